This design comes from an exercise in tuning for small area on the open sky130 flow, not from production work. At most, simulation tests tie the RTL to the original design; equivalence was not proved. Order is by start time. A run may have started before the one above it ended, and the first run may already hold edits. The series may have gaps, and a smaller design here may also do less where the tests do not look. No functional check of the RTL was part of runs 6 to 9. Power is estimated from default activity; no workload was simulated.

<file path="design/flow/run.sh">
#!/bin/bash
# synth_recipe.tcl (not shown) runs the flow's synth.tcl, then flattens the netlist and writes it again
# the make line also repeats each setting of config.mk as NAME=value (left out here)
make -C /OpenROAD-flow-scripts/flow DESIGN_CONFIG=/design/flow/config.mk WORK_HOME=/design/flow/orfs CLKGATE_MAP_FILE= SYNTH_SCRIPT=/design/flow/synth_recipe.tcl finish
</file>
<file path="design/flow/config.mk">
export PLATFORM = sky130hd
export DESIGN_NAME = slink_engine
export DESIGN_NICKNAME = slink_engine
export VERILOG_FILES = /design/flow/design.v
export SDC_FILE = /design/flow/constraint.sdc
export NUM_CORES = 4
export LEC_CHECK = 0
export CAP_MARGIN = 20
export CORE_MARGIN = 2
export CORE_UTILIZATION = 40
export SLEW_MARGIN = 20
</file>
<file path="design/flow/constraint.sdc">
create_clock -name core_clock -period 20.0 [get_ports {clk}]
set_input_delay 4.0000 -clock core_clock [delete_from_list [all_inputs] [get_ports {clk}]]
set_output_delay 4.0000 -clock core_clock [all_outputs]
set_load 0.01 [all_outputs]
</file>
<file path="design/flow/design.v">
module slink_engine (
    input  wire         clk,
    input  wire         rst,           
    input  wire [31:0]  now,           
    input  wire         ev_valid,
    input  wire         ev_level,      
    input  wire [31:0]  ev_tick,
    input  wire         dec_en,
    input  wire         send_valid,
    input  wire [5:0]   send_len,
    input  wire [255:0] send_str,
    input  wire         hw_fail,
    output reg          tx,
    output reg          req_done,
    output reg  [1:0]   req_result,    
    output reg          send_ok,
    output reg          rx_byte_valid,
    output reg  [7:0]   rx_byte,
    output reg          rx_stray_valid,
    output reg  [2:0]   rx_stray_n,
    output reg          rx_frame_end
);
    localparam [31:0] T_DEBOUNCE  = 32'd100;
    localparam [31:0] T_IDLE      = 32'd21800;
    localparam [14:0] T_SYNC_MARK = 15'd2400;
    localparam [14:0] T_SPACE     = 15'd600;
    localparam [14:0] T_ONE_MARK  = 15'd1200;
    localparam [14:0] T_ZERO_MARK = 15'd600;
    localparam [14:0] T_GUARD     = 15'd20000;
    localparam [31:0] Q_DIV       = 32'd10;
    localparam [31:0] SAMPLE_MAX  = 32'd255;
    localparam [11:0] RAW_GAP     = 12'd2000;
    localparam [11:0] RAW_ONE     = 12'd900;
    localparam        FIFO_CAP    = 200;
    localparam        MAX_CHARS   = 32;
    localparam [1:0] RES_OK        = 2'd0;
    localparam [1:0] RES_MALFORMED = 2'd1;
    localparam [1:0] RES_BUSY      = 2'd2;
    localparam [1:0] TX_IDLE    = 2'd0;
    localparam [1:0] TX_PLAYING = 2'd1;
    localparam [1:0] TX_GUARD   = 2'd2;
    reg         halted;
    reg [31:0]  last_interrupt_tick;
    reg [31:0]  last_falling_edge_tick;
    reg [7:0]   current_byte;
    reg [3:0]   current_bit_count;
    reg         partial_frame;
    reg [7:0]   q_mem [0:FIFO_CAP-1];
    reg [7:0]   q_rd;
    reg [7:0]   q_wr;
    reg [7:0]   q_count;
    reg [1:0]   tx_state;
    reg         tx_mark;         
    reg [127:0] tx_bits;         
    reg [7:0]   tx_bits_left;
    reg [14:0]  tx_timer;        
    wire [31:0] idle_diff = now - last_falling_edge_tick;
    wire        bus_idle  = idle_diff > T_IDLE;
    function is_hex;
        input [7:0] c;
        begin
            is_hex = (c >= "0" && c <= "9") ||
                     (c >= "A" && c <= "F") ||
                     (c >= "a" && c <= "f");
        end
    endfunction
    function [3:0] hex_val;
        input [7:0] c;
        reg   [7:0] v;
        begin
            if (c >= "0" && c <= "9")
                v = c - "0";
            else if (c >= "A" && c <= "F")
                v = c - "A" + 8'd10;
            else
                v = c - "a" + 8'd10;
            hex_val = v[3:0];
        end
    endfunction
    reg         parse_ok;
    reg [127:0] parse_bytes;     
    integer     i;
    always @(*) begin
        parse_ok    = (send_len[0] == 1'b0) && (send_len <= MAX_CHARS);
        parse_bytes = 128'd0;
        for (i = 0; i < MAX_CHARS; i = i + 1) begin
            if (i < send_len) begin
                if (!is_hex(send_str[8*i +: 8]))
                    parse_ok = 1'b0;
                parse_bytes[127 - 4*i -: 4] = hex_val(send_str[8*i +: 8]);
            end
        end
    end
    wire [31:0] since_last_edge = ev_tick - last_interrupt_tick;
    wire        ev_accept       = ev_valid && (since_last_edge >= T_DEBOUNCE);
    wire [31:0] low_duration    = ev_tick - last_falling_edge_tick;
    wire [31:0] low_quot        = low_duration / Q_DIV;
    wire [7:0]  sample          = (low_quot > SAMPLE_MAX) ? SAMPLE_MAX[7:0] : low_quot[7:0];
    wire        q_push          = ev_accept && ev_level;
    wire        q_empty   = (q_count == 8'd0);
    wire [7:0]  q_head    = q_mem[q_rd];
    wire [11:0] raw       = q_head * 12'd10;
    wire        is_gap    = raw > RAW_GAP;
    wire        is_one    = raw > RAW_ONE;
    wire        dec_sample = dec_en && !q_empty;
    wire        dec_flush  = dec_en && q_empty && partial_frame && bus_idle;
    wire        q_pop      = dec_sample;
    reg  [7:0]  byte_with_bit;
    always @(*) begin
        byte_with_bit = current_byte;
        byte_with_bit[3'd7 - current_bit_count[2:0]] = is_one;
    end
    always @(posedge clk) begin
        if (rst) begin
            halted                 <= 1'b0;
            last_interrupt_tick    <= 32'd0;
            last_falling_edge_tick <= 32'd0;
            current_byte           <= 8'd0;
            current_bit_count      <= 4'd0;
            partial_frame          <= 1'b0;
            q_rd                   <= 8'd0;
            q_wr                   <= 8'd0;
            q_count                <= 8'd0;
            tx_state               <= TX_IDLE;
            tx_mark                <= 1'b0;
            tx_bits                <= 128'd0;
            tx_bits_left           <= 8'd0;
            tx_timer               <= 15'd0;
            tx                     <= 1'b0;
            req_done               <= 1'b0;
            req_result             <= RES_OK;
            send_ok                <= 1'b0;
            rx_byte_valid          <= 1'b0;
            rx_byte                <= 8'd0;
            rx_stray_valid         <= 1'b0;
            rx_stray_n             <= 3'd0;
            rx_frame_end           <= 1'b0;
        end else if (halted || hw_fail) begin
            halted         <= 1'b1;
            req_done       <= 1'b0;
            send_ok        <= 1'b0;
            rx_byte_valid  <= 1'b0;
            rx_stray_valid <= 1'b0;
            rx_frame_end   <= 1'b0;
        end else begin
            req_done       <= 1'b0;
            send_ok        <= 1'b0;
            rx_byte_valid  <= 1'b0;
            rx_stray_valid <= 1'b0;
            rx_frame_end   <= 1'b0;
            if (dec_sample) begin
                if (is_gap) begin
                    if (current_bit_count != 4'd0) begin
                        rx_stray_valid <= 1'b1;
                        rx_stray_n     <= current_bit_count[2:0];
                    end
                    current_bit_count <= 4'd0;
                    current_byte      <= 8'd0;
                end else begin
                    partial_frame <= 1'b1;
                    if (current_bit_count == 4'd7) begin
                        rx_byte_valid     <= 1'b1;
                        rx_byte           <= byte_with_bit;
                        current_byte      <= 8'd0;
                        current_bit_count <= 4'd0;
                    end else begin
                        current_byte      <= byte_with_bit;
                        current_bit_count <= current_bit_count + 4'd1;
                    end
                end
            end else if (dec_flush) begin
                if (current_bit_count != 4'd0) begin
                    rx_stray_valid <= 1'b1;
                    rx_stray_n     <= current_bit_count[2:0];
                end
                current_bit_count <= 4'd0;
                current_byte      <= 8'd0;
                rx_frame_end      <= 1'b1;
                partial_frame     <= 1'b0;
            end
            if (q_push)
                q_mem[q_wr] <= sample;
            if (q_push)
                q_wr <= (q_wr == FIFO_CAP - 1) ? 8'd0 : q_wr + 8'd1;
            if (q_pop || (q_push && q_count == FIFO_CAP))
                q_rd <= (q_rd == FIFO_CAP - 1) ? 8'd0 : q_rd + 8'd1;
            if (q_push && !q_pop && q_count != FIFO_CAP)
                q_count <= q_count + 8'd1;
            else if (q_pop && !q_push)
                q_count <= q_count - 8'd1;
            if (ev_accept) begin
                last_interrupt_tick <= ev_tick;
                if (!ev_level)
                    last_falling_edge_tick <= ev_tick;
            end
            if (send_valid) begin
                req_done <= 1'b1;
                if (!parse_ok) begin
                    req_result <= RES_MALFORMED;
                end else if (tx_state != TX_IDLE || !bus_idle) begin
                    req_result <= RES_BUSY;
                end else begin
                    req_result   <= RES_OK;
                    tx_state     <= TX_PLAYING;
                    tx_mark      <= 1'b1;
                    tx_bits      <= parse_bytes;
                    tx_bits_left <= {send_len[5:1], 3'b000};
                    tx_timer     <= T_SYNC_MARK - 15'd1;
                    tx           <= 1'b1;
                end
            end
            if (tx_state == TX_PLAYING) begin
                if (tx_timer != 15'd0) begin
                    tx_timer <= tx_timer - 15'd1;
                end else if (tx_mark) begin
                    tx_mark  <= 1'b0;
                    tx       <= 1'b0;
                    tx_timer <= T_SPACE - 15'd1;
                end else if (tx_bits_left == 8'd0) begin
                    tx_state <= TX_GUARD;
                    tx_timer <= T_GUARD - 15'd1;
                end else begin
                    tx_mark      <= 1'b1;
                    tx           <= 1'b1;
                    tx_timer     <= tx_bits[127] ? (T_ONE_MARK - 15'd1)
                                                 : (T_ZERO_MARK - 15'd1);
                    tx_bits      <= {tx_bits[126:0], 1'b0};
                    tx_bits_left <= tx_bits_left - 8'd1;
                end
            end else if (tx_state == TX_GUARD) begin
                if (tx_timer != 15'd0) begin
                    tx_timer <= tx_timer - 15'd1;
                end else begin
                    tx_state <= TX_IDLE;
                    send_ok  <= 1'b1;
                end
            end
        end
    end
endmodule
</file>
==> flow_summary_export.csv, run 1 <==
group,metric,value,unit
yosys,yosysMostFrequentCell,"edfxtp_1",
routing,drt_iter0_markers,5065,
worst_setup_path,crit_arrival,18.01,ns
routing,via_count,55900,
floorplanning,die-area,0.228,mm^2
yosys,synth_area_leaders,"edfxtp_1 54%, mux4_2 13%, dfxtp_1 6.3%, ha_1 3.5%, nor2_1 3.0%",
yosys,syn_area,0.0897,mm^2
min_path,whs_endpoint,"tx_bits[34]$_SDFFE_PP0N_",
clock_network,cts_buffer_depth,3,
yosys,synth_common_cells,"1600 x edfxtp_1, 709 x nor2_1, 521 x mux4_2",
clock_network,cts_resized,0,
yosys,ys_seq_area_frac,0.599,
global_routing,grt_use_total,0.197,
pwr,power.leakage,37.4,nW
pwr,powerDensity,95.1,mW/mm^2
floorplanning,start_util,0.403,
global_routing,grt_pass1_wl,348000,um
layout,drive_gt1_frac,0.144,
clock_network,cts.sinks,1883,
worst_setup_path,worstReg2RegEnd,"q_mem[21][1]$_DFFE_PP_",
floorplanning,coreArea,0.223,mm^2
worst_setup_path,cp.required,20.54,ns
yosys,synth.largest_area_cell,"edfxtp_1",
global_routing,overflow,0,
floorplanning,die_y,478,um
clock_network,clkTransAtPathRegs,0.06,ns
yosys,synth-seq-cells,1883,
sta,rsz0062_at_grt,"false",
routing,wire_per_inst,23.4,um
min_path,min_from,"tx_bits[34]$_SDFFE_PP0N_",
sta,max_slew_margin,0.197,
routing,drc,0,
sta,holdWs,0.470,ns
floorplanning,fp-row-count,173,
status,outcome,"timing/DRC/antenna clean",
min_path,whs_path_depth,2,
sta,min_period_over_period,0.874,
sta,max_freq,57.2,MHz
yosys,synth_cell_types,116,
sta,setup_viol,0,
yosys,synthArstFlopShare,0,
yosys,synth.avg_cell_area,14.0,um^2
layout,area_growth,14.6,%
worst_setup_path,critical_path_peak_fanout,60,
clock_network,cts_root_buf,"clkbuf_16",
place,post-dp-hpwl,152000,um
sta,worstMarginPinSlew,1.20,ns
place,io_buffers,351,
sta,min_period,17.47,ns
yosys,ys.warnings.count,1,
clock_network,postCtsSetupRepairBufs,0,
clock_network,cts_hold_buf,0,
sta,hold_viol,0,
worst_setup_path,r2r_start,"last_falling_edge_tick[0]$_SDFFE_PP0P_",
floorplanning,die_w,478,um
pwr,ir_drop,0.000121,V
sta,fin_setup_tns,0,ns
yosys,syn-instance-count,6395,
global_routing,grt_max_degree,201,
worst_setup_path,cpPeakStageDelay,0.79,ns
worst_setup_path,worstSetupStartpointType,"primary input",
global_routing,grt_pass1_vias,55300,
floorplanning,ios,352,
routing,first_pass_iters,8,
worst_setup_path,cpMostUsedCell,"nor2_1",
flow_run,cap_viol_max_count,0,
place,place_congestion,0.900,
routing,ant_nets,0,
routing,viasPerCell,5.70,
worst_setup_path,rrSetupSlack,5.87,ns
worst_setup_path,worst_setup_path_end_kind,"flip-flop",
layout,final_net_count,7268,
worst_setup_path,cp_slowest_cell,"nor2_1",
sta,final_max_slew_viol_count,0,
clock_network,cts-buffers-inserted,193,
routing,drt-total-wl,230000,um
yosys,synthFlopType,"edfxtp_1",
clock_network,clock_latency,0.84,ns
worst_setup_path,setup.worst_path.class,"in2reg",
min_path,hp-class,"reg2reg",
clock_network,cts_tree,"done",
sta,finClkSkew,0.0467,ns
yosys,synth.top_cell.area_share,0.536,
clock_network,htreeDepth,4,
yosys,synth_edf_count,1600,
worst_setup_path,reg2reg_depth,43,
global_routing,antenna_found_initial,10,
through the flow:
step / worst slack [ns] / cell area [um^2] / utilization / power (mW) / instances
floorplan: 0.979 / 89700 / - / 5.81 / 6395
global placement: 2.27 / 96400 / 0.433 / 6.20 / 9457
detailed placement: 1.96 / 96500 / 0.433 / 6.23 / 9460
CTS: 2.81 / 103000 / 0.462 / 9.83 / 9814
global route: 1.57 / 103000 / 0.462 / 10.2 / 9815
finish: 2.53 / 103000 / 0.462 / 9.78 / 9820
layer usage:
layer / wire length, um / GRT usage
met1: 102000 / 0.277
met2: 108000 / 0.317
met3: 15100 / 0.0361
met4: 4900 / 0.0474
met5: 42 / 0
area by class of cell:
cell class / count / area, um^2
antenna: 6 / 15.0
clock buffer: 246 / 5190
clock inverter: 108 / 1150
fill: 19400 / 120000
inverter: 222 / 833
multi-input combinational: 3954 / 34000
sequential: 1883 / 53700
tap: 2975 / 3720
timing repair buffer: 426 / 4210
critical path: cells and delay by family:
kind / cells / cell delay [ns]
compound gates: 24 / 6.74
simple gates: 12 / 4.15
buf+inv: 4 / 1.17
mux: 2 / 0.65
xor+xnor: 1 / 0.62
fa+ha+maj: 2 / 0.56
kinds of logic (layout without fill, tap and decap cells):
kind of cell	Yosys count	in the layout	synth area share
AOI/OAI and AO/OA	1207	1207	0.0870
xor gates and xnor gates	209	209	0.0207
adders and majority gates	256	256	0.0361
buffers and inverters	558	1002	0.0240
DFF	1883	1883	0.599
muxes	684	684	0.149
other	0	6	0
and+or+nand+nor	1598	1598	0.0839
sequential cells by signal (all words and copies together) (netlist names), named ones only:
name,flops
rx_stray_valid,1
rx_stray_n,3
current_bit_count,4
tx_mark,1
q_wr,8
partial_frame,1
halted,1
q_mem,1600
rx_byte_valid,1
last_interrupt_tick,32
send_ok,1
tx,1
tx_bits,128
tx_timer,15
last_falling_edge_tick,32
current_byte,8
req_result,2
tx_state,2
q_rd,8
q_count,8
rx_byte,8
rx_frame_end,1
tx_bits_left,8
req_done,1
worst max-delay path by stage:
| stage | start | endpoint | slack [ns] | cells after the start |
|---|---|---|---|---|
| 2_1_floorplan | ev_tick[0] | q_mem[0][5]$_DFFE_PP_ | 0.98 | 44 |
| 3_3_place_gp | ev_tick[0] | q_mem[22][1]$_DFFE_PP_ | 2.27 | 45 |
| 3_5_place_dp | ev_tick[0] | q_mem[70][2]$_DFFE_PP_ | 1.96 | 44 |
| 4_1_cts | ev_tick[0] | q_mem[160][2]$_DFFE_PP_ | 2.81 | 44 |
| 5_1_grt | ev_tick[0] | q_mem[4][1]$_DFFE_PP_ | 1.57 | 44 |
| 6_report | ev_tick[0] | q_mem[21][1]$_DFFE_PP_ | 2.53 | 45 |
report_power, final:
part           switching (mW)  total [mW]  internal, mW  leakage, nW
clock network            1.53        3.60          2.07         3.08
registers              0.0191        4.23          4.21         21.2
logic                    1.18        1.95         0.776         13.1
total                    2.73        9.78          7.06         37.4
placed cells by master, fill, tap and decap left out, drive strengths merged, types with 55 or more instances in the layout:
| cell type | Yosys | layout |
|---|---|---|
| edfxtp | 1600 | 1600 |
| nor2 | 709 | 709 |
| mux4 | 521 | 521 |
| clkdlybuf4s50 | 0 | 350 |
| nand2 | 347 | 347 |
| o21ai | 318 | 318 |
| a21oi | 313 | 313 |
| dfxtp | 283 | 283 |
| ha | 250 | 250 |
| clkbuf | 249 | 246 |
| inv | 222 | 228 |
| xnor2 | 155 | 155 |
| mux2i | 152 | 152 |
| a31oi | 113 | 113 |
| nand3 | 111 | 111 |
| clkinv | 0 | 77 |
| buf | 87 | 76 |
| nor3 | 73 | 73 |
| nor2b | 55 | 55 |
==> inputs of run 2 (changes only) <==
==> design/flow/design.v (replaced) <==
module slink_engine (
    input  wire         clk,
    input  wire         rst,           
    input  wire [31:0]  now,           
    input  wire         ev_valid,
    input  wire         ev_level,      
    input  wire [31:0]  ev_tick,
    input  wire         dec_en,
    input  wire         send_valid,
    input  wire [5:0]   send_len,
    input  wire [255:0] send_str,
    input  wire         hw_fail,
    output wire         tx,
    output reg          req_done,
    output reg  [1:0]   req_result,    
    output reg          send_ok,
    output reg          rx_byte_valid,
    output wire [7:0]   rx_byte,
    output reg          rx_stray_valid,
    output wire [2:0]   rx_stray_n,
    output reg          rx_frame_end
);
    localparam FIFO_CAP = 200;
    localparam [1:0] TX_IDLE  = 2'b00;
    localparam [1:0] TX_GUARD = 2'b01;
    localparam [1:0] TX_SPACE = 2'b10;
    localparam [1:0] TX_MARK  = 2'b11;
    function [31:0] sub32;           
        input [31:0] a;
        input [31:0] b;
        reg          bw;
        integer      k;
        begin
            bw = 1'b0;
            for (k = 0; k < 32; k = k + 1) begin
                sub32[k] = a[k] ^ b[k] ^ bw;
                bw       = (~a[k] & b[k]) | (~(a[k] ^ b[k]) & bw);
            end
        end
    endfunction
    function [14:0] dec15;           
        input [14:0] a;
        reg          bw;
        integer      k;
        begin
            bw = 1'b1;
            for (k = 0; k < 15; k = k + 1) begin
                dec15[k] = a[k] ^ bw;
                bw       = bw & ~a[k];
            end
        end
    endfunction
    function [7:0] inc8;             
        input [7:0] a;
        reg         cy;
        integer     k;
        begin
            cy = 1'b1;
            for (k = 0; k < 8; k = k + 1) begin
                inc8[k] = a[k] ^ cy;
                cy      = cy & a[k];
            end
        end
    endfunction
    reg         halted;
    wire        run = !halted && !hw_fail;
    reg [31:0]  last_interrupt_tick;
    reg [31:0]  last_falling_edge_tick;
    reg [7:0]   shreg;
    reg [2:0]   bit_cnt;
    reg         cnt_zero;
    reg         partial_frame;
    reg         q_gap [0:FIFO_CAP-1];
    reg         q_one [0:FIFO_CAP-1];
    reg [7:0]   q_rd;
    reg [7:0]   q_wr;
    reg         q_dir;           
    reg [1:0]   tx_state;
    reg [127:0] tx_bits;         
    reg [4:0]   tx_nbytes;
    reg [7:0]   tx_idx;          
    reg [14:0]  tx_timer;        
    assign tx         = (tx_state == TX_MARK);
    assign rx_byte    = shreg;
    assign rx_stray_n = bit_cnt;
    wire [31:0] idle_diff = sub32(now, last_falling_edge_tick);
    wire        bus_idle  = (|idle_diff[31:15]) || idle_diff[14:0] > 15'd21800;
    reg         parse_ok;
    reg [127:0] parse_bits;
    reg [7:0]   c;
    reg         hex;
    integer     i;
    always @(*) begin
        parse_ok   = !send_len[0] && (!send_len[5] || send_len[4:0] == 5'd0);
        parse_bits = 128'd0;
        for (i = 0; i < 32; i = i + 1) begin
            c   = send_str[8*i +: 8];
            hex = (c[7:4] == 4'h3 && c[3:0] <= 4'd9) ||
                  (c[7] == 1'b0 && c[6] && c[4:3] == 2'b00 &&
                   c[2:0] != 3'd0 && c[2:0] != 3'd7);
            if (i < send_len && !hex)
                parse_ok = 1'b0;
            parse_bits[127 - 4*i] = c[3] | c[6];
            parse_bits[126 - 4*i] = c[2] ^ (c[6] & c[1] & c[0]);
            parse_bits[125 - 4*i] = c[1] ^ (c[6] & c[0]);
            parse_bits[124 - 4*i] = c[0] ^ c[6];
        end
    end
    wire [31:0] since_last_edge = sub32(ev_tick, last_interrupt_tick);
    wire        ev_accept       = ev_valid && ((|since_last_edge[31:7]) || since_last_edge[6:0] >= 7'd100);
    wire [31:0] low_duration    = sub32(ev_tick, last_falling_edge_tick);
    wire        s_hi            = |low_duration[31:12];
    wire        s_gap           = s_hi || low_duration[11:0] >= 12'd2010;
    wire        s_one           = s_hi || low_duration[11:0] >= 12'd910;
    wire        q_push          = run && ev_accept && ev_level;
    wire        q_same    = (q_rd == q_wr);
    wire        q_empty   = q_same && !q_dir;
    wire        q_full    = q_same && q_dir;
    wire        head_gap  = q_gap[q_rd];
    wire        head_one  = q_one[q_rd];
    wire        dec_sample = run && dec_en && !q_empty;
    wire        dec_flush  = run && dec_en && q_empty && partial_frame && bus_idle;
    wire        q_pop      = dec_sample;
    wire        cnt_nz     = !cnt_zero && bit_cnt != 3'd0;
    wire [7:0]  q_rd_inc = (q_rd == FIFO_CAP - 1) ? 8'd0 : inc8(q_rd);
    wire [7:0]  q_wr_inc = (q_wr == FIFO_CAP - 1) ? 8'd0 : inc8(q_wr);
    wire        tx_busy   = (tx_state != TX_IDLE) || !bus_idle;
    wire        send_acc  = run && send_valid && parse_ok && !tx_busy;
    wire        tx_seg_end = (tx_timer == 15'd0);
    wire        tx_last    = (tx_idx == {tx_nbytes, 3'b000});
    wire        tx_bit     = tx_bits[~tx_idx[6:0]];
    always @(posedge clk) begin
        if (q_push)
            {q_gap[q_wr], q_one[q_wr]} <= {s_gap, s_one};
        if (send_acc)
            tx_bits <= parse_bits;
        req_result <= {parse_ok && tx_busy, !parse_ok};
        if (rst) begin
            halted                 <= 1'b0;
            last_interrupt_tick    <= 32'd0;
            last_falling_edge_tick <= 32'd0;
            cnt_zero               <= 1'b1;
            partial_frame          <= 1'b0;
            q_rd                   <= 8'd0;
            q_wr                   <= 8'd0;
            q_dir                  <= 1'b0;
            tx_state               <= TX_IDLE;
            req_done               <= 1'b0;
            send_ok                <= 1'b0;
            rx_byte_valid          <= 1'b0;
            rx_stray_valid         <= 1'b0;
            rx_frame_end           <= 1'b0;
        end else begin
            if (hw_fail)
                halted <= 1'b1;
            req_done       <= run && send_valid;
            send_ok        <= run && tx_state == TX_GUARD && tx_seg_end;
            rx_byte_valid  <= dec_sample && !head_gap && !cnt_zero && bit_cnt == 3'd7;
            rx_stray_valid <= (dec_flush || (dec_sample && head_gap)) && cnt_nz;
            rx_frame_end   <= dec_flush;
            if (dec_sample && !head_gap) begin
                partial_frame <= 1'b1;
                shreg         <= {shreg[6:0], head_one};
                bit_cnt       <= cnt_zero ? 3'd1 : {bit_cnt[2] ^ (bit_cnt[1] & bit_cnt[0]), bit_cnt[1] ^ bit_cnt[0], ~bit_cnt[0]};
                cnt_zero      <= 1'b0;
            end else if (dec_sample || dec_flush) begin
                cnt_zero      <= 1'b1;
            end
            if (dec_flush)
                partial_frame <= 1'b0;
            if (q_push)
                q_wr <= q_wr_inc;
            if (q_pop || (q_push && q_full))
                q_rd <= q_rd_inc;
            if (q_push && !q_pop)
                q_dir <= 1'b1;
            else if (q_pop && !q_push)
                q_dir <= 1'b0;
            if (run && ev_accept) begin
                last_interrupt_tick <= ev_tick;
                if (!ev_level)
                    last_falling_edge_tick <= ev_tick;
            end
            if (send_acc) begin
                tx_state  <= TX_MARK;
                tx_nbytes <= send_len[5:1];
                tx_idx    <= 8'd0;
                tx_timer  <= 15'd2399;
            end else if (run && tx_state != TX_IDLE) begin
                if (!tx_seg_end) begin
                    tx_timer <= dec15(tx_timer);
                end else if (tx_state == TX_MARK) begin
                    tx_state <= TX_SPACE;
                    tx_timer <= 15'd599;
                end else if (tx_state == TX_GUARD) begin
                    tx_state <= TX_IDLE;
                end else if (tx_last) begin
                    tx_state <= TX_GUARD;
                    tx_timer <= 15'd19999;
                end else begin
                    tx_state <= TX_MARK;
                    tx_timer <= tx_bit ? 15'd1199 : 15'd599;
                    tx_idx   <= inc8(tx_idx);
                end
            end
        end
    end
endmodule
==> run 2 against run 1 <==
Wire length is 59% lower. Sequential share of layout area is 4.2 points lower. Via count is 61% lower. First-iteration DRC count is 61% lower. Area after synthesis is 63% lower. Hold slack worse by 0.018 ns. Worst setup slack worse by 0.62 ns. Synthesized cell count is 62% lower. Largest cell class unchanged.
==> flow_summary_export.csv, run 2 <==
group,metric,value,unit
status,outcome,"timing/DRC/antenna clean",
sta,hold_viol,0,
yosys,synth_common_cells,"567 x edfxtp_1, 286 x nor2_1, 167 x nand2_1",
min_path,hp-class,"reg2reg",
global_routing,antenna_found_initial,2,
worst_setup_path,worstSetupStartpointType,"primary input",
sta,final_max_slew_viol_count,0,
floorplanning,coreArea,0.0817,mm^2
worst_setup_path,worst_setup_path_end_kind,"flip-flop",
worst_setup_path,critical_path_peak_fanout,16,
floorplanning,fp-row-count,105,
sta,max_freq,55.3,MHz
sta,min_period_over_period,0.904,
yosys,synth-seq-cells,668,
clock_network,htreeDepth,3,
worst_setup_path,crit_start,"ev_tick[0]",
clock_network,postCtsSetupRepairBufs,0,
global_routing,overflow,0,
floorplanning,start_util,0.402,
sta,min_period,18.09,ns
clock_network,clock_latency,0.62,ns
pwr,power.leakage,14.3,nW
clock_network,cts.sinks,668,
sta,fin_setup_tns,0,ns
routing,ant_nets,0,
routing,first_pass_iters,6,
flow_run,cap_viol_max_count,0,
worst_setup_path,setup.worst_path.class,"in2reg",
layout,area_growth,21.0,%
layout,final_area,0.0397,mm^2
clock_network,cts_tree,"done",
place,placed_cells,3755,
global_routing,grt_pass1_vias,22700,
worst_setup_path,worstReg2RegEnd,"q_rd[7]$_SDFFE_PP0P_",
pwr,ir_drop,0.0000515,V
floorplanning,ios,352,
sta,finClkSkew,0.0275,ns
yosys,synth_area_leaders,"edfxtp_1 52%, mux4_2 9.1%, dfxtp_1 6.2%, fa_1 5.5%, nor2_1 3.3%",
floorplanning,die_y,290,um
clock_network,cts_resized,0,
worst_setup_path,reg2reg_depth,43,
clock_network,cts_buffer_depth,3,
layout,layout.cells.non_filler,3887,
worst_setup_path,crit_arrival,18.62,ns
layout,layout_commonest_cell,"edfxtp_1",
place,placed_cell_area,0.0375,mm^2
sta,max_slew_margin,0.168,
layout,final_net_count,3258,
pwr,powerDensity,75.5,mW/mm^2
yosys,synth_edf_count,567,
clock_network,clkTransAtPathRegs,0.06,ns
yosys,synthFlopType,"edfxtp_1",
layout,final_cell_mix,"567 x edfxtp_1, 350 x clkdlybuf4s50_1, 286 x nor2_1, 167 x nand2_1, 132 x mux4_2",
clock_network,cts_root_buf,"clkbuf_16",
sta,worstMarginPinSlew,1.24,ns
routing,drc,0,
place,post-dp-hpwl,65000,um
floorplanning,die_w,290,um
place,dp_slack,1.31,ns
routing,viasPerCell,5.63,
yosys,syn-instance-count,2422,
worst_setup_path,rrSetupSlack,5.58,ns
place,io_buffers,351,
routing,drt-total-wl,95000,um
yosys,ys.warnings.count,1,
clock_network,cts_hold_buf,0,
global_routing,grt_use_total,0.224,
yosys,yosysMostFrequentCell,"edfxtp_1",
yosys,synth.avg_cell_area,13.6,um^2
clock_network,cts-buffers-inserted,74,
layout,fill_cells,7097,
yosys,syn_area,0.0328,mm^2
yosys,synth.largest_area_cell,"edfxtp_1",
worst_setup_path,critPathCapture,"q_rd[7]$_SDFFE_PP0P_",
routing,via_count,21900,
yosys,synthArstFlopShare,0,
global_routing,grt_pass1_wl,143000,um
layout,drive_gt1_frac,0.112,
sta,setup_slack,1.91,ns
worst_setup_path,cpMostUsedCell,"fa_1",
place,place_congestion,0.905,
sta,rsz0062_at_grt,"false",
yosys,synth.top_cell.area_share,0.519,
yosys,synth_cell_types,85,
floorplanning,die-area,0.0844,mm^2
routing,wire_per_inst,24.4,um
worst_setup_path,r2r_start,"last_interrupt_tick[0]$_SDFFE_PP0N_",
yosys,ys_seq_area_frac,0.580,
layout,diodes,0,
sta,setup_viol,0,
worst_setup_path,cpPeakStageDelay,0.74,ns
layout,post-route-util,0.486,
global_routing,grt_max_degree,201,
worst_setup_path,cp_slowest_cell,"a31oi_1",
worst_setup_path,cp.required,20.54,ns
routing,drt_iter0_markers,1956,
-- run 2: changes by cell type in the layout (fill, tap and decap cells not counted), sizes merged, moves of 116 or more --
cell    previous run  this run
xnor2            155        39
mux4             521       132
o21ai            318        43
nor2             709       286
ha               250        74
edfxtp          1600       567
nand2            347       167
a21oi            313        93
dfxtp            283       101
clkbuf           246        96
-- run 2: cell families after synthesis --
| logic type | after synthesis | synth area share |
|---|---|---|
| AO/OA/AOI/OAI | 264 | 0.0528 |
| adder cells (fa/ha/maj) | 164 | 0.0831 |
| multiplexers | 208 | 0.114 |
| flip-flops | 668 | 0.580 |
| buffers and inverters | 234 | 0.0285 |
| AND/OR/NAND/NOR | 802 | 0.120 |
| XOR/XNOR | 82 | 0.0219 |
-- run 2: final cells by class --
| cell class | count | area, um^2 | share of cell area |
|---|---|---|---|
| Multi-Input combinational cell | 1520 | 12900 | 0.324 |
| Timing Repair Buffer | 375 | 3720 | 0.0936 |
| Inverter | 122 | 460 | 0.0116 |
| Sequential cell | 668 | 19100 | 0.480 |
| Clock inverter | 36 | 274 | 0.00690 |
| Clock buffer | 96 | 1980 | 0.0498 |
| Tap cell | 1070 | 1340 | 0.0337 |
-- run 2: per-layer routing --
metal | track usage | routed length, um
met5 | 0 | 7
met4 | 0.0709 | 3060
met3 | 0.0405 | 7110
met2 | 0.371 | 46100
met1 | 0.299 | 38700
-- run 2: worst min path at each step --
stage | start | end | slack (ns) | cells past startpoint
after CTS | shreg[0]$_DFFE_PP_ | shreg[1]$_DFFE_PP_ | 0.45 | 0
after floorplan | last_falling_edge_tick[3]$_SDFFE_PP0P_ | last_falling_edge_tick[3]$_SDFFE_PP0P_ | 0.44 | 2
final | shreg[0]$_DFFE_PP_ | shreg[1]$_DFFE_PP_ | 0.45 | 0
after global routing | shreg[0]$_DFFE_PP_ | shreg[1]$_DFFE_PP_ | 0.46 | 0
after detailed placement | shreg[3]$_DFFE_PP_ | shreg[4]$_DFFE_PP_ | 0.44 | 0
after global placement | last_falling_edge_tick[7]$_SDFFE_PP0P_ | last_falling_edge_tick[7]$_SDFFE_PP0P_ | 0.44 | 2
-- run 2: critical path: cells and delay by family --
kind	cells	cell delay, ns
buffers and inverters	7	1.18
AO/OA/AOI/OAI	5	1.90
adder cells (fa/ha/maj)	31	11.01
AND/OR/NAND/NOR	2	0.51
-- run 2: where the power goes --
part | switching, mW | internal [mW] | leakage [nW]
Sequential | 0.00548 | 1.50 | 7.04
Clock | 0.544 | 0.736 | 1.09
Combinational | 0.103 | 0.107 | 6.21
-- run 2: through the flow --
step	power, mW	hold WS, ns
2_1_floorplan	1.62	0.436
3_3_place_gp	1.74	0.442
3_5_place_dp	1.75	0.439
4_1_cts	3.03	0.455
5_1_grt	3.10	0.465
6_report	3.00	0.453
==> inputs of run 3 (changes only) <==
==> design/flow/design.v (replaced) <==
module slink_engine (
    input  wire         clk,
    input  wire         rst,           
    input  wire [31:0]  now,           
    input  wire         ev_valid,
    input  wire         ev_level,      
    input  wire [31:0]  ev_tick,
    input  wire         dec_en,
    input  wire         send_valid,
    input  wire [5:0]   send_len,
    input  wire [255:0] send_str,
    input  wire         hw_fail,
    output wire         tx,
    output reg          req_done,
    output reg  [1:0]   req_result,    
    output reg          send_ok,
    output reg          rx_byte_valid,
    output wire [7:0]   rx_byte,
    output reg          rx_stray_valid,
    output wire [2:0]   rx_stray_n,
    output reg          rx_frame_end
);
    localparam       Q_GROUPS = 67;
    localparam [1:0] TX_IDLE  = 2'b00;
    localparam [1:0] TX_GUARD = 2'b01;
    localparam [1:0] TX_SPACE = 2'b10;
    localparam [1:0] TX_MARK  = 2'b11;
    localparam [14:0] TM_END   = 15'h0001;
    localparam [14:0] TM_2400  = 15'h0b57;
    localparam [14:0] TM_600   = 15'h7e99;
    localparam [14:0] TM_1200  = 15'h1f5c;
    localparam [14:0] TM_20000 = 15'h44c3;
    function [31:0] sub32;           
        input [31:0] a;
        input [31:0] b;
        reg          bw;
        integer      k;
        begin
            bw = 1'b0;
            for (k = 0; k < 32; k = k + 1) begin
                sub32[k] = a[k] ^ b[k] ^ bw;
                bw       = (~a[k] & b[k]) | (~(a[k] ^ b[k]) & bw);
            end
        end
    endfunction
    function [7:0] inc8;             
        input [7:0] a;
        reg         cy;
        integer     k;
        begin
            cy = 1'b1;
            for (k = 0; k < 8; k = k + 1) begin
                inc8[k] = a[k] ^ cy;
                cy      = cy & a[k];
            end
        end
    endfunction
    function [6:0] incdec7;          
        input [6:0] a;
        input       up;
        reg         cy;
        integer     k;
        begin
            cy = 1'b1;
            for (k = 0; k < 7; k = k + 1) begin
                incdec7[k] = a[k] ^ cy;
                cy         = cy & (a[k] ^ ~up);
            end
        end
    endfunction
    function [4:0] pack3;
        input [1:0] t0;
        input [1:0] t1;
        input [1:0] t2;
        begin
            case ({t0[1], t1[1], t2[1]})
                3'b000:  pack3 = {2'b00, t2[0], t1[0], t0[0]};
                3'b001:  pack3 = {3'b110, t1[0], t0[0]};
                3'b111:  pack3 = 5'b11100;
                3'b010:  pack3 = {2'b10, 1'b0, t2[0], t0[0]};
                3'b011:  pack3 = {2'b10, 1'b1, 1'b0, t0[0]};
                3'b100:  pack3 = {2'b01, t2[0], t1[0], 1'b0};
                3'b110:  pack3 = {2'b01, t2[0], 2'b01};
                default: pack3 = {2'b01, t1[0], 2'b11};       
            endcase
        end
    endfunction
    function [1:0] unpack3;          
        input [4:0] g;
        input [1:0] k;
        reg   [1:0] t0, t1, t2;
        begin
            case (g[4:3])
                2'b00: begin
                    t0 = {1'b0, g[0]}; t1 = {1'b0, g[1]}; t2 = {1'b0, g[2]};
                end
                2'b11: begin
                    t0 = {g[2], g[0]}; t1 = {g[2], g[1]}; t2 = 2'b10;
                end
                2'b10: begin
                    t0 = {1'b0, g[0]}; t1 = 2'b10;      t2 = {g[2], g[1]};
                end
                default: begin
                    t0 = 2'b10;
                    t1 = {g[0] & ~g[1], g[0] ? g[2] : g[1]};
                    t2 = {g[0] & g[1], g[2]};
                end
            endcase
            unpack3 = (k == 2'd0) ? t0 : (k == 2'd1) ? t1 : t2;
        end
    endfunction
    reg         halted;
    wire        run = !halted && !hw_fail;
    reg [31:0]  last_interrupt_tick;
    reg [31:0]  last_falling_edge_tick;
    reg [7:0]   shreg;
    reg [2:0]   bit_cnt;
    reg         cnt_zero;
    reg         partial_frame;
    reg [5*Q_GROUPS-1:0] q_mem;
    reg [6:0]   q_groups;
    reg [1:0]   q_off;
    reg [1:0]   q_stn;
    reg [1:0]   q_st0;
    reg [1:0]   q_st1;
    reg [1:0]   tx_state;
    reg [127:0] tx_bits;         
    reg [4:0]   tx_nbytes;
    reg [7:0]   tx_idx;          
    reg [14:0]  tx_timer;        
    assign tx         = (tx_state == TX_MARK);
    assign rx_byte    = shreg;
    assign rx_stray_n = bit_cnt;
    wire [31:0] idle_diff = sub32(now, last_falling_edge_tick);
    wire        bus_idle  = (|idle_diff[31:15]) || idle_diff[14:0] > 15'd21800;
    reg         parse_ok;
    reg [127:0] parse_bits;
    reg [7:0]   c;
    reg         hex;
    integer     i;
    always @(*) begin
        parse_ok   = !send_len[0] && (!send_len[5] || send_len[4:0] == 5'd0);
        parse_bits = 128'd0;
        for (i = 0; i < 32; i = i + 1) begin
            c   = send_str[8*i +: 8];
            hex = (c[7:4] == 4'h3 && c[3:0] <= 4'd9) ||
                  (c[7] == 1'b0 && c[6] && c[4:3] == 2'b00 &&
                   c[2:0] != 3'd0 && c[2:0] != 3'd7);
            if ((i / 2) < send_len[5:1] && !hex)
                parse_ok = 1'b0;
            parse_bits[127 - 4*i] = c[3] | c[6];
            parse_bits[126 - 4*i] = c[2] ^ (c[6] & c[1] & c[0]);
            parse_bits[125 - 4*i] = c[1] ^ (c[6] & c[0]);
            parse_bits[124 - 4*i] = c[0] ^ c[6];
        end
    end
    wire [31:0] since_last_edge = sub32(ev_tick, last_interrupt_tick);
    wire        ev_accept       = ev_valid && ((|since_last_edge[31:7]) || since_last_edge[6:0] >= 7'd100);
    wire [31:0] low_duration    = sub32(ev_tick, last_falling_edge_tick);
    wire        s_hi            = |low_duration[31:12];
    wire        s_gap           = s_hi || low_duration[11:0] >= 12'd2010;
    wire        s_one           = s_hi || low_duration[11:0] >= 12'd910;
    wire [1:0]  s_cls           = {s_gap, s_one};
    wire        q_push          = ev_accept && ev_level;
    wire        q_nogroup = (q_groups == 7'd0);
    wire        q_empty   = q_nogroup && q_stn == 2'd0;
    wire        q_full    = (q_groups == Q_GROUPS &&
                             ((q_off == 2'd1 && q_stn == 2'd0) || (q_off == 2'd2 && q_stn == 2'd1))) ||
                            (q_groups == Q_GROUPS - 1 && q_off == 2'd0 && q_stn == 2'd2);
    wire [5*Q_GROUPS+4:0] q_ext = {q_mem, 5'd0};
    wire [4:0]  q_oldest  = q_ext[5*q_groups +: 5];
    wire [1:0]  head      = q_nogroup ? q_st0 : unpack3(q_oldest, q_off);
    wire        head_gap  = head[1];
    wire        head_one  = head[0];
    wire        dec_sample = dec_en && !q_empty;
    wire        dec_flush  = dec_en && q_empty && partial_frame && bus_idle;
    wire        cnt_nz     = !cnt_zero && bit_cnt != 3'd0;
    wire        q_drop     = dec_sample || (q_push && q_full);
    wire        q_drop_grp = q_drop && !q_nogroup;
    wire        q_drop_st  = q_drop && q_nogroup;
    wire        q_pack     = q_push && !q_drop_st && q_stn == 2'd2;
    wire        q_grp_gone = q_drop_grp && q_off == 2'd2;
    wire        tx_busy   = (tx_state != TX_IDLE) || !bus_idle;
    wire        send_acc  = send_valid && parse_ok && !tx_busy;
    wire        tx_seg_end = (tx_timer == TM_END);
    wire        tx_last    = (tx_idx == {tx_nbytes, 3'b000});
    wire        tx_bit     = tx_bits[~tx_idx[6:0]];
    always @(posedge clk) begin
        if (q_pack)
            q_mem <= {q_mem[5*Q_GROUPS-6:0], pack3(q_st0, q_st1, s_cls)};
        if (send_acc)
            tx_bits <= parse_bits;
        req_result <= {parse_ok && tx_busy, !parse_ok};
        if (rst) begin
            halted                 <= 1'b0;
            last_interrupt_tick    <= 32'd0;
            last_falling_edge_tick <= 32'd0;
            cnt_zero               <= 1'b1;
            partial_frame          <= 1'b0;
            q_groups               <= 7'd0;
            q_off                  <= 2'd0;
            q_stn                  <= 2'd0;
            tx_state               <= TX_IDLE;
            req_done               <= 1'b0;
            send_ok                <= 1'b0;
            rx_byte_valid          <= 1'b0;
            rx_stray_valid         <= 1'b0;
            rx_frame_end           <= 1'b0;
        end else begin
            if (hw_fail)
                halted <= 1'b1;
            req_done       <= run && send_valid;
            send_ok        <= run && tx_state == TX_GUARD && tx_seg_end;
            rx_byte_valid  <= run && dec_sample && !head_gap && !cnt_zero && bit_cnt == 3'd7;
            rx_stray_valid <= run && (dec_flush || (dec_sample && head_gap)) && cnt_nz;
            rx_frame_end   <= run && dec_flush;
            if (dec_sample && !head_gap) begin
                partial_frame <= 1'b1;
                shreg         <= {shreg[6:0], head_one};
                bit_cnt       <= cnt_zero ? 3'd1 : {bit_cnt[2] ^ (bit_cnt[1] & bit_cnt[0]),
                                                    bit_cnt[1] ^ bit_cnt[0], ~bit_cnt[0]};
                cnt_zero      <= 1'b0;
            end else if (dec_sample || dec_flush) begin
                cnt_zero      <= 1'b1;
            end
            if (dec_flush)
                partial_frame <= 1'b0;
            if (q_drop_grp)
                q_off <= (q_off == 2'd2) ? 2'd0 : {q_off[0], ~q_off[0]};
            if (q_pack != q_grp_gone)
                q_groups <= incdec7(q_groups, q_pack);
            if (q_drop_st) begin
                if (q_push) begin
                    if (q_stn == 2'd2) begin
                        q_st0 <= q_st1;
                        q_st1 <= s_cls;
                    end else begin
                        q_st0 <= s_cls;
                    end
                end else begin
                    q_st0 <= q_st1;
                    q_stn <= q_stn - 2'd1;
                end
            end else if (q_push) begin
                if (q_stn == 2'd0)
                    q_st0 <= s_cls;
                else
                    q_st1 <= s_cls;
                q_stn <= q_pack ? 2'd0 : q_stn + 2'd1;
            end
            if (ev_accept) begin
                last_interrupt_tick <= ev_tick;
                if (!ev_level)
                    last_falling_edge_tick <= ev_tick;
            end
            if (send_acc) begin
                tx_state  <= TX_MARK;
                tx_nbytes <= send_len[5:1];
                tx_idx    <= 8'd0;
                tx_timer  <= TM_2400;
            end else begin
                tx_timer <= {tx_timer[13:0], tx_timer[14] ^ tx_timer[13]};
                if (tx_seg_end) begin
                    case (tx_state)
                        TX_MARK: begin
                            tx_state <= TX_SPACE;
                            tx_timer <= TM_600;
                        end
                        TX_GUARD: begin
                            tx_state <= TX_IDLE;
                        end
                        TX_SPACE: begin
                            if (tx_last) begin
                                tx_state <= TX_GUARD;
                                tx_timer <= TM_20000;
                            end else begin
                                tx_state <= TX_MARK;
                                tx_timer <= tx_bit ? TM_1200 : TM_600;
                                tx_idx   <= inc8(tx_idx);
                            end
                        end
                        default: ;
                    endcase
                end
            end
        end
    end
endmodule
==> run 3 against run 2 <==
Still clean. Via count decreased by 17%. First-iteration DRC count decreased by 29%. Clock-buffer cell count is 14 lower. Sequential power is 7% lower. Utilization grew 1.2 points. Power decreased by 2.4%. Synthesized cell count decreased by 17%. Non-clock buffer count decreased by 7. Global-route usage decreased by 3.3 points. Die area decreased by 12%. Critical endpoint is now q_mem[82]$_DFFE_PP_.
==> flow_summary_export.csv, run 3 <==
group,metric,value,unit
clock_network,cts_root_buf,"clkbuf_16",
yosys,synth_common_cells,"506 x edfxtp_1, 131 x nand2_1, 110 x inv_1",
layout,layout.cells.non_filler,3372,
layout,area_growth,23.6,%
routing,wl_met3,3390,um
routing,first_pass_iters,7,
sta,worstMarginPinSlew,1.04,ns
worst_setup_path,cpMostUsedCell,"fa_2",
clock_network,clock_latency,0.60,ns
flow_run,cap_viol_max_count,0,
clock_network,cts_resized,0,
worst_setup_path,cpPeakStageDelay,0.67,ns
global_routing,grt_use_total,0.190,
yosys,synth.largest_area_cell,"edfxtp_1",
clock_network,cts_buffer_depth,3,
yosys,syn_area,0.0287,mm^2
sta,max_slew_margin,0.305,
sta,min_period,17.29,ns
yosys,syn-instance-count,2005,
routing,via_count,18100,
clock_network,cts_hold_buf,0,
floorplanning,die_y,272,um
yosys,synth.top_cell.area_share,0.529,
yosys,synth_area_leaders,"edfxtp_1 53%, mux4_2 8.2%, fa_1 6.3%, dfxtp_1 6.1%, ha_1 2.4%",
clock_network,cts_tree,"done",
routing,drt-total-wl,70600,um
yosys,ys.warnings.count,1,
place,dp_slack,2.12,ns
sta,final_max_slew_viol_count,0,
clock_network,postCtsSetupRepairBufs,0,
yosys,synth.mux.area_fraction,0.114,
sta,rsz0062_at_grt,"false",
yosys,synth-simple-area-share,0.0940,
floorplanning,fp-row-count,98,
routing,met2_length,34800,um
place,place_congestion,0.888,
routing,drc,0,
place,io_buffers,351,
worst_setup_path,critical_path_peak_fanout,178,
place,post-dp-hpwl,51600,um
yosys,synthFlopType,"edfxtp_1",
pwr,power.leakage,11.7,nW
yosys,synth_fa_ha_area_frac,0.0862,
routing,viasPerCell,5.36,
sta,setup_viol,0,
yosys,synth-seq-cells,593,
layout,final_net_count,2845,
sta,fin_setup_tns,0,ns
global_routing,grt_pass1_vias,18800,
pwr,powerDensity,82.3,mW/mm^2
sta,max_freq,57.8,MHz
routing,wire_per_inst,20.9,um
global_routing,grt_pass1_wl,110000,um
clock_network,cts.sinks,593,
place,placed_cells,3248,
floorplanning,coreArea,0.0714,mm^2
worst_setup_path,cp.required,20.21,ns
global_routing,grt_max_degree,179,
layout,final_area,0.0355,mm^2
yosys,synth_edf_count,506,
clock_network,htreeDepth,3,
worst_setup_path,worstSetupStartpointType,"primary input",
worst_setup_path,crit_arrival,17.50,ns
yosys,yosysMostFrequentCell,"edfxtp_1",
clock_network,clkTransAtPathRegs,0.06,ns
status,outcome,"timing/DRC/antenna clean",
yosys,synth.avg_cell_area,14.3,um^2
min_path,hp-class,"reg2reg",
yosys,ys_seq_area_frac,0.589,
worst_setup_path,worst_setup_path_end_kind,"flip-flop",
sta,finClkSkew,0.0178,ns
layout,largest_reg_flops,335,
sta,min_period_over_period,0.865,
yosys,synth_xor_area_frac,0.0259,
floorplanning,die_w,272,um
pwr,total_power,2.93,mW
sta,hold_viol,0,
yosys,synth_cell_types,80,
yosys,synthArstFlopShare,0,
layout,final_cell_mix,"506 x edfxtp_1, 350 x clkdlybuf4s50_1, 129 x nand2_1, 105 x mux4_2, 103 x inv_1",
clock_network,cts-buffers-inserted,68,
routing,ant_nets,0,
layout,drive_gt1_frac,0.134,
floorplanning,die-area,0.0740,mm^2
global_routing,antenna_found_initial,0,
layout,post-route-util,0.498,
routing,wl_met1,31200,um
yosys,synth_comb_area_leader,"multiplexers",
sta,holdWs,0.437,ns
worst_setup_path,setup.worst_path.class,"in2reg",
floorplanning,start_util,0.403,
worst_setup_path,path_delay_family,"adder cells",
yosys,synth-compound-area-share,0.0622,
sta,setup_slack,2.71,ns
routing,topRoutingLayerUsed,"met4",
layout,layout_commonest_cell,"edfxtp_1",
place,placed_cell_area,0.0333,mm^2
pwr,ir_drop,0.0000653,V
floorplanning,ios,352,
worst_setup_path,path_buf_inv,9,
routing,drt_iter0_markers,1390,
worst_setup_path,cp_slowest_cell,"clkdlybuf4s50_1",
global_routing,overflow,0,
layout,diodes,0,
layout,top_register,"q_mem",
-- run 3: kinds of logic (layout without fill, tap and decap cells) --
kind of cell,Yosys count,in the layout
simple gates,530,530
flops,593,593
compound gates,282,282
xor+xnor,85,85
fa+ha+maj,144,144
mux,185,185
buf+inv,186,603
-- run 3: path summary, 6_finish.rpt --
| path | from | to | slack [ns] | cells after the start |
|---|---|---|---|---|
| worst max-delay path | ev_tick[0] | q_mem[82]$_DFFE_PP_ | 2.71 | 47 |
| worst min-delay path | q_mem[147]$_DFFE_PP_ | q_mem[152]$_DFFE_PP_ | 0.44 | 0 |
| worst max register to register | last_interrupt_tick[0]$_SDFFE_PP0N_ | q_mem[82]$_DFFE_PP_ | 6.47 | 45 |
| worst min register to register | q_mem[147]$_DFFE_PP_ | q_mem[152]$_DFFE_PP_ | 0.44 | 0 |
-- run 3: layout make-up --
| cell class | count | area, um^2 |
|---|---|---|
| fillers | 6092 | 35800 |
| repair buffers | 368 | 3650 |
| well taps | 950 | 1190 |
| inverters | 111 | 435 |
| clock buffers | 82 | 1780 |
| multi-input cells | 1226 | 11100 |
| clock inverters | 42 | 440 |
| flip-flops and latches | 593 | 16900 |
-- run 3: metal layers --
metal / up-vias / track usage
met5: - / 0
met4: 0 / 0.0448
met3: 88 / 0.0357
met2: 504 / 0.315
met1: 9163 / 0.261
li1: 8331 / -
-- run 3: power breakdown --
group          total (mW)  internal [mW]  leakage [nW]  switching [mW]
combinational       0.280          0.138          5.66           0.142
sequential           1.41           1.39          5.00          0.0237
clock                1.24          0.740          1.06           0.495
==> inputs of run 4 (changes only) <==
==> design/flow/flow/run.sh (new file) <==
#!/bin/bash
# The standard layout, with two changes: the port buffers are the smallest
# buffer cell, and CTS inserts no dummy loads.
set -euo pipefail
bash standard.sh \
  "BUFFER_PORTS_ARGS=-buffer_cell sky130_fd_sc_hd__buf_1" \
  "CTS_ARGS=-sink_clustering_enable -repair_clock_nets -dont_use_dummy_load" \
  finish > standard.log 2>&1
==> design/flow/standard.sh (new file) <==
#!/bin/bash
# synth_recipe.tcl (not shown) runs the flow's synth.tcl, then flattens the netlist and writes it again
# the make line also repeats each setting of config.mk as NAME=value (left out here)
make -C /OpenROAD-flow-scripts/flow DESIGN_CONFIG=/design/flow/config.mk WORK_HOME=/design/flow/orfs CLKGATE_MAP_FILE= SYNTH_SCRIPT=/design/flow/synth_recipe.tcl "${@:-finish}"
removed: design/flow/run.sh
==> run 4 against run 3 <==
Critical path depth did not move. Die area is the same. Critical endpoint is now q_mem[242]$_DFFE_PP_. Final cell count down 1.9%. Largest cell class unchanged. Still clean on timing, DRC and antenna. Hold slack got worse by 0.031 ns. Sequential power about the same. Global-route usage fell by 1.1 points. Highest routed layer unchanged.
==> flow_summary_export.csv, run 4 <==
group,metric,value,unit
clock_network,cts_hold_buf,0,
global_routing,overflow,0,
layout,final_area,0.0327,mm^2
sta,setup_viol,0,
worst_setup_path,worstReg2RegEnd,"q_mem[242]$_DFFE_PP_",
pwr,powerDensity,79.5,mW/mm^2
clock_network,clock_latency,0.63,ns
sta,finClkSkew,0.0565,ns
sta,max_freq,56.8,MHz
yosys,synth.largest_area_cell,"edfxtp_1",
layout,layout_commonest_cell,"edfxtp_1",
clock_network,cts-buffers-inserted,61,
worst_setup_path,worstSetupStartpointType,"primary input",
clock_network,clkTransAtPathRegs,0.06,ns
pwr,swShare,0.226,
floorplanning,fp-row-count,98,
min_path,hp-class,"reg2reg",
routing,drc,0,
pwr,ir_drop,0.0000705,V
global_routing,grt_pass1_vias,18400,
place,dp_slack,1.95,ns
yosys,ys_seq_area_frac,0.589,
yosys,synth_edf_count,506,
worst_setup_path,cpPeakStageDelay,0.77,ns
global_routing,grt_use_total,0.179,
routing,drt_iter0_markers,1351,
sta,holdWs,0.406,ns
layout,area_growth,13.6,%
yosys,synth.top_cell.area_share,0.529,
sta,worstMarginPinSlew,1.01,ns
worst_setup_path,critical_path_peak_fanout,189,
worst_setup_path,crit_arrival,17.79,ns
yosys,synth_area_leaders,"edfxtp_1 53%, mux4_2 8.2%, fa_1 6.3%, dfxtp_1 6.1%, ha_1 2.4%",
yosys,synth.avg_cell_area,14.3,um^2
layout,seq_area,0.0169,mm^2
min_path,min_from,"q_mem[322]$_DFFE_PP_",
routing,first_pass_iters,5,
place,place_congestion,0.930,
clock_network,cts_tree,"done",
sta,min_period,17.60,ns
sta,final_max_slew_viol_count,0,
worst_setup_path,cp.required,20.19,ns
worst_setup_path,rrSetupSlack,5.82,ns
sta,min_period_over_period,0.880,
yosys,synth_common_cells,"506 x edfxtp_1, 131 x nand2_1, 110 x inv_1",
yosys,syn-instance-count,2005,
status,outcome,"timing/DRC/antenna clean",
worst_setup_path,cp_slowest_cell,"buf_12",
place,post-dp-hpwl,48900,um
clock_network,cts_root_buf,"clkbuf_16",
pwr,pwr-share-seq,0.543,
routing,via_count,18000,
clock_network,htreeDepth,2,
worst_setup_path,worst_setup_path_end_kind,"flip-flop",
layout,top_register,"q_mem",
yosys,ys.warnings.count,1,
pwr,internal-power,2.01,mW
global_routing,antenna_found_initial,3,
yosys,synthArstFlopShare,0,
layout,final_net_count,2835,
worst_setup_path,setup.worst_path.class,"in2reg",
place,io_buffers,351,
yosys,synthFlopType,"edfxtp_1",
routing,viasPerCell,5.45,
place,placed_cell_area,0.0311,mm^2
yosys,yosysMostFrequentCell,"edfxtp_1",
layout,largest_reg_flops,335,
worst_setup_path,cpMostUsedCell,"fa_2",
routing,drt-total-wl,67400,um
worst_setup_path,r2r_start,"last_interrupt_tick[0]$_SDFFE_PP0N_",
sta,fin_setup_tns,0,ns
yosys,synth_cell_types,80,
pwr,pwr-share-comb,0.090,
clock_network,cts.sinks,593,
floorplanning,die-area,0.0740,mm^2
pwr,power.leakage,10.5,nW
yosys,synth-seq-cells,593,
floorplanning,die_y,272,um
pwr,p_sw,0.587,mW
min_path,whs_path_depth,0,
clock_network,postCtsSetupRepairBufs,0,
layout,drive_gt1_frac,0.121,
sta,rsz0062_at_grt,"false",
worst_setup_path,reg2reg_depth,45,
routing,ant_nets,0,
sta,setup_slack,2.40,ns
pwr,clkPwrFrac,0.367,
sta,max_slew_margin,0.313,
floorplanning,die_w,272,um
floorplanning,coreArea,0.0714,mm^2
yosys,syn_area,0.0287,mm^2
pwr,total_power,2.60,mW
layout,multi_input_area,0.0111,mm^2
sta,hold_viol,0,
global_routing,grt_pass1_wl,104000,um
clock_network,cts_resized,0,
clock_network,cts_buffer_depth,3,
layout,final_cell_mix,"506 x edfxtp_1, 350 x buf_1, 129 x nand2_1, 105 x mux4_2, 103 x inv_1",
global_routing,grt_max_degree,190,
layout,fill_cells,6407,
floorplanning,ios,352,
routing,wire_per_inst,20.4,um
floorplanning,start_util,0.403,
flow_run,cap_viol_max_count,0,
min_path,whs_endpoint,"q_mem[327]$_DFFE_PP_",
==> run 4: cell count changes in the layout (fill, tap and decap cells not counted), sizes merged <==
cell           change
clkdlybuf4s50    -350
clkinvlp           -7
diode              +3
clkinv            -20
clkbuf            -21
bufinv             -8
inv                -7
buf              +347
==> run 4: power by group through the flow <==
stage	registers, mW	logic [mW]	clock network, mW
after floorplan	1.43	0.145	0
after global placement	1.43	0.226	0
after detailed placement	1.44	0.233	0
after CTS	1.41	0.235	0.983
after global routing	1.41	0.263	1.03
final	1.41	0.234	0.952
==> run 4: cell type report <==
cell class | count | area share
multi-input combinational | 1226 | 0.340
tap | 950 | 0.0364
timing repair buffer | 365 | 0.0444
sequential | 593 | 0.519
clock buffer | 61 | 0.0467
inverter | 111 | 0.0133
antenna | 3 | 0.000230
==> run 4: worst max-delay path, delay by kind of cell <==
| kind | cells | cell delay (ns) |
|---|---|---|
| AND/OR/NAND/NOR | 4 | 0.89 |
| buffers and inverters | 9 | 2.05 |
| AO/OA/AOI/OAI | 2 | 0.40 |
| adder cells (fa/ha/maj) | 32 | 10.27 |
==> run 4: cell families (layout without fill, tap and decap cells) <==
| kind of cell | Yosys count | count (layout) | share of synthesized area |
|---|---|---|---|
| flip-flops | 593 | 593 | 0.589 |
| AND/OR/NAND/NOR | 530 | 530 | 0.0940 |
| AO/OA/AOI/OAI | 282 | 282 | 0.0622 |
| buffers and inverters | 186 | 537 | 0.0289 |
| multiplexers | 185 | 185 | 0.114 |
| adder cells (fa/ha/maj) | 144 | 144 | 0.0862 |
| XOR/XNOR | 85 | 85 | 0.0259 |
| other | 0 | 3 | 0 |
==> run 4: layer usage <==
layer / GRT usage / routed length, um / up-vias
met5: 0 / 0 / -
met1: 0.249 / 30300 / 9160
met2: 0.290 / 32100 / 508
met3: 0.0243 / 3050 / 114
met4: 0.0607 / 1970 / 0
li1: - / - / 8262
==> run 4: stage by stage <==
| step | util | std cells |
|---|---|---|
| after global routing | 0.458 | 3309 |
| after floorplan | - | 2005 |
| after detailed placement | 0.436 | 3245 |
| after CTS | 0.457 | 3306 |
| final | 0.458 | 3309 |
| after global placement | 0.436 | 3245 |
==> run 4: worst max-delay path by stage <==
stage / startpoint / to
final: ev_tick[0] / q_mem[242]$_DFFE_PP_
after global routing: ev_tick[0] / q_mem[237]$_DFFE_PP_
after CTS: ev_tick[0] / q_mem[237]$_DFFE_PP_
after detailed placement: ev_tick[0] / q_mem[252]$_DFFE_PP_
after global placement: ev_tick[0] / q_mem[247]$_DFFE_PP_
after floorplan: ev_tick[0] / q_groups[6]$_SDFFE_PP0P_
==> inputs of run 5 (changes only) <==
==> design/flow/flow/run.sh (replaced) <==
#!/bin/bash
# The standard layout, with two changes: the port buffers are the smallest
# buffer cell, and CTS inserts no dummy loads.
set -euo pipefail
bash standard.sh \
  "BUFFER_PORTS_ARGS=-buffer_cell sky130_fd_sc_hd__buf_1" \
  "CTS_ARGS=-sink_clustering_enable -repair_clock_nets -dont_use_dummy_load -buf_list sky130_fd_sc_hd__clkbuf_4" \
  finish > standard.log 2>&1
==> run 5 against run 4 <==
Combinational power about the same. Non-clock buffer count is the same. Wire length increased by 1.2%. Power decreased by 6.5%. First-iteration DRC count fell by 0.89%. Worst setup slack better by 0.36 ns. Utilization shrank 0.47 points. Design area fell by 1.0%. Synthesized cell count unchanged. Hold slack lost 0.0053 ns. Sequential power barely moved. Via count grew 2.7%. Critical endpoint is now q_mem[257]$_DFFE_PP_. Largest cell class unchanged.
==> flow_summary_export.csv, run 5 <==
group,metric,value,unit
clock_network,clkTransAtPathRegs,0.06,ns
yosys,synth-compound-area-share,0.0622,
clock_network,cts_buffer_depth,3,
floorplanning,die_w,272,um
sta,final_max_slew_viol_count,0,
layout,final_net_count,2932,
yosys,synth_cell_types,80,
worst_setup_path,critical_path_peak_fanout,189,
worst_setup_path,crit_start,"ev_tick[0]",
clock_network,clock_latency,0.95,ns
yosys,synth.top_cell.area_share,0.529,
min_path,min_from,"q_mem[15]$_DFFE_PP_",
worst_setup_path,cpMostUsedCell,"fa_2",
pwr,power.leakage,10.4,nW
min_path,whs_endpoint,"q_mem[20]$_DFFE_PP_",
global_routing,met2_usage,0.291,
pwr,total_power,2.43,mW
worst_setup_path,worstSetupStartpointType,"primary input",
yosys,synth_xor_area_frac,0.0259,
layout,final_area,0.0323,mm^2
yosys,syn-instance-count,2005,
worst_setup_path,reg2reg_depth,45,
place,place_congestion,0.930,
worst_setup_path,path_buf_inv,9,
yosys,synth_area_leaders,"edfxtp_1 53%, mux4_2 8.2%, fa_1 6.3%, dfxtp_1 6.1%, ha_1 2.4%",
yosys,ys_seq_area_frac,0.589,
sta,setup_slack,2.77,ns
routing,drt_iter0_markers,1339,
global_routing,use_met3,0.0380,
routing,ant_nets,0,
global_routing,grt_pass1_vias,19200,
routing,viasPerCell,5.44,
routing,via_count,18500,
sta,min_period_over_period,0.862,
global_routing,grt_use_total,0.184,
place,dp_slack,1.95,ns
place,io_buffers,351,
clock_network,cts.sinks,593,
global_routing,grt-busiest-layer,"met2",
sta,max_freq,58.0,MHz
worst_setup_path,cpPeakStageDelay,0.71,ns
layout,post-route-util,0.453,
floorplanning,coreArea,0.0714,mm^2
clock_network,htreeDepth,4,
pwr,ir_drop,0.0000434,V
pwr,powerDensity,75.1,mW/mm^2
global_routing,overflow,0,
worst_setup_path,cp.required,20.49,ns
clock_network,cts_hold_buf,0,
clock_network,cts_root_buf,"clkbuf_4",
worst_setup_path,setup.worst_path.class,"in2reg",
yosys,synth_common_cells,"506 x edfxtp_1, 131 x nand2_1, 110 x inv_1",
yosys,synth-simple-area-share,0.0940,
yosys,synth_fa_ha_area_frac,0.0862,
yosys,yosysMostFrequentCell,"edfxtp_1",
worst_setup_path,rrSetupSlack,5.88,ns
sta,min_period,17.23,ns
place,placed_cells,3245,
layout,drive_gt1_frac,0.156,
worst_setup_path,worstReg2RegEnd,"q_mem[257]$_DFFE_PP_",
clock_network,cts_tree,"done",
routing,wire_per_inst,20.0,um
routing,drt-total-wl,68200,um
floorplanning,ios,352,
yosys,ys.warnings.count,1,
layout,area_growth,12.4,%
flow_run,cap_viol_max_count,0,
worst_setup_path,crit_arrival,17.72,ns
place,post-dp-hpwl,48900,um
sta,worstMarginPinSlew,1.01,ns
clock_network,postCtsSetupRepairBufs,0,
layout,top_register,"q_mem",
routing,first_pass_iters,5,
clock_network,cts-buffers-inserted,158,
yosys,syn_area,0.0287,mm^2
worst_setup_path,cp_slowest_cell,"buf_12",
floorplanning,die_y,272,um
sta,finClkSkew,0.100,ns
yosys,synthArstFlopShare,0,
yosys,synth-seq-cells,593,
floorplanning,fp-row-count,98,
layout,final_cell_mix,"506 x edfxtp_1, 350 x buf_1, 158 x clkbuf_4, 129 x nand2_1, 105 x mux4_2",
yosys,synth.largest_area_cell,"edfxtp_1",
sta,hold_viol,0,
worst_setup_path,path_delay_family,"adder cells",
place,placed_cell_area,0.0311,mm^2
yosys,synth_comb_area_leader,"multiplexers",
floorplanning,die-area,0.0740,mm^2
layout,layout_commonest_cell,"edfxtp_1",
yosys,synth.avg_cell_area,14.3,um^2
global_routing,grt_max_degree,190,
min_path,whs_path_depth,0,
yosys,synth.mux.area_fraction,0.114,
layout,layout.cells.non_filler,3408,
routing,drc,0,
global_routing,antenna_found_initial,5,
sta,max_slew_margin,0.309,
yosys,synth_edf_count,506,
min_path,hp-class,"reg2reg",
floorplanning,start_util,0.403,
worst_setup_path,r2r_start,"last_interrupt_tick[0]$_SDFFE_PP0N_",
status,outcome,"timing/DRC/antenna clean",
worst_setup_path,worst_setup_path_end_kind,"flip-flop",
global_routing,grt_pass1_wl,106000,um
layout,largest_reg_flops,335,
clock_network,cts_resized,0,
yosys,synthFlopType,"edfxtp_1",
sta,setup_viol,0,
sta,rsz0062_at_grt,"false",
global_routing,grt_util_met1,0.245,
-- run 5: changes by cell type in the layout (fill, tap and decap cells not counted) --
cell       delta
clkbuf_16    -61
clkbuf_4    +158
diode_2       +2
-- run 5: stage by stage --
step	hold slack [ns]	setup TNS (ns)
floorplan	0.417	-176.71
CTS	0.386	0
finish	0.401	0
detailed placement	0.428	0
global route	0.394	0
global placement	0.422	0
-- run 5: worst max path at each step --
stage                                to  cells after the start  slack, ns
2_1_floorplan  q_groups[6]$_SDFFE_PP0P_                     49      -0.85
3_3_place_gp       q_mem[247]$_DFFE_PP_                     47       2.27
3_5_place_dp       q_mem[252]$_DFFE_PP_                     47       1.95
4_1_cts            q_mem[257]$_DFFE_PP_                     47       2.93
5_1_grt            q_mem[257]$_DFFE_PP_                     47       2.35
6_report           q_mem[257]$_DFFE_PP_                     47       2.77
-- run 5: layer usage --
layer,share of wire,wire (um)
met1,0.44,30100
met2,0.48,32400
met3,0.055,3770
met4,0.027,1870
met5,0,0
-- run 5: logic make-up (layout without fill, tap and decap cells) --
family,after synthesis,in the layout
AO/OA/AOI/OAI,282,282
XOR/XNOR,85,85
adder cells (fa/ha/maj),144,144
buffers and inverters,186,634
flip-flops,593,593
multiplexers,185,185
other,0,5
AND/OR/NAND/NOR,530,530
-- run 5: area by class of cell --
class                   count  area (um^2)
flip-flops and latches    593        16900
clock buffers             158         1190
repair buffers            365         1450
well taps                 950         1190
fillers                  6513        39000
inverters                 111          435
multi-input cells        1226        11100
diodes                      5         12.5
-- run 5: worst reg2reg max path: cells and delay by family (launching register included) --
kind / cells / cell delay (ns)
buf+inv: 7 / 1.65
simple gates: 4 / 0.87
compound gates: 2 / 0.40
flops: 1 / 0.34
fa+ha+maj: 32 / 10.27
-- run 5: power by group --
part	total (mW)	internal (mW)	leakage, nW	switching, mW
registers	1.41	1.39	5.00	0.0246
logic	0.234	0.0946	4.70	0.140
clock network	0.784	0.357	0.727	0.427
==> inputs of run 6 (changes only) <==
--- a/design/flow/design.v
+++ b/design/flow/design.v
@@ -143,9 +143,8 @@
         parse_bits = 128'd0;
         for (i = 0; i < 32; i = i + 1) begin
             c   = send_str[8*i +: 8];
-            hex = (c[7:4] == 4'h3 && c[3:0] <= 4'd9) ||
-                  (c[7] == 1'b0 && c[6] && c[4:3] == 2'b00 &&
-                   c[2:0] != 3'd0 && c[2:0] != 3'd7);
+            hex = !c[7] & ((!c[6] & c[5] & c[4] & ~(c[3] & (c[2] | c[1]))) |
+                           (c[6] & !c[4] & !c[3] & (c[2] | c[1] | c[0]) & ~(c[2] & c[1] & c[0])));
             if ((i / 2) < send_len[5:1] && !hex)
                 parse_ok = 1'b0;
             parse_bits[127 - 4*i] = c[3] | c[6];
@@ -188,8 +187,10 @@
     always @(posedge clk) begin
         if (q_pack)
             q_mem <= {q_mem[5*Q_GROUPS-6:0], pack3(q_st0, q_st1, s_cls)};
-        if (send_acc)
-            tx_bits <= parse_bits;
+        if (tx_state == TX_IDLE) begin
+            tx_bits   <= parse_bits;
+            tx_nbytes <= send_len[5:1];
+        end
         req_result <= {parse_ok && tx_busy, !parse_ok};
         if (rst) begin
             halted                 <= 1'b0;
@@ -255,7 +256,6 @@
             end
             if (send_acc) begin
                 tx_state  <= TX_MARK;
-                tx_nbytes <= send_len[5:1];
                 tx_idx    <= 8'd0;
                 tx_timer  <= TM_2400;
             end else begin
==> design/flow/flow/run.sh (replaced) <==
#!/bin/bash
# The standard layout (standard.sh, with the standard flow's own synthesis), with these
# changes: the port buffers are the smallest buffer cell; CTS uses one
# clock buffer size, larger sink clusters and no dummy loads; the floorplan
# step removes synthesis buffers instead of sizing up gates against the
# unplaced, unbuffered netlist; and after global routing, gates with slack
# to spare are sized down again (ORFS's power recovery step).
set -euo pipefail
bash standard.sh \
  "BUFFER_PORTS_ARGS=-buffer_cell sky130_fd_sc_hd__buf_1" \
  "CTS_ARGS=-sink_clustering_enable -repair_clock_nets -dont_use_dummy_load -buf_list sky130_fd_sc_hd__clkbuf_8 -sink_clustering_size 16 -sink_clustering_max_diameter 60" \
  REMOVE_ABC_BUFFERS=1 \
  RECOVER_POWER=100 \
  finish > standard.log 2>&1
==> run 6 against run 5 <==
Now fails the layout checks on max-capacitance violations, max-slew violations. Utilization is 0.79 points lower. Wire length is 0.50% lower. Sequential cell count stayed put. Largest cell class unchanged. Largest power group unchanged. Highest routed layer is now met5.
==> flow_summary_export.csv, run 6 <==
group,metric,value,unit
floorplanning,die-area,0.0740,mm^2
worst_setup_path,cpMostUsedCell,"fa_1",
sta,setup_viol,0,
routing,drt_iter0_markers,1339,
global_routing,overflow,0,
sta,max_slew_margin,-1.70,
yosys,synth-simple-area-share,0.109,
global_routing,antenna_found_initial,15,
floorplanning,coreArea,0.0714,mm^2
clock_network,htreeDepth,2,
place,post-dp-hpwl,49200,um
worst_setup_path,critical_path_peak_fanout,104,
yosys,synth.top_cell.area_share,0.529,
sta,max_freq,54.8,MHz
layout,drive_gt1_frac,0.104,
pwr,total_power,2.21,mW
layout,final_net_count,2814,
yosys,synth-seq-cells,593,
sta,final_max_slew_viol_count,294,
layout,fill_cells,6448,
place,place_congestion,0.894,
layout,top_register,"q_mem",
floorplanning,ios,352,
layout,seq_area,0.0169,mm^2
sta,rsz0062_at_grt,"false",
yosys,ys.warnings.count,1,
clock_network,cts_resized,0,
routing,viasPerCell,5.43,
clock_network,cts_root_buf,"clkbuf_8",
worst_setup_path,crit_arrival,18.47,ns
worst_setup_path,setup.worst_path.class,"in2reg",
global_routing,grt_pass1_vias,18300,
sta,min_period,18.26,ns
pwr,powerDensity,69.5,mW/mm^2
flow_run,cap_viol_max_count,7,
yosys,synth_comb_area_leader,"multiplexers",
global_routing,grt_max_degree,105,
sta,finClkSkew,0.0987,ns
worst_setup_path,r2r_start,"last_interrupt_tick[0]$_SDFFE_PP0N_",
yosys,synth_common_cells,"506 x edfxtp_1, 117 x nand2_1, 113 x mux4_2",
clock_network,clkTransAtPathRegs,0.09,ns
sta,worstMarginPinSlew,4.06,ns
worst_setup_path,worst_setup_path_end_kind,"flip-flop",
clock_network,cts-buffers-inserted,51,
clock_network,postCtsSetupRepairBufs,0,
sta,setup_slack,1.74,ns
pwr,power.leakage,10.2,nW
yosys,synth_fa_ha_area_frac,0.0862,
routing,drc,0,
global_routing,grt_pass1_wl,105000,um
clock_network,clock_latency,0.68,ns
routing,ant_nets,0,
worst_setup_path,cp.required,20.21,ns
worst_setup_path,cp_slowest_cell,"clkbuf_2",
routing,via_count,17900,
pwr,ir_drop,0.0000395,V
sta,min_period_over_period,0.913,
yosys,yosysMostFrequentCell,"edfxtp_1",
status,failed_checks,"max-capacitance violations, max-slew violations",
layout,largest_reg_flops,335,
routing,first_pass_iters,8,
worst_setup_path,cpPeakStageDelay,0.83,ns
sta,hold_viol,0,
worst_setup_path,crit_start,"ev_tick[0]",
yosys,synth.largest_area_cell,"edfxtp_1",
yosys,synth.avg_cell_area,14.4,um^2
sta,fin_setup_tns,0,ns
yosys,synth.mux.area_fraction,0.113,
global_routing,grt_use_total,0.181,
yosys,synthFlopType,"edfxtp_1",
clock_network,cts_hold_buf,0,
sta,holdWs,0.416,ns
status,outcome,"finished with violations",
layout,final_cell_mix,"506 x edfxtp_1, 329 x buf_1, 117 x nand2_1, 113 x mux4_2, 105 x inv_1",
worst_setup_path,worstSetupStartpointType,"primary input",
place,io_buffers,351,
floorplanning,die_w,272,um
yosys,synth_xor_area_frac,0.0262,
yosys,syn-instance-count,1989,
min_path,hp-class,"reg2reg",
clock_network,cts.sinks,593,
floorplanning,start_util,0.403,
routing,drt-total-wl,67900,um
yosys,synth-compound-area-share,0.0494,
place,dp_slack,1.34,ns
routing,wire_per_inst,20.6,um
floorplanning,fp-row-count,98,
layout,area_growth,10.5,%
yosys,synthArstFlopShare,0,
yosys,synth_area_leaders,"edfxtp_1 53%, mux4_2 8.9%, fa_1 6.3%, dfxtp_1 6.1%, ha_1 2.4%",
clock_network,cts_tree,"done",
yosys,ys_seq_area_frac,0.589,
layout,layout_commonest_cell,"edfxtp_1",
min_path,min_from,"q_mem[287]$_DFFE_PP_",
layout,multi_input_area,0.0110,mm^2
clock_network,cts_buffer_depth,3,
yosys,synth_edf_count,506,
yosys,synth_cell_types,69,
yosys,syn_area,0.0287,mm^2
floorplanning,die_y,272,um
run 6: final timing paths:
path / to / slack, ns / depth (start not counted)
worst min register to register: q_mem[292]$_DFFE_PP_ / 0.42 / 0
worst min-delay path: q_mem[292]$_DFFE_PP_ / 0.42 / 0
worst max register to register: q_mem[253]$_DFFE_PP_ / 5.00 / 45
worst max-delay path: q_mem[253]$_DFFE_PP_ / 1.74 / 47
run 6: area by class of cell:
type	count	share of cell area
Inverter	107	0.0129
Multi-Input combinational cell	1215	0.347
Tap cell	950	0.0374
Antenna cell	11	0.000867
Timing Repair Buffer	369	0.0459
Clock buffer	51	0.0221
Sequential cell	593	0.533
run 6: cells by family after synthesis:
| group | count (synthesis) |
|---|---|
| AO/OA/AOI/OAI | 226 |
| XOR/XNOR | 86 |
| adder cells (fa/ha/maj) | 144 |
| buffers and inverters | 181 |
| flip-flops | 593 |
| multiplexers | 181 |
| AND/OR/NAND/NOR | 578 |
run 6: per-stage QoR:
stage          area, um^2  cells  utilization
3_3_place_gp        31100   3234        0.435
3_5_place_dp        31100   3234        0.436
6_report            31800   3296        0.445
2_1_floorplan       28400   1915            -
4_1_cts             31800   3285        0.445
5_1_grt             31800   3295        0.445
run 6: report_power, final:
group / total [mW] / switching, mW / internal, mW
logic: 0.200 / 0.113 / 0.0876
clock network: 0.609 / 0.382 / 0.227
registers: 1.40 / 0.0202 / 1.38
total: 2.21 / 0.515 / 1.69
run 6: layer usage:
layer / vias up / wire, um / track usage
li1: 8201 / - / -
met5: - / 27 / 0
met1: 8991 / 29400 / 0.248
met3: 126 / 4050 / 0.0331
met4: 4 / 2340 / 0.0685
met2: 580 / 32100 / 0.288
run 6: critical path, delay by kind of cell:
family                   cells  cell delay [ns]
XOR/XNOR                     2             0.32
adder cells (fa/ha/maj)     32            10.94
AO/OA/AOI/OAI                1             0.16
AND/OR/NAND/NOR              2             0.46
buffers and inverters       10             2.49
==> inputs of run 7 (changes only) <==
--- a/design/flow/flow/run.sh
+++ b/design/flow/flow/run.sh
@@ -8,7 +8,7 @@
 set -euo pipefail
 bash standard.sh \
   "BUFFER_PORTS_ARGS=-buffer_cell sky130_fd_sc_hd__buf_1" \
-  "CTS_ARGS=-sink_clustering_enable -repair_clock_nets -dont_use_dummy_load -buf_list sky130_fd_sc_hd__clkbuf_8 -sink_clustering_size 16 -sink_clustering_max_diameter 60" \
+  "CTS_ARGS=-sink_clustering_enable -repair_clock_nets -dont_use_dummy_load -buf_list sky130_fd_sc_hd__clkbuf_16 -sink_clustering_size 32 -sink_clustering_max_diameter 80" \
   REMOVE_ABC_BUFFERS=1 \
   RECOVER_POWER=100 \
   finish > standard.log 2>&1
==> run 7 against run 6 <==
The layout still fails its checks (max-capacitance violations, max-slew violations). Final cell count down 0.55%. Critical path depth stayed put. Combinational power is essentially flat. Synthesized cell count stayed put. Non-clock buffer count unchanged. Sequential cell count unchanged. Design area rose by 0.45%. Sequential power hardly changed. Via count fell by 0.26%. Hold slack got worse by 0.0091 ns. First-iteration DRC count up 3.0%. Maximum frequency is 0.40% lower. Largest cell class unchanged.
==> flow_summary_export.csv, run 7 <==
group,metric,value,unit
status,outcome,"finished with violations",
worst_setup_path,cp_slowest_cell,"clkbuf_2",
layout,final_area,0.0319,mm^2
status,failed_checks,"max-capacitance violations, max-slew violations",
sta,rsz0062_at_grt,"false",
sta,finClkSkew,0.0711,ns
yosys,synth_cell_types,69,
place,io_buffers,351,
worst_setup_path,cpPeakStageDelay,0.82,ns
sta,hold_viol,0,
yosys,synth.avg_cell_area,14.4,um^2
yosys,ys_seq_area_frac,0.589,
sta,min_period,18.33,ns
place,placed_cell_area,0.0311,mm^2
yosys,synth_edf_count,506,
floorplanning,die_w,272,um
clock_network,cts.sinks,593,
sta,max_freq,54.6,MHz
routing,drt-total-wl,67100,um
sta,setup_viol,0,
routing,drt_iter0_markers,1379,
routing,ant_nets,0,
layout,final_cell_mix,"506 x edfxtp_1, 329 x buf_1, 117 x nand2_1, 113 x mux4_2, 105 x inv_1",
yosys,synthFlopType,"edfxtp_1",
floorplanning,coreArea,0.0714,mm^2
pwr,total_power,2.28,mW
worst_setup_path,critical_path_peak_fanout,104,
pwr,ir_drop,0.0000455,V
floorplanning,fp-row-count,98,
clock_network,cts_hold_buf,0,
clock_network,cts_root_buf,"clkbuf_16",
sta,holdWs,0.407,ns
clock_network,htreeDepth,2,
worst_setup_path,worstSetupStartpointType,"primary input",
clock_network,cts-buffers-inserted,34,
layout,layout_commonest_cell,"edfxtp_1",
yosys,ys.warnings.count,1,
global_routing,grt_max_degree,105,
place,dp_slack,1.34,ns
floorplanning,ios,352,
place,place_congestion,0.894,
floorplanning,die_y,272,um
routing,wire_per_inst,20.5,um
layout,top_register,"q_mem",
layout,layout.cells.non_filler,3278,
layout,drive_gt1_frac,0.0979,
clock_network,cts_tree,"done",
sta,final_max_slew_viol_count,294,
yosys,synth_common_cells,"506 x edfxtp_1, 117 x nand2_1, 113 x mux4_2",
routing,drc,0,
yosys,synth.top_cell.area_share,0.529,
clock_network,cts_buffer_depth,3,
clock_network,cts_resized,0,
sta,min_period_over_period,0.916,
min_path,hp-class,"reg2reg",
sta,setup_slack,1.67,ns
worst_setup_path,setup.worst_path.class,"in2reg",
clock_network,clkTransAtPathRegs,0.09,ns
yosys,synthArstFlopShare,0,
yosys,yosysMostFrequentCell,"edfxtp_1",
worst_setup_path,crit_arrival,18.49,ns
layout,largest_reg_flops,335,
place,post-dp-hpwl,49200,um
clock_network,postCtsSetupRepairBufs,0,
yosys,synth-seq-cells,593,
worst_setup_path,cp.required,20.16,ns
yosys,syn-instance-count,1989,
worst_setup_path,worst_setup_path_end_kind,"flip-flop",
global_routing,grt_pass1_wl,104000,um
clock_network,clock_latency,0.59,ns
routing,first_pass_iters,5,
layout,final_net_count,2797,
worst_setup_path,rrSetupSlack,5.02,ns
layout,area_growth,11.0,%
pwr,power.leakage,10.2,nW
global_routing,grt_use_total,0.179,
routing,via_count,17900,
pwr,powerDensity,71.5,mW/mm^2
floorplanning,die-area,0.0740,mm^2
sta,max_slew_margin,-1.73,
global_routing,overflow,0,
place,placed_cells,3234,
yosys,synth.largest_area_cell,"edfxtp_1",
global_routing,grt_pass1_vias,18100,
worst_setup_path,cpMostUsedCell,"fa_1",
global_routing,antenna_found_initial,13,
floorplanning,start_util,0.403,
yosys,synth_area_leaders,"edfxtp_1 53%, mux4_2 8.9%, fa_1 6.3%, dfxtp_1 6.1%, ha_1 2.4%",
yosys,syn_area,0.0287,mm^2
routing,viasPerCell,5.45,
sta,fin_setup_tns,0,ns
layout,post-route-util,0.447,
sta,worstMarginPinSlew,4.09,ns
flow_run,cap_viol_max_count,7,
run 7: where the power goes:
part / internal, mW / switching, mW
Sequential: 1.38 / 0.0202
Clock: 0.304 / 0.377
Combinational: 0.0876 / 0.113
run 7: worst paths after layout:
check | startpoint | to | cells after the start
max | ev_tick[0] | q_mem[173]$_DFFE_PP_ | 47
min | q_mem[33]$_DFFE_PP_ | q_mem[38]$_DFFE_PP_ | 0
max reg2reg | last_interrupt_tick[0]$_SDFFE_PP0N_ | q_mem[173]$_DFFE_PP_ | 45
min reg2reg | q_mem[33]$_DFFE_PP_ | q_mem[38]$_DFFE_PP_ | 0
run 7: final cells by class:
class                      count  area, um^2
multi-input combinational   1215       11000
tap                          950        1190
sequential                   593       16900
antenna                       10        25.0
inverter                     107         409
clock buffer                  34         851
fill                        6427       39500
timing repair buffer         369        1460
run 7: cells by family after synthesis:
kind of cell / share of synthesized area
muxes: 0.113
buffers and inverters: 0.0271
adders and majority gates: 0.0862
AOI/OAI and AO/OA: 0.0494
and+or+nand+nor: 0.109
DFF: 0.589
xor gates and xnor gates: 0.0262
run 7: layer usage:
layer	up-vias	routed length, um	track usage	share of wire
met2	514	31800	0.288	0.47
li1	8177	-	-	-
met4	4	2260	0.0622	0.034
met3	115	3680	0.0303	0.055
met1	9045	29300	0.247	0.44
met5	-	27	0	0.00040
run 7: critical path, delay by kind of cell:
family | cells | cell delay, ns
xor+xnor | 2 | 0.32
buf+inv | 10 | 2.46
fa+ha+maj | 32 | 10.94
compound gates | 1 | 0.16
simple gates | 2 | 0.47
==> inputs of run 8 (changes only) <==
--- a/design/flow/design.v
+++ b/design/flow/design.v
@@ -148,9 +148,9 @@
             if ((i / 2) < send_len[5:1] && !hex)
                 parse_ok = 1'b0;
             parse_bits[127 - 4*i] = c[3] | c[6];
-            parse_bits[126 - 4*i] = c[2] ^ (c[6] & c[1] & c[0]);
-            parse_bits[125 - 4*i] = c[1] ^ (c[6] & c[0]);
-            parse_bits[124 - 4*i] = c[0] ^ c[6];
+            parse_bits[126 - 4*i] = c[2] | (c[6] & ~c[2] & ~c[1] & c[0]);
+            parse_bits[125 - 4*i] = c[1] | (c[6] & ~c[2] & ~c[1] & c[0]);
+            parse_bits[124 - 4*i] = c[0];
         end
     end
     wire [31:0] since_last_edge = sub32(ev_tick, last_interrupt_tick);
@@ -183,7 +183,12 @@
     wire        send_acc  = send_valid && parse_ok && !tx_busy;
     wire        tx_seg_end = (tx_timer == TM_END);
     wire        tx_last    = (tx_idx == {tx_nbytes, 3'b000});
-    wire        tx_bit     = tx_bits[~tx_idx[6:0]];
+    wire [3:0]  tx_code    = {tx_bits[~{tx_idx[6:2], 2'd0}], tx_bits[~{tx_idx[6:2], 2'd1}],
+                              tx_bits[~{tx_idx[6:2], 2'd2}], tx_bits[~{tx_idx[6:2], 2'd3}]};
+    wire        tx_letter  = tx_code[3] && tx_code[2:1] != 2'b00;
+    wire [2:0]  tx_low     = (tx_code[2:0] == 3'b111) ? 3'b001 : tx_code[2:0];
+    wire [3:0]  tx_nibble  = tx_letter ? {1'b1, tx_low[2:0] + 3'd1} : tx_code;
+    wire        tx_bit     = tx_nibble[~tx_idx[1:0]];
     always @(posedge clk) begin
         if (q_pack)
             q_mem <= {q_mem[5*Q_GROUPS-6:0], pack3(q_st0, q_st1, s_cls)};
==> design/flow/flow/run.sh (replaced) <==
#!/bin/bash
# The standard layout (standard.sh, with the standard flow's own synthesis), with these
# changes: the port buffers are the smallest buffer cell; CTS uses one
# clock buffer size, larger sink clusters and no dummy loads; and the
# floorplan step removes synthesis buffers instead of sizing up gates
# against the unplaced, unbuffered netlist.
set -euo pipefail
bash standard.sh \
  "BUFFER_PORTS_ARGS=-buffer_cell sky130_fd_sc_hd__buf_1" \
  "CTS_ARGS=-sink_clustering_enable -repair_clock_nets -dont_use_dummy_load -buf_list sky130_fd_sc_hd__clkbuf_16 -sink_clustering_size 36 -sink_clustering_max_diameter 70" \
  REMOVE_ABC_BUFFERS=1 \
  finish > standard.log 2>&1
==> run 8 against run 7 <==
The run now finishes clean. Register-to-register slack better by 0.06 ns. Utilization grew 0.42 points. Clock-buffer cell count grew 3. Synthesized cell count up 2.7%. Clock skew is 0.016 ns higher. Wire length is 5.8% higher. Non-clock buffer count decreased by 3. Final cell count up 0.88%. Power grew 1.2%. Combinational power is essentially flat. Sequential share of layout area is 0.44 points higher. First-iteration DRC count is 5.0% higher.
==> flow_summary_export.csv, run 8 <==
group,metric,value,unit
worst_setup_path,cp.required,20.15,ns
global_routing,grt_pass1_wl,109000,um
floorplanning,ios,352,
yosys,synth_area_leaders,"edfxtp_1 53%, mux4_2 6.9%, fa_1 6.3%, dfxtp_1 6.1%, mux2i_1 3.4%",
layout,multi_input_area,0.0107,mm^2
layout,final_area,0.0317,mm^2
floorplanning,fp-row-count,97,
global_routing,grt_pass1_vias,18400,
worst_setup_path,cpMostUsedCell,"fa_1",
routing,via_count,18200,
status,outcome,"timing/DRC/antenna clean",
pwr,powerDensity,73.0,mW/mm^2
worst_setup_path,setup.worst_path.class,"in2reg",
pwr,power.leakage,10.3,nW
sta,rsz0062_at_grt,"false",
layout,top_register,"q_mem",
sta,worstMarginPinSlew,1.02,ns
clock_network,cts_hold_buf,0,
floorplanning,die_y,271,um
yosys,yosysMostFrequentCell,"edfxtp_1",
yosys,ys.warnings.count,1,
layout,final_cell_mix,"506 x edfxtp_1, 350 x buf_1, 166 x nand2_1, 117 x inv_1, 109 x nor2_1",
place,placed_cells,3268,
layout,layout_commonest_cell,"edfxtp_1",
clock_network,cts_root_buf,"clkbuf_16",
sta,max_freq,54.6,MHz
routing,first_pass_iters,5,
yosys,syn_area,0.0284,mm^2
sta,fin_setup_tns,0,ns
place,place_congestion,0.951,
layout,layout.cells.non_filler,3307,
worst_setup_path,cpPeakStageDelay,0.62,ns
min_path,hp-class,"reg2reg",
floorplanning,die-area,0.0732,mm^2
yosys,synth-seq-cells,593,
sta,max_slew_margin,0.320,
worst_setup_path,worst_setup_path_end_kind,"flip-flop",
yosys,ys_seq_area_frac,0.596,
sta,min_period,18.32,ns
place,io_buffers,351,
routing,wire_per_inst,21.5,um
sta,min_period_over_period,0.916,
yosys,syn-instance-count,2042,
floorplanning,die_w,271,um
pwr,ir_drop,0.0000524,V
yosys,synth_cell_types,78,
yosys,synth.largest_area_cell,"edfxtp_1",
layout,largest_reg_flops,335,
layout,drive_gt1_frac,0.0863,
place,post-dp-hpwl,52200,um
routing,drc,0,
clock_network,clock_latency,0.60,ns
layout,seq_area,0.0169,mm^2
pwr,total_power,2.31,mW
routing,viasPerCell,5.51,
sta,holdWs,0.414,ns
worst_setup_path,path_buf_inv,10,
worst_setup_path,critical_path_peak_fanout,137,
sta,setup_viol,0,
flow_run,cap_viol_max_count,0,
global_routing,antenna_found_initial,6,
yosys,synth_common_cells,"506 x edfxtp_1, 166 x nand2_1, 118 x inv_1",
global_routing,grt_use_total,0.191,
clock_network,cts_resized,0,
clock_network,htreeDepth,2,
worst_setup_path,crit_arrival,18.47,ns
place,placed_cell_area,0.0307,mm^2
clock_network,clkTransAtPathRegs,0.10,ns
sta,finClkSkew,0.0875,ns
floorplanning,coreArea,0.0701,mm^2
yosys,synth.avg_cell_area,13.9,um^2
layout,area_growth,11.4,%
sta,hold_viol,0,
layout,final_net_count,2813,
clock_network,postCtsSetupRepairBufs,0,
yosys,synthArstFlopShare,0,
worst_setup_path,path_delay_family,"adder cells",
global_routing,grt_max_degree,138,
clock_network,cts.sinks,593,
clock_network,cts_buffer_depth,3,
routing,ant_nets,0,
sta,final_max_slew_viol_count,0,
clock_network,cts-buffers-inserted,37,
global_routing,overflow,0,
yosys,synth_edf_count,506,
clock_network,cts_tree,"done",
layout,fill_cells,6438,
routing,drt-total-wl,71000,um
worst_setup_path,cp_slowest_cell,"inv_8",
yosys,synthFlopType,"edfxtp_1",
worst_setup_path,worstSetupStartpointType,"primary input",
yosys,synth.top_cell.area_share,0.535,
routing,drt_iter0_markers,1448,
floorplanning,start_util,0.405,
run 8: cell count changes in the layout (fill, tap and decap cells not counted), sizes merged, moves of 16 or more:
cell	change
nand2	+49
a31oi	+17
xnor2	-31
ha	-31
buf	+25
clkbuf	-25
o21bai	+64
xor2	-37
mux4	-26
o21ai	-17
nand4	+16
a21oi	+18
nand3	-48
mux2i	+52
run 8: kinds of logic after synthesis:
| logic type | after synthesis | share of synthesized area |
|---|---|---|
| compound gates | 363 | 0.0874 |
| xor+xnor | 18 | 0.00555 |
| fa+ha+maj | 115 | 0.0743 |
| buf+inv | 199 | 0.0281 |
| flops | 593 | 0.596 |
| mux | 195 | 0.108 |
| simple gates | 559 | 0.101 |
run 8: final timing paths:
| check | startpoint | endpoint | slack, ns | cells after the start |
|---|---|---|---|---|
| max reg2reg | last_interrupt_tick[0]$_SDFFE_PP0N_ | q_mem[195]$_DFFE_PP_ | 5.08 | 45 |
| min reg2reg | q_mem[145]$_DFFE_PP_ | q_mem[150]$_DFFE_PP_ | 0.41 | 0 |
| max | ev_tick[0] | q_mem[195]$_DFFE_PP_ | 1.68 | 47 |
| min | q_mem[145]$_DFFE_PP_ | q_mem[150]$_DFFE_PP_ | 0.41 | 0 |
run 8: cell type report:
class / count / share of cell area
well taps: 940 / 0.0372
diodes: 2 / 0.000158
multi-input cells: 1250 / 0.338
inverters: 119 / 0.0143
clock buffers: 37 / 0.0292
repair buffers: 366 / 0.0456
flip-flops and latches: 593 / 0.535
run 8: metal layers:
metal	track usage	wire length [um]	vias up
met5	0	55	-
met4	0.0648	2250	8
met3	0.0372	4770	116
met2	0.307	33500	626
met1	0.261	30400	9103
li1	-	-	8382
run 8: worst reg2reg max path: cells and delay by family, from the launching register on:
kind            cells  cell delay, ns
compound gates      1            0.16
xor+xnor            2            0.31
fa+ha+maj          32           11.00
buf+inv             8            2.14
flops               1            0.32
simple gates        2            0.47
run 8: stage by stage:
step / util / worst slack, ns
floorplan: - / -6.25
global placement: 0.438 / 1.46
detailed placement: 0.438 / 1.05
CTS: 0.451 / 1.68
global route: 0.451 / 0.880
finish: 0.451 / 1.68
run 8: power breakdown:
part	internal (mW)	total, mW	switching (mW)
Clock	0.330	0.715	0.385
Combinational	0.0818	0.201	0.120
Sequential	1.37	1.39	0.0208
Total	1.78	2.31	0.525
==> inputs of run 9 (changes only) <==
--- a/design/flow/flow/run.sh
+++ b/design/flow/flow/run.sh
@@ -7,6 +7,6 @@
 set -euo pipefail
 bash standard.sh \
   "BUFFER_PORTS_ARGS=-buffer_cell sky130_fd_sc_hd__buf_1" \
-  "CTS_ARGS=-sink_clustering_enable -repair_clock_nets -dont_use_dummy_load -buf_list sky130_fd_sc_hd__clkbuf_16 -sink_clustering_size 36 -sink_clustering_max_diameter 70" \
+  "CTS_ARGS=-sink_clustering_enable -repair_clock_nets -dont_use_dummy_load -buf_list sky130_fd_sc_hd__clkbuf_8 -sink_clustering_size 18 -sink_clustering_max_diameter 50" \
   REMOVE_ABC_BUFFERS=1 \
   finish > standard.log 2>&1
==> run 9 against run 8 <==
First-iteration DRC count increased by 3.7%. Combinational power about the same. Wire length about the same. Critical endpoint is now q_mem[235]$_DFFE_PP_. Largest cell class unchanged.
==> flow_summary_export.csv, run 9 <==
group,metric,value,unit
status,outcome,"timing/DRC/antenna clean",
yosys,synth.top_cell.area_share,0.535,
pwr,pwr-share-comb,0.090,
yosys,synth-seq-cells,593,
clock_network,clock_latency,0.70,ns
yosys,synth_fa_ha_area_frac,0.0743,
layout,final_net_count,2835,
worst_setup_path,worstReg2RegEnd,"q_mem[235]$_DFFE_PP_",
yosys,synth.largest_area_cell,"edfxtp_1",
routing,ant_nets,0,
yosys,synth_xor_area_frac,0.00555,
place,post-dp-hpwl,52200,um
yosys,yosysMostFrequentCell,"edfxtp_1",
pwr,total_power,2.24,mW
clock_network,cts_buffer_depth,3,
layout,final_cell_mix,"506 x edfxtp_1, 350 x buf_1, 166 x nand2_1, 117 x inv_1, 109 x nor2_1",
floorplanning,die_w,271,um
place,place_congestion,0.951,
yosys,synth_cell_types,78,
layout,area_growth,11.0,%
worst_setup_path,worst_setup_path_end_kind,"flip-flop",
worst_setup_path,cp_slowest_cell,"inv_8",
yosys,syn_area,0.0284,mm^2
flow_run,cap_viol_max_count,0,
pwr,swShare,0.234,
worst_setup_path,crit_start,"ev_tick[0]",
global_routing,overflow,0,
worst_setup_path,cpPeakStageDelay,0.60,ns
sta,finClkSkew,0.128,ns
pwr,clkPwrFrac,0.287,
layout,fill_cells,6467,
worst_setup_path,path_delay_family,"adder cells",
layout,drive_gt1_frac,0.0947,
clock_network,cts.sinks,593,
floorplanning,coreArea,0.0701,mm^2
worst_setup_path,path_buf_inv,10,
layout,largest_reg_flops,335,
routing,viasPerCell,5.49,
clock_network,cts_resized,0,
yosys,synth.mux.area_fraction,0.108,
pwr,pwr-share-seq,0.623,
clock_network,postCtsSetupRepairBufs,0,
sta,hold_viol,0,
yosys,synth_common_cells,"506 x edfxtp_1, 166 x nand2_1, 118 x inv_1",
routing,drt-total-wl,71000,um
global_routing,grt-busiest-layer,"met2",
sta,final_max_slew_viol_count,0,
place,placed_cells,3268,
place,placed_cell_area,0.0307,mm^2
place,io_buffers,351,
yosys,synth-simple-area-share,0.101,
layout,layout_commonest_cell,"edfxtp_1",
worst_setup_path,cp.depth,47,
global_routing,grt_pass1_wl,109000,um
yosys,synth_comb_area_leader,"multiplexers",
yosys,syn-instance-count,2042,
yosys,synth_area_leaders,"edfxtp_1 53%, mux4_2 6.9%, fa_1 6.3%, dfxtp_1 6.1%, mux2i_1 3.4%",
sta,setup_viol,0,
worst_setup_path,worstSetupStartpointType,"primary input",
global_routing,grt_util_met1,0.261,
worst_setup_path,critPathCapture,"q_mem[235]$_DFFE_PP_",
routing,drt_iter0_markers,1502,
yosys,ys.warnings.count,1,
yosys,synth.avg_cell_area,13.9,um^2
floorplanning,die_y,271,um
sta,fin_setup_tns,0,ns
pwr,powerDensity,70.9,mW/mm^2
worst_setup_path,crit_arrival,18.49,ns
yosys,synthArstFlopShare,0,
clock_network,cts_hold_buf,0,
yosys,synth-compound-area-share,0.0874,
min_path,hp-class,"reg2reg",
global_routing,grt_max_degree,138,
sta,min_period_over_period,0.914,
routing,drc,0,
pwr,ir_drop,0.0000388,V
sta,max_slew_margin,0.292,
routing,via_count,18300,
yosys,synth_edf_count,506,
clock_network,cts_root_buf,"clkbuf_8",
floorplanning,die-area,0.0732,mm^2
routing,wire_per_inst,21.3,um
global_routing,grt_use_total,0.192,
pwr,power.leakage,10.2,nW
sta,rsz0062_at_grt,"false",
yosys,synthFlopType,"edfxtp_1",
global_routing,use_met3,0.0376,
worst_setup_path,setup.worst_path.class,"in2reg",
global_routing,met2_usage,0.306,
worst_setup_path,cp.required,20.20,ns
worst_setup_path,cpMostUsedCell,"fa_1",
pwr,internal-power,1.72,mW
global_routing,grt_pass1_vias,18500,
layout,final_area,0.0315,mm^2
clock_network,cts_tree,"done",
sta,max_freq,54.7,MHz
sta,min_period,18.29,ns
clock_network,clkTransAtPathRegs,0.10,ns
yosys,ys_seq_area_frac,0.596,
worst_setup_path,reg2reg_depth,45,
sta,worstMarginPinSlew,1.06,ns
clock_network,cts-buffers-inserted,59,
floorplanning,ios,352,
global_routing,antenna_found_initial,7,
floorplanning,start_util,0.405,
worst_setup_path,critical_path_peak_fanout,137,
worst_setup_path,rrSetupSlack,4.99,ns
routing,first_pass_iters,5,
layout,top_register,"q_mem",
layout,layout.cells.non_filler,3331,
worst_setup_path,r2r_start,"last_interrupt_tick[0]$_SDFFE_PP0N_",
pwr,p_sw,0.523,mW
floorplanning,fp-row-count,97,
clock_network,htreeDepth,2,
==> run 9: through the flow <==
step	util	worst slack (ns)	hold WS, ns
after global placement	0.438	1.46	0.423
after CTS	0.450	1.76	0.357
after global routing	0.450	0.940	0.381
after detailed placement	0.438	1.05	0.430
final	0.450	1.71	0.366
after floorplan	-	-6.25	0.418
==> run 9: final cells by class <==
class                      instances  area [um^2]  area share
inverter                         119          454      0.0144
multi-input combinational       1250        10700       0.339
antenna                            4         10.0    0.000317
sequential                       593        16900       0.537
tap                              940         1180      0.0373
clock buffer                      59          812      0.0257
timing repair buffer             366         1440      0.0458
==> run 9: how the worst min path moves through the flow <==
stage	cells past startpoint	start	slack [ns]	endpoint
6_report	0	q_mem[313]$_DFFE_PP_	0.37	q_mem[318]$_DFFE_PP_
5_1_grt	0	q_mem[313]$_DFFE_PP_	0.38	q_mem[318]$_DFFE_PP_
3_5_place_dp	0	q_mem[49]$_DFFE_PP_	0.43	q_mem[54]$_DFFE_PP_
3_3_place_gp	0	q_mem[12]$_DFFE_PP_	0.42	q_mem[17]$_DFFE_PP_
4_1_cts	0	q_mem[313]$_DFFE_PP_	0.36	q_mem[318]$_DFFE_PP_
2_1_floorplan	0	q_mem[161]$_DFFE_PP_	0.42	q_mem[166]$_DFFE_PP_
==> run 9: power by group through the flow <==
| stage | sequential (mW) | combinational, mW | clock, mW |
|---|---|---|---|
| floorplan | 1.42 | 0.113 | 0 |
| global placement | 1.42 | 0.195 | 0 |
| detailed placement | 1.42 | 0.201 | 0 |
| CTS | 1.39 | 0.202 | 0.672 |
| global route | 1.40 | 0.227 | 0.715 |
| finish | 1.39 | 0.201 | 0.643 |
==> run 9: layer usage <==
metal  wire (um)  part of all wire
met5          52           0.00073
met4        2320             0.033
met3        4720             0.066
met2       33500              0.47
met1       30500              0.43
==> run 9: logic make-up (layout without fill, tap and decap cells) <==
family                   Yosys count  count (layout)
XOR/XNOR                          18              18
other                              0               4
AO/OA/AOI/OAI                    363             363
flip-flops                       593             593
buffers and inverters            199             544
multiplexers                     195             195
adder cells (fa/ha/maj)          115             115
AND/OR/NAND/NOR                  559             559
==> run 9: worst reg2reg max path, delay by kind of cell (launching register included) <==
family,cells,cell delay (ns)
adder cells (fa/ha/maj),32,11.02
AO/OA/AOI/OAI,1,0.16
XOR/XNOR,2,0.31
AND/OR/NAND/NOR,2,0.47
flip-flops,1,0.32
buffers and inverters,8,2.11
==> inputs of run 10 (changes only) <==
--- a/design/flow/design.v
+++ b/design/flow/design.v
@@ -192,6 +192,14 @@
     always @(posedge clk) begin
         if (q_pack)
             q_mem <= {q_mem[5*Q_GROUPS-6:0], pack3(q_st0, q_st1, s_cls)};
+        if (send_acc)
+            tx_timer <= TM_2400;
+        else if (tx_seg_end && tx_state == TX_MARK)
+            tx_timer <= TM_600;
+        else if (tx_seg_end && tx_state == TX_SPACE)
+            tx_timer <= tx_last ? TM_20000 : tx_bit ? TM_1200 : TM_600;
+        else
+            tx_timer <= {tx_timer[13:0], tx_timer[14] ^ tx_timer[13]};
         if (tx_state == TX_IDLE) begin
             tx_bits   <= parse_bits;
             tx_nbytes <= send_len[5:1];
@@ -262,14 +270,11 @@
             if (send_acc) begin
                 tx_state  <= TX_MARK;
                 tx_idx    <= 8'd0;
-                tx_timer  <= TM_2400;
             end else begin
-                tx_timer <= {tx_timer[13:0], tx_timer[14] ^ tx_timer[13]};
                 if (tx_seg_end) begin
                     case (tx_state)
                         TX_MARK: begin
                             tx_state <= TX_SPACE;
-                            tx_timer <= TM_600;
                         end
                         TX_GUARD: begin
                             tx_state <= TX_IDLE;
@@ -277,10 +282,8 @@
                         TX_SPACE: begin
                             if (tx_last) begin
                                 tx_state <= TX_GUARD;
-                                tx_timer <= TM_20000;
                             end else begin
                                 tx_state <= TX_MARK;
-                                tx_timer <= tx_bit ? TM_1200 : TM_600;
                                 tx_idx   <= inc8(tx_idx);
                             end
                         end
--- a/design/flow/flow/run.sh
+++ b/design/flow/flow/run.sh
@@ -7,6 +7,6 @@
 set -euo pipefail
 bash standard.sh \
   "BUFFER_PORTS_ARGS=-buffer_cell sky130_fd_sc_hd__buf_1" \
-  "CTS_ARGS=-sink_clustering_enable -repair_clock_nets -dont_use_dummy_load -buf_list sky130_fd_sc_hd__clkbuf_8 -sink_clustering_size 18 -sink_clustering_max_diameter 50" \
+  "CTS_ARGS=-sink_clustering_enable -repair_clock_nets -dont_use_dummy_load -buf_list sky130_fd_sc_hd__clkbuf_8 -sink_clustering_size 16 -sink_clustering_max_diameter 60" \
   REMOVE_ABC_BUFFERS=1 \
   finish > standard.log 2>&1
==> run 10 against run 9 <==
Still clean. Die area fell by 0.72%. Final cell count fell by 0.99%. Synthesized cell count decreased by 1.2%. Clock skew shrank 0.066 ns. Critical path type unchanged. Highest routed layer is now met4.
==> flow_summary_export.csv, run 10 <==
group,metric,value,unit
global_routing,grt_util_met1,0.249,
clock_network,htreeDepth,2,
global_routing,met2_usage,0.299,
place,placed_cell_area,0.0306,mm^2
floorplanning,die_w,270,um
sta,max_freq,55.3,MHz
clock_network,cts_root_buf,"clkbuf_8",
layout,layout_commonest_cell,"edfxtp_1",
place,post-dp-hpwl,47600,um
routing,viasPerCell,5.49,
pwr,powerDensity,71.8,mW/mm^2
yosys,synth-seq-cells,593,
place,placed_cells,3249,
layout,final_net_count,2806,
routing,ant_nets,0,
clock_network,cts_buffer_depth,3,
worst_setup_path,path_buf_inv,10,
yosys,synth.top_cell.area_share,0.523,
min_path,hp-class,"reg2reg",
floorplanning,fp-row-count,97,
global_routing,grt_max_degree,94,
routing,wire_per_inst,20.0,um
pwr,ir_drop,0.0000475,V
sta,setup_viol,0,
sta,setup_slack,1.92,ns
worst_setup_path,cp_slowest_cell,"buf_4",
global_routing,grt_pass1_wl,105000,um
sta,min_period_over_period,0.904,
layout,diodes,0,
yosys,synthFlopType,"edfxtp_1",
yosys,synth_common_cells,"491 x edfxtp_1, 179 x nand2_1, 123 x nor2_1",
floorplanning,coreArea,0.0699,mm^2
layout,fill_cells,6377,
sta,final_max_slew_viol_count,0,
routing,drc,0,
clock_network,cts_resized,0,
layout,final_area,0.0312,mm^2
worst_setup_path,cpPeakStageDelay,0.54,ns
pwr,p_sw,0.542,mW
pwr,pwr-share-seq,0.631,
sta,rsz0062_at_grt,"false",
clock_network,postCtsSetupRepairBufs,0,
global_routing,overflow,0,
place,place_congestion,0.921,
sta,holdWs,0.417,ns
yosys,syn_area,0.0282,mm^2
layout,top_register,"q_mem",
pwr,pwr-share-comb,0.104,
worst_setup_path,critical_path_peak_fanout,93,
routing,drt_iter0_markers,1290,
worst_setup_path,path_delay_family,"adder cells",
clock_network,cts_hold_buf,0,
global_routing,use_met3,0.0272,
floorplanning,start_util,0.403,
global_routing,grt_use_total,0.181,
pwr,power.leakage,9.94,nW
global_routing,antenna_found_initial,0,
worst_setup_path,worst_setup_path_end_kind,"flip-flop",
worst_setup_path,setup.worst_path.class,"in2reg",
layout,layout.cells.non_filler,3298,
place,io_buffers,351,
pwr,swShare,0.242,
sta,hold_viol,0,
layout,area_growth,10.8,%
yosys,synth_edf_count,491,
sta,max_slew_margin,0.348,
floorplanning,die-area,0.0726,mm^2
yosys,synth_cell_types,77,
clock_network,cts.sinks,593,
worst_setup_path,worstSetupStartpointType,"primary input",
sta,finClkSkew,0.0612,ns
sta,worstMarginPinSlew,0.979,ns
pwr,internal-power,1.70,mW
yosys,yosysMostFrequentCell,"edfxtp_1",
layout,largest_reg_flops,335,
floorplanning,die_y,270,um
worst_setup_path,cpMostUsedCell,"fa_1",
worst_setup_path,cp.required,20.25,ns
status,outcome,"timing/DRC/antenna clean",
sta,min_period,18.08,ns
global_routing,grt_pass1_vias,18800,
yosys,syn-instance-count,2017,
flow_run,cap_viol_max_count,0,
global_routing,grt-busiest-layer,"met2",
yosys,synth.avg_cell_area,14.0,um^2
pwr,clkPwrFrac,0.265,
clock_network,cts-buffers-inserted,49,
place,dp_slack,1.29,ns
yosys,ys.warnings.count,1,
layout,final_cell_mix,"491 x edfxtp_1, 350 x buf_1, 179 x nand2_1, 123 x nor2_1, 103 x inv_1",
worst_setup_path,crit_arrival,18.33,ns
layout,post-route-util,0.447,
yosys,ys_seq_area_frac,0.595,
yosys,synthArstFlopShare,0,
routing,via_count,18100,
yosys,synth_area_leaders,"edfxtp_1 52%, mux4_2 7.9%, dfxtp_1 7.2%, fa_1 6.4%, nand2_1 2.4%",
layout,drive_gt1_frac,0.103,
routing,first_pass_iters,5,
yosys,synth.largest_area_cell,"edfxtp_1",
clock_network,cts_tree,"done",
worst_setup_path,rrSetupSlack,5.17,ns
clock_network,clock_latency,0.67,ns
routing,drt-total-wl,66100,um
floorplanning,ios,352,
clock_network,clkTransAtPathRegs,0.09,ns
run 10: cell count changes in the layout (fill, tap and decap cells not counted), moves of 9 or more:
cell      delta
clkbuf_8    -10
edfxtp_1    -15
nor2_1      +14
dfxtp_1     +15
mux4_2      +12
o311ai_0     +9
nand4_1      -9
mux2i_1     -32
nand2_1     +13
a221oi_1    -11
nand2b_1    +12
inv_1       -14
run 10: path summary, 6_finish.rpt:
check | startpoint | endpoint | cells past startpoint
min reg2reg | q_mem[233]$_DFFE_PP_ | q_mem[238]$_DFFE_PP_ | 0
min | q_mem[233]$_DFFE_PP_ | q_mem[238]$_DFFE_PP_ | 0
max | ev_tick[0] | q_mem[206]$_DFFE_PP_ | 47
max reg2reg | last_interrupt_tick[0]$_SDFFE_PP0N_ | q_mem[206]$_DFFE_PP_ | 45
run 10: kinds of logic after synthesis:
logic type                 count (synthesis)  share of synthesized area
buffers and inverters                    183                     0.0267
adders and majority gates                113                     0.0741
DFF                                      593                      0.595
muxes                                    183                      0.112
xor gates and xnor gates                  19                    0.00590
AOI/OAI and AO/OA                        353                     0.0857
and+or+nand+nor                          573                      0.100
run 10: cell type report:
| cell class | instances | area [um^2] | share of cell area |
|---|---|---|---|
| sequential | 593 | 16800 | 0.538 |
| multi-input combinational | 1241 | 10700 | 0.343 |
| timing repair buffer | 368 | 1480 | 0.0475 |
| tap | 940 | 1180 | 0.0376 |
| clock buffer | 49 | 674 | 0.0216 |
| inverter | 107 | 409 | 0.0131 |
run 10: worst reg2reg max path, delay by kind of cell (launching register included):
family,cells,cell delay [ns]
simple gates,2,0.56
fa+ha+maj,32,10.98
flops,1,0.32
xor+xnor,2,0.32
compound gates,1,0.19
buf+inv,8,1.99
run 10: through the flow:
step	power, mW	TNS, ns
final	2.24	0
after global routing	2.34	0
after CTS	2.27	0
after detailed placement	1.68	0
after global placement	1.67	0
after floorplan	1.58	-1847.37
run 10: per-layer routing:
metal / share of wire / vias to the layer above
met5: 0 / -
met4: 0.023 / 0
met3: 0.052 / 104
met2: 0.49 / 551
met1: 0.43 / 9168
li1: - / 8290
run 10: power groups by stage:
stage	combinational, mW	sequential (mW)	clock (mW)
after floorplan	0.136	1.45	0
after global placement	0.225	1.44	0
after detailed placement	0.233	1.44	0
after CTS	0.234	1.41	0.622
after global routing	0.262	1.42	0.663
final	0.233	1.41	0.595
==> inputs of run 11 (changes only) <==
==> design/flow/flow/run.sh (replaced) <==
#!/bin/bash
# The standard layout (standard.sh, with the standard flow's own synthesis script), with
# these changes:
# - synthesis maps the logic with ABC for area (flow/abc_area.script: three
#   rounds of choice computation and area-oriented mapping) in place of
#   ORFS's delay-oriented script; everything else in synthesis, and so every
#   register, is as in the standard synthesis;
# - the port buffers are the smallest buffer cell;
# - CTS uses clkbuf_8 only, larger sink clusters and no dummy loads;
# - the floorplan step removes synthesis buffers instead of sizing up gates
#   against the unplaced, unbuffered netlist.
# Each step's full output is in synth.log / layout.log here, and ORFS's own
# logs under orfs/logs.
set -euo pipefail
work=$(pwd)
rm -rf "$work/abc_scripts"
cp -r "$FLOW_HOME/scripts" "$work/abc_scripts"
cp "$work/flow/abc_area.script" "$work/abc_scripts/abc_speed.script"
bash standard.sh "SCRIPTS_DIR=$work/abc_scripts" synth > synth.log 2>&1
bash standard.sh \
  "BUFFER_PORTS_ARGS=-buffer_cell sky130_fd_sc_hd__buf_1" \
  "CTS_ARGS=-sink_clustering_enable -repair_clock_nets -dont_use_dummy_load -buf_list sky130_fd_sc_hd__clkbuf_8 -sink_clustering_size 16 -sink_clustering_max_diameter 60" \
  REMOVE_ABC_BUFFERS=1 \
  finish > layout.log 2>&1
==> design/flow/flow/abc_area.script (new file) <==
strash
dch -f
map -a
strash
dch -f
map -a
strash
dch -f
map -a
topo
==> run 11 against run 10 <==
Die area fell by 4.5%. Worst setup slack lost 0.38 ns. Combinational power up 64%. Utilization grew 0.61 points. Clock-buffer cell count decreased by 1. Critical endpoint is now q_mem[153]$_DFFE_PP_.
==> flow_summary_export.csv, run 11 <==
group,metric,value,unit
clock_network,cts_resized,0,
place,place_congestion,0.931,
yosys,synth.largest_area_cell,"edfxtp_1",
worst_setup_path,rrSetupSlack,4.83,ns
sta,finClkSkew,0.0594,ns
min_path,hp-class,"reg2reg",
global_routing,grt_pass1_vias,20400,
pwr,pwr-share-seq,0.598,
pwr,ir_drop,0.0000530,V
flow_run,cap_viol_max_count,0,
layout,fill_cells,6192,
yosys,synth_area_leaders,"edfxtp_1 55%, dfxtp_1 7.6%, fa_1 6.7%, o21ai_0 4.3%, a22oi_1 4.2%",
global_routing,antenna_found_initial,1,
sta,final_max_slew_viol_count,0,
pwr,power.leakage,9.37,nW
sta,min_period,18.46,ns
yosys,synthFlopType,"edfxtp_1",
global_routing,grt_pass1_wl,111000,um
routing,drt_iter0_markers,1698,
global_routing,grt_max_degree,137,
clock_network,cts_tree,"done",
layout,final_net_count,3146,
yosys,syn_area,0.0269,mm^2
sta,min_period_over_period,0.923,
yosys,synth.avg_cell_area,11.8,um^2
pwr,powerDensity,80.1,mW/mm^2
worst_setup_path,critPathCapture,"q_mem[153]$_DFFE_PP_",
layout,layout.cells.non_filler,3573,
clock_network,clock_latency,0.66,ns
sta,setup_viol,0,
floorplanning,start_util,0.402,
worst_setup_path,cp_slowest_cell,"buf_4",
status,outcome,"timing/DRC/antenna clean",
sta,holdWs,0.422,ns
routing,viasPerCell,5.61,
yosys,synthArstFlopShare,0,
worst_setup_path,worst_setup_path_end_kind,"flip-flop",
worst_setup_path,cpPeakStageDelay,0.86,ns
yosys,yosysMostFrequentCell,"edfxtp_1",
worst_setup_path,reg2reg_depth,47,
layout,layout_commonest_cell,"edfxtp_1",
worst_setup_path,r2r_start,"last_interrupt_tick[0]$_SDFFE_PP0N_",
worst_setup_path,critical_path_peak_fanout,100,
routing,drc,0,
worst_setup_path,worstReg2RegEnd,"q_mem[153]$_DFFE_PP_",
layout,area_growth,12.6,%
floorplanning,coreArea,0.0669,mm^2
yosys,synth.top_cell.area_share,0.548,
sta,hold_viol,0,
routing,first_pass_iters,5,
worst_setup_path,cp.required,20.25,ns
sta,worstMarginPinSlew,0.977,ns
place,post-dp-hpwl,49300,um
yosys,synth_common_cells,"491 x edfxtp_1, 288 x clkinv_1, 233 x o21ai_0",
floorplanning,die-area,0.0694,mm^2
pwr,p_sw,0.669,mW
layout,post-route-util,0.453,
clock_network,postCtsSetupRepairBufs,0,
global_routing,overflow,0,
floorplanning,die_y,263,um
yosys,ys_seq_area_frac,0.623,
sta,rsz0062_at_grt,"false",
floorplanning,ios,352,
pwr,pwr-share-comb,0.158,
routing,drt-total-wl,70800,um
layout,top_register,"q_mem",
clock_network,clkTransAtPathRegs,0.09,ns
floorplanning,die_w,263,um
worst_setup_path,crit_arrival,18.71,ns
worst_setup_path,crit_start,"ev_tick[0]",
worst_setup_path,worstSetupStartpointType,"primary input",
layout,largest_reg_flops,335,
place,placed_cells,3522,
yosys,ys.warnings.count,1,
clock_network,cts-buffers-inserted,48,
clock_network,cts.sinks,593,
clock_network,htreeDepth,2,
routing,wire_per_inst,19.8,um
pwr,swShare,0.275,
yosys,synth_edf_count,491,
clock_network,cts_buffer_depth,3,
pwr,internal-power,1.76,mW
pwr,total_power,2.43,mW
clock_network,cts_hold_buf,0,
yosys,synth-seq-cells,593,
layout,final_cell_mix,"491 x edfxtp_1, 351 x buf_1, 287 x clkinv_1, 233 x o21ai_0, 185 x a21oi_1",
routing,via_count,20100,
place,io_buffers,351,
routing,ant_nets,0,
clock_network,cts_root_buf,"clkbuf_8",
sta,max_slew_margin,0.345,
floorplanning,fp-row-count,95,
pwr,clkPwrFrac,0.244,
layout,drive_gt1_frac,0.0393,
worst_setup_path,setup.worst_path.class,"in2reg",
yosys,syn-instance-count,2274,
global_routing,grt_use_total,0.200,
worst_setup_path,cpMostUsedCell,"fa_1",
sta,max_freq,54.2,MHz
yosys,synth_cell_types,46,
==> run 11: cell types whose count changed after synthesis, moves of 61 or more <==
| cell | previous run | this run |
|---|---|---|
| a21oi_1 | 81 | 185 |
| a22oi_1 | 9 | 150 |
| clkinv_1 | 1 | 288 |
| inv_1 | 104 | 0 |
| mux2i_1 | 65 | 0 |
| mux4_2 | 99 | 0 |
| nor2_1 | 123 | 185 |
| o21ai_0 | 40 | 233 |
| o21bai_1 | 67 | 6 |
==> run 11: through the flow <==
stage / worst slack, ns / instance area (um^2) / setup TNS (ns)
after floorplan: -5.52 / 26900 / -1809.78
after CTS: 1.58 / 30300 / 0
final: 1.54 / 30300 / 0
after detailed placement: 0.893 / 29600 / 0
after global routing: 0.750 / 30300 / 0
after global placement: 1.18 / 29600 / 0
==> run 11: cell families after synthesis <==
logic type	after synthesis	share of synthesized area
AOI/OAI and AO/OA	735	0.170
xor gates and xnor gates	9	0.00293
adders and majority gates	113	0.0776
buffers and inverters	288	0.0402
DFF	593	0.623
and+or+nand+nor	536	0.0859
==> run 11: worst min-delay path by stage <==
stage                                       from                      to  slack [ns]  depth (start not counted)
after floorplan           tx_timer[4]$_SDFF_PP1_  tx_timer[5]$_SDFF_PP0_        0.40                          2
after global placement    tx_timer[4]$_SDFF_PP1_  tx_timer[5]$_SDFF_PP0_        0.41                          2
after detailed placement  tx_timer[4]$_SDFF_PP1_  tx_timer[5]$_SDFF_PP0_        0.42                          2
after CTS                 tx_timer[4]$_SDFF_PP1_  tx_timer[5]$_SDFF_PP0_        0.43                          2
after global routing      tx_timer[4]$_SDFF_PP1_  tx_timer[5]$_SDFF_PP0_        0.43                          2
final                     tx_timer[4]$_SDFF_PP1_  tx_timer[5]$_SDFF_PP0_        0.42                          2
==> run 11: worst max-delay path, delay by kind of cell <==
| family | cells | cell delay (ns) |
|---|---|---|
| buffers and inverters | 9 | 2.00 |
| AO/OA/AOI/OAI | 1 | 0.21 |
| AND/OR/NAND/NOR | 7 | 1.32 |
| adder cells (fa/ha/maj) | 32 | 11.11 |
==> run 11: layout make-up <==
type	instances	area [um^2]	area share
well taps	873	1090	0.0360
flip-flops and latches	593	16800	0.554
diodes	2	5.00	0.000165
inverters	288	1090	0.0359
multi-input cells	1393	9110	0.301
repair buffers	376	1570	0.0518
clock buffers	48	661	0.0218
==> run 11: layer usage <==
layer,vias to the layer above,share of wire,GRT usage
met5,-,0,0
met3,107,0.052,0.0275
met1,9956,0.43,0.266
li1,9319,-,-
met2,680,0.50,0.345
met4,0,0.020,0.0537
==> run 11: power groups by stage <==
stage          clock network [mW]  registers, mW  logic, mW
5_1_grt                     0.657           1.46      0.432
4_1_cts                     0.613           1.45      0.384
2_1_floorplan                   0           1.49      0.242
6_report                    0.592           1.45      0.383
3_5_place_dp                    0           1.48      0.383
3_3_place_gp                    0           1.48      0.368
==> inputs of run 12 (changes only) <==
--- a/design/flow/flow/run.sh
+++ b/design/flow/flow/run.sh
@@ -1,7 +1,7 @@
 #!/bin/bash
 # The standard layout (standard.sh, with the standard flow's own synthesis script), with
 # these changes:
-# - synthesis maps the logic with ABC for area (flow/abc_area.script: three
+# - synthesis maps the logic with ABC for area (flow/abc_area.script:
 #   rounds of choice computation and area-oriented mapping) in place of
 #   ORFS's delay-oriented script; everything else in synthesis, and so every
 #   register, is as in the standard synthesis;
==> design/flow/flow/abc_area.script (replaced) <==
strash
dch -f
map -a
strash
dch -f
map -a
strash
dch -f
map -a
strash
dch -f
amap -F 2 -m
strash
dch -f
amap -F 2 -m
topo
==> run 12 against run 11 <==
Sequential cell count unchanged. Utilization rose by 0.11 points. Clock power is 2% lower. Critical endpoint is now q_mem[120]$_DFFE_PP_. Highest routed layer is now met5.
==> flow_summary_export.csv, run 12 <==
group,metric,value,unit
floorplanning,die_w,262,um
global_routing,overflow,0,
layout,seq_area,0.0168,mm^2
place,place_congestion,0.938,
layout,top_register,"q_mem",
clock_network,clkTransAtPathRegs,0.10,ns
yosys,synth.top_cell.area_share,0.556,
yosys,synth_edf_count,491,
layout,layout.cells.non_filler,3327,
global_routing,grt_use_total,0.201,
sta,max_freq,53.5,MHz
yosys,synth.largest_area_cell,"edfxtp_1",
global_routing,grt_max_degree,150,
routing,drc,0,
floorplanning,ios,352,
routing,via_count,19300,
global_routing,grt_pass1_vias,19300,
layout,largest_reg_flops,335,
global_routing,grt_pass1_wl,108000,um
pwr,power.leakage,9.14,nW
pwr,powerDensity,82.0,mW/mm^2
worst_setup_path,cp.required,20.28,ns
worst_setup_path,rrSetupSlack,4.58,ns
sta,setup_viol,0,
global_routing,antenna_found_initial,1,
clock_network,clock_latency,0.66,ns
place,dp_slack,0.668,ns
layout,final_cell_mix,"491 x edfxtp_1, 350 x buf_1, 194 x clkinv_1, 134 x nor2_1, 131 x a21oi_1",
worst_setup_path,cp_slowest_cell,"buf_12",
floorplanning,die_y,262,um
routing,drt_iter0_markers,1531,
min_path,hp-class,"reg2reg",
layout,multi_input_area,0.00905,mm^2
worst_setup_path,cpMostUsedCell,"fa_1",
place,io_buffers,351,
worst_setup_path,critical_path_peak_fanout,149,
yosys,synth-seq-cells,593,
worst_setup_path,setup.worst_path.class,"in2reg",
layout,diodes,0,
flow_run,cap_viol_max_count,0,
floorplanning,die-area,0.0684,mm^2
layout,area_growth,12.6,%
sta,rsz0062_at_grt,"false",
clock_network,cts-buffers-inserted,47,
worst_setup_path,worst_setup_path_end_kind,"flip-flop",
sta,setup_slack,1.32,ns
worst_setup_path,cpPeakStageDelay,0.61,ns
floorplanning,coreArea,0.0657,mm^2
yosys,synth_area_leaders,"edfxtp_1 56%, dfxtp_1 7.7%, fa_1 6.8%, clkinv_1 2.8%, a21oi_1 2.5%",
sta,hold_viol,0,
place,post-dp-hpwl,48000,um
clock_network,cts_hold_buf,0,
routing,drt-total-wl,69500,um
yosys,syn_area,0.0265,mm^2
pwr,total_power,2.45,mW
yosys,synth_cell_types,53,
layout,fill_cells,5973,
routing,first_pass_iters,5,
yosys,syn-instance-count,2037,
routing,ant_nets,0,
routing,wire_per_inst,20.9,um
clock_network,cts_tree,"done",
floorplanning,start_util,0.403,
sta,final_max_slew_viol_count,0,
yosys,yosysMostFrequentCell,"edfxtp_1",
layout,drive_gt1_frac,0.0337,
yosys,synthArstFlopShare,0,
clock_network,cts_resized,0,
sta,min_period,18.68,ns
sta,min_period_over_period,0.934,
sta,finClkSkew,0.0628,ns
worst_setup_path,worstSetupStartpointType,"primary input",
clock_network,postCtsSetupRepairBufs,0,
layout,final_net_count,2911,
yosys,synthFlopType,"edfxtp_1",
yosys,ys_seq_area_frac,0.633,
sta,holdWs,0.438,ns
clock_network,cts.sinks,593,
place,placed_cells,3280,
sta,max_slew_margin,0.314,
floorplanning,fp-row-count,94,
yosys,synth_common_cells,"491 x edfxtp_1, 195 x clkinv_1, 139 x nor2_1",
layout,post-route-util,0.454,
worst_setup_path,crit_arrival,18.96,ns
clock_network,cts_root_buf,"clkbuf_8",
yosys,ys.warnings.count,1,
yosys,synth.avg_cell_area,13.0,um^2
pwr,ir_drop,0.0000503,V
routing,viasPerCell,5.79,
sta,worstMarginPinSlew,1.03,ns
clock_network,cts_buffer_depth,3,
clock_network,htreeDepth,2,
layout,layout_commonest_cell,"edfxtp_1",
status,outcome,"timing/DRC/antenna clean",
run 12: cell type report:
type | instances | area share
well taps | 864 | 0.0362
flip-flops and latches | 593 | 0.562
multi-input cells | 1249 | 0.303
clock buffers | 47 | 0.0217
inverters | 195 | 0.0248
repair buffers | 379 | 0.0520
run 12: critical path: cells and delay by family:
family,cells,cell delay (ns)
AOI/OAI and AO/OA,3,0.65
buffers and inverters,12,2.07
and+or+nand+nor,5,0.84
adders and majority gates,32,11.14
run 12: power breakdown:
part	internal (mW)	switching [mW]
clock	0.210	0.372
combinational	0.144	0.258
sequential	1.42	0.0431
total	1.78	0.673
run 12: logic make-up after synthesis:
| family | count (synthesis) | synth area share |
|---|---|---|
| XOR/XNOR | 1 | 0.000330 |
| flip-flops | 593 | 0.633 |
| AO/OA/AOI/OAI | 704 | 0.184 |
| adder cells (fa/ha/maj) | 113 | 0.0788 |
| buffers and inverters | 195 | 0.0276 |
| AND/OR/NAND/NOR | 431 | 0.0767 |
run 12: routing by layer:
layer / part of all wire / track usage
met3: 0.055 / 0.0278
met5: 0.00017 / 0
met2: 0.50 / 0.339
met4: 0.025 / 0.0587
met1: 0.42 / 0.271
run 12: stage by stage:
step                      instance area (um^2)  setup TNS (ns)
after global routing                     29900               0
final                                    29900               0
after CTS                                29900               0
after global placement                   29200               0
after detailed placement                 29200               0
after floorplan                          26500        -2263.30
run 12: final timing paths:
kind                                       startpoint                   end  cells after the start
hold reg to reg                   q_mem[25]$_DFFE_PP_   q_mem[30]$_DFFE_PP_                      0
setup reg to reg  last_interrupt_tick[0]$_SDFFE_PP0N_  q_mem[120]$_DFFE_PP_                     50
setup / recovery                           ev_tick[0]  q_mem[120]$_DFFE_PP_                     52
hold / removal                    q_mem[25]$_DFFE_PP_   q_mem[30]$_DFFE_PP_                      0
==> inputs of run 13 (changes only) <==
--- a/design/flow/flow/run.sh
+++ b/design/flow/flow/run.sh
@@ -19,6 +19,6 @@
 bash standard.sh "SCRIPTS_DIR=$work/abc_scripts" synth > synth.log 2>&1
 bash standard.sh \
   "BUFFER_PORTS_ARGS=-buffer_cell sky130_fd_sc_hd__buf_1" \
-  "CTS_ARGS=-sink_clustering_enable -repair_clock_nets -dont_use_dummy_load -buf_list sky130_fd_sc_hd__clkbuf_8 -sink_clustering_size 16 -sink_clustering_max_diameter 60" \
+  "CTS_ARGS=-sink_clustering_enable -repair_clock_nets -dont_use_dummy_load -buf_list sky130_fd_sc_hd__clkbuf_8 -sink_clustering_size 18 -sink_clustering_max_diameter 70" \
   REMOVE_ABC_BUFFERS=1 \
   finish > layout.log 2>&1
==> run 13 against run 12 <==
Area after synthesis unchanged. Critical endpoint is now q_mem[305]$_DFFE_PP_. Worst setup slack improved by 0.015 ns. Still clean. Clock skew increased by 0.0039 ns. Non-clock buffer count unchanged. First-iteration DRC count increased by 1.2%. Wire length decreased by 0.45%. Global-route usage about the same. Maximum frequency about the same. Die area unchanged. Final cell count decreased by 0.12%.
==> flow_summary_export.csv, run 13 <==
group,metric,value,unit
status,outcome,"timing/DRC/antenna clean",
worst_setup_path,path_buf_inv,12,
yosys,synth_cell_types,53,
place,post-dp-hpwl,48000,um
layout,area_growth,12.3,%
worst_setup_path,setup.worst_path.class,"in2reg",
clock_network,clock_latency,0.67,ns
pwr,ir_drop,0.0000473,V
clock_network,cts_hold_buf,0,
worst_setup_path,r2r_start,"last_interrupt_tick[0]$_SDFFE_PP0N_",
worst_setup_path,critPathCapture,"q_mem[305]$_DFFE_PP_",
worst_setup_path,crit_start,"ev_tick[0]",
routing,ant_nets,0,
yosys,yosysMostFrequentCell,"edfxtp_1",
sta,hold_viol,0,
yosys,ys_seq_area_frac,0.633,
pwr,clkPwrFrac,0.230,
sta,final_max_slew_viol_count,0,
place,place_congestion,0.938,
routing,drc,0,
yosys,synth.largest_area_cell,"edfxtp_1",
sta,rsz0062_at_grt,"false",
floorplanning,start_util,0.403,
layout,seq_area,0.0168,mm^2
clock_network,postCtsSetupRepairBufs,0,
worst_setup_path,cp_slowest_cell,"buf_12",
worst_setup_path,rrSetupSlack,4.60,ns
pwr,powerDensity,81.4,mW/mm^2
clock_network,cts_tree,"done",
pwr,pwr-share-seq,0.604,
worst_setup_path,cpPeakStageDelay,0.61,ns
worst_setup_path,cpMostUsedCell,"fa_1",
layout,layout_commonest_cell,"edfxtp_1",
routing,drt_iter0_markers,1550,
worst_setup_path,reg2reg_depth,50,
yosys,synth-seq-cells,593,
layout,final_cell_mix,"491 x edfxtp_1, 350 x buf_1, 194 x clkinv_1, 134 x nor2_1, 131 x a21oi_1",
clock_network,cts_root_buf,"clkbuf_8",
worst_setup_path,cp.required,20.23,ns
sta,min_period_over_period,0.933,
sta,holdWs,0.387,ns
clock_network,htreeDepth,2,
yosys,synthFlopType,"edfxtp_1",
yosys,synth.avg_cell_area,13.0,um^2
global_routing,overflow,0,
yosys,synth_area_leaders,"edfxtp_1 56%, dfxtp_1 7.7%, fa_1 6.8%, clkinv_1 2.8%, a21oi_1 2.5%",
min_path,hp-class,"reg2reg",
pwr,pwr-share-comb,0.166,
routing,drt-total-wl,69200,um
clock_network,cts.sinks,593,
floorplanning,ios,352,
sta,fin_setup_tns,0,ns
sta,max_slew_margin,0.332,
layout,largest_reg_flops,335,
place,dp_slack,0.668,ns
worst_setup_path,critical_path_peak_fanout,149,
clock_network,cts_resized,0,
pwr,swShare,0.276,
floorplanning,fp-row-count,94,
worst_setup_path,cp.depth,52,
sta,setup_viol,0,
layout,final_net_count,2906,
sta,worstMarginPinSlew,0.998,ns
routing,viasPerCell,5.78,
global_routing,grt_pass1_vias,19200,
place,io_buffers,351,
sta,max_freq,53.6,MHz
pwr,internal-power,1.76,mW
floorplanning,die_y,262,um
routing,wire_per_inst,20.8,um
clock_network,cts-buffers-inserted,42,
clock_network,clkTransAtPathRegs,0.11,ns
floorplanning,coreArea,0.0657,mm^2
flow_run,cap_viol_max_count,0,
yosys,ys.warnings.count,1,
global_routing,antenna_found_initial,3,
worst_setup_path,crit_arrival,18.89,ns
layout,fill_cells,5979,
sta,finClkSkew,0.0667,ns
yosys,synth.top_cell.area_share,0.556,
sta,min_period,18.66,ns
yosys,synthArstFlopShare,0,
routing,via_count,19200,
worst_setup_path,worstSetupStartpointType,"primary input",
pwr,p_sw,0.669,mW
layout,multi_input_area,0.00905,mm^2
global_routing,grt_use_total,0.200,
layout,post-route-util,0.453,
worst_setup_path,worstReg2RegEnd,"q_mem[305]$_DFFE_PP_",
sta,setup_slack,1.34,ns
yosys,syn-instance-count,2037,
yosys,synth_common_cells,"491 x edfxtp_1, 195 x clkinv_1, 139 x nor2_1",
worst_setup_path,worst_setup_path_end_kind,"flip-flop",
yosys,synth_edf_count,491,
pwr,power.leakage,9.11,nW
layout,top_register,"q_mem",
yosys,syn_area,0.0265,mm^2
global_routing,grt_pass1_wl,108000,um
global_routing,grt_max_degree,150,
routing,first_pass_iters,8,
worst_setup_path,path_delay_family,"adder cells",
clock_network,cts_buffer_depth,3,
floorplanning,die_w,262,um
layout,drive_gt1_frac,0.0317,
floorplanning,die-area,0.0684,mm^2
==> run 13: cell types whose count changed in the layout (fill, tap and decap cells not counted), sizes merged <==
cell    previous run  this run
clkbuf            48        43
diode              0         1
==> run 13: per-layer routing <==
layer / vias up / global-route usage / wire length (um)
met1: 9609 / 0.269 / 29100
met3: 120 / 0.0292 / 3950
met2: 622 / 0.340 / 34300
met5: - / 0 / 24
li1: 8863 / - / -
met4: 4 / 0.0579 / 1780
==> run 13: cell families after synthesis <==
kind of cell | share of synthesized area
AO/OA/AOI/OAI | 0.184
flip-flops | 0.633
AND/OR/NAND/NOR | 0.0767
buffers and inverters | 0.0276
adder cells (fa/ha/maj) | 0.0788
XOR/XNOR | 0.000330
==> run 13: per-stage QoR <==
step | instance area, um^2 | cells | power, mW
after detailed placement | 29200 | 3280 | 1.89
after global placement | 29200 | 3280 | 1.88
final | 29800 | 3323 | 2.42
after global routing | 29800 | 3322 | 2.55
after floorplan | 26500 | 2037 | 1.75
after CTS | 29800 | 3322 | 2.45
==> run 13: area by class of cell <==
cell class | count | share of cell area
Sequential cell | 593 | 0.563
Multi-Input combinational cell | 1249 | 0.304
Timing Repair Buffer | 379 | 0.0522
Tap cell | 864 | 0.0363
Inverter | 195 | 0.0248
Clock buffer | 42 | 0.0194
Antenna cell | 1 | 0.0000840
==> run 13: worst min-delay path by stage <==
| stage | from | to | slack [ns] | cells past startpoint |
|---|---|---|---|---|
| after global routing | q_mem[295]$_DFFE_PP_ | q_mem[300]$_DFFE_PP_ | 0.41 | 0 |
| final | q_mem[295]$_DFFE_PP_ | q_mem[300]$_DFFE_PP_ | 0.39 | 0 |
| after floorplan | tx_timer[3]$_SDFF_PP0_ | tx_timer[4]$_SDFF_PP1_ | 0.40 | 1 |
| after CTS | q_mem[295]$_DFFE_PP_ | q_mem[300]$_DFFE_PP_ | 0.39 | 0 |
| after detailed placement | tx_timer[8]$_SDFF_PP1_ | tx_timer[9]$_SDFF_PP1_ | 0.43 | 1 |
| after global placement | tx_timer[8]$_SDFF_PP1_ | tx_timer[9]$_SDFF_PP1_ | 0.42 | 1 |
==> run 13: power by group through the flow <==
stage | Clock (mW) | Combinational [mW] | Sequential [mW]
final | 0.558 | 0.401 | 1.47
after floorplan | 0 | 0.251 | 1.50
after detailed placement | 0 | 0.402 | 1.49
after global routing | 0.622 | 0.449 | 1.47
after CTS | 0.582 | 0.404 | 1.46
after global placement | 0 | 0.390 | 1.49
==> run 13: worst reg2reg max path: cells and delay by family, from the launching register on <==
kind	cells	cell delay, ns
AO/OA/AOI/OAI	3	0.65
buffers and inverters	10	1.95
flip-flops	1	0.32
adder cells (fa/ha/maj)	32	11.06
AND/OR/NAND/NOR	5	0.84
==> inputs of run 14 (changes only) <==
--- a/design/flow/flow/run.sh
+++ b/design/flow/flow/run.sh
@@ -19,6 +19,6 @@
 bash standard.sh "SCRIPTS_DIR=$work/abc_scripts" synth > synth.log 2>&1
 bash standard.sh \
   "BUFFER_PORTS_ARGS=-buffer_cell sky130_fd_sc_hd__buf_1" \
-  "CTS_ARGS=-sink_clustering_enable -repair_clock_nets -dont_use_dummy_load -buf_list sky130_fd_sc_hd__clkbuf_8 -sink_clustering_size 18 -sink_clustering_max_diameter 70" \
-  REMOVE_ABC_BUFFERS=1 \
+  "CTS_ARGS=-sink_clustering_enable -repair_clock_nets -dont_use_dummy_load -buf_list sky130_fd_sc_hd__clkbuf_8 -sink_clustering_size 16 -sink_clustering_max_diameter 60" \
+  REMOVE_ABC_BUFFERS=1 CAP_MARGIN=0 SLEW_MARGIN=0 \
   finish > layout.log 2>&1
==> run 14 against run 13 <==
Synthesized cell count did not move. Critical path depth is the same. Utilization grew 0.10 points. Largest cell class unchanged. Highest routed layer unchanged. Critical path type unchanged. Register-to-register slack worse by 0.02 ns. Largest power group unchanged.
==> flow_summary_export.csv, run 14 <==
group,metric,value,unit
yosys,synth-compound-area-share,0.184,
routing,ant_nets,0,
routing,first_pass_iters,5,
floorplanning,start_util,0.403,
place,dp_slack,0.668,ns
yosys,ys.warnings.count,1,
place,post-dp-hpwl,48000,um
routing,drt-total-wl,69500,um
layout,layout_commonest_cell,"edfxtp_1",
clock_network,cts_root_buf,"clkbuf_8",
sta,rsz0062_at_grt,"false",
yosys,synth_xor_area_frac,0.000330,
sta,min_period,18.68,ns
sta,final_max_slew_viol_count,0,
yosys,synth_edf_count,491,
layout,area_growth,12.6,%
sta,holdWs,0.438,ns
clock_network,cts.sinks,593,
layout,top_register,"q_mem",
floorplanning,coreArea,0.0657,mm^2
routing,wl_met1,29500,um
routing,met2_length,34400,um
worst_setup_path,setup.worst_path.class,"in2reg",
worst_setup_path,crit_arrival,18.96,ns
global_routing,grt_use_total,0.201,
yosys,synth_comb_area_leader,"compound AO/OA/AOI/OAI gates",
yosys,synth.largest_area_cell,"edfxtp_1",
clock_network,htreeDepth,2,
yosys,synth_common_cells,"491 x edfxtp_1, 195 x clkinv_1, 139 x nor2_1",
yosys,synthFlopType,"edfxtp_1",
flow_run,cap_viol_max_count,0,
sta,setup_slack,1.32,ns
layout,largest_reg_flops,335,
worst_setup_path,critical_path_peak_fanout,149,
routing,drt_iter0_markers,1531,
clock_network,postCtsSetupRepairBufs,0,
yosys,yosysMostFrequentCell,"edfxtp_1",
yosys,synth_fa_ha_area_frac,0.0788,
worst_setup_path,cp_slowest_cell,"buf_12",
layout,drive_gt1_frac,0.0337,
routing,via_count,19300,
place,io_buffers,351,
place,place_congestion,0.938,
global_routing,antenna_found_initial,1,
yosys,ys_seq_area_frac,0.633,
global_routing,grt_max_degree,150,
floorplanning,die_w,262,um
yosys,synth-simple-area-share,0.0767,
clock_network,clkTransAtPathRegs,0.10,ns
status,outcome,"timing/DRC/antenna clean",
yosys,synth.top_cell.area_share,0.556,
floorplanning,die-area,0.0684,mm^2
worst_setup_path,cp.required,20.28,ns
pwr,powerDensity,82.0,mW/mm^2
sta,setup_viol,0,
min_path,whs_path_depth,0,
sta,max_slew_margin,0.314,
yosys,syn-instance-count,2037,
worst_setup_path,reg2reg_depth,50,
routing,wire_per_inst,20.9,um
sta,max_freq,53.5,MHz
sta,finClkSkew,0.0628,ns
worst_setup_path,cpPeakStageDelay,0.61,ns
worst_setup_path,worst_setup_path_end_kind,"flip-flop",
worst_setup_path,cp.depth,52,
place,placed_cell_area,0.0292,mm^2
pwr,ir_drop,0.0000503,V
layout,final_cell_mix,"491 x edfxtp_1, 350 x buf_1, 194 x clkinv_1, 134 x nor2_1, 131 x a21oi_1",
global_routing,grt_pass1_wl,108000,um
min_path,hp-class,"reg2reg",
yosys,synth.mux.area_fraction,0,
yosys,synth-seq-cells,593,
worst_setup_path,worstSetupStartpointType,"primary input",
yosys,synth_cell_types,53,
yosys,synthArstFlopShare,0,
routing,wl_met3,3790,um
routing,topRoutingLayerUsed,"met5",
yosys,synth_area_leaders,"edfxtp_1 56%, dfxtp_1 7.7%, fa_1 6.8%, clkinv_1 2.8%, a21oi_1 2.5%",
floorplanning,die_y,262,um
clock_network,cts_resized,0,
worst_setup_path,path_buf_inv,12,
place,placed_cells,3280,
layout,final_net_count,2911,
yosys,syn_area,0.0265,mm^2
layout,layout.cells.non_filler,3327,
global_routing,overflow,0,
layout,final_area,0.0299,mm^2
clock_network,cts-buffers-inserted,47,
routing,drc,0,
worst_setup_path,cpMostUsedCell,"fa_1",
routing,viasPerCell,5.79,
clock_network,clock_latency,0.66,ns
clock_network,cts_buffer_depth,3,
clock_network,cts_tree,"done",
sta,min_period_over_period,0.934,
sta,worstMarginPinSlew,1.03,ns
yosys,synth.avg_cell_area,13.0,um^2
sta,hold_viol,0,
floorplanning,fp-row-count,94,
clock_network,cts_hold_buf,0,
worst_setup_path,path_delay_family,"adder cells",
pwr,power.leakage,9.14,nW
floorplanning,ios,352,
global_routing,grt_pass1_vias,19300,
layout,post-route-util,0.454,
layout,diodes,0,
run 14: cell counts after synthesis:
No cell type changed its count.
run 14: cell type report:
type | instances | area [um^2]
fillers | 5973 | 35900
flip-flops and latches | 593 | 16800
well taps | 864 | 1080
inverters | 195 | 739
repair buffers | 379 | 1550
clock buffers | 47 | 647
multi-input cells | 1249 | 9050
run 14: path summary, 6_finish.rpt:
kind / from / endpoint / slack [ns]
worst max register to register: last_interrupt_tick[0]$_SDFFE_PP0N_ / q_mem[120]$_DFFE_PP_ / 4.58
worst min register to register: q_mem[25]$_DFFE_PP_ / q_mem[30]$_DFFE_PP_ / 0.44
worst min-delay path: q_mem[25]$_DFFE_PP_ / q_mem[30]$_DFFE_PP_ / 0.44
worst max-delay path: ev_tick[0] / q_mem[120]$_DFFE_PP_ / 1.32
run 14: kinds of logic after synthesis:
family / Yosys count
compound gates: 704
flops: 593
simple gates: 431
buf+inv: 195
fa+ha+maj: 113
xor+xnor: 1
run 14: through the flow:
stage / total power [mW] / TNS (ns)
after floorplan: 1.75 / -2263.30
after global placement: 1.88 / 0
after detailed placement: 1.89 / 0
after CTS: 2.47 / 0
after global routing: 2.57 / 0
final: 2.45 / 0
run 14: layer usage:
layer / vias up / track usage
li1: 8876 / -
met1: 9618 / 0.271
met2: 646 / 0.339
met3: 115 / 0.0278
met4: 2 / 0.0587
met5: - / 0
run 14: report_power, final:
part / leakage, nW / internal [mW] / switching [mW]
sequential: 5.13 / 1.42 / 0.0431
clock: 0.338 / 0.210 / 0.372
combinational: 3.67 / 0.144 / 0.258
==> inputs of run 15 (changes only) <==
--- a/design/flow/flow/run.sh
+++ b/design/flow/flow/run.sh
@@ -20,5 +20,5 @@
 bash standard.sh \
   "BUFFER_PORTS_ARGS=-buffer_cell sky130_fd_sc_hd__buf_1" \
   "CTS_ARGS=-sink_clustering_enable -repair_clock_nets -dont_use_dummy_load -buf_list sky130_fd_sc_hd__clkbuf_8 -sink_clustering_size 16 -sink_clustering_max_diameter 60" \
-  REMOVE_ABC_BUFFERS=1 CAP_MARGIN=0 SLEW_MARGIN=0 \
+  REMOVE_ABC_BUFFERS=1 CORE_UTILIZATION=60 PLACE_DENSITY=0.7 \
   finish > layout.log 2>&1
==> run 15 against run 14 <==
Sequential cell count stayed put. Clock power is 2% lower. Largest cell class unchanged. Design area is 1.2% lower. Maximum frequency is 0.12% lower. Combinational power hardly changed. Area after synthesis stayed put. Via count is 0.20% higher. Synthesized cell count stayed put. Sequential share of layout area is 0.68 points higher. Final cell count is 8.0% lower.
==> flow_summary_export.csv, run 15 <==
group,metric,value,unit
sta,hold_viol,0,
clock_network,cts_hold_buf,0,
worst_setup_path,cpPeakStageDelay,0.49,ns
status,outcome,"timing/DRC/antenna clean",
worst_setup_path,cpMostUsedCell,"fa_1",
worst_setup_path,reg2reg_depth,57,
floorplanning,ios,352,
sta,finClkSkew,0.0866,ns
worst_setup_path,setup.worst_path.class,"in2reg",
min_path,min_from,"shreg[1]$_DFFE_PP_",
flow_run,cap_viol_max_count,0,
min_path,whs_endpoint,"shreg[2]$_DFFE_PP_",
yosys,syn-instance-count,2037,
sta,rsz0062_at_grt,"false",
global_routing,grt_pass1_vias,19100,
layout,final_net_count,2909,
floorplanning,die_w,214,um
worst_setup_path,cp_slowest_cell,"fa_1",
global_routing,antenna_found_initial,7,
clock_network,htreeDepth,2,
place,placed_cells,3007,
sta,fin_setup_tns,0,ns
floorplanning,fp-row-count,77,
global_routing,grt_pass1_wl,106000,um
sta,min_period,18.70,ns
pwr,ir_drop,0.0000550,V
clock_network,cts_buffer_depth,3,
routing,viasPerCell,6.31,
worst_setup_path,cp.required,20.55,ns
routing,via_count,19300,
routing,drc,0,
yosys,synth.top_cell.area_share,0.556,
worst_setup_path,worstSetupStartpointType,"primary input",
sta,setup_viol,0,
yosys,synth.avg_cell_area,13.0,um^2
layout,seq_area,0.0168,mm^2
yosys,ys_seq_area_frac,0.633,
worst_setup_path,worst_setup_path_end_kind,"flip-flop",
pwr,powerDensity,82.5,mW/mm^2
yosys,synth_common_cells,"491 x edfxtp_1, 195 x clkinv_1, 139 x nor2_1",
layout,top_register,"q_mem",
layout,final_cell_mix,"491 x edfxtp_1, 350 x buf_1, 194 x clkinv_1, 134 x nor2_1, 131 x a21oi_1",
worst_setup_path,rrSetupSlack,4.55,ns
routing,first_pass_iters,6,
yosys,syn_area,0.0265,mm^2
clock_network,clkTransAtPathRegs,0.10,ns
sta,max_slew_margin,0.270,
clock_network,postCtsSetupRepairBufs,0,
yosys,synth-seq-cells,593,
global_routing,grt_use_total,0.294,
layout,multi_input_area,0.00905,mm^2
layout,fill_cells,3372,
routing,drt_iter0_markers,1825,
yosys,ys.warnings.count,1,
floorplanning,coreArea,0.0439,mm^2
global_routing,grt_max_degree,176,
place,place_congestion,0.988,
routing,drt-total-wl,67800,um
yosys,synth_cell_types,53,
yosys,synth.largest_area_cell,"edfxtp_1",
layout,area_growth,11.2,%
place,dp_slack,0.750,ns
pwr,power.leakage,9.13,nW
clock_network,cts_resized,0,
floorplanning,start_util,0.604,
min_path,whs_path_depth,0,
sta,setup_slack,1.30,ns
yosys,synth_area_leaders,"edfxtp_1 56%, dfxtp_1 7.7%, fa_1 6.8%, clkinv_1 2.8%, a21oi_1 2.5%",
yosys,synthFlopType,"edfxtp_1",
clock_network,cts_root_buf,"clkbuf_8",
worst_setup_path,r2r_start,"last_interrupt_tick[0]$_SDFFE_PP0N_",
place,post-dp-hpwl,48100,um
clock_network,clock_latency,0.66,ns
yosys,synth_edf_count,491,
layout,largest_reg_flops,335,
floorplanning,die-area,0.0459,mm^2
layout,layout.cells.non_filler,3060,
clock_network,cts_tree,"done",
layout,layout_commonest_cell,"edfxtp_1",
clock_network,cts.sinks,593,
sta,min_period_over_period,0.935,
routing,ant_nets,0,
place,io_buffers,351,
global_routing,overflow,0,
yosys,synthArstFlopShare,0,
routing,wire_per_inst,22.1,um
layout,drive_gt1_frac,0.0329,
sta,max_freq,53.5,MHz
worst_setup_path,crit_arrival,19.25,ns
worst_setup_path,worstReg2RegEnd,"q_groups[6]$_SDFFE_PP0P_",
min_path,hp-class,"reg2reg",
clock_network,cts-buffers-inserted,46,
yosys,yosysMostFrequentCell,"edfxtp_1",
worst_setup_path,critical_path_peak_fanout,52,
floorplanning,die_y,214,um
sta,final_max_slew_viol_count,0,
sta,worstMarginPinSlew,1.09,ns
==> run 15: cell counts after synthesis <==
Identical to the previous run, type by type.
==> run 15: layer usage <==
| metal | share of wire | track usage | vias up |
|---|---|---|---|
| met5 | 0.00024 | 0 | - |
| met4 | 0.037 | 0.111 | 2 |
| met3 | 0.064 | 0.0471 | 137 |
| met2 | 0.49 | 0.490 | 743 |
| met1 | 0.41 | 0.395 | 9556 |
| li1 | - | - | 8858 |
==> run 15: worst max path at each step <==
stage	startpoint	end	cells after the start
floorplan	ev_tick[0]	q_groups[6]$_SDFFE_PP0P_	48
detailed placement	ev_tick[0]	q_groups[5]$_SDFFE_PP0P_	57
global route	ev_tick[0]	q_groups[6]$_SDFFE_PP0P_	59
finish	ev_tick[0]	q_groups[6]$_SDFFE_PP0P_	59
global placement	ev_tick[0]	q_groups[6]$_SDFFE_PP0P_	54
CTS	ev_tick[0]	q_groups[6]$_SDFFE_PP0P_	59
==> run 15: power breakdown <==
group | switching, mW | internal (mW) | leakage [nW]
Combinational | 0.255 | 0.144 | 3.67
Clock | 0.363 | 0.206 | 0.331
Sequential | 0.0416 | 1.42 | 5.13
Total | 0.660 | 1.77 | 9.13
==> run 15: kinds of logic (layout without fill, tap and decap cells) <==
kind of cell | count (synthesis) | after routing | share of synthesized area
buffers and inverters | 195 | 619 | 0.0276
XOR/XNOR | 1 | 1 | 0.000330
flip-flops | 593 | 593 | 0.633
AND/OR/NAND/NOR | 431 | 431 | 0.0767
adder cells (fa/ha/maj) | 113 | 113 | 0.0788
AO/OA/AOI/OAI | 704 | 704 | 0.184
other | 0 | 7 | 0
==> run 15: layout make-up <==
class                           instances  area share
Sequential cell                       593       0.569
Multi-Input combinational cell       1249       0.307
Tap cell                              592      0.0251
Clock buffer                           46      0.0215
Antenna cell                            7    0.000594
Timing Repair Buffer                  378      0.0520
Inverter                              195      0.0251
==> run 15: worst max-delay path: cells and delay by family <==
family | cells | cell delay, ns
and+or+nand+nor | 7 | 0.99
buffers and inverters | 13 | 1.73
AOI/OAI and AO/OA | 7 | 1.36
adders and majority gates | 32 | 11.13
==> run 15: per-stage QoR <==
step | instance area (um^2) | power [mW] | hold slack, ns | utilization
6_report | 29500 | 2.43 | 0.409 | 0.672
3_3_place_gp | 28900 | 1.87 | 0.412 | 0.657
2_1_floorplan | 26500 | 1.75 | 0.404 | -
5_1_grt | 29500 | 2.55 | 0.417 | 0.671
4_1_cts | 29500 | 2.45 | 0.400 | 0.671
3_5_place_dp | 28900 | 1.89 | 0.420 | 0.657
==> inputs of run 16 (changes only) <==
--- a/design/flow/flow/run.sh
+++ b/design/flow/flow/run.sh
@@ -6,7 +6,7 @@
 #   ORFS's delay-oriented script; everything else in synthesis, and so every
 #   register, is as in the standard synthesis;
 # - the port buffers are the smallest buffer cell;
-# - CTS uses clkbuf_8 only, larger sink clusters and no dummy loads;
+# - CTS uses clkbuf_4 only, larger sink clusters and no dummy loads;
 # - the floorplan step removes synthesis buffers instead of sizing up gates
 #   against the unplaced, unbuffered netlist.
 # Each step's full output is in synth.log / layout.log here, and ORFS's own
@@ -19,6 +19,6 @@
 bash standard.sh "SCRIPTS_DIR=$work/abc_scripts" synth > synth.log 2>&1
 bash standard.sh \
   "BUFFER_PORTS_ARGS=-buffer_cell sky130_fd_sc_hd__buf_1" \
-  "CTS_ARGS=-sink_clustering_enable -repair_clock_nets -dont_use_dummy_load -buf_list sky130_fd_sc_hd__clkbuf_8 -sink_clustering_size 16 -sink_clustering_max_diameter 60" \
-  REMOVE_ABC_BUFFERS=1 CORE_UTILIZATION=60 PLACE_DENSITY=0.7 \
+  "CTS_ARGS=-sink_clustering_enable -repair_clock_nets -dont_use_dummy_load -buf_list sky130_fd_sc_hd__clkbuf_4 -sink_clustering_size 10 -sink_clustering_max_diameter 40" \
+  REMOVE_ABC_BUFFERS=1 \
   finish > layout.log 2>&1
==> run 16 against run 15 <==
Clock-buffer cell count rose by 45. Die area rose by 49%. Clock power rose by 4.7%. Utilization fell by 22 points. Critical endpoint is now q_mem[300]$_DFFE_PP_.
==> flow_summary_export.csv, run 16 <==
group,metric,value,unit
yosys,synth.largest_area_cell,"edfxtp_1",
yosys,synth_cell_types,53,
routing,drc,0,
routing,drt-total-wl,69800,um
routing,drt_iter0_markers,1368,
place,io_buffers,351,
routing,via_count,19500,
yosys,synth-compound-area-share,0.184,
routing,first_pass_iters,6,
yosys,synth-simple-area-share,0.0767,
pwr,ir_drop,0.0000497,V
status,outcome,"timing/DRC/antenna clean",
yosys,synth.avg_cell_area,13.0,um^2
clock_network,clkTransAtPathRegs,0.11,ns
yosys,synth_comb_area_leader,"compound AO/OA/AOI/OAI gates",
clock_network,postCtsSetupRepairBufs,0,
sta,hold_viol,0,
pwr,power.leakage,9.22,nW
floorplanning,die-area,0.0684,mm^2
clock_network,cts-buffers-inserted,91,
yosys,synth.top_cell.area_share,0.556,
layout,top_register,"q_mem",
sta,max_freq,54.1,MHz
floorplanning,coreArea,0.0657,mm^2
layout,largest_reg_flops,335,
pwr,total_power,2.46,mW
routing,wire_per_inst,20.7,um
pwr,p_sw,0.691,mW
layout,area_growth,12.8,%
clock_network,cts_buffer_depth,3,
worst_setup_path,worstSetupStartpointType,"primary input",
global_routing,antenna_found_initial,5,
pwr,clkPwrFrac,0.242,
sta,finClkSkew,0.0937,ns
routing,ant_nets,0,
yosys,ys_seq_area_frac,0.633,
sta,final_max_slew_viol_count,0,
global_routing,grt_max_degree,150,
worst_setup_path,cp_slowest_cell,"buf_12",
yosys,synth_area_leaders,"edfxtp_1 56%, dfxtp_1 7.7%, fa_1 6.8%, clkinv_1 2.8%, a21oi_1 2.5%",
place,dp_slack,0.668,ns
layout,final_net_count,2955,
global_routing,grt_use_total,0.203,
routing,viasPerCell,5.79,
layout,layout_commonest_cell,"edfxtp_1",
pwr,powerDensity,82.4,mW/mm^2
yosys,synth_fa_ha_area_frac,0.0788,
global_routing,grt_pass1_vias,19500,
pwr,pwr-share-comb,0.163,
global_routing,grt_pass1_wl,109000,um
clock_network,cts_tree,"done",
clock_network,htreeDepth,3,
worst_setup_path,critical_path_peak_fanout,149,
layout,drive_gt1_frac,0.0507,
flow_run,cap_viol_max_count,0,
clock_network,clock_latency,0.86,ns
yosys,synth-seq-cells,593,
yosys,synthArstFlopShare,0,
yosys,syn_area,0.0265,mm^2
clock_network,cts_hold_buf,0,
worst_setup_path,reg2reg_depth,50,
worst_setup_path,cp.required,20.45,ns
yosys,synthFlopType,"edfxtp_1",
place,place_congestion,0.938,
pwr,swShare,0.280,
clock_network,cts.sinks,593,
global_routing,overflow,0,
yosys,syn-instance-count,2037,
sta,setup_slack,1.51,ns
min_path,hp-class,"reg2reg",
clock_network,cts_resized,0,
place,placed_cell_area,0.0292,mm^2
yosys,synth.mux.area_fraction,0,
sta,max_slew_margin,0.310,
yosys,ys.warnings.count,1,
floorplanning,ios,352,
min_path,whs_path_depth,0,
layout,final_cell_mix,"491 x edfxtp_1, 350 x buf_1, 194 x clkinv_1, 134 x nor2_1, 131 x a21oi_1",
place,post-dp-hpwl,48000,um
sta,min_period_over_period,0.925,
worst_setup_path,cpPeakStageDelay,0.62,ns
floorplanning,die_w,262,um
yosys,synth_edf_count,491,
yosys,yosysMostFrequentCell,"edfxtp_1",
worst_setup_path,cpMostUsedCell,"fa_1",
worst_setup_path,crit_arrival,18.94,ns
pwr,internal-power,1.77,mW
sta,rsz0062_at_grt,"false",
worst_setup_path,setup.worst_path.class,"in2reg",
sta,worstMarginPinSlew,1.03,ns
yosys,synth_xor_area_frac,0.000330,
yosys,synth_common_cells,"491 x edfxtp_1, 195 x clkinv_1, 139 x nor2_1",
floorplanning,die_y,262,um
floorplanning,start_util,0.403,
sta,min_period,18.49,ns
clock_network,cts_root_buf,"clkbuf_4",
pwr,pwr-share-seq,0.595,
floorplanning,fp-row-count,94,
worst_setup_path,worst_setup_path_end_kind,"flip-flop",
sta,setup_viol,0,
layout,final_area,0.0299,mm^2
layout,post-route-util,0.455,
run 16: cell counts after synthesis:
No cell type changed its count.
run 16: worst paths after layout:
kind	from	to	slack [ns]
worst max register to register	last_interrupt_tick[0]$_SDFFE_PP0N_	q_mem[300]$_DFFE_PP_	4.60
worst max-delay path	ev_tick[0]	q_mem[300]$_DFFE_PP_	1.51
worst min register to register	q_mem[169]$_DFFE_PP_	q_mem[174]$_DFFE_PP_	0.41
worst min-delay path	q_mem[169]$_DFFE_PP_	q_mem[174]$_DFFE_PP_	0.41
run 16: kinds of logic after synthesis:
logic type	Yosys count
buffers and inverters	195
AOI/OAI and AO/OA	704
adders and majority gates	113
and+or+nand+nor	431
xor gates and xnor gates	1
DFF	593
run 16: routing by layer:
layer	share of wire	global-route usage	wire length (um)	up-vias
met3	0.062	0.0380	4330	121
met1	0.42	0.270	29300	9689
met4	0.022	0.0614	1510	2
met2	0.50	0.339	34600	715
met5	0.00023	0	16	-
li1	-	-	-	9012
run 16: power by group through the flow:
stage	registers, mW	logic (mW)	clock network [mW]
after floorplan	1.50	0.251	0
after global placement	1.49	0.390	0
after detailed placement	1.49	0.402	0
after CTS	1.47	0.404	0.624
after global routing	1.47	0.450	0.674
final	1.47	0.402	0.597
run 16: worst max-delay path: cells and delay by family:
family / cells / cell delay [ns]
adder cells (fa/ha/maj): 32 / 11.19
AO/OA/AOI/OAI: 3 / 0.65
buffers and inverters: 12 / 2.08
AND/OR/NAND/NOR: 5 / 0.84
run 16: area by class of cell:
type,instances,area (um^2)
inverter,195,739
fill,6007,35800
sequential,593,16800
clock buffer,91,683
timing repair buffer,379,1550
tap,864,1080
antenna,4,10.0
multi-input combinational,1249,9050
run 16: per-stage QoR:
stage / setup TNS (ns) / hold slack, ns / instances
final: 0 / 0.411 / 3375
after CTS: 0 / 0.415 / 3371
after global placement: 0 / 0.416 / 3280
after detailed placement: 0 / 0.426 / 3280
after floorplan: -2263.30 / 0.404 / 2037
after global routing: 0 / 0.411 / 3375

## static timing again, ports no longer ideal
No port has a modelled driver above. Below, the same layouts with a new extraction and two added sets of constraints.
Step 1: set_driving_cell puts a clkbuf_16 on clk and a buf_2 on each other input, an assumption about the parent block.
Step 2 times the ports against the registers' clock, not the clock port: input delays grow and output delays shrink by t, the midpoint of the rising clock arrivals with the driver on.
Three values: ideal, step 1, step 2; two values: the first two.
run	t (ns)	setup WS [ns]	worst hold slack (ns)	cell pins on the clock port's net
run 1	0.893	2.528 / 2.579 / 1.686	0.470 / 0.470 / 0.470	1
run 2	0.671	1.911 / 1.944 / 1.273	0.453 / 0.453 / 0.453	1
run 3	0.656	2.709 / 2.747 / 2.091	0.437 / 0.437 / 0.437	1
run 4	0.667	2.405 / 2.442 / 1.775	0.406 / 0.406 / 0.406	1
run 5	0.964	2.765 / 2.807 / 1.842	0.401 / 0.401 / 0.401	1
run 6	0.696	1.744 / 1.769 / 1.073	0.416 / 0.416 / 0.416	1
run 7	0.610	1.670 / 1.701 / 1.091	0.407 / 0.407 / 0.407	1
run 8	0.626	1.675 / 1.713 / 1.087	0.414 / 0.414 / 0.414	1
run 9	0.706	1.715 / 1.751 / 1.045	0.366 / 0.366 / 0.366	1
run 10	0.696	1.921 / 1.952 / 1.256	0.417 / 0.417 / 0.417	1
run 11	0.686	1.539 / 1.564 / 0.878	0.422 / 0.422 / 0.422	1
run 12	0.683	1.321 / 1.352 / 0.668	0.438 / 0.438 / 0.438	1
run 13	0.685	1.336 / 1.364 / 0.679	0.387 / 0.387 / 0.387	1
run 14	0.683	1.321 / 1.352 / 0.668	0.438 / 0.438 / 0.438	1
run 15	0.674	1.298 / 1.327 / 0.653	0.409 / 0.409 / 0.409	1
run 16	0.866	1.509 / 1.538 / 0.672	0.411 / 0.411 / 0.411	1
The setup slack of run 5, which loses most, moves by +0.042 ns with the drivers and by -0.923 ns with both steps.
